Source: an optimization exercise on an open RTL-to-GDS flow (aim: small area, a short achievable clock period and few clock cycles per item). Production flows keep margins and buffers that such runs may drop. At most, simulation tests tie the RTL to the original design; equivalence was not proved. The runs stand in the order in which they began. Some may have run side by side, so a run need not build on the results above it, and the first need not be the original design. Some runs may be left out. An edit can pass the tests and still lose a function that they never use. The RTL of runs 1 to 8, 11 to 13, 17 to 20 and 24 was laid out without a check of its function. Power figures rest on the tool's default switching activity, not on a simulated workload.

==> flow/design.v <==
module attack_step_rom (
    input  wire [5:0] addr,
    output reg  [26:0] data
);
    always @(*) begin
        case (addr)
            6'd0: data = 27'd0;
            6'd1: data = 27'd0;
            6'd2: data = 27'd0;
            6'd3: data = 27'd0;
            6'd4: data = 27'd244;
            6'd5: data = 27'd305;
            6'd6: data = 27'd366;
            6'd7: data = 27'd427;
            6'd8: data = 27'd489;
            6'd9: data = 27'd611;
            6'd10: data = 27'd733;
            6'd11: data = 27'd855;
            6'd12: data = 27'd978;
            6'd13: data = 27'd1222;
            6'd14: data = 27'd1467;
            6'd15: data = 27'd1711;
            6'd16: data = 27'd1956;
            6'd17: data = 27'd2445;
            6'd18: data = 27'd2934;
            6'd19: data = 27'd3423;
            6'd20: data = 27'd3912;
            6'd21: data = 27'd4890;
            6'd22: data = 27'd5868;
            6'd23: data = 27'd6846;
            6'd24: data = 27'd7825;
            6'd25: data = 27'd9779;
            6'd26: data = 27'd11736;
            6'd27: data = 27'd13689;
            6'd28: data = 27'd15650;
            6'd29: data = 27'd19554;
            6'd30: data = 27'd23465;
            6'd31: data = 27'd27369;
            6'd32: data = 27'd31298;
            6'd33: data = 27'd39109;
            6'd34: data = 27'd46923;
            6'd35: data = 27'd54738;
            6'd36: data = 27'd62597;
            6'd37: data = 27'd78198;
            6'd38: data = 27'd93703;
            6'd39: data = 27'd109320;
            6'd40: data = 27'd125246;
            6'd41: data = 27'd156076;
            6'd42: data = 27'd187406;
            6'd43: data = 27'd218014;
            6'd44: data = 27'd250286;
            6'd45: data = 27'd310559;
            6'd46: data = 27'd372976;
            6'd47: data = 27'd434783;
            6'd48: data = 27'd500573;
            6'd49: data = 27'd611141;
            6'd50: data = 27'd714433;
            6'd51: data = 27'd800917;
            6'd52: data = 27'd884734;
            6'd53: data = 27'd1079250;
            6'd54: data = 27'd1289612;
            6'd55: data = 27'd1463214;
            6'd56: data = 27'd1636282;
            6'd57: data = 27'd1976289;
            6'd58: data = 27'd2341142;
            6'd59: data = 27'd2669724;
            6'd60: data = 27'd2983809;
            6'd61: data = 27'd3170297;
            6'd62: data = 27'd3170297;
            6'd63: data = 27'd67108864;
            default: data = 27'd0;
        endcase
    end
endmodule
module decay_step_rom (
    input  wire [5:0] addr,
    output reg  [17:0] data
);
    always @(*) begin
        case (addr)
            6'd0: data = 18'd0;
            6'd1: data = 18'd0;
            6'd2: data = 18'd0;
            6'd3: data = 18'd0;
            6'd4: data = 18'd17;
            6'd5: data = 18'd21;
            6'd6: data = 18'd25;
            6'd7: data = 18'd29;
            6'd8: data = 18'd34;
            6'd9: data = 18'd42;
            6'd10: data = 18'd51;
            6'd11: data = 18'd59;
            6'd12: data = 18'd68;
            6'd13: data = 18'd85;
            6'd14: data = 18'd102;
            6'd15: data = 18'd119;
            6'd16: data = 18'd136;
            6'd17: data = 18'd170;
            6'd18: data = 18'd204;
            6'd19: data = 18'd238;
            6'd20: data = 18'd273;
            6'd21: data = 18'd341;
            6'd22: data = 18'd409;
            6'd23: data = 18'd477;
            6'd24: data = 18'd546;
            6'd25: data = 18'd682;
            6'd26: data = 18'd819;
            6'd27: data = 18'd955;
            6'd28: data = 18'd1092;
            6'd29: data = 18'd1364;
            6'd30: data = 18'd1637;
            6'd31: data = 18'd1910;
            6'd32: data = 18'd2184;
            6'd33: data = 18'd2729;
            6'd34: data = 18'd3274;
            6'd35: data = 18'd3820;
            6'd36: data = 18'd4368;
            6'd37: data = 18'd5457;
            6'd38: data = 18'd6539;
            6'd39: data = 18'd7629;
            6'd40: data = 18'd8741;
            6'd41: data = 18'd10892;
            6'd42: data = 18'd13079;
            6'd43: data = 18'd15215;
            6'd44: data = 18'd17467;
            6'd45: data = 18'd21674;
            6'd46: data = 18'd26030;
            6'd47: data = 18'd30344;
            6'd48: data = 18'd34935;
            6'd49: data = 18'd42652;
            6'd50: data = 18'd49861;
            6'd51: data = 18'd55897;
            6'd52: data = 18'd61747;
            6'd53: data = 18'd75322;
            6'd54: data = 18'd90004;
            6'd55: data = 18'd102120;
            6'd56: data = 18'd114199;
            6'd57: data = 18'd137928;
            6'd58: data = 18'd163392;
            6'd59: data = 18'd186324;
            6'd60: data = 18'd208245;
            6'd61: data = 18'd221260;
            6'd62: data = 18'd221260;
            6'd63: data = 18'd221260;
            default: data = 18'd0;
        endcase
    end
endmodule
module envelope_generator (
    input  wire        clk,
    input  wire        rst,           
    input  wire        cmd_valid,
    output wire        cmd_ready,
    input  wire [1:0]  cmd_op,        
    input  wire [4:0]  cmd_voice,     
    input  wire [3:0]  cmd_ar,        
    input  wire [3:0]  cmd_d1r,       
    input  wire [3:0]  cmd_d2r,       
    input  wire [3:0]  cmd_rr,        
    input  wire [3:0]  cmd_dl,        
    input  wire [3:0]  cmd_krs,       
    input  wire [3:0]  cmd_oct,       
    input  wire        cmd_oct_lsb,   
    output reg         rsp_valid,
    output reg  [9:0]  rsp_level,     
    output reg         rsp_stop       
);
    localparam NV  = 28;
    localparam NCB = 2;               
    localparam [1:0] OP_TICK   = 2'd0;
    localparam [1:0] OP_RECALC = 2'd1;
    localparam [1:0] OP_KEYON  = 2'd2;
    localparam [1:0] OP_KEYOFF = 2'd3;
    localparam [1:0] ATTACK  = 2'd0;
    localparam [1:0] DECAY1  = 2'd1;
    localparam [1:0] DECAY2  = 2'd2;
    localparam [1:0] RELEASE = 2'd3;
    localparam [26:0] EG_CEIL = 27'd67043328;    
    localparam W = 54;
    function automatic [4:0] inc28(input [4:0] x);
        inc28 = (x == 5'd27) ? 5'd0 : x + 5'd1;
    endfunction
    function automatic [4:0] dist28(input [4:0] a, input [4:0] b);
        reg [5:0] d;
        begin
            d = {1'b0, b} - {1'b0, a};
            dist28 = d[5] ? d[4:0] + 5'd28 : d[4:0];
        end
    endfunction
    reg [4:0] vc;           
    reg [4:0] sweep;        
    wire      sweeping = (sweep != 5'd0);
    always @(posedge clk) begin
        if (rst) begin
            vc    <= 5'd26;       
            sweep <= 5'd28;
        end else begin
            vc <= inc28(vc);
            if (sweeping) sweep <= sweep - 5'd1;
        end
    end
    localparam CW = 36;
    wire [CW-1:0] cmd_in = {cmd_op, cmd_voice, cmd_ar, cmd_d1r, cmd_d2r, cmd_rr,
                            cmd_dl, cmd_krs, cmd_oct, cmd_oct_lsb};
    reg          ir_v, sk_v;
    reg [CW-1:0] ir, sk;
    assign cmd_ready = !sk_v;
    wire xfer = cmd_valid && !sk_v;
    wire [1:0] ir_op    = ir[35:34];
    wire [4:0] ir_voice = ir[33:29];
    wire [3:0] ir_ar    = ir[28:25];
    wire [3:0] ir_d1r   = ir[24:21];
    wire [3:0] ir_d2r   = ir[20:17];
    wire [3:0] ir_rr    = ir[16:13];
    wire [3:0] ir_dl    = ir[12:9];
    wire [3:0] ir_krs   = ir[8:5];
    wire [3:0] ir_oct   = ir[4:1];
    wire       ir_lsb   = ir[0];
    wire       ir_tick  = (ir_op == OP_TICK);
    wire [3:0] oct_m1  = ir_oct - 4'd1;
    wire [5:0] ks      = {{2{oct_m1[3]}}, oct_m1} + {2'b0, ir_krs};       
    wire [5:0] ir_krv  = (ir_krs == 4'd15) ? 6'd16 : {ks[4:0], ir_lsb} + 6'd16;
    wire [25:0] ir_rates = {ir_ar, ir_d1r, ir_d2r, ir_rr, ir_krv, ir_dl};
    reg [4:0] h_nv, t_nv;
    reg [4:0] h_cnt, t_cnt;           
    wire h_on = (h_cnt != 5'd0);
    wire t_on = (t_cnt != 5'd0);
    wire proc = h_on && (h_nv == vc);      
    wire [4:0] tl_nv  = t_on ? t_nv  : h_nv;
    wire [4:0] tl_cnt = t_on ? t_cnt : h_cnt;
    wire [5:0] tl_end6 = {1'b0, tl_nv} + {1'b0, tl_cnt};
    wire [4:0] tl_end = (tl_end6 >= 6'd28) ? tl_end6[4:0] - 5'd28 : tl_end6[4:0];
    wire can_extend = (tl_cnt != 5'd0) && (tl_cnt != 5'd28) && (tl_end == ir_voice);
    wire tick_ok = can_extend || !t_on;
    wire in_h = h_on && (dist28(h_nv, ir_voice) < h_cnt);
    wire in_t = t_on && (dist28(t_nv, ir_voice) < t_cnt);
    wire pend0 = !in_h && !in_t;
    wire pend1 = in_h ^ in_t;
    reg         cb_v     [0:NCB-1];
    reg         cb_after [0:NCB-1];    
    reg  [4:0]  cb_voice [0:NCB-1];
    reg         cb_hr    [0:NCB-1];    
    reg  [1:0]  cb_env   [0:NCB-1];    
    reg  [25:0] cb_rates [0:NCB-1];
    reg          e_any, e_after, f_any;
    reg [NCB-1:0] e_hit, f_sel;
    reg          a_any, a_hr;
    reg [1:0]    a_env;
    reg [25:0]   a_rates;
    integer i;
    always @(*) begin
        e_any = 1'b0; e_after = 1'b0; e_hit = {NCB{1'b0}};
        f_any = 1'b0; f_sel = {NCB{1'b0}};
        a_any = 1'b0; a_hr = 1'b0; a_env = 2'b00; a_rates = 26'd0;
        for (i = 0; i < NCB; i = i + 1) begin
            if (cb_v[i] && cb_voice[i] == ir_voice) begin
                e_hit[i] = 1'b1;
                e_any    = 1'b1;
                e_after  = cb_after[i];
            end
            if (!cb_v[i] && !f_any) begin
                f_sel[i] = 1'b1;
                f_any    = 1'b1;
            end
            if (cb_v[i] && !cb_after[i] && cb_voice[i] == vc) begin
                a_any   = 1'b1;
                a_hr    = cb_hr[i];
                a_env   = cb_env[i];
                a_rates = cb_rates[i];
            end
        end
    end
    wire cfg_ok = (ir_voice != vc) &&
                  (e_any ? (e_after ? pend1 : pend0) : ((pend0 || pend1) && f_any));
    wire disp = ir_v && (ir_tick ? tick_ok : cfg_ok);
    wire disp_tick = disp && ir_tick;
    wire disp_cfg  = disp && !ir_tick;
    always @(posedge clk) begin
        if (rst) begin
            ir_v <= 1'b0;
            sk_v <= 1'b0;
        end else if (!ir_v || disp) begin
            if (sk_v) begin
                ir   <= sk;
                ir_v <= 1'b1;
                sk_v <= 1'b0;
            end else begin
                ir   <= cmd_in;
                ir_v <= xfer;
            end
        end else if (xfer) begin
            sk   <= cmd_in;
            sk_v <= 1'b1;
        end
    end
    reg [4:0] nh_nv, nh_cnt, nt_nv, nt_cnt;
    always @(*) begin
        nh_nv = h_nv; nh_cnt = h_cnt; nt_nv = t_nv; nt_cnt = t_cnt;
        if (proc) begin
            nh_nv  = inc28(h_nv);
            nh_cnt = h_cnt - 5'd1;
        end
        if (disp_tick) begin
            if (can_extend) begin
                if (t_on) nt_cnt = t_cnt + 5'd1;
                else      nh_cnt = nh_cnt + 5'd1;
            end else if (nh_cnt == 5'd0) begin
                nh_nv  = ir_voice;
                nh_cnt = 5'd1;
            end else begin
                nt_nv  = ir_voice;
                nt_cnt = 5'd1;
            end
        end
        if (nh_cnt == 5'd0 && nt_cnt != 5'd0) begin
            nh_nv  = nt_nv;
            nh_cnt = nt_cnt;
            nt_cnt = 5'd0;
        end
    end
    always @(posedge clk) begin
        if (rst) begin
            h_cnt <= 5'd0;
            t_cnt <= 5'd0;
        end else begin
            h_nv  <= nh_nv;
            h_cnt <= nh_cnt;
            t_nv  <= nt_nv;
            t_cnt <= nt_cnt;
        end
    end
    always @(posedge clk) begin
        for (i = 0; i < NCB; i = i + 1) begin
            if (rst) begin
                cb_v[i] <= 1'b0;
            end else begin
                if (cb_v[i] && cb_voice[i] == vc) begin
                    if (!cb_after[i]) cb_v[i]     <= 1'b0;    
                    else if (proc)    cb_after[i] <= 1'b0;    
                end
                if (disp_cfg && (e_any ? e_hit[i] : f_sel[i])) begin
                    cb_v[i]     <= 1'b1;
                    cb_voice[i] <= ir_voice;
                    if (!e_any) cb_after[i] <= pend1;
                    if (ir_op != OP_KEYOFF) begin
                        cb_hr[i]    <= 1'b1;
                        cb_rates[i] <= ir_rates;
                    end else if (!e_any) begin
                        cb_hr[i]    <= 1'b0;
                    end
                    case (ir_op)
                        OP_KEYON:  cb_env[i] <= 2'b01;
                        OP_KEYOFF: cb_env[i] <= {1'b1, e_any & cb_env[i][0]};
                        default:   if (!e_any) cb_env[i] <= 2'b00;
                    endcase
                end
            end
        end
    end
    reg [W-1:0] p0, p1, p2, p3;
    reg [W-1:0] sh [4:27];
    reg         t1, t2, t3;
    reg [5:0]   idx2;
    reg [26:0]  step3;
    localparam [W-1:0] RESET_REC = {ATTACK, 26'd0, 26'd0};
    reg [W-1:0] eff;
    always @(*) begin
        eff = sweeping ? RESET_REC : p0;
        if (a_any) begin
            if (a_hr) eff[25:0] = a_rates;
            if (a_env[0]) begin
                eff[53:52] = ATTACK;
                eff[51:26] = 26'd0;
            end
            if (a_env[1]) eff[53:52] = RELEASE;
        end
    end
    wire [1:0] st1 = p1[53:52];
    wire [3:0] code1 = (st1 == ATTACK) ? p1[25:22] :
                       (st1 == DECAY1) ? p1[21:18] :
                       (st1 == DECAY2) ? p1[17:14] : p1[13:10];
    wire [5:0] krv1 = p1[9:4];
    wire [6:0] sum1 = {1'b0, code1, 2'b00} + {1'b0, krv1};    
    wire [5:0] idx1 = (code1 == 4'd0)  ? 6'd0  :
                      (code1 == 4'd15) ? 6'd63 :
                      (sum1 < 7'd16)   ? 6'd0  :
                      (sum1 > 7'd79)   ? 6'd63 : sum1[5:0] - 6'd16;
    wire [26:0] a_step;
    wire [17:0] d_step;
    attack_step_rom u_ar (.addr(idx2), .data(a_step));
    decay_step_rom  u_dr (.addr(idx2), .data(d_step));
    wire [26:0] step2 = (p2[53:52] == ATTACK) ? a_step : {9'd0, d_step};
    wire [1:0]  st3  = p3[53:52];
    wire [25:0] vol3 = p3[51:26];
    wire [3:0]  thr3 = ~p3[3:0];                         
    wire [26:0] add3 = {1'b0, vol3} + step3;
    wire [26:0] sub3 = {1'b0, vol3} - step3;
    reg  [1:0]  nst3;
    reg  [25:0] nvol3;
    reg         stop3;
    always @(*) begin
        nst3  = st3;
        stop3 = 1'b0;
        if (st3 == ATTACK) begin
            if (add3 >= EG_CEIL) begin
                nvol3 = EG_CEIL[25:0];
                nst3  = DECAY1;
            end else begin
                nvol3 = add3[25:0];
            end
        end else begin
            nvol3 = sub3[26] ? 26'd0 : sub3[25:0];
            if (st3 == DECAY1 && nvol3[25:16] <= {thr3, 6'b0}) nst3 = DECAY2;
            if (st3 == RELEASE) stop3 = (nvol3 == 26'd0);
        end
    end
    integer k;
    always @(posedge clk) begin
        p1    <= eff;
        p2    <= p1;
        idx2  <= idx1;
        p3    <= p2;
        step3 <= step2;
        sh[4] <= t3 ? {nst3, nvol3, p3[25:0]} : p3;
        for (k = 5; k <= 27; k = k + 1) sh[k] <= sh[k-1];
        p0    <= sh[27];
        if (rst) begin
            t1 <= 1'b0;
            t2 <= 1'b0;
            t3 <= 1'b0;
            rsp_valid <= 1'b0;
        end else begin
            t1 <= proc;
            t2 <= t1;
            t3 <= t2;
            rsp_valid <= t3;
        end
        rsp_level <= nvol3[25:16];
        rsp_stop  <= stop3;
    end
endmodule
==> flow/run.sh <==
#!/bin/bash
# synth_recipe.tcl (not shown) runs the flow's synth.tcl, then flattens the netlist and writes it again
# the make line also repeats each setting of config.mk as NAME=value (left out here)
make -C /OpenROAD-flow-scripts/flow DESIGN_CONFIG=/design/flow/config.mk WORK_HOME=/design/flow/orfs CLKGATE_MAP_FILE= SYNTH_SCRIPT=/design/flow/synth_recipe.tcl finish
==> flow/config.mk <==
export PLATFORM = sky130hd
export DESIGN_NAME = envelope_generator
export DESIGN_NICKNAME = envelope_generator
export VERILOG_FILES = /design/flow/design.v
export SDC_FILE = /design/flow/constraint.sdc
export NUM_CORES = 4
export LEC_CHECK = 0
export CAP_MARGIN = 20
export CORE_MARGIN = 2
export CORE_UTILIZATION = 40
export SLEW_MARGIN = 20
export SYNTH_MEMORY_MAX_BITS = 65536
==> flow/constraint.sdc <==
create_clock -name core_clock -period 15.0 [get_ports {clk}]
set_input_delay 3.0000 -clock core_clock [delete_from_list [all_inputs] [get_ports {clk}]]
set_output_delay 3.0000 -clock core_clock [all_outputs]
set_load 0.01 [all_outputs]
==> impl_metrics.tcl, run 1 <==
set metrics [dict create \
    ir_drop_uv 115 \
    hold_viol_final 0 \
    n_fill_cell 10461 \
    max_slew_margin_pct 25.7 \
    drtAntennaViolNets 0 \
    vias 25245 \
    path_max_fanout 26 \
    grt_use_total_pct 14.4 \
    utilization_pct 47.0 \
    totalWireLength_mm 88.3 \
    final_cell_mix "dfxtp_1, nor2_1, nand2_1" \
    ys_async_sr_fraction_pct 0 \
    antenna_found_initial 0 \
    clock-sinks 1767 \
    reg2reg_from "p1[52]$_DFF_P_" \
    grt_max_degree 53 \
    layout_commonest_cell "dfxtp_1" \
    max_freq_ghz 0.158 \
    crit_path_end_kind "flop" \
    finalCritPeriodShare_pct 42.1 \
    grt_pass1_vias 24429 \
    syn_area_mm2 0.0484 \
    startpoint_type "flop" \
    cts-buffers-inserted 160 \
    cts_hold_buf 0 \
    fin_crit_ps 6310 \
    worst_slew_pin_slew_ps 1100 \
    rsz0062_at_grt "no" \
    gr-total-overflow 0 \
    h-tree-depth 4 \
    cts_resized 0 \
    die_w_um 352 \
    cts_tree "done" \
    drv_slew 0 \
    fp.dieH_um 352 \
    synth_top_area_share_pct 66.8 \
    power_density_mw_per_mm2 163 \
    holdCritPathClass "reg -> reg" \
    yosysWarnings 10 \
    gp_congestion 0.911 \
    synthFlopType "dfxtp_1" \
    dieArea_mm2 0.124 \
    design_area_mm2 0.0564 \
    synth.largest_area_cell "dfxtp_1" \
    dpl_cell_area_mm2 0.0507 \
    yosysSeqAreaShare_pct 76.2 \
    leakagePower_nw 22.1 \
    critical_path_class "reg -> reg" \
    finalSetupViolCount 0 \
    grt_pass1_wl_mm 138 \
    setup_tns_ps 0 \
    synthCells 3538 \
    synth_area_leaders "dfxtp_1, edfxtp_1, ha_1" \
    avgViaCountPerCell 4.68 \
    clk_pin_slew_ps 70 \
    nets 3816 \
    fin_worst_skew_ps 49.0 \
    start_util_pct 40.4 \
    syn_nets 3698 \
    syn_to_final_growth_pct 16.5 \
    core-area_mm2 0.120 \
    cts_root_buffer "clkbuf_16" \
    cap_violations 0 \
    cp_data_arrival_time_ps 6970 \
    layout.cells.non_filler 5392 \
    cts_buffer_depth 3 \
    dp.cells 5106 \
    cp.required_ps 15660 \
    first_pass_iters 7 \
    dp_hpwl_mm 56.6 \
    wl_per_cell_um 16.4 \
    num_rows 127 \
    cts_setup_buffers 0 \
    cp-startpoint "p1[52]$_DFF_P_" \
    outcome "timing/DRC/antenna clean" \
    drc 0 \
    drt_iter0_markers 1815 \
    drive_above_1_share_pct 11.2 \
    numPortBuffers 51 \
    synth_edf_count 152 \
    syn_area_per_cell_um2 13.7 \
    clk_latency_ps 770 \
    num_io_pins 52 \
    hold_start "sh[6][39]$_DFF_P_" \
    synth-seq-cells 1767 \
    synth_cell_type_count 96 \
]
==> metal layers <==
| layer | global-route usage [%] | up-vias | share of wire [%] |
|---|---|---|---|
| li1 | - | 12348 | - |
| met1 | 19.8 | 12005 | 47 |
| met2 | 21.6 | 671 | 43 |
| met3 | 3.25 | 221 | 5.3 |
| met4 | 6.92 | 0 | 3.9 |
| met5 | 0 | - | 0 |
==> worst max-delay path, cell delays in order (launching register included) <==
cell,delay [ps]
dfxtp_1,490
mux4_2,640
ha_1,310
a21o_1,160
a21oi_1,170
xnor2_1,230
inv_1,180
a21oi_1,620
nor2_1,130
o21ai_1,720
nand2_1,480
ha_1,1100
mux2i_1,350
a31o_2,330
a211oi_1,190
o21ai_1,80
==> state kept, by name (all words and copies together) (netlist names), 4 cells and up <==
name and cells:
sk 36, p3 54, t_cnt 5, t_nv 5, a_step 23, step3 23, h_cnt 5, vc 5
p1 54, sh 1296, h_nv 5, cb_voice 10, cb_env 4, cb_rates 52, ir 36, rsp_level 10
p0 54, sweep 5, d_step 18, p2 54
==> worst paths after layout <==
path / end / slack, ps / cells past startpoint
worst max-delay path: a_step[11]$_DFF_P_ / 8690 / 15
worst min-delay path: sh[7][39]$_DFF_P_ / 290 / 0
worst max register to register: a_step[11]$_DFF_P_ / 8690 / 15
worst min register to register: sh[7][39]$_DFF_P_ / 290 / 0
==> metrics by stage <==
step | setup slack [ps] | hold slack, ps | total power [W]
after floorplan | 7580 | 310 | 0.00506
after global placement | 8830 | 309 | 0.00511
after detailed placement | 8840 | 312 | 0.00511
after CTS | 8800 | 283 | 0.00934
after global routing | 8330 | 297 | 0.00956
final | 8690 | 292 | 0.00921
==> logic make-up after synthesis <==
family	after synthesis	synth area share [%]
compound gates	569	8.06
xor+xnor	93	1.71
fa+ha+maj	121	3.24
buf+inv	238	1.91
flops	1767	76.2
mux	92	2.24
simple gates	658	6.63
==> cell usage after synthesis (12+ instances only) <==
cell type  count
a211o_1       12
a211oi_1      23
a21o_1        25
a21oi_1      151
a221oi_1      41
a31oi_1       25
and2_1        48
and3_1        16
buf_2         15
clkbuf_1     105
dfxtp_1     1615
edfxtp_1     152
ha_1         114
inv_1        109
mux2_2        70
mux2i_1       13
nand2_1      171
nand2b_1      16
nand3_1       48
nand4_1       13
nor2_1       186
nor2b_1       22
nor3_1        52
nor4_1        13
o211ai_1      19
o21a_1        15
o21ai_0       91
o31ai_1       15
or3_1         19
xnor2_1       65
xor2_1        27
==> final cells by class <==
cell class | count | area, µm² | share of cell area (%)
Antenna cell | 1 | 2.50 | 0.00444
Tap cell | 1612 | 2020 | 3.58
Clock buffer | 213 | 4500 | 7.97
Inverter | 112 | 420 | 0.745
Multi-Input combinational cell | 1533 | 10700 | 18.9
Timing Repair Buffer | 82 | 743 | 1.32
Sequential cell | 1767 | 36900 | 65.4
Clock inverter | 72 | 1160 | 2.05
==> report_power, final <==
group | leakage (nW) | internal (W) | total (W) | switching (W)
Combinational | 4.95 | 0.0000872 | 0.000178 | 0.0000905
Clock | 2.76 | 0.00247 | 0.00421 | 0.00173
Sequential | 14.4 | 0.00480 | 0.00483 | 0.0000339
==> run 2, diff against run 1 <==
==> flow/design.v (replaced) <==
module attack_step_rom (
    input  wire [5:0]  addr,
    output wire [26:0] data
);
    localparam [64*27-1:0] TABLE = {
            27'd67108864,
            27'd3170297,
            27'd3170297,
            27'd2983809,
            27'd2669724,
            27'd2341142,
            27'd1976289,
            27'd1636282,
            27'd1463214,
            27'd1289612,
            27'd1079250,
            27'd884734,
            27'd800917,
            27'd714433,
            27'd611141,
            27'd500573,
            27'd434783,
            27'd372976,
            27'd310559,
            27'd250286,
            27'd218014,
            27'd187406,
            27'd156076,
            27'd125246,
            27'd109320,
            27'd93703,
            27'd78198,
            27'd62597,
            27'd54738,
            27'd46923,
            27'd39109,
            27'd31298,
            27'd27369,
            27'd23465,
            27'd19554,
            27'd15650,
            27'd13689,
            27'd11736,
            27'd9779,
            27'd7825,
            27'd6846,
            27'd5868,
            27'd4890,
            27'd3912,
            27'd3423,
            27'd2934,
            27'd2445,
            27'd1956,
            27'd1711,
            27'd1467,
            27'd1222,
            27'd978,
            27'd855,
            27'd733,
            27'd611,
            27'd489,
            27'd427,
            27'd366,
            27'd305,
            27'd244,
            27'd0,
            27'd0,
            27'd0,
            27'd0
        };
    assign data = TABLE[addr*27 +: 27];
endmodule
module decay_step_rom (
    input  wire [5:0]  addr,
    output wire [17:0] data
);
    localparam [64*18-1:0] TABLE = {
            18'd221260,
            18'd221260,
            18'd221260,
            18'd208245,
            18'd186324,
            18'd163392,
            18'd137928,
            18'd114199,
            18'd102120,
            18'd90004,
            18'd75322,
            18'd61747,
            18'd55897,
            18'd49861,
            18'd42652,
            18'd34935,
            18'd30344,
            18'd26030,
            18'd21674,
            18'd17467,
            18'd15215,
            18'd13079,
            18'd10892,
            18'd8741,
            18'd7629,
            18'd6539,
            18'd5457,
            18'd4368,
            18'd3820,
            18'd3274,
            18'd2729,
            18'd2184,
            18'd1910,
            18'd1637,
            18'd1364,
            18'd1092,
            18'd955,
            18'd819,
            18'd682,
            18'd546,
            18'd477,
            18'd409,
            18'd341,
            18'd273,
            18'd238,
            18'd204,
            18'd170,
            18'd136,
            18'd119,
            18'd102,
            18'd85,
            18'd68,
            18'd59,
            18'd51,
            18'd42,
            18'd34,
            18'd29,
            18'd25,
            18'd21,
            18'd17,
            18'd0,
            18'd0,
            18'd0,
            18'd0
        };
    assign data = TABLE[addr*18 +: 18];
endmodule
module envelope_generator (
    input  wire        clk,
    input  wire        rst,           
    input  wire        cmd_valid,
    output wire        cmd_ready,
    input  wire [1:0]  cmd_op,        
    input  wire [4:0]  cmd_voice,     
    input  wire [3:0]  cmd_ar,        
    input  wire [3:0]  cmd_d1r,       
    input  wire [3:0]  cmd_d2r,       
    input  wire [3:0]  cmd_rr,        
    input  wire [3:0]  cmd_dl,        
    input  wire [3:0]  cmd_krs,       
    input  wire [3:0]  cmd_oct,       
    input  wire        cmd_oct_lsb,   
    output reg         rsp_valid,
    output reg  [9:0]  rsp_level,     
    output reg         rsp_stop       
);
    localparam NV  = 28;
    localparam NCB = 2;               
    localparam [1:0] OP_TICK   = 2'd0;
    localparam [1:0] OP_RECALC = 2'd1;
    localparam [1:0] OP_KEYON  = 2'd2;
    localparam [1:0] OP_KEYOFF = 2'd3;
    localparam [1:0] ATTACK  = 2'd0;
    localparam [1:0] DECAY1  = 2'd1;
    localparam [1:0] DECAY2  = 2'd2;
    localparam [1:0] RELEASE = 2'd3;
    localparam [26:0] EG_CEIL = 27'd67043328;    
    localparam W = 54;
    function automatic [4:0] inc28(input [4:0] x);
        inc28 = (x == 5'd27) ? 5'd0 : x + 5'd1;
    endfunction
    function automatic [4:0] dist28(input [4:0] a, input [4:0] b);
        reg [5:0] d;
        begin
            d = {1'b0, b} - {1'b0, a};
            dist28 = d[5] ? d[4:0] + 5'd28 : d[4:0];
        end
    endfunction
    reg [4:0] vc;           
    reg [4:0] sweep;        
    wire      sweeping = (sweep != 5'd0);
    always @(posedge clk) begin
        if (rst) begin
            vc    <= 5'd26;       
            sweep <= 5'd28;
        end else begin
            vc <= inc28(vc);
            if (sweeping) sweep <= sweep - 5'd1;
        end
    end
    localparam CW = 36;
    wire [CW-1:0] cmd_in = {cmd_op, cmd_voice, cmd_ar, cmd_d1r, cmd_d2r, cmd_rr,
                            cmd_dl, cmd_krs, cmd_oct, cmd_oct_lsb};
    reg          ir_v, sk_v;
    reg [CW-1:0] ir, sk;
    assign cmd_ready = !sk_v;
    wire xfer = cmd_valid && !sk_v;
    wire [1:0] ir_op    = ir[35:34];
    wire [4:0] ir_voice = ir[33:29];
    wire [3:0] ir_ar    = ir[28:25];
    wire [3:0] ir_d1r   = ir[24:21];
    wire [3:0] ir_d2r   = ir[20:17];
    wire [3:0] ir_rr    = ir[16:13];
    wire [3:0] ir_dl    = ir[12:9];
    wire [3:0] ir_krs   = ir[8:5];
    wire [3:0] ir_oct   = ir[4:1];
    wire       ir_lsb   = ir[0];
    wire       ir_tick  = (ir_op == OP_TICK);
    wire [3:0] oct_m1  = ir_oct - 4'd1;
    wire [5:0] ks      = {{2{oct_m1[3]}}, oct_m1} + {2'b0, ir_krs};       
    wire [5:0] ir_krv  = (ir_krs == 4'd15) ? 6'd16 : {ks[4:0], ir_lsb} + 6'd16;
    wire [25:0] ir_rates = {ir_ar, ir_d1r, ir_d2r, ir_rr, ir_krv, ir_dl};
    reg [4:0] h_nv, t_nv;
    reg [4:0] h_cnt, t_cnt;           
    reg [4:0] h_end, t_end;           
    wire h_on = (h_cnt != 5'd0);
    wire t_on = (t_cnt != 5'd0);
    wire proc = h_on && (h_nv == vc);      
    wire [4:0] tl_cnt = t_on ? t_cnt : h_cnt;
    wire [4:0] tl_end = t_on ? t_end : h_end;
    wire can_extend = (tl_cnt != 5'd0) && (tl_cnt != 5'd28) && (tl_end == ir_voice);
    wire tick_ok = can_extend || !t_on;
    function automatic in_run(input [4:0] nv, input [4:0] e, input [4:0] cnt, input [4:0] v);
        begin
            if (cnt == 5'd0)       in_run = 1'b0;
            else if (cnt == 5'd28) in_run = 1'b1;
            else if (nv < e)       in_run = (v >= nv) && (v < e);
            else                   in_run = (v >= nv) || (v < e);
        end
    endfunction
    wire in_h = in_run(h_nv, h_end, h_cnt, ir_voice);
    wire in_t = in_run(t_nv, t_end, t_cnt, ir_voice);
    wire pend0 = !in_h && !in_t;
    wire pend1 = in_h ^ in_t;
    reg         cb_v     [0:NCB-1];
    reg         cb_after [0:NCB-1];    
    reg  [4:0]  cb_voice [0:NCB-1];
    reg         cb_hr    [0:NCB-1];    
    reg  [1:0]  cb_env   [0:NCB-1];    
    reg  [25:0] cb_rates [0:NCB-1];
    reg          e_any, e_after, f_any;
    reg [NCB-1:0] e_hit, f_sel;
    reg          a_any, a_hr;
    reg [1:0]    a_env;
    reg [25:0]   a_rates;
    integer i;
    always @(*) begin
        e_any = 1'b0; e_after = 1'b0; e_hit = {NCB{1'b0}};
        f_any = 1'b0; f_sel = {NCB{1'b0}};
        a_any = 1'b0; a_hr = 1'b0; a_env = 2'b00; a_rates = 26'd0;
        for (i = 0; i < NCB; i = i + 1) begin
            if (cb_v[i] && cb_voice[i] == ir_voice) begin
                e_hit[i] = 1'b1;
                e_any    = 1'b1;
                e_after  = cb_after[i];
            end
            if (!cb_v[i] && !f_any) begin
                f_sel[i] = 1'b1;
                f_any    = 1'b1;
            end
            if (cb_v[i] && !cb_after[i] && cb_voice[i] == vc) begin
                a_any   = 1'b1;
                a_hr    = cb_hr[i];
                a_env   = cb_env[i];
                a_rates = cb_rates[i];
            end
        end
    end
    wire cfg_ok = (ir_voice != vc) &&
                  (e_any ? (e_after ? pend1 : pend0) : ((pend0 || pend1) && f_any));
    wire disp = ir_v && (ir_tick ? tick_ok : cfg_ok);
    wire disp_tick = disp && ir_tick;
    wire disp_cfg  = disp && !ir_tick;
    always @(posedge clk) begin
        if (rst) begin
            ir_v <= 1'b0;
            sk_v <= 1'b0;
        end else if (!ir_v || disp) begin
            if (sk_v) begin
                ir   <= sk;
                ir_v <= 1'b1;
                sk_v <= 1'b0;
            end else begin
                ir   <= cmd_in;
                ir_v <= xfer;
            end
        end else if (xfer) begin
            sk_v <= 1'b1;
        end
        if (!sk_v) sk <= cmd_in;
    end
    reg [4:0] nh_nv, nh_cnt, nh_end, nt_nv, nt_cnt, nt_end;
    always @(*) begin
        nh_nv = h_nv; nh_cnt = h_cnt; nh_end = h_end;
        nt_nv = t_nv; nt_cnt = t_cnt; nt_end = t_end;
        if (proc) begin
            nh_nv  = inc28(h_nv);
            nh_cnt = h_cnt - 5'd1;
        end
        if (disp_tick) begin
            if (can_extend) begin
                if (t_on) begin
                    nt_cnt = t_cnt + 5'd1;
                    nt_end = inc28(t_end);
                end else begin
                    nh_cnt = nh_cnt + 5'd1;
                    nh_end = inc28(h_end);
                end
            end else if (nh_cnt == 5'd0) begin
                nh_nv  = ir_voice;
                nh_cnt = 5'd1;
                nh_end = inc28(ir_voice);
            end else begin
                nt_nv  = ir_voice;
                nt_cnt = 5'd1;
                nt_end = inc28(ir_voice);
            end
        end
        if (nh_cnt == 5'd0 && nt_cnt != 5'd0) begin
            nh_nv  = nt_nv;
            nh_cnt = nt_cnt;
            nh_end = nt_end;
            nt_cnt = 5'd0;
        end
    end
    always @(posedge clk) begin
        if (rst) begin
            h_cnt <= 5'd0;
            t_cnt <= 5'd0;
        end else begin
            h_cnt <= nh_cnt;
            t_cnt <= nt_cnt;
        end
        h_nv  <= nh_nv;
        h_end <= nh_end;
        t_nv  <= nt_nv;
        t_end <= nt_end;
    end
    always @(posedge clk) begin
        for (i = 0; i < NCB; i = i + 1) begin
            if (rst) begin
                cb_v[i] <= 1'b0;
            end else begin
                if (cb_v[i] && cb_voice[i] == vc) begin
                    if (!cb_after[i]) cb_v[i]     <= 1'b0;    
                    else if (proc)    cb_after[i] <= 1'b0;    
                end
                if (disp_cfg && (e_any ? e_hit[i] : f_sel[i])) begin
                    cb_v[i]     <= 1'b1;
                    cb_voice[i] <= ir_voice;
                    if (!e_any) cb_after[i] <= pend1;
                    if (ir_op != OP_KEYOFF) begin
                        cb_hr[i]    <= 1'b1;
                        cb_rates[i] <= ir_rates;
                    end else if (!e_any) begin
                        cb_hr[i]    <= 1'b0;
                    end
                    case (ir_op)
                        OP_KEYON:  cb_env[i] <= 2'b01;
                        OP_KEYOFF: cb_env[i] <= {1'b1, e_any & cb_env[i][0]};
                        default:   if (!e_any) cb_env[i] <= 2'b00;
                    endcase
                end
            end
        end
    end
    reg [W-1:0] p0, p1, p2, p3, p4;
    reg [W-1:0] sh [5:27];
    reg         t1, t2, t3, t4;
    reg [5:0]   idx2;
    reg [26:0]  step3;
    reg         c4;                  
    localparam [W-1:0] RESET_REC = {ATTACK, 26'd0, 26'd0};
    reg [W-1:0] eff;
    always @(*) begin
        eff = sweeping ? RESET_REC : p0;
        if (a_any) begin
            if (a_hr) eff[25:0] = a_rates;
            if (a_env[0]) begin
                eff[53:52] = ATTACK;
                eff[51:26] = 26'd0;
            end
            if (a_env[1]) eff[53:52] = RELEASE;
        end
    end
    wire [1:0] st1 = p1[53:52];
    wire [3:0] code1 = (st1 == ATTACK) ? p1[25:22] :
                       (st1 == DECAY1) ? p1[21:18] :
                       (st1 == DECAY2) ? p1[17:14] : p1[13:10];
    wire [5:0] krv1 = p1[9:4];
    wire [6:0] sum1 = {1'b0, code1, 2'b00} + {1'b0, krv1};    
    wire [5:0] idx1 = (code1 == 4'd0)  ? 6'd0  :
                      (code1 == 4'd15) ? 6'd63 :
                      (sum1 < 7'd16)   ? 6'd0  :
                      (sum1 > 7'd79)   ? 6'd63 : sum1[5:0] - 6'd16;
    wire [26:0] a_step;
    wire [17:0] d_step;
    attack_step_rom u_ar (.addr(idx2), .data(a_step));
    decay_step_rom  u_dr (.addr(idx2), .data(d_step));
    wire [26:0] step2 = (p2[53:52] == ATTACK) ? a_step : {9'd0, d_step};
    wire [1:0]  st3  = p3[53:52];
    wire [25:0] vol3 = p3[51:26];
    wire [26:0] r3   = (st3 == ATTACK) ? {1'b0, vol3} + step3 : {1'b0, vol3} - step3;
    wire [1:0]  st4  = p4[53:52];
    wire [25:0] r4   = p4[51:26];
    wire [3:0]  thr4 = ~p4[3:0];                         
    reg  [1:0]  nst4;
    reg  [25:0] nvol4;
    reg         stop4;
    always @(*) begin
        nst4  = st4;
        stop4 = 1'b0;
        if (st4 == ATTACK) begin
            if (c4 || (&r4[25:16])) begin               
                nvol4 = EG_CEIL[25:0];
                nst4  = DECAY1;
            end else begin
                nvol4 = r4;
            end
        end else begin
            nvol4 = c4 ? 26'd0 : r4;
            if (st4 == DECAY1 && nvol4[25:16] <= {thr4, 6'b0}) nst4 = DECAY2;
            if (st4 == RELEASE) stop4 = (nvol4 == 26'd0);
        end
    end
    integer k;
    always @(posedge clk) begin
        p1    <= eff;
        p2    <= p1;
        idx2  <= idx1;
        p3    <= p2;
        step3 <= step2;
        p4    <= t3 ? {st3, r3[25:0], p3[25:0]} : p3;
        c4    <= r3[26];
        sh[5] <= t4 ? {nst4, nvol4, p4[25:0]} : p4;
        for (k = 6; k <= 27; k = k + 1) sh[k] <= sh[k-1];
        p0    <= sh[27];
        if (rst) begin
            t1 <= 1'b0;
            t2 <= 1'b0;
            t3 <= 1'b0;
            t4 <= 1'b0;
            rsp_valid <= 1'b0;
        end else begin
            t1 <= proc;
            t2 <= t1;
            t3 <= t2;
            t4 <= t3;
            rsp_valid <= t4;
        end
        rsp_level <= nvol4[25:16];
        rsp_stop  <= stop4;
    end
endmodule
==> run 2 against run 1 <==
  * Still clean on timing, DRC and antenna
  * Fmax increased by 11%
  * Clock skew decreased by 10 ps
  * Via count decreased by 9.3%
  * Combinational power increased by 59%
  * Power decreased by 1.1%
  * Synthesized cell count decreased by 7.0%
  * Critical path depth increased by 3
  * Sequential share of layout area increased by 1.6 points
  * Routed wire length decreased by 13%
  * Area after synthesis decreased by 4.7%
  * Register-to-register slack improved by 630 ps
  * Critical path type unchanged
==> impl_metrics.tcl, run 2 <==
set metrics [dict create \
    num_rows 124 \
    report.power.total_w 0.00911 \
    cts_resized 0 \
    cp_num_cells 18 \
    synth_compound_area_share_pct 6.91 \
    ir_drop_uv 96.8 \
    path_buf_inv 0 \
    start_util_pct 40.3 \
    die_w_um 344 \
    drv_slew 0 \
    synth-seq-cells 1744 \
    synth_cell_type_count 86 \
    final_cell_mix "dfxtp_1, clkbuf_16, nand2_1" \
    drtAntennaViolNets 0 \
    synthFlopType "dfxtp_1" \
    cts_setup_buffers 0 \
    synth_mux_area_share_pct 2.44 \
    gp_congestion 0.880 \
    avgViaCountPerCell 4.53 \
    rsz0062_at_grt "no" \
    dp_hpwl_mm 48.3 \
    critical_path_class "reg -> reg" \
    grt_use_total_pct 13.2 \
    setup_tns_ps 0 \
    fp.dieH_um 344 \
    syn_to_final_growth_pct 16.5 \
    clk_pin_slew_ps 60 \
    hold_viol_final 0 \
    gr-total-overflow 0 \
    cp_data_arrival_time_ps 6150 \
    synthTopCellsByCount "dfxtp_1, nand2_1, a21oi_1" \
    synthSimpleGateAreaFrac_pct 6.25 \
    synth_area_leaders "dfxtp_1, edfxtp_1, ha_1" \
    numPortBuffers 51 \
    nets 3561 \
    yosys.cell_count.top_type "dfxtp_1" \
    grt_pass1_wl_mm 122 \
    layout_commonest_cell "dfxtp_1" \
    grt_use_met3_pct 2.87 \
    grt_max_degree 64 \
    r2r_cells 18 \
    syn_area_per_cell_um2 14.0 \
    drt_iter0_markers 1651 \
    core-area_mm2 0.114 \
    cpLargestDelayFamily "compound AO/OA/AOI/OAI gates" \
    critical_path.cell_chain "ha_1 -> a21boi_0 -> o21ai_0 -> a21boi_0 -> o21ai_0 -> nand2b_1 -> maj3_1 -> a21oi_1 -> a21oi_1 -> ha_1 -> mux2i_1 -> or4b_1 -> a311oi_1 -> nor2_1 -> o31a_1 -> and2_1 -> o31a_4 -> or3_1" \
    cts-buffers-inserted 157 \
    utilization_pct 47.0 \
    crit_path_top_delay_cell "edfxtp_1" \
    finalSetupViolCount 0 \
    outcome "timing/DRC/antenna clean" \
    synth_top_area_share_pct 70.9 \
    holdCritPathClass "reg -> reg" \
    synth_comb_area_leader "compound AO/OA/AOI/OAI gates" \
    drive_above_1_share_pct 11.2 \
    syn_area_mm2 0.0461 \
    reg2reg_from "ir[30]$_DFFE_PP_" \
    reg2reg_to "h_end[0]$_DFFE_PP_" \
    grt_pass1_vias 22284 \
    whs_ps 307 \
    power_density_mw_per_mm2 170 \
    wl_per_cell_um 15.3 \
    h-tree-depth 4 \
    startpoint_type "flop" \
    cap_violations 0 \
    rrSetupSlack_ps 9320 \
    antenna_found_initial 1 \
    max_slew_margin_pct 34.2 \
    crit_path_end_kind "flop" \
    endpoint "h_end[0]$_DFFE_PP_" \
    ys_async_sr_fraction_pct 0 \
    num_io_pins 52 \
    critical_path.max_stage_delay_ps 750 \
    cts_hold_buf 0 \
    fin_worst_skew_ps 38.8 \
    synthAdderAreaFrac_pct 2.86 \
    top_register "sh" \
    drc 0 \
    clk_latency_ps 760 \
    synth_edf_count 111 \
    largest_register_ffs 1242 \
    path_max_fanout 15 \
    leakagePower_nw 21.2 \
    synthCells 3292 \
    first_pass_iters 7 \
    cts_root_buffer "clkbuf_16" \
    totalWireLength_mm 77.3 \
    clock-sinks 1744 \
    use_met2_pct 19.9 \
    grtUsageMet1_pct 18.3 \
    cts_tree "done" \
    cts_buffer_depth 3 \
    fin_crit_ps 5680 \
    syn_nets 3433 \
    cp.required_ps 15460 \
    diodes 0 \
    cp-startpoint "ir[30]$_DFFE_PP_" \
    vias 22888 \
    yosysSeqAreaShare_pct 78.1 \
    synth.largest_area_cell "dfxtp_1" \
    finalCritPeriodShare_pct 37.9 \
    worst_slew_pin_slew_ps 979 \
    yosysWarnings 8 \
    synth_xor_area_share_pct 1.84 \
    dieArea_mm2 0.118 \
    max_freq_ghz 0.176 \
    busiest_layer "met2" \
]
[run 2: changes by cell type after synthesis, moves of 11 or more]
cell | previous run | this run
nor2_1 | 186 | 119
clkbuf_1 | 105 | 89
nand2_1 | 171 | 156
inv_1 | 109 | 79
o21ai_0 | 91 | 119
a221oi_1 | 41 | 29
ha_1 | 114 | 99
dfxtp_1 | 1615 | 1633
edfxtp_1 | 152 | 111
xor2_1 | 27 | 38
nor3_1 | 52 | 35
[run 2: cell families (layout without fill, tap and decap cells)]
family,count (synthesis),count (layout)
AO/OA/AOI/OAI,497,497
XOR/XNOR,97,97
adder cells (fa/ha/maj),104,104
buffers and inverters,186,435
flip-flops,1744,1744
multiplexers,95,95
AND/OR/NAND/NOR,569,569
[run 2: worst min path at each step]
stage / start / endpoint / depth (start not counted) / slack, ps
after floorplan: sh[27][0]$_DFF_P_ / p0[0]$_DFF_P_ / 0 / 310
after global placement: sh[6][38]$_DFF_P_ / sh[7][38]$_DFF_P_ / 0 / 310
after detailed placement: sh[27][34]$_DFF_P_ / p0[34]$_DFF_P_ / 0 / 310
after CTS: sh[18][2]$_DFF_P_ / sh[19][2]$_DFF_P_ / 0 / 300
after global routing: sh[6][53]$_DFF_P_ / sh[7][53]$_DFF_P_ / 0 / 310
final: sh[6][53]$_DFF_P_ / sh[7][53]$_DFF_P_ / 0 / 310
[run 2: final cells by class]
type | count | area, µm²
tap | 1512 | 1890
clock inverter | 64 | 933
sequential | 1744 | 36000
multi-input combinational | 1362 | 9390
timing repair buffer | 75 | 711
fill | 9909 | 60600
inverter | 80 | 300
clock buffer | 216 | 4460
[run 2: report_power, final]
group          switching, W  internal (W)
Sequential        0.0000631       0.00474
Combinational      0.000150      0.000133
Clock               0.00169       0.00234
Total               0.00190       0.00721
[run 2: metrics by stage]
step	instances	setup WS, ps	cell area [µm²]
floorplan	3292	9690	46100
global placement	4772	9410	48300
detailed placement	4772	9350	48300
global route	5053	8900	53700
finish	5053	9320	53700
CTS	5052	9320	53700
[run 2: routing by layer]
metal	wire [µm]	vias to the layer above
li1	-	11464
met1	37900	10794
met2	33600	480
met3	3500	150
met4	2280	0
met5	0	-
==> run 3, diff against run 2 <==
--- a/flow/config.mk
+++ b/flow/config.mk
@@ -8,5 +8,7 @@
 export CAP_MARGIN = 20
 export CORE_MARGIN = 2
-export CORE_UTILIZATION = 40
+export CORE_UTILIZATION = 60
+export CTS_BUF_LIST = sky130_fd_sc_hd__clkbuf_8
+export CTS_CLUSTER_SIZE = 30
 export SLEW_MARGIN = 20
 export SYNTH_MEMORY_MAX_BITS = 65536
==> run 3 against run 2 <==
  * Still clean on timing, DRC and antenna
  * Design area fell by 1.6%
  * Sequential cell count did not move
  * Area after synthesis did not move
  * Non-clock buffer count fell by 7
  * Register-to-register slack got worse by 210 ps
  * Critical endpoint is now h_end[2]$_DFFE_PP_
==> impl_metrics.tcl, run 3 <==
set metrics [dict create \
    design_area_mm2 0.0528 \
    max_freq_ghz 0.170 \
    final_cell_mix "dfxtp_1, clkbuf_8, inv_1" \
    worst_slew_pin_slew_ps 1120 \
    drive_above_1_share_pct 13.4 \
    top_register "sh" \
    vias 23869 \
    ys_async_sr_fraction_pct 0 \
    startpoint_type "flop" \
    crit_path_end_kind "flop" \
    critical_path.max_stage_delay_ps 800 \
    synth_comb_area_leader "compound AO/OA/AOI/OAI gates" \
    report.power.total_w 0.00877 \
    grt_pass1_vias 24637 \
    cts_hold_buf 0 \
    gp_congestion 0.880 \
    dieArea_mm2 0.0791 \
    cts_root_buffer "clkbuf_8" \
    synth_mux_area_share_pct 2.44 \
    fin_worst_skew_ps 94.0 \
    layout.cells.non_filler 4717 \
    synth_edf_count 111 \
    avgViaCountPerCell 5.06 \
    rrSetupSlack_ps 9110 \
    num_rows 101 \
    synth_compound_area_share_pct 6.91 \
    critical_path_class "reg -> reg" \
    wl_per_cell_um 17.8 \
    fp.dieH_um 281 \
    synth_area_leaders "dfxtp_1, edfxtp_1, ha_1" \
    outcome "timing/DRC/antenna clean" \
    dp.cells 4284 \
    h-tree-depth 4 \
    yosysWarnings 8 \
    antenna_found_initial 1 \
    path_max_fanout 15 \
    cts_setup_buffers 0 \
    clk_latency_ps 900 \
    numPortBuffers 51 \
    gr-total-overflow 0 \
    cap_violations 0 \
    largest_register_ffs 1242 \
    synth_cell_type_count 86 \
    syn_nets 3433 \
    syn_area_mm2 0.0461 \
    ir_drop_uv 129 \
    start_util_pct 60.6 \
    first_pass_iters 5 \
    synthFlopType "dfxtp_1" \
    layout_commonest_cell "dfxtp_1" \
    finalCritPeriodShare_pct 39.3 \
    synthAdderAreaFrac_pct 2.86 \
    syn_area_per_cell_um2 14.0 \
    path_buf_inv 0 \
    synth-seq-cells 1744 \
    yosysSeqAreaShare_pct 78.1 \
    dpl_cell_area_mm2 0.0477 \
    drc 0 \
    max_slew_margin_pct 23.4 \
    drv_slew 0 \
    dp_hpwl_mm 51.0 \
    fin_crit_ps 5890 \
    hold_viol_final 0 \
    cts_tree "done" \
    grt_pass1_wl_mm 133 \
    leakagePower_nw 21.5 \
    cp_data_arrival_time_ps 6420 \
    crit_path_top_delay_cell "edfxtp_1" \
    cts_buffer_depth 3 \
    synth_top_area_share_pct 70.9 \
    cts-buffers-inserted 234 \
    grt_use_total_pct 21.7 \
    holdCritPathClass "reg -> reg" \
    critical_path.cell_chain "ha_1 -> a21boi_0 -> o21ai_0 -> a21boi_0 -> o21ai_0 -> nand2b_1 -> maj3_1 -> a21oi_1 -> a21oi_1 -> ha_1 -> mux2i_1 -> or4b_1 -> a311oi_1 -> nor2_1 -> o31a_1 -> and2_1 -> o31a_4 -> or3_1" \
    synthCells 3292 \
    setup_tns_ps 0 \
    synthTopCellsByCount "dfxtp_1, nand2_1, a21oi_1" \
    rsz0062_at_grt "no" \
    finalSetupViolCount 0 \
    drtAntennaViolNets 0 \
    clock-sinks 1744 \
    totalWireLength_mm 84.1 \
    synthSimpleGateAreaFrac_pct 6.25 \
    clk_pin_slew_ps 70 \
    n_fill_cell 4920 \
    cts_resized 0 \
    grt_max_degree 61 \
    die_w_um 281 \
    power_density_mw_per_mm2 166 \
    yosys.cell_count.top_type "dfxtp_1" \
    core-area_mm2 0.0761 \
    synth.largest_area_cell "dfxtp_1" \
    synth_xor_area_share_pct 1.84 \
    drt_iter0_markers 1520 \
    whs_ps 264 \
    cpLargestDelayFamily "compound AO/OA/AOI/OAI gates" \
    nets 3631 \
    num_io_pins 52 \
    cp.required_ps 15530 \
    syn_to_final_growth_pct 14.6 \
]
run 3: cell counts after synthesis:
No cell type changed its count.
run 3: logic make-up after synthesis:
kind of cell | Yosys count
compound gates | 497
xor+xnor | 97
fa+ha+maj | 104
buf+inv | 186
flops | 1744
mux | 95
simple gates | 569
run 3: cell type report:
cell class                 instances  area (µm²)  area share (%)
antenna                            2        5.00         0.00947
inverter                          80         300           0.568
tap                             1030        1290            2.44
multi-input combinational       1362        9420            17.8
sequential                      1744       36000            68.2
timing repair buffer              68         638            1.21
clock buffer                     303        4170            7.89
clock inverter                   128         996            1.88
run 3: where the power goes:
group	internal, W	switching, W	total, W
sequential	0.00474	0.0000614	0.00480
combinational	0.000134	0.000153	0.000287
clock	0.00195	0.00173	0.00368
total	0.00682	0.00195	0.00877
run 3: per-stage QoR:
| stage | util, % | worst slack, ps |
|---|---|---|
| 2_1_floorplan | - | 9690 |
| 3_3_place_gp | 62.6 | 9240 |
| 3_5_place_dp | 62.7 | 9260 |
| 4_1_cts | 69.5 | 9200 |
| 5_1_grt | 69.5 | 8780 |
| 6_report | 69.5 | 9110 |
run 3: routing by layer:
layer | routed length (µm) | track usage (%)
met5 | 0 | 0
met4 | 1660 | 7.62
met3 | 3750 | 4.41
met2 | 39900 | 35.0
met1 | 38800 | 29.1
run 3: worst paths after layout:
path / cells after the start / endpoint / start
max reg2reg: 18 / h_end[2]$_DFFE_PP_ / ir[30]$_DFFE_PP_
min: 0 / p3[28]$_DFF_P_ / p2[28]$_DFF_P_
max: 18 / h_end[2]$_DFFE_PP_ / ir[30]$_DFFE_PP_
min reg2reg: 0 / p3[28]$_DFF_P_ / p2[28]$_DFF_P_
==> run 4, diff against run 3 <==
--- a/flow/design.v
+++ b/flow/design.v
@@ -201,5 +201,6 @@
     reg          ir_v, sk_v;
     reg [CW-1:0] ir, sk;
-    assign cmd_ready = !sk_v;
+    reg rdy;                          
+    assign cmd_ready = rdy;
     wire xfer = cmd_valid && !sk_v;
     wire [1:0] ir_op    = ir[35:34];
@@ -228,4 +229,12 @@
     wire can_extend = (tl_cnt != 5'd0) && (tl_cnt != 5'd28) && (tl_end == ir_voice);
     wire tick_ok = can_extend || !t_on;
+    reg         cb_v     [0:NCB-1];
+    reg         cb_res   [0:NCB-1];    
+    reg  [1:0]  cb_w     [0:NCB-1];    
+    reg         cb_ts    [0:NCB-1];    
+    reg  [4:0]  cb_voice [0:NCB-1];
+    reg         cb_hr    [0:NCB-1];    
+    reg  [1:0]  cb_env   [0:NCB-1];    
+    reg  [25:0] cb_rates [0:NCB-1];
     function automatic in_run(input [4:0] nv, input [4:0] e, input [4:0] cnt, input [4:0] v);
         begin
@@ -236,29 +245,21 @@
         end
     endfunction
-    wire in_h = in_run(h_nv, h_end, h_cnt, ir_voice);
-    wire in_t = in_run(t_nv, t_end, t_cnt, ir_voice);
-    wire pend0 = !in_h && !in_t;
-    wire pend1 = in_h ^ in_t;
-    reg         cb_v     [0:NCB-1];
-    reg         cb_after [0:NCB-1];    
-    reg  [4:0]  cb_voice [0:NCB-1];
-    reg         cb_hr    [0:NCB-1];    
-    reg  [1:0]  cb_env   [0:NCB-1];    
-    reg  [25:0] cb_rates [0:NCB-1];
-    reg          e_any, e_after, f_any;
-    reg [NCB-1:0] e_hit, f_sel;
+    reg          m_any, f_any;
+    reg [NCB-1:0] m_hit, f_sel, v_hit, c_hit;
     reg          a_any, a_hr;
     reg [1:0]    a_env;
     reg [25:0]   a_rates;
+    reg [1:0]    c_pend [0:NCB-1];
     integer i;
     always @(*) begin
-        e_any = 1'b0; e_after = 1'b0; e_hit = {NCB{1'b0}};
+        m_any = 1'b0; m_hit = {NCB{1'b0}};
         f_any = 1'b0; f_sel = {NCB{1'b0}};
         a_any = 1'b0; a_hr = 1'b0; a_env = 2'b00; a_rates = 26'd0;
         for (i = 0; i < NCB; i = i + 1) begin
-            if (cb_v[i] && cb_voice[i] == ir_voice) begin
-                e_hit[i] = 1'b1;
-                e_any    = 1'b1;
-                e_after  = cb_after[i];
+            v_hit[i] = cb_v[i] && (cb_voice[i] == ir_voice);
+            c_hit[i] = cb_v[i] && (cb_voice[i] == vc);
+            if (v_hit[i] && !cb_ts[i]) begin
+                m_hit[i] = 1'b1;
+                m_any    = 1'b1;
             end
             if (!cb_v[i] && !f_any) begin
@@ -266,5 +267,7 @@
                 f_any    = 1'b1;
             end
-            if (cb_v[i] && !cb_after[i] && cb_voice[i] == vc) begin
+            c_pend[i] = {1'b0, in_run(h_nv, h_end, h_cnt, cb_voice[i])}
+                      + {1'b0, in_run(t_nv, t_end, t_cnt, cb_voice[i])};
+            if (c_hit[i] && (cb_res[i] ? cb_w[i] : c_pend[i]) == 2'd0) begin
                 a_any   = 1'b1;
                 a_hr    = cb_hr[i];
@@ -274,6 +277,5 @@
         end
     end
-    wire cfg_ok = (ir_voice != vc) &&
-                  (e_any ? (e_after ? pend1 : pend0) : ((pend0 || pend1) && f_any));
+    wire cfg_ok = (ir_voice != vc) && (m_any || f_any);
     wire disp = ir_v && (ir_tick ? tick_ok : cfg_ok);
     wire disp_tick = disp && ir_tick;
@@ -283,4 +285,5 @@
             ir_v <= 1'b0;
             sk_v <= 1'b0;
+            rdy  <= 1'b0;
         end else if (!ir_v || disp) begin
             if (sk_v) begin
@@ -288,10 +291,13 @@
                 ir_v <= 1'b1;
                 sk_v <= 1'b0;
+                rdy  <= 1'b1;
             end else begin
                 ir   <= cmd_in;
                 ir_v <= xfer;
+                rdy  <= 1'b1;
             end
         end else if (xfer) begin
             sk_v <= 1'b1;
+            rdy  <= 1'b0;
         end
         if (!sk_v) sk <= cmd_in;
@@ -349,22 +355,30 @@
                 cb_v[i] <= 1'b0;
             end else begin
-                if (cb_v[i] && cb_voice[i] == vc) begin
-                    if (!cb_after[i]) cb_v[i]     <= 1'b0;    
-                    else if (proc)    cb_after[i] <= 1'b0;    
+                if (cb_v[i] && !cb_res[i]) begin
+                    cb_res[i] <= 1'b1;
+                    if (c_hit[i] && c_pend[i] == 2'd0) cb_v[i] <= 1'b0;    
+                    cb_w[i]   <= c_pend[i] - {1'b0, c_hit[i] && proc};
+                end else if (c_hit[i]) begin
+                    if (cb_w[i] == 2'd0) cb_v[i] <= 1'b0;      
+                    else if (proc)       cb_w[i] <= cb_w[i] - 2'd1;
                 end
-                if (disp_cfg && (e_any ? e_hit[i] : f_sel[i])) begin
-                    cb_v[i]     <= 1'b1;
-                    cb_voice[i] <= ir_voice;
-                    if (!e_any) cb_after[i] <= pend1;
+                if (disp_tick && v_hit[i]) cb_ts[i] <= 1'b1;
+                if (disp_cfg && (m_any ? m_hit[i] : f_sel[i])) begin
+                    if (!m_any) begin
+                        cb_v[i]     <= 1'b1;
+                        cb_res[i]   <= 1'b0;
+                        cb_ts[i]    <= 1'b0;
+                        cb_voice[i] <= ir_voice;
+                    end
                     if (ir_op != OP_KEYOFF) begin
                         cb_hr[i]    <= 1'b1;
                         cb_rates[i] <= ir_rates;
-                    end else if (!e_any) begin
+                    end else if (!m_any) begin
                         cb_hr[i]    <= 1'b0;
                     end
                     case (ir_op)
                         OP_KEYON:  cb_env[i] <= 2'b01;
-                        OP_KEYOFF: cb_env[i] <= {1'b1, e_any & cb_env[i][0]};
-                        default:   if (!e_any) cb_env[i] <= 2'b00;
+                        OP_KEYOFF: cb_env[i] <= {1'b1, m_any & cb_env[i][0]};
+                        default:   if (!m_any) cb_env[i] <= 2'b00;
                     endcase
                 end
--- a/flow/config.mk
+++ b/flow/config.mk
@@ -8,7 +8,5 @@
 export CAP_MARGIN = 20
 export CORE_MARGIN = 2
-export CORE_UTILIZATION = 60
-export CTS_BUF_LIST = sky130_fd_sc_hd__clkbuf_8
-export CTS_CLUSTER_SIZE = 30
+export CORE_UTILIZATION = 40
 export SLEW_MARGIN = 20
 export SYNTH_MEMORY_MAX_BITS = 65536
==> run 4 against run 3 <==
  * Die area grew 51%
  * Combinational power grew 18%
  * Sequential share of layout area shrank 1.6 points
  * Area after synthesis grew 0.93%
  * Via count shrank 2.3%
  * Non-clock buffer count grew 5
  * Largest cell class unchanged
  * Largest power group unchanged
  * Highest routed layer unchanged
==> impl_metrics.tcl, run 4 <==
set metrics [dict create \
    outcome "timing/DRC/antenna clean" \
    hold_viol_final 0 \
    power_density_mw_per_mm2 171 \
    whs_ps 299 \
    synth_top_area_share_pct 70.3 \
    synth_cell_type_count 84 \
    h-tree-depth 4 \
    gp_congestion 0.880 \
    top_register "sh" \
    crit_path_top_delay_cell "o31ai_4" \
    grt_pass1_vias 22739 \
    clk_latency_ps 780 \
    final_cell_mix "dfxtp_1, a21oi_1, clkbuf_16" \
    core-area_mm2 0.116 \
    syn_to_final_growth_pct 16.9 \
    cts_hold_buf 0 \
    avgViaCountPerCell 4.53 \
    critical_path.cell_chain "inv_1 -> ha_1 -> nor4b_1 -> or3_1 -> o21ai_0 -> inv_1 -> ha_1 -> nand2b_1 -> a221oi_1 -> a21oi_1 -> o21ba_2 -> o22ai_1 -> nand4b_1 -> o31ai_4 -> o221ai_1 -> o21a_1" \
    cp.required_ps 15500 \
    reg2reg_to "h_end[0]$_DFFE_PP_" \
    clock-sinks 1751 \
    cts_setup_buffers 0 \
    cts_root_buffer "clkbuf_16" \
    holdCritPathClass "reg -> reg" \
    cts_buffer_depth 3 \
    dpl_cell_area_mm2 0.0488 \
    startpoint_type "flop" \
    finalCritPeriodShare_pct 33.5 \
    cts-buffers-inserted 161 \
    yosysWarnings 11 \
    synth_edf_count 117 \
    grt_use_total_pct 13.0 \
    totalWireLength_mm 77.3 \
    endpoint "h_end[0]$_DFFE_PP_" \
    grt_pass1_wl_mm 122 \
    path_max_fanout 17 \
    r2r_cells 16 \
    start_util_pct 40.2 \
    numPortBuffers 51 \
    fp.dieH_um 345 \
    drt_iter0_markers 1392 \
    largest_register_ffs 1242 \
    worst_slew_pin_slew_ps 996 \
    drive_above_1_share_pct 10.8 \
    clk_pin_slew_ps 60 \
    design_area_mm2 0.0544 \
    synth.largest_area_cell "dfxtp_1" \
    num_rows 125 \
    max_freq_ghz 0.199 \
    cp-startpoint "h_cnt[0]$_SDFF_PP0_" \
    cp_data_arrival_time_ps 5530 \
    reg2reg_from "h_cnt[0]$_SDFF_PP0_" \
    rsz0062_at_grt "no" \
    syn_area_per_cell_um2 13.9 \
    leakagePower_nw 21.6 \
    critical_path_class "reg -> reg" \
    setup_slack_ps 9970 \
    syn_nets 3518 \
    synthCells 3354 \
    yosys.cell_count.top_type "dfxtp_1" \
    cap_violations 0 \
    grt_max_degree 63 \
    finalSetupViolCount 0 \
    synthFlopType "dfxtp_1" \
    crit_path_end_kind "flop" \
    yosysSeqAreaShare_pct 77.8 \
    ir_drop_uv 97.5 \
    max_slew_margin_pct 33.5 \
    ys_async_sr_fraction_pct 0 \
    rrSetupSlack_ps 9970 \
    vias 23330 \
    critical_path.max_stage_delay_ps 640 \
    drv_slew 0 \
    antenna_found_initial 3 \
    nets 3650 \
    synth-seq-cells 1751 \
    drtAntennaViolNets 0 \
    cts_resized 0 \
    setup_tns_ps 0 \
    dp_slack_ps 10000 \
    fin_crit_ps 5030 \
    fin_worst_skew_ps 37.6 \
    synthTopCellsByCount "dfxtp_1, a21oi_1, nand2_1" \
    dp_hpwl_mm 49.0 \
    wl_per_cell_um 15.0 \
    syn_area_mm2 0.0465 \
    drc 0 \
    first_pass_iters 5 \
    num_io_pins 52 \
    layout_commonest_cell "dfxtp_1" \
    gr-total-overflow 0 \
    synth_area_leaders "dfxtp_1, edfxtp_1, ha_1" \
    dieArea_mm2 0.119 \
    cts_tree "done" \
    die_w_um 345 \
]
run 4: cell types whose count changed after synthesis, moves of 10 or more:
cell,delta
a21oi_1,+19
and3_1,-12
clkbuf_1,-10
ha_1,+23
inv_1,+16
nand3_1,-13
nor2_1,+22
nor3_1,+27
run 4: stage by stage:
step                util, %  total power, W  cells
detailed placement     42.1         0.00528   4847
global placement       42.1         0.00527   4847
CTS                    47.0         0.00943   5145
floorplan                 -         0.00517   3354
finish                 47.0         0.00930   5148
global route           47.0         0.00967   5145
run 4: area by class of cell:
type	count	area, µm²
Fill cell	10116	61300
Sequential cell	1751	36200
Tap cell	1524	1910
Multi-Input combinational cell	1402	9590
Inverter	97	364
Clock buffer	230	4670
Antenna cell	3	7.51
Timing Repair Buffer	73	676
Clock inverter	68	971
run 4: worst min path at each step:
| stage | from | endpoint | slack (ps) | cells after the start |
|---|---|---|---|---|
| final | sh[14][29]$_DFF_P_ | sh[15][29]$_DFF_P_ | 300 | 0 |
| after global placement | sh[12][18]$_DFF_P_ | sh[13][18]$_DFF_P_ | 310 | 0 |
| after floorplan | sh[27][0]$_DFF_P_ | p0[0]$_DFF_P_ | 310 | 0 |
| after CTS | sh[22][27]$_DFF_P_ | sh[23][27]$_DFF_P_ | 300 | 0 |
| after global routing | sh[16][30]$_DFF_P_ | sh[17][30]$_DFF_P_ | 300 | 0 |
| after detailed placement | sh[27][12]$_DFF_P_ | p0[12]$_DFF_P_ | 310 | 0 |
run 4: kinds of logic (layout without fill, tap and decap cells):
kind of cell,count (synthesis),in the layout,synth area share [%]
flops,1751,1751,77.8
compound gates,511,511,7.00
buf+inv,201,468,1.68
simple gates,587,587,6.19
other cells,0,3,0
xor+xnor,99,99,1.86
mux,76,76,1.96
fa+ha+maj,129,129,3.49
run 4: worst max-delay path: cells and delay by family (launching register included):
family	cells	cell delay, ps
AND/OR/NAND/NOR	4	1230
AO/OA/AOI/OAI	8	2580
flip-flops	1	330
adder cells (fa/ha/maj)	2	380
buffers and inverters	2	220
run 4: where the power goes:
| group | total, W | leakage (nW) | switching (W) | internal [W] |
|---|---|---|---|---|
| Clock | 0.00413 | 2.72 | 0.00174 | 0.00239 |
| Combinational | 0.000338 | 4.61 | 0.000185 | 0.000154 |
| Sequential | 0.00483 | 14.3 | 0.0000687 | 0.00476 |
| Total | 0.00930 | 21.6 | 0.00199 | 0.00731 |
run 4: routing by layer:
| layer | GRT usage [%] | share of wire (%) | vias to the layer above |
|---|---|---|---|
| met5 | 0 | 0 | - |
| met4 | 5.64 | 2.9 | 0 |
| met3 | 2.88 | 4.3 | 154 |
| met2 | 19.9 | 44 | 468 |
| met1 | 17.6 | 49 | 11060 |
| li1 | - | - | 11648 |
==> run 5, diff against run 4 <==
--- a/flow/design.v
+++ b/flow/design.v
@@ -237,4 +237,5 @@
     reg  [1:0]  cb_env   [0:NCB-1];    
     reg  [25:0] cb_rates [0:NCB-1];
+    reg         cb_ap    [0:NCB-1];    
     function automatic in_run(input [4:0] nv, input [4:0] e, input [4:0] cnt, input [4:0] v);
         begin
@@ -269,5 +270,5 @@
             c_pend[i] = {1'b0, in_run(h_nv, h_end, h_cnt, cb_voice[i])}
                       + {1'b0, in_run(t_nv, t_end, t_cnt, cb_voice[i])};
-            if (c_hit[i] && (cb_res[i] ? cb_w[i] : c_pend[i]) == 2'd0) begin
+            if (cb_v[i] && cb_ap[i]) begin
                 a_any   = 1'b1;
                 a_hr    = cb_hr[i];
@@ -277,4 +278,6 @@
         end
     end
+    wire [4:0] vcn = inc28(vc);         
+    wire ir_pend0 = !in_run(h_nv, h_end, h_cnt, ir_voice) && !in_run(t_nv, t_end, t_cnt, ir_voice);
     wire cfg_ok = (ir_voice != vc) && (m_any || f_any);
     wire disp = ir_v && (ir_tick ? tick_ok : cfg_ok);
@@ -303,50 +306,43 @@
         if (!sk_v) sk <= cmd_in;
     end
-    reg [4:0] nh_nv, nh_cnt, nh_end, nt_nv, nt_cnt, nt_end;
-    always @(*) begin
-        nh_nv = h_nv; nh_cnt = h_cnt; nh_end = h_end;
-        nt_nv = t_nv; nt_cnt = t_cnt; nt_end = t_end;
-        if (proc) begin
-            nh_nv  = inc28(h_nv);
-            nh_cnt = h_cnt - 5'd1;
-        end
-        if (disp_tick) begin
-            if (can_extend) begin
-                if (t_on) begin
-                    nt_cnt = t_cnt + 5'd1;
-                    nt_end = inc28(t_end);
-                end else begin
-                    nh_cnt = nh_cnt + 5'd1;
-                    nh_end = inc28(h_end);
-                end
-            end else if (nh_cnt == 5'd0) begin
-                nh_nv  = ir_voice;
-                nh_cnt = 5'd1;
-                nh_end = inc28(ir_voice);
+    wire ext   = disp_tick && can_extend;
+    wire ext_h = ext && !t_on;                   
+    wire ext_t = ext && t_on;                    
+    wire nrun  = disp_tick && !can_extend;       
+    wire h_out = !h_on || (proc && h_cnt == 5'd1 && !ext_h);    
+    wire [4:0] h_nv1  = inc28(h_nv);
+    wire [4:0] h_end1 = inc28(h_end);
+    wire [4:0] t_end1 = inc28(t_end);
+    wire [4:0] v_end1 = inc28(ir_voice);
+    always @(posedge clk) begin
+        if (h_out) begin
+            if (t_on) begin
+                h_nv  <= t_nv;
+                h_cnt <= ext_t ? t_cnt + 5'd1 : t_cnt;
+                h_end <= ext_t ? t_end1 : t_end;
             end else begin
-                nt_nv  = ir_voice;
-                nt_cnt = 5'd1;
-                nt_end = inc28(ir_voice);
+                h_nv  <= ir_voice;
+                h_cnt <= nrun ? 5'd1 : 5'd0;
+                h_end <= v_end1;
+            end
+            t_cnt <= 5'd0;
+        end else begin
+            if (proc) h_nv <= h_nv1;
+            if (proc && !ext_h) h_cnt <= h_cnt - 5'd1;
+            else if (!proc && ext_h) h_cnt <= h_cnt + 5'd1;
+            if (ext_h) h_end <= h_end1;
+            if (ext_t) begin
+                t_cnt <= t_cnt + 5'd1;
+                t_end <= t_end1;
+            end else if (nrun) begin
+                t_nv  <= ir_voice;
+                t_cnt <= 5'd1;
+                t_end <= v_end1;
             end
         end
-        if (nh_cnt == 5'd0 && nt_cnt != 5'd0) begin
-            nh_nv  = nt_nv;
-            nh_cnt = nt_cnt;
-            nh_end = nt_end;
-            nt_cnt = 5'd0;
-        end
-    end
-    always @(posedge clk) begin
         if (rst) begin
             h_cnt <= 5'd0;
             t_cnt <= 5'd0;
-        end else begin
-            h_cnt <= nh_cnt;
-            t_cnt <= nt_cnt;
         end
-        h_nv  <= nh_nv;
-        h_end <= nh_end;
-        t_nv  <= nt_nv;
-        t_end <= nt_end;
     end
     always @(posedge clk) begin
@@ -355,12 +351,12 @@
                 cb_v[i] <= 1'b0;
             end else begin
+                if (cb_v[i] && cb_ap[i]) cb_v[i] <= 1'b0;    
                 if (cb_v[i] && !cb_res[i]) begin
                     cb_res[i] <= 1'b1;
-                    if (c_hit[i] && c_pend[i] == 2'd0) cb_v[i] <= 1'b0;    
                     cb_w[i]   <= c_pend[i] - {1'b0, c_hit[i] && proc};
-                end else if (c_hit[i]) begin
-                    if (cb_w[i] == 2'd0) cb_v[i] <= 1'b0;      
-                    else if (proc)       cb_w[i] <= cb_w[i] - 2'd1;
+                end else if (c_hit[i] && proc && cb_w[i] != 2'd0) begin
+                    cb_w[i]   <= cb_w[i] - 2'd1;
                 end
+                cb_ap[i] <= (cb_voice[i] == vcn) && ((cb_res[i] ? cb_w[i] : c_pend[i]) == 2'd0);
                 if (disp_tick && v_hit[i]) cb_ts[i] <= 1'b1;
                 if (disp_cfg && (m_any ? m_hit[i] : f_sel[i])) begin
@@ -370,4 +366,5 @@
                         cb_ts[i]    <= 1'b0;
                         cb_voice[i] <= ir_voice;
+                        cb_ap[i]    <= (ir_voice == vcn) && ir_pend0;
                     end
                     if (ir_op != OP_KEYOFF) begin
--- a/flow/config.mk
+++ b/flow/config.mk
@@ -8,5 +8,5 @@
 export CAP_MARGIN = 20
 export CORE_MARGIN = 2
-export CORE_UTILIZATION = 40
+export CORE_UTILIZATION = 65
 export SLEW_MARGIN = 20
 export SYNTH_MEMORY_MAX_BITS = 65536
==> run 5 against run 4 <==
  * Clock skew up 32 ps
  * Global-route usage up 16 points
  * Fmax up 7.1%
  * Via count up 11%
  * Register-to-register slack better by 340 ps
  * First-iteration DRC count up 90%
  * Die area down 37%
  * Utilization up 28 points
  * Sequential cell count up 2
  * Worst hold slack better by 1.3 ps
  * Non-clock buffer count up 4
  * Final cell count down 10%
  * Critical endpoint is now c4$_DFF_P_
  * Largest cell class unchanged
==> impl_metrics.tcl, run 5 <==
set metrics [dict create \
    grt_pass1_vias 27049 \
    dp_slack_ps 10260 \
    yosys.cell_count.top_type "dfxtp_1" \
    power_density_mw_per_mm2 176 \
    crit_path_top_delay_cell "a2111oi_0" \
    grt_max_degree 60 \
    syn_to_final_growth_pct 14.2 \
    nets 3734 \
    cp.required_ps 15670 \
    holdCritPathClass "reg -> reg" \
    critical_path.max_stage_delay_ps 810 \
    drive_above_1_share_pct 10.1 \
    finalSetupViolCount 0 \
    crit_path_end_kind "flop" \
    wl_per_cell_um 23.2 \
    layout_commonest_cell "dfxtp_1" \
    drt_iter0_markers 2651 \
    synth.largest_area_cell "dfxtp_1" \
    h-tree-depth 4 \
    synth_top_area_share_pct 68.5 \
    leakagePower_nw 21.7 \
    cts_hold_buf 0 \
    numPortBuffers 51 \
    syn_area_per_cell_um2 13.8 \
    drv_slew 0 \
    grt_pass1_wl_mm 165 \
    cp_data_arrival_time_ps 5370 \
    vias 25849 \
    seqCellArea_mm2 0.0364 \
    multi_input_area_mm2 0.0101 \
    rsz0062_at_grt "no" \
    setup_slack_ps 10310 \
    clk_latency_ps 770 \
    syn_area_mm2 0.0473 \
    outcome "timing/DRC/antenna clean" \
    dp_hpwl_mm 57.9 \
    yosysSeqAreaShare_pct 77.0 \
    num_rows 98 \
    gr-total-overflow 0 \
    gp_congestion 0.899 \
    antenna_found_initial 3 \
    critical_path.cell_chain "nor2_1 -> nand4b_1 -> nor4_1 -> nand2_1 -> or2_2 -> o21ai_0 -> xnor2_1 -> ha_1 -> o21ai_0 -> nor2_1 -> a311o_1 -> a2111oi_0 -> o41a_1 -> o211ai_1 -> a21oi_1 -> xnor2_1" \
    start_util_pct 66.0 \
    largest_register_ffs 1242 \
    cap_violations 0 \
    hold_viol_final 0 \
    cpLargestDelayFamily "compound AO/OA/AOI/OAI gates" \
    diodes 0 \
    worst_slew_pin_slew_ps 1030 \
    cts_buffer_depth 3 \
    avgViaCountPerCell 5.59 \
    ir_drop_uv 208 \
    drtAntennaViolNets 0 \
    synth-seq-cells 1753 \
    fin_crit_ps 4690 \
    cts_resized 0 \
    path_buf_inv 0 \
    path_max_fanout 4 \
    totalWireLength_mm 107 \
    yosysWarnings 12 \
    cts_root_buffer "clkbuf_16" \
    drc 0 \
    core-area_mm2 0.0717 \
    fp.dieH_um 274 \
    cts-buffers-inserted 151 \
    die_w_um 274 \
    critical_path_class "reg -> reg" \
    ys_async_sr_fraction_pct 0 \
    fin_worst_skew_ps 69.3 \
    n_fill_cell 3924 \
    first_pass_iters 6 \
    setup_tns_ps 0 \
    clk_pin_slew_ps 70 \
    final_cell_mix "dfxtp_1, nand2_1, a21oi_1" \
    num_io_pins 52 \
    synthTopCellsByCount "dfxtp_1, nand2_1, a21oi_1" \
    grt_use_total_pct 29.1 \
    syn_nets 3615 \
    max_slew_margin_pct 31.1 \
    cts_tree "done" \
    report.power.total_w 0.00949 \
    synth_edf_count 134 \
    clock-sinks 1753 \
    synthCells 3434 \
    top_register "sh" \
    cts_setup_buffers 0 \
    finalCritPeriodShare_pct 31.3 \
    synthFlopType "dfxtp_1" \
    max_freq_ghz 0.213 \
    startpoint_type "flop" \
    dieArea_mm2 0.0750 \
    synth_cell_type_count 83 \
    synth_area_leaders "dfxtp_1, edfxtp_1, ha_1" \
]
[run 5: changes by cell type after synthesis, moves of 8 or more]
cell and change:
a21o_1 +17, nand3_1 -8, a211oi_1 +12, nor3_1 -22, ha_1 +17, xor2_1 +11, nand2_1 +36, nand4_1 +9
dfxtp_1 -15, o21a_1 -8, nand2b_1 +13, edfxtp_1 +17
[run 5: final timing paths]
check,from,end,slack [ps],cells after the start
setup / recovery,step3[2]$_DFF_P_,c4$_DFF_P_,10310,16
hold / removal,sh[6][41]$_DFF_P_,sh[7][41]$_DFF_P_,300,0
setup reg to reg,step3[2]$_DFF_P_,c4$_DFF_P_,10310,16
hold reg to reg,sh[6][41]$_DFF_P_,sh[7][41]$_DFF_P_,300,0
[run 5: cell families after synthesis]
kind of cell	Yosys count	synth area share, %
flops	1753	77.0
simple gates	606	6.22
compound gates	551	7.48
buf+inv	203	1.70
fa+ha+maj	142	3.80
xor+xnor	107	1.98
mux	72	1.83
[run 5: cell type report]
class / count / area share [%]
sequential: 1753 / 67.4
clock inverter: 53 / 1.40
timing repair buffer: 77 / 1.32
tap: 950 / 2.20
clock buffer: 224 / 8.26
inverter: 92 / 0.639
multi-input combinational: 1478 / 18.8
[run 5: where the power goes]
part / leakage, nW / total, W / switching, W / internal, W
logic: 4.82 / 0.000547 / 0.000328 / 0.000219
clock network: 2.53 / 0.00403 / 0.00180 / 0.00223
registers: 14.3 / 0.00492 / 0.0000865 / 0.00483
[run 5: per-layer routing]
| metal | vias up | routed length [µm] | GRT usage (%) |
|---|---|---|---|
| li1 | 11925 | - | - |
| met1 | 12650 | 45900 | 38.8 |
| met2 | 1032 | 51800 | 47.9 |
| met3 | 240 | 5900 | 5.05 |
| met4 | 2 | 3500 | 10.8 |
| met5 | - | 15 | 0 |
[run 5: per-stage QoR]
stage	area, µm²	instances	utilization [%]	hold slack (ps)
3_5_place_dp	48800	4349	68.0	312
2_1_floorplan	47300	3434	-	310
5_1_grt	54000	4627	75.3	304
6_report	54000	4627	75.3	300
4_1_cts	54000	4626	75.3	293
3_3_place_gp	48800	4348	68.0	310
[run 5: worst reg2reg max path, delay by kind of cell (launching register included)]
kind            cells  cell delay (ps)
compound gates      7             2270
flops               1              340
fa+ha+maj           1              290
xor+xnor            2              290
simple gates        6             1450
==> run 6, diff against run 5 <==
--- a/flow/config.mk
+++ b/flow/config.mk
@@ -9,4 +9,6 @@
 export CORE_MARGIN = 2
 export CORE_UTILIZATION = 65
+export CTS_CLUSTER_DIAMETER = 100
+export CTS_CLUSTER_SIZE = 24
 export SLEW_MARGIN = 20
 export SYNTH_MEMORY_MAX_BITS = 65536
==> run 6 against run 5 <==
  * Still clean
  * Power is 17% lower
  * Highest routed layer unchanged
  * Routed wire length decreased by 11%
  * Combinational power shrank 1%
  * Largest power group unchanged
  * Sequential power about the same
  * Global-route usage fell by 3.4 points
  * Design area decreased by 5.4%
==> impl_metrics.tcl, run 6 <==
set metrics [dict create \
    hold_viol_final 0 \
    outcome "timing/DRC/antenna clean" \
    layout.cells.non_filler 4453 \
    grt_pass1_vias 25033 \
    synth_area_leaders "dfxtp_1, edfxtp_1, ha_1" \
    top_register "sh" \
    path_buf_inv 0 \
    layout_commonest_cell "dfxtp_1" \
    cts-buffers-inserted 83 \
    drtAntennaViolNets 0 \
    syn_area_per_cell_um2 13.8 \
    cap_violations 0 \
    critical_path_class "reg -> reg" \
    h-tree-depth 3 \
    first_pass_iters 6 \
    clk_pin_slew_ps 90 \
    num_io_pins 52 \
    setup_tns_ps 0 \
    max_freq_ghz 0.217 \
    startpoint_type "flop" \
    ys_async_sr_fraction_pct 0 \
    cts_resized 0 \
    synth_edf_count 134 \
    path_max_fanout 4 \
    worstHoldPathCells 0 \
    dp.cells 4349 \
    synth.largest_area_cell "dfxtp_1" \
    dp_hpwl_mm 57.9 \
    grt_max_degree 60 \
    drive_above_1_share_pct 6.34 \
    syn_area_mm2 0.0473 \
    cts_root_buffer "clkbuf_16" \
    die_w_um 274 \
    totalWireLength_mm 95.8 \
    synth_cell_type_count 83 \
    antenna_found_initial 3 \
    core-area_mm2 0.0717 \
    yosysSeqAreaShare_pct 77.0 \
    cp.required_ps 15530 \
    yosys.cell_count.top_type "dfxtp_1" \
    final_cell_mix "dfxtp_1, nand2_1, a21oi_1" \
    dieArea_mm2 0.0750 \
    synth-seq-cells 1753 \
    drt_iter0_markers 1912 \
    drv_slew 0 \
    grt_pass1_wl_mm 147 \
    critical_path.cell_chain "nor2_1 -> nand4b_1 -> nor4_1 -> nand2_1 -> or2_2 -> o21ai_0 -> xnor2_1 -> ha_1 -> o21ai_0 -> nor2_1 -> a311o_1 -> a2111oi_0 -> o41a_1 -> o21bai_1 -> a211oi_1 -> o31ai_1" \
    nets 3666 \
    cts_hold_buf 0 \
    numPortBuffers 51 \
    gp_congestion 0.899 \
    fin_crit_ps 4600 \
    max_slew_margin_pct 30.7 \
    avgViaCountPerCell 5.51 \
    cpLargestDelayFamily "compound AO/OA/AOI/OAI gates" \
    r2r_cells 16 \
    power_density_mw_per_mm2 155 \
    ir_drop_uv 159 \
    crit_path_top_delay_cell "a2111oi_0" \
    diodes 0 \
    synthCells 3434 \
    rsz0062_at_grt "no" \
    critical_path.max_stage_delay_ps 790 \
    num_rows 98 \
    holdCritPathClass "reg -> reg" \
    syn_to_final_growth_pct 8.06 \
    wl_per_cell_um 21.5 \
    fin_worst_skew_ps 33.9 \
    cp_data_arrival_time_ps 5120 \
    finalCritPeriodShare_pct 30.7 \
    start_util_pct 66.0 \
    worst_slew_pin_slew_ps 1040 \
    clk_latency_ps 680 \
    drc 0 \
    syn_nets 3615 \
    gr-total-overflow 0 \
    fp.dieH_um 274 \
    leakagePower_nw 20.3 \
    cts_setup_buffers 0 \
    synth_top_area_share_pct 68.5 \
    clock-sinks 1753 \
    cts_tree "done" \
    cp_num_cells 16 \
    synthTopCellsByCount "dfxtp_1, nand2_1, a21oi_1" \
    vias 24558 \
    n_fill_cell 4380 \
    yosysWarnings 12 \
    cts_buffer_depth 3 \
    finalSetupViolCount 0 \
    crit_path_end_kind "flop" \
    grt_use_total_pct 25.6 \
    largest_register_ffs 1242 \
    synthFlopType "dfxtp_1" \
]
-- run 6: per-layer routing --
metal | wire (µm) | vias to the layer above | part of all wire (%) | global-route usage (%)
met4 | 2190 | 4 | 2.3 | 6.87
met3 | 4720 | 160 | 4.9 | 3.95
met1 | 43100 | 12005 | 45 | 35.6
met5 | 27 | - | 0.028 | 0
li1 | - | 11691 | - | -
met2 | 45800 | 698 | 48 | 42.2
-- run 6: final cells by class --
type / count / area, µm² / area share, %
Sequential cell: 1753 / 36400 / 71.3
Multi-Input combinational cell: 1478 / 10100 / 19.8
Timing Repair Buffer: 77 / 721 / 1.41
Tap cell: 950 / 1190 / 2.32
Clock inverter: 8 / 145 / 0.284
Clock buffer: 95 / 2160 / 4.23
Inverter: 92 / 345 / 0.675
-- run 6: kinds of logic after synthesis --
logic type      count (synthesis)  synth area share, %
simple gates                  606                 6.22
compound gates                551                 7.48
flops                        1753                 77.0
mux                            72                 1.83
xor+xnor                      107                 1.98
buf+inv                       203                 1.70
fa+ha+maj                     142                 3.80
-- run 6: stage by stage --
stage,cell area (µm²),total power [W],setup WS [ps],utilization [%],hold slack (ps)
floorplan,47300,0.00540,9300,-,310
global placement,48800,0.00552,10330,68.0,310
detailed placement,48800,0.00555,10260,68.0,312
CTS,51100,0.00795,10370,71.2,311
global route,51100,0.00818,10110,71.3,314
finish,51100,0.00790,10400,71.3,314
-- run 6: power breakdown --
group          internal [W]  total [W]  switching (W)
clock               0.00105    0.00245        0.00140
sequential          0.00483    0.00491      0.0000838
combinational      0.000219   0.000541       0.000322
-- run 6: final timing paths --
| kind | start | endpoint | slack (ps) |
|---|---|---|---|
| setup reg to reg | step3[2]$_DFF_P_ | p4[50]$_DFF_P_ | 10400 |
| hold / removal | p2[51]$_DFF_P_ | p3[51]$_DFF_P_ | 310 |
| hold reg to reg | p2[51]$_DFF_P_ | p3[51]$_DFF_P_ | 310 |
| setup / recovery | step3[2]$_DFF_P_ | p4[50]$_DFF_P_ | 10400 |
-- run 6: worst reg2reg max path, cell delays in order (launching register included) --
cell	delay, ps
dfxtp_1	340
nor2_1	210
nand4b_1	190
nor4_1	460
nand2_1	130
or2_2	330
o21ai_0	220
xnor2_1	150
ha_1	290
o21ai_0	130
nor2_1	90
a311o_1	370
a2111oi_0	790
o41a_1	370
o21bai_1	80
a211oi_1	240
o31ai_1	80
==> run 7, diff against run 6 <==
--- a/flow/design.v
+++ b/flow/design.v
@@ -416,8 +416,8 @@
     attack_step_rom u_ar (.addr(idx2), .data(a_step));
     decay_step_rom  u_dr (.addr(idx2), .data(d_step));
-    wire [26:0] step2 = (p2[53:52] == ATTACK) ? a_step : {9'd0, d_step};
+    wire [26:0] step2 = (p2[53:52] == ATTACK) ? a_step : ~{9'd0, d_step};
     wire [1:0]  st3  = p3[53:52];
     wire [25:0] vol3 = p3[51:26];
-    wire [26:0] r3   = (st3 == ATTACK) ? {1'b0, vol3} + step3 : {1'b0, vol3} - step3;
+    wire [26:0] r3   = {1'b0, vol3} + step3 + {26'd0, st3 != ATTACK};
     wire [1:0]  st4  = p4[53:52];
     wire [25:0] r4   = p4[51:26];
--- a/flow/config.mk
+++ b/flow/config.mk
@@ -10,5 +10,5 @@
 export CORE_UTILIZATION = 65
 export CTS_CLUSTER_DIAMETER = 100
-export CTS_CLUSTER_SIZE = 24
+export CTS_CLUSTER_SIZE = 30
 export SLEW_MARGIN = 20
 export SYNTH_MEMORY_MAX_BITS = 65536
==> run 7 against run 6 <==
  * Critical path type is now reg -> out
  * Clock skew shrank 8.3 ps
  * Setup slack gained 61 ps
  * Die area shrank 1.5%
  * Via count shrank 5.1%
  * Combinational power shrank 7.0%
  * Synthesized cell count shrank 3.1%
  * Still clean on timing, DRC and antenna
  * Global-route usage shrank 1.1 points
  * Critical path depth shrank 15
==> impl_metrics.tcl, run 7 <==
set metrics [dict create \
    outcome "timing/DRC/antenna clean" \
    final_cell_mix "dfxtp_1, nand2_1, a21oi_1" \
    rsz0062_at_grt "no" \
    setup_tns_ps 0 \
    synth_area_leaders "dfxtp_1, edfxtp_1, ha_1" \
    cap_violations 0 \
    report.power.total_w 0.00768 \
    top_register "sh" \
    finalSetupViolCount 0 \
    syn_area_per_cell_um2 14.0 \
    grt_pass1_wl_mm 139 \
    cts_buffer_depth 3 \
    clk_pin_slew_ps 110 \
    clock-sinks 1754 \
    synthFlopType "dfxtp_1" \
    yosys.cell_count.top_type "dfxtp_1" \
    holdCritPathClass "reg -> reg" \
    cp-startpoint "rsp_level[5]$_DFF_P_" \
    totalWireLength_mm 90.0 \
    reg2reg_from "p3[53]$_DFF_P_" \
    whs_ps 321 \
    hold_viol_final 0 \
    grt_max_degree 80 \
    syn_to_final_growth_pct 7.65 \
    drtAntennaViolNets 0 \
    syn_nets 3502 \
    dpl_cell_area_mm2 0.0481 \
    synth_edf_count 134 \
    avgViaCountPerCell 5.37 \
    hold_start "sh[18][53]$_DFF_P_" \
    synthTopCellsByCount "dfxtp_1, nand2_1, a21oi_1" \
    path_buf_inv 1 \
    syn_area_mm2 0.0466 \
    drv_slew 0 \
    dieArea_mm2 0.0739 \
    synth.largest_area_cell "dfxtp_1" \
    layout.cells.non_filler 4340 \
    antenna_found_initial 2 \
    cts_root_buffer "clkbuf_16" \
    synth-seq-cells 1754 \
    ys_async_sr_fraction_pct 0 \
    die_w_um 272 \
    cts-buffers-inserted 69 \
    crit_path_end_kind "primary output" \
    synth_cell_type_count 77 \
    layout_commonest_cell "dfxtp_1" \
    dp_hpwl_mm 54.7 \
    h-tree-depth 3 \
    largest_register_ffs 1242 \
    crit_path_top_delay_cell "clkdlybuf4s50_1" \
    cts_hold_buf 0 \
    grt_use_total_pct 24.5 \
    core-area_mm2 0.0712 \
    cts_setup_buffers 0 \
    rrSetupSlack_ps 10870 \
    fin_crit_ps 4540 \
    critical_path_class "reg -> out" \
    max_slew_margin_pct 28.9 \
    critical_path.max_stage_delay_ps 560 \
    cpLargestDelayFamily "buffers and inverters" \
    critical_path.cell_chain "clkdlybuf4s50_1" \
    finalCritPeriodShare_pct 30.3 \
    first_pass_iters 5 \
    fin_worst_skew_ps 25.6 \
    ir_drop_uv 161 \
    start_util_pct 65.4 \
    drc 0 \
    cts_resized 0 \
    design_area_mm2 0.0502 \
    yosysSeqAreaShare_pct 78.2 \
    worst_slew_pin_slew_ps 1070 \
    power_density_mw_per_mm2 153 \
    synthCells 3326 \
    gr-total-overflow 0 \
    nets 3544 \
    wl_per_cell_um 20.7 \
    yosysWarnings 12 \
    clk_latency_ps 670 \
    startpoint_type "flop" \
    drt_iter0_markers 1922 \
    leakagePower_nw 19.8 \
    cp_data_arrival_time_ps 1540 \
    cts_tree "done" \
    cp.required_ps 12000 \
    num_rows 98 \
    vias 23294 \
    numPortBuffers 51 \
    grt_pass1_vias 23994 \
    num_io_pins 52 \
    synth_top_area_share_pct 69.6 \
    max_freq_ghz 0.220 \
    gp_congestion 0.858 \
    dp.cells 4244 \
    path_max_fanout 1 \
    drive_above_1_share_pct 5.93 \
    fp.dieH_um 272 \
]
run 7: where the power goes:
part	switching, W	internal [W]	total, W
Clock	0.00136	0.000875	0.00224
Combinational	0.000294	0.000208	0.000503
Sequential	0.0000924	0.00485	0.00494
run 7: kinds of logic after synthesis:
kind of cell | count (synthesis) | share of synthesized area [%]
XOR/XNOR | 97 | 1.82
AO/OA/AOI/OAI | 517 | 6.91
flip-flops | 1754 | 78.2
AND/OR/NAND/NOR | 537 | 5.53
adder cells (fa/ha/maj) | 143 | 3.89
buffers and inverters | 194 | 1.58
multiplexers | 84 | 2.08
run 7: area by class of cell:
cell class | instances | area [µm²]
sequential | 1754 | 36500
fill | 4416 | 21100
multi-input combinational | 1378 | 9480
clock buffer | 79 | 1760
tap | 950 | 1190
timing repair buffer | 77 | 742
inverter | 88 | 330
clock inverter | 11 | 209
antenna | 3 | 7.51
run 7: path summary, 6_finish.rpt:
path,end,cells past startpoint
min reg2reg,sh[19][53]$_DFF_P_,0
max,rsp_level[5],1
min,sh[19][53]$_DFF_P_,0
max reg2reg,p4[50]$_DFF_P_,11
run 7: per-layer routing:
metal / vias up / share of wire [%] / global-route usage, %
met5: - / 0 / 0
met4: 0 / 2.3 / 6.62
met3: 153 / 4.5 / 3.69
met2: 567 / 48 / 40.8
met1: 11300 / 45 / 33.9
li1: 11274 / - / -
run 7: metrics by stage:
| step | util, % | setup WS [ps] |
|---|---|---|
| floorplan | - | 9290 |
| global placement | 67.6 | 9940 |
| detailed placement | 67.6 | 9920 |
| CTS | 70.4 | 10430 |
| global route | 70.4 | 10400 |
| finish | 70.4 | 10460 |
==> run 8, diff against run 7 <==
--- a/flow/config.mk
+++ b/flow/config.mk
@@ -6,9 +6,10 @@
 export NUM_CORES = 4
 export LEC_CHECK = 0
+export ABC_AREA = 1
 export CAP_MARGIN = 20
 export CORE_MARGIN = 2
 export CORE_UTILIZATION = 65
 export CTS_CLUSTER_DIAMETER = 100
-export CTS_CLUSTER_SIZE = 30
+export CTS_CLUSTER_SIZE = 24
 export SLEW_MARGIN = 20
 export SYNTH_MEMORY_MAX_BITS = 65536
==> run 8 against run 7 <==
  * Via count up 12%
  * Area after synthesis rose by 0.67%
  * Utilization is 0.68 points higher
  * Non-clock buffer count is 5 lower
  * Setup slack worse by 510 ps
  * Routed wire length rose by 14%
  * Synthesized cell count increased by 12%
  * Sequential cell count stayed put
  * First-iteration DRC count is 15% higher
  * Critical endpoint is now cb_env[1][0]$_DFFE_PP_
  * Largest power group unchanged
==> impl_metrics.tcl, run 8 <==
set metrics [dict create \
    critical_path.max_stage_delay_ps 990 \
    clock-sinks 1754 \
    cts_tree "done" \
    power_density_mw_per_mm2 157 \
    fp.dieH_um 273 \
    grt_pass1_wl_mm 158 \
    setup_tns_ps 0 \
    rrSetupSlack_ps 11280 \
    final_cell_mix "dfxtp_1, nand2_1, inv_1" \
    h-tree-depth 3 \
    cts_buffer_depth 3 \
    syn_area_per_cell_um2 12.6 \
    syn_to_final_growth_pct 8.34 \
    cts_root_buffer "clkbuf_16" \
    syn_area_mm2 0.0469 \
    nets 3971 \
    yosysSeqAreaShare_pct 77.7 \
    clk_latency_ps 680 \
    num_io_pins 52 \
    synth_top_area_share_pct 69.1 \
    finalSetupViolCount 0 \
    holdCritPathClass "reg -> reg" \
    totalWireLength_mm 102 \
    vias 25978 \
    cts-buffers-inserted 84 \
    cts_resized 0 \
    gp_congestion 0.920 \
    drt_iter0_markers 2207 \
    leakagePower_nw 20.7 \
    ir_drop_uv 170 \
    drtAntennaViolNets 0 \
    synthTopCellsByCount "dfxtp_1, nand2_1, inv_1" \
    drv_slew 0 \
    synth.largest_area_cell "dfxtp_1" \
    max_freq_ghz 0.198 \
    wl_per_cell_um 21.4 \
    max_slew_margin_pct 25.1 \
    dp_hpwl_mm 62.5 \
    num_rows 98 \
    cts_setup_buffers 0 \
    setup_slack_ps 9950 \
    grt_pass1_vias 26927 \
    finalCritPeriodShare_pct 33.7 \
    die_w_um 273 \
    fin_worst_skew_ps 51.2 \
    yosysWarnings 12 \
    cp_data_arrival_time_ps 5390 \
    clk_pin_slew_ps 90 \
    synthCells 3724 \
    numPortBuffers 51 \
    top_register "sh" \
    synth_edf_count 134 \
    fin_crit_ps 5050 \
    cts_hold_buf 0 \
    dp_slack_ps 9210 \
    rsz0062_at_grt "no" \
    critical_path_class "in -> reg" \
    grt_use_total_pct 27.7 \
    n_fill_cell 4339 \
    critical_path.cell_chain "clkdlybuf4s50_1 -> inv_1 -> o21ai_0 -> nor2_1" \
    cp.required_ps 15340 \
    cap_violations 0 \
    crit_path_top_delay_cell "clkdlybuf4s50_1" \
    crit_path_end_kind "flop" \
    synth-seq-cells 1754 \
    synth_cell_type_count 56 \
    start_util_pct 65.7 \
    first_pass_iters 6 \
    synthFlopType "dfxtp_1" \
    drive_above_1_share_pct 4.25 \
    gr-total-overflow 0 \
    worst_slew_pin_slew_ps 1120 \
    dieArea_mm2 0.0744 \
    synth_area_leaders "dfxtp_1, edfxtp_1, nand2_1" \
    yosys.cell_count.top_type "dfxtp_1" \
    syn_nets 3900 \
    diodes 0 \
    outcome "timing/DRC/antenna clean" \
    grt_max_degree 53 \
    ys_async_sr_fraction_pct 0 \
    startpoint_type "input pin" \
    path_max_fanout 22 \
    layout_commonest_cell "dfxtp_1" \
    antenna_found_initial 3 \
    avgViaCountPerCell 5.45 \
    hold_viol_final 0 \
    core-area_mm2 0.0715 \
    largest_register_ffs 1242 \
    drc 0 \
]
==> run 8: changes by cell type after synthesis, moves of 58 or more <==
cell     previous run  this run
nand2_1           170       542
inv_1              88       253
nor2_1            131       214
o21ai_0           137       209
mux2_2             64         0
nand3_1            32        90
==> run 8: path summary, 6_finish.rpt <==
check	startpoint	endpoint	cells after the start
max reg2reg	cb_voice[1][0]$_DFFE_PP_	cb_ap[1]$_DFFE_PN_	15
max	rst	cb_env[1][0]$_DFFE_PP_	4
min reg2reg	sh[26][52]$_DFF_P_	sh[27][52]$_DFF_P_	0
min	sh[26][52]$_DFF_P_	sh[27][52]$_DFF_P_	0
==> run 8: report_power, final <==
| group | leakage (nW) | internal [W] | total, W | switching [W] |
|---|---|---|---|---|
| combinational | 5.27 | 0.000222 | 0.000629 | 0.000408 |
| sequential | 14.3 | 0.00480 | 0.00488 | 0.0000784 |
| clock | 1.15 | 0.00105 | 0.00248 | 0.00142 |
| total | 20.7 | 0.00607 | 0.00798 | 0.00191 |
==> run 8: cell families after synthesis <==
group	share of synthesized area, %
buffers and inverters	2.86
and+or+nand+nor	8.48
xor gates and xnor gates	1.19
DFF	77.7
adders and majority gates	3.73
AOI/OAI and AO/OA	6.05
==> run 8: routing by layer <==
layer	track usage, %	part of all wire, %	up-vias
met4	8.96	3.3	6
met1	37.8	43	12499
li1	-	-	12173
met5	0	0.040	-
met2	45.7	47	1040
met3	4.19	5.8	260
==> run 8: area by class of cell <==
cell class / count / area, µm² / area share [%]
clock buffers: 95 / 2140 / 4.22
flip-flops and latches: 1754 / 36500 / 71.7
multi-input cells: 1626 / 9170 / 18.0
inverters: 257 / 965 / 1.90
clock inverters: 12 / 236 / 0.465
well taps: 950 / 1190 / 2.34
repair buffers: 72 / 688 / 1.35
==> run 8: metrics by stage <==
stage               util (%)  std cells  cell area, µm²  hold slack, ps  power (W)
floorplan                  -       3724           46900             310    0.00542
global placement        67.8       4658           48400             310    0.00557
detailed placement      67.8       4658           48400             312    0.00559
CTS                     71.1       4765           50800             295    0.00800
global route            71.1       4766           50800             300    0.00827
finish                  71.1       4766           50800             292    0.00798
==> run 8: worst max-delay path: cells and delay by family <==
family	cells	cell delay (ps)
simple gates	1	250
buf+inv	2	1860
compound gates	1	270
==> run 9, diff against run 8 <==
--- a/flow/design.v
+++ b/flow/design.v
@@ -199,9 +199,9 @@
     wire [CW-1:0] cmd_in = {cmd_op, cmd_voice, cmd_ar, cmd_d1r, cmd_d2r, cmd_rr,
                             cmd_dl, cmd_krs, cmd_oct, cmd_oct_lsb};
-    reg          ir_v, sk_v;
-    reg [CW-1:0] ir, sk;
-    reg rdy;                          
+    reg          ir_v;
+    reg [CW-1:0] ir;
+    reg          rdy;
     assign cmd_ready = rdy;
-    wire xfer = cmd_valid && !sk_v;
+    wire xfer = cmd_valid && rdy;
     wire [1:0] ir_op    = ir[35:34];
     wire [4:0] ir_voice = ir[33:29];
@@ -284,25 +284,33 @@
     wire disp_tick = disp && ir_tick;
     wire disp_cfg  = disp && !ir_tick;
+    wire [4:0] ir_end1 = inc28(ir_voice);
+    wire t_free_next = disp_tick ? (can_extend && !t_on) : !t_on;
+    reg  [1:0] n_free;
+    always @(*) begin
+        n_free = 2'd0;
+        for (i = 0; i < NCB; i = i + 1)
+            n_free = n_free + {1'b0, !cb_v[i] || cb_ap[i]};
+    end
+    wire cb_free_next = (n_free == 2'd2) || (n_free == 2'd1 && !disp_cfg);
+    wire run_room = disp_tick ? (tl_cnt <= 5'd26) : (tl_cnt != 5'd0 && tl_cnt != 5'd28);
+    wire [4:0] run_end = disp_tick ? ir_end1 : tl_end;
+    wire in_sure = (cmd_op == OP_TICK) ? (t_free_next || (run_room && cmd_voice == run_end))
+                                       : (cb_free_next && cmd_voice != vcn);
+    wire ir_sure = ir_tick ? (t_free_next || (run_room && ir_voice == run_end))
+                           : (cb_free_next && ir_voice != vcn);
     always @(posedge clk) begin
         if (rst) begin
             ir_v <= 1'b0;
-            sk_v <= 1'b0;
-            rdy  <= 1'b0;
-        end else if (!ir_v || disp) begin
-            if (sk_v) begin
-                ir   <= sk;
-                ir_v <= 1'b1;
-                sk_v <= 1'b0;
-                rdy  <= 1'b1;
-            end else begin
-                ir   <= cmd_in;
-                ir_v <= xfer;
-                rdy  <= 1'b1;
-            end
+            rdy  <= 1'b1;
         end else if (xfer) begin
-            sk_v <= 1'b1;
-            rdy  <= 1'b0;
+            ir_v <= 1'b1;
+            rdy  <= in_sure;
+        end else if (ir_v && !disp) begin
+            rdy  <= ir_sure;
+        end else begin
+            ir_v <= 1'b0;
+            rdy  <= 1'b1;
         end
-        if (!sk_v) sk <= cmd_in;
+        if (rdy) ir <= cmd_in;
     end
     wire ext   = disp_tick && can_extend;
@@ -348,37 +356,37 @@
     always @(posedge clk) begin
         for (i = 0; i < NCB; i = i + 1) begin
-            if (rst) begin
-                cb_v[i] <= 1'b0;
-            end else begin
-                if (cb_v[i] && cb_ap[i]) cb_v[i] <= 1'b0;    
-                if (cb_v[i] && !cb_res[i]) begin
-                    cb_res[i] <= 1'b1;
-                    cb_w[i]   <= c_pend[i] - {1'b0, c_hit[i] && proc};
-                end else if (c_hit[i] && proc && cb_w[i] != 2'd0) begin
-                    cb_w[i]   <= cb_w[i] - 2'd1;
+            if (cb_v[i] && !cb_res[i]) begin
+                cb_res[i] <= 1'b1;
+                cb_w[i]   <= c_pend[i] - {1'b0, c_hit[i] && proc};
+            end else if (c_hit[i] && proc && cb_w[i] != 2'd0) begin
+                cb_w[i]   <= cb_w[i] - 2'd1;
+            end
+            cb_ap[i] <= (cb_voice[i] == vcn) && ((cb_res[i] ? cb_w[i] : c_pend[i]) == 2'd0);
+            if (disp_tick && v_hit[i]) cb_ts[i] <= 1'b1;
+            if (disp_cfg && (m_any ? m_hit[i] : f_sel[i])) begin
+                if (!m_any) begin
+                    cb_res[i]   <= 1'b0;
+                    cb_ts[i]    <= 1'b0;
+                    cb_voice[i] <= ir_voice;
+                    cb_ap[i]    <= (ir_voice == vcn) && ir_pend0;
                 end
-                cb_ap[i] <= (cb_voice[i] == vcn) && ((cb_res[i] ? cb_w[i] : c_pend[i]) == 2'd0);
-                if (disp_tick && v_hit[i]) cb_ts[i] <= 1'b1;
-                if (disp_cfg && (m_any ? m_hit[i] : f_sel[i])) begin
-                    if (!m_any) begin
-                        cb_v[i]     <= 1'b1;
-                        cb_res[i]   <= 1'b0;
-                        cb_ts[i]    <= 1'b0;
-                        cb_voice[i] <= ir_voice;
-                        cb_ap[i]    <= (ir_voice == vcn) && ir_pend0;
-                    end
-                    if (ir_op != OP_KEYOFF) begin
-                        cb_hr[i]    <= 1'b1;
-                        cb_rates[i] <= ir_rates;
-                    end else if (!m_any) begin
-                        cb_hr[i]    <= 1'b0;
-                    end
-                    case (ir_op)
-                        OP_KEYON:  cb_env[i] <= 2'b01;
-                        OP_KEYOFF: cb_env[i] <= {1'b1, m_any & cb_env[i][0]};
-                        default:   if (!m_any) cb_env[i] <= 2'b00;
-                    endcase
+                if (ir_op != OP_KEYOFF) begin
+                    cb_hr[i]    <= 1'b1;
+                    cb_rates[i] <= ir_rates;
+                end else if (!m_any) begin
+                    cb_hr[i]    <= 1'b0;
                 end
+                case (ir_op)
+                    OP_KEYON:  cb_env[i] <= 2'b01;
+                    OP_KEYOFF: cb_env[i] <= {1'b1, m_any & cb_env[i][0]};
+                    default:   if (!m_any) cb_env[i] <= 2'b00;
+                endcase
             end
+            if (rst)
+                cb_v[i] <= 1'b0;
+            else if (disp_cfg && !m_any && f_sel[i])
+                cb_v[i] <= 1'b1;
+            else if (cb_v[i] && cb_ap[i])
+                cb_v[i] <= 1'b0;                         
         end
     end
--- a/flow/config.mk
+++ b/flow/config.mk
@@ -6,10 +6,9 @@
 export NUM_CORES = 4
 export LEC_CHECK = 0
-export ABC_AREA = 1
 export CAP_MARGIN = 20
 export CORE_MARGIN = 2
 export CORE_UTILIZATION = 65
 export CTS_CLUSTER_DIAMETER = 100
-export CTS_CLUSTER_SIZE = 24
+export CTS_CLUSTER_SIZE = 30
 export SLEW_MARGIN = 20
 export SYNTH_MEMORY_MAX_BITS = 65536
==> run 9 against run 8 <==
  * Sequential cell count is 37 lower
  * Sequential share of layout area is 0.59 points higher
  * Global-route usage is 1.3 points lower
  * Clock skew is 14 ps lower
  * Sequential power is 1% lower
  * Routed wire length is 6.2% lower
  * Still clean on timing, DRC and antenna
  * Area after synthesis is 2.2% lower
  * Largest power group unchanged
==> impl_metrics.tcl, run 9 <==
set metrics [dict create \
    cp_data_arrival_time_ps 2000 \
    holdPathEnd "sh[27][44]$_DFF_P_" \
    drive_above_1_share_pct 4.88 \
    rsz0062_at_grt "no" \
    synth_cell_type_count 80 \
    top_register "sh" \
    finalCritPeriodShare_pct 33.3 \
    reg2reg_from "t_cnt[0]$_SDFFE_PP0N_" \
    nets 3543 \
    core-area_mm2 0.0700 \
    final_cell_mix "dfxtp_1, nand2_1, a21oi_1" \
    cap_violations 0 \
    totalWireLength_mm 95.8 \
    drc 0 \
    num_io_pins 52 \
    cts_setup_buffers 0 \
    clock-sinks 1717 \
    synth-seq-cells 1717 \
    ir_drop_uv 133 \
    holdCritPathClass "reg -> reg" \
    grt_pass1_wl_mm 147 \
    die_w_um 270 \
    cts_hold_buf 0 \
    dieArea_mm2 0.0728 \
    grt_use_total_pct 26.3 \
    fin_worst_skew_ps 37.6 \
    dp_hpwl_mm 57.9 \
    ys_async_sr_fraction_pct 0 \
    syn_nets 3504 \
    drtAntennaViolNets 0 \
    gp_congestion 0.888 \
    yosys.cell_count.top_type "dfxtp_1" \
    critical_path_class "reg -> out" \
    cts_resized 0 \
    cp.required_ps 12000 \
    num_rows 97 \
    cts_buffer_depth 3 \
    rrSetupSlack_ps 10490 \
    fin_crit_ps 5000 \
    diodes 0 \
    outcome "timing/DRC/antenna clean" \
    drv_slew 0 \
    crit_path_end_kind "primary output" \
    leakagePower_nw 19.5 \
    wl_per_cell_um 22.2 \
    path_max_fanout 39 \
    synthFlopType "dfxtp_1" \
    internal-power_w 0.00587 \
    hold_viol_final 0 \
    combPwrFrac_pct 8.6 \
    finalSetupViolCount 0 \
    gr-total-overflow 0 \
    synth_edf_count 128 \
    dp.cells 4235 \
    avgViaCountPerCell 5.53 \
    antenna_found_initial 5 \
    reg2reg_to "t_nv[1]$_DFFE_PP_" \
    syn_area_mm2 0.0459 \
    power_density_mw_per_mm2 156 \
    fp.dieH_um 270 \
    worst_slew_pin_slew_ps 1080 \
    drt_iter0_markers 1951 \
    clk_pin_slew_ps 100 \
    synth_top_area_share_pct 69.3 \
    largest_register_ffs 1242 \
    layout.cells.non_filler 4322 \
    h-tree-depth 3 \
    clkPwrFrac_pct 28.6 \
    cts-buffers-inserted 68 \
    synth.largest_area_cell "dfxtp_1" \
    clk_latency_ps 650 \
    synthCells 3327 \
    yosysWarnings 12 \
    grt_max_degree 78 \
    start_util_pct 65.5 \
    setup_tns_ps 0 \
    synthTopCellsByCount "dfxtp_1, nand2_1, a21oi_1" \
    cts_root_buffer "clkbuf_16" \
    syn_area_per_cell_um2 13.8 \
    worstHoldPathCells 0 \
    cts_tree "done" \
    p_switching_w 0.00182 \
    grt_pass1_vias 24863 \
    sw_frac_of_total_pct 23.7 \
    max_slew_margin_pct 27.8 \
    max_freq_ghz 0.200 \
    hold_start "sh[26][44]$_DFF_P_" \
    r2r_cells 10 \
    syn_to_final_growth_pct 7.47 \
    first_pass_iters 5 \
    p_seq_share_pct 62.8 \
    startpoint_type "flop" \
    numPortBuffers 51 \
    yosysSeqAreaShare_pct 77.7 \
    vias 23903 \
    synth_area_leaders "dfxtp_1, edfxtp_1, ha_1" \
    layout_commonest_cell "dfxtp_1" \
]
## run 9: logic make-up (layout without fill, tap and decap cells)
group | count (synthesis) | count (layout) | share of synthesized area (%)
buf+inv | 190 | 245 | 1.59
simple gates | 593 | 593 | 6.32
flops | 1717 | 1717 | 77.7
fa+ha+maj | 144 | 144 | 3.97
mux | 43 | 43 | 1.15
compound gates | 546 | 546 | 7.49
xor+xnor | 94 | 94 | 1.79
## run 9: power groups by stage
stage / clock (W) / combinational [W] / sequential (W)
after CTS: 0.00223 / 0.000658 / 0.00483
final: 0.00220 / 0.000664 / 0.00483
after global routing: 0.00238 / 0.000736 / 0.00484
after floorplan: 0 / 0.000489 / 0.00488
after detailed placement: 0 / 0.000650 / 0.00493
after global placement: 0 / 0.000630 / 0.00493
## run 9: how the worst max path moves through the flow
stage | slack, ps | start | endpoint
after CTS | 9960 | rdy$_SDFF_PP1_ | cmd_ready
after floorplan | 10640 | cmd_voice[0] | rdy$_SDFF_PP1_
after global placement | 9830 | cmd_voice[1] | rdy$_SDFF_PP1_
final | 10000 | rdy$_SDFF_PP1_ | cmd_ready
after detailed placement | 9930 | cmd_voice[1] | rdy$_SDFF_PP1_
after global routing | 9910 | rdy$_SDFF_PP1_ | cmd_ready
## run 9: worst max-delay path, cell delays in order (launching register included)
cell,delay [ps]
dfxtp_1,320
buf_4,410
clkdlybuf4s50_1,640
## run 9: stage by stage
step,setup slack (ps),util (%),cell area [µm²],hold slack (ps),total power (W)
3_3_place_gp,9830,67.7,47400,309,0.00556
3_5_place_dp,9930,67.7,47400,312,0.00558
2_1_floorplan,10640,-,45900,310,0.00537
4_1_cts,9960,70.4,49300,307,0.00772
6_report,10000,70.4,49300,308,0.00769
5_1_grt,9910,70.4,49300,317,0.00796
## run 9: per-layer routing
metal | global-route usage, % | vias to the layer above | routed length (µm)
li1 | - | 11306 | -
met1 | 35.4 | 11671 | 41400
met2 | 44.8 | 726 | 46900
met3 | 3.27 | 198 | 4710
met4 | 8.54 | 2 | 2800
met5 | 0 | - | 13
## run 9: final cells by class
class	instances	area, µm²
multi-input cells	1420	9560
clock buffers	79	1790
fillers	4366	20700
inverters	84	315
well taps	940	1180
clock inverters	7	126
flip-flops and latches	1717	35700
repair buffers	75	711
Testbench counts for the RTL of run 9, summed over its fixed seeds: cycles 46,648, cmds 45,850.
==> run 10, diff against run 9 <==
--- a/flow/config.mk
+++ b/flow/config.mk
@@ -8,7 +8,7 @@
 export CAP_MARGIN = 20
 export CORE_MARGIN = 2
-export CORE_UTILIZATION = 65
-export CTS_CLUSTER_DIAMETER = 100
-export CTS_CLUSTER_SIZE = 30
+export CORE_UTILIZATION = 70
+export CTS_CLUSTER_DIAMETER = 80
+export CTS_CLUSTER_SIZE = 26
 export SLEW_MARGIN = 20
 export SYNTH_MEMORY_MAX_BITS = 65536
==> run 10 against run 9 <==
  * Register-to-register slack better by 230 ps
  * Final cell count down 1.6%
  * Utilization up 6.1 points
  * Power up 3.3%
  * Worst hold slack worse by 4.7 ps
  * Sequential cell count unchanged
  * Largest cell class unchanged
  * Clock power up 9%
  * Routed wire length up 19%
  * Still clean
  * First-iteration DRC count up 75%
  * Synthesized cell count unchanged
  * Largest power group unchanged
  * Setup slack better by 380 ps
==> impl_metrics.tcl, run 10 <==
set metrics [dict create \
    clk_pin_slew_ps 100 \
    largest_register_ffs 1242 \
    layout_commonest_cell "dfxtp_1" \
    nets 3553 \
    syn_area_per_cell_um2 13.8 \
    fp.dieH_um 260 \
    clock-sinks 1717 \
    syn_area_mm2 0.0459 \
    clk_latency_ps 690 \
    endpoint "rsp_valid" \
    reg2reg_from "t_cnt[1]$_SDFFE_PP0N_" \
    rsz0062_at_grt "no" \
    synth.largest_area_cell "dfxtp_1" \
    avgViaCountPerCell 6.05 \
    totalWireLength_mm 114 \
    fin_worst_skew_ps 53.0 \
    top_register "sh" \
    yosys.cell_count.top_type "dfxtp_1" \
    r2r_cells 9 \
    synthFlopType "dfxtp_1" \
    crit_path_top_delay_cell "clkdlybuf4s50_1" \
    numPortBuffers 51 \
    vias 25749 \
    wl_per_cell_um 26.7 \
    cts-buffers-inserted 78 \
    drc 0 \
    outcome "timing/DRC/antenna clean" \
    drive_above_1_share_pct 5.33 \
    holdCritPathClass "reg -> reg" \
    cp.required_ps 12000 \
    cts_resized 0 \
    power_density_mw_per_mm2 160 \
    drv_slew 0 \
    finalSetupViolCount 0 \
    synth_edf_count 128 \
    max_slew_margin_pct 26.6 \
    max_freq_ghz 0.216 \
    cp-startpoint "rsp_valid$_SDFF_PP0_" \
    final_cell_mix "dfxtp_1, nand2_1, a21oi_1" \
    synthTopCellsByCount "dfxtp_1, nand2_1, a21oi_1" \
    grt_pass1_wl_mm 169 \
    synth_cell_type_count 80 \
    setup_tns_ps 0 \
    dp_hpwl_mm 67.1 \
    gr-total-overflow 0 \
    syn_to_final_growth_pct 7.91 \
    cap_violations 0 \
    synthCells 3327 \
    hold_viol_final 0 \
    critical_path.max_stage_delay_ps 560 \
    syn_nets 3504 \
    leakagePower_nw 19.7 \
    drtAntennaViolNets 0 \
    h-tree-depth 3 \
    grt_use_total_pct 33.9 \
    startpoint_type "flop" \
    gp_congestion 0.890 \
    first_pass_iters 10 \
    cts_root_buffer "clkbuf_16" \
    report.power.total_w 0.00794 \
    critical_path_class "reg -> out" \
    rrSetupSlack_ps 10720 \
    critical_path.cell_chain "clkdlybuf4s50_1" \
    antenna_found_initial 7 \
    cts_tree "done" \
    worst_slew_pin_slew_ps 1100 \
    grt_pass1_vias 26394 \
    synth_area_leaders "dfxtp_1, edfxtp_1, ha_1" \
    num_io_pins 52 \
    cp_num_cells 1 \
    grt_max_degree 66 \
    cp_data_arrival_time_ps 1620 \
    start_util_pct 70.9 \
    ir_drop_uv 132 \
    finalCritPeriodShare_pct 30.8 \
    yosysWarnings 12 \
    synth_top_area_share_pct 69.3 \
    core-area_mm2 0.0647 \
    die_w_um 260 \
    reg2reg_to "h_end[4]$_DFFE_PP_" \
    crit_path_end_kind "primary output" \
    synth-seq-cells 1717 \
    cpLargestDelayFamily "buffers and inverters" \
    drt_iter0_markers 3408 \
    yosysSeqAreaShare_pct 77.7 \
    dieArea_mm2 0.0676 \
    fin_crit_ps 4620 \
    num_rows 93 \
    path_buf_inv 1 \
    cts_setup_buffers 0 \
    ys_async_sr_fraction_pct 0 \
    cts_buffer_depth 3 \
    path_max_fanout 1 \
    cts_hold_buf 0 \
]
-- run 10: area by class of cell --
| type | count | area, µm² |
|---|---|---|
| Antenna cell | 2 | 5.00 |
| Tap cell | 855 | 1070 |
| Clock inverter | 13 | 239 |
| Sequential cell | 1717 | 35700 |
| Timing Repair Buffer | 75 | 691 |
| Fill cell | 3411 | 15200 |
| Multi-Input combinational cell | 1420 | 9560 |
| Inverter | 84 | 315 |
| Clock buffer | 88 | 1990 |
-- run 10: cell families after synthesis --
logic type,count (synthesis),share of synthesized area (%)
flops,1717,77.7
xor+xnor,94,1.79
simple gates,593,6.32
buf+inv,190,1.59
compound gates,546,7.49
mux,43,1.15
fa+ha+maj,144,3.97
-- run 10: layer usage --
layer	part of all wire, %	track usage, %	wire [µm]	up-vias
li1	-	-	-	11319
met1	38	42.8	43300	12357
met2	48	56.0	54600	1587
met3	8.2	7.31	9280	480
met4	5.5	16.3	6290	6
met5	0.069	0	78	-
-- run 10: stage by stage --
step / hold WS (ps) / util, % / instance area, µm² / setup slack (ps) / cells
finish: 303 / 76.6 / 49500 / 10380 / 4254
global route: 300 / 76.5 / 49500 / 10340 / 4252
CTS: 312 / 76.5 / 49500 / 10330 / 4252
detailed placement: 312 / 73.1 / 47300 / 9950 / 4151
global placement: 309 / 73.1 / 47300 / 9880 / 4151
floorplan: 310 / - / 45900 / 10640 / 3327
-- run 10: worst min-delay path by stage --
stage                                    end          startpoint  slack (ps)  cells after the start
after floorplan                p0[0]$_DFF_P_   sh[27][0]$_DFF_P_         310                      0
after global placement    sh[18][40]$_DFF_P_  sh[17][40]$_DFF_P_         310                      0
after detailed placement      p2[42]$_DFF_P_      p1[42]$_DFF_P_         310                      0
after CTS                     p3[45]$_DFF_P_      p2[45]$_DFF_P_         310                      0
after global routing          p3[47]$_DFF_P_      p2[47]$_DFF_P_         300                      0
final                      sh[27][3]$_DFF_P_   sh[26][3]$_DFF_P_         300                      0
-- run 10: power breakdown --
| group | switching [W] | internal, W |
|---|---|---|
| combinational | 0.000421 | 0.000272 |
| sequential | 0.000114 | 0.00473 |
| clock | 0.00142 | 0.000983 |
==> run 11, diff against run 10 <==
--- a/flow/design.v
+++ b/flow/design.v
@@ -230,5 +230,4 @@
     wire tick_ok = can_extend || !t_on;
     reg         cb_v     [0:NCB-1];
-    reg         cb_res   [0:NCB-1];    
     reg  [1:0]  cb_w     [0:NCB-1];    
     reg         cb_ts    [0:NCB-1];    
@@ -251,5 +250,4 @@
     reg [1:0]    a_env;
     reg [25:0]   a_rates;
-    reg [1:0]    c_pend [0:NCB-1];
     integer i;
     always @(*) begin
@@ -268,6 +266,4 @@
                 f_any    = 1'b1;
             end
-            c_pend[i] = {1'b0, in_run(h_nv, h_end, h_cnt, cb_voice[i])}
-                      + {1'b0, in_run(t_nv, t_end, t_cnt, cb_voice[i])};
             if (cb_v[i] && cb_ap[i]) begin
                 a_any   = 1'b1;
@@ -279,5 +275,7 @@
     end
     wire [4:0] vcn = inc28(vc);         
-    wire ir_pend0 = !in_run(h_nv, h_end, h_cnt, ir_voice) && !in_run(t_nv, t_end, t_cnt, ir_voice);
+    wire ir_in_h = in_run(h_nv, h_end, h_cnt, ir_voice);
+    wire ir_in_t = in_run(t_nv, t_end, t_cnt, ir_voice);
+    wire [1:0] ir_pend = {1'b0, ir_in_h} + {1'b0, ir_in_t};    
     wire cfg_ok = (ir_voice != vc) && (m_any || f_any);
     wire disp = ir_v && (ir_tick ? tick_ok : cfg_ok);
@@ -356,18 +354,14 @@
     always @(posedge clk) begin
         for (i = 0; i < NCB; i = i + 1) begin
-            if (cb_v[i] && !cb_res[i]) begin
-                cb_res[i] <= 1'b1;
-                cb_w[i]   <= c_pend[i] - {1'b0, c_hit[i] && proc};
-            end else if (c_hit[i] && proc && cb_w[i] != 2'd0) begin
-                cb_w[i]   <= cb_w[i] - 2'd1;
-            end
-            cb_ap[i] <= (cb_voice[i] == vcn) && ((cb_res[i] ? cb_w[i] : c_pend[i]) == 2'd0);
+            if (c_hit[i] && proc && cb_w[i] != 2'd0)
+                cb_w[i] <= cb_w[i] - 2'd1;
+            cb_ap[i] <= (cb_voice[i] == vcn) && (cb_w[i] == 2'd0);
             if (disp_tick && v_hit[i]) cb_ts[i] <= 1'b1;
             if (disp_cfg && (m_any ? m_hit[i] : f_sel[i])) begin
                 if (!m_any) begin
-                    cb_res[i]   <= 1'b0;
+                    cb_w[i]     <= ir_pend;
                     cb_ts[i]    <= 1'b0;
                     cb_voice[i] <= ir_voice;
-                    cb_ap[i]    <= (ir_voice == vcn) && ir_pend0;
+                    cb_ap[i]    <= (ir_voice == vcn) && (ir_pend == 2'd0);
                 end
                 if (ir_op != OP_KEYOFF) begin
@@ -424,8 +418,8 @@
     attack_step_rom u_ar (.addr(idx2), .data(a_step));
     decay_step_rom  u_dr (.addr(idx2), .data(d_step));
-    wire [26:0] step2 = (p2[53:52] == ATTACK) ? a_step : ~{9'd0, d_step};
+    wire [26:0] step2 = !t2 ? 27'd0 : (p2[53:52] == ATTACK) ? a_step : ~{9'd0, d_step};
     wire [1:0]  st3  = p3[53:52];
     wire [25:0] vol3 = p3[51:26];
-    wire [26:0] r3   = {1'b0, vol3} + step3 + {26'd0, st3 != ATTACK};
+    wire [26:0] r3   = {1'b0, vol3} + step3 + {26'd0, t3 && st3 != ATTACK};
     wire [1:0]  st4  = p4[53:52];
     wire [25:0] r4   = p4[51:26];
@@ -438,5 +432,5 @@
         stop4 = 1'b0;
         if (st4 == ATTACK) begin
-            if (c4 || (&r4[25:16])) begin               
+            if (t4 && (c4 || (&r4[25:16]))) begin       
                 nvol4 = EG_CEIL[25:0];
                 nst4  = DECAY1;
@@ -446,5 +440,5 @@
         end else begin
             nvol4 = c4 ? 26'd0 : r4;
-            if (st4 == DECAY1 && nvol4[25:16] <= {thr4, 6'b0}) nst4 = DECAY2;
+            if (t4 && st4 == DECAY1 && nvol4[25:16] <= {thr4, 6'b0}) nst4 = DECAY2;
             if (st4 == RELEASE) stop4 = (nvol4 == 26'd0);
         end
@@ -457,7 +451,7 @@
         p3    <= p2;
         step3 <= step2;
-        p4    <= t3 ? {st3, r3[25:0], p3[25:0]} : p3;
+        p4    <= {st3, r3[25:0], p3[25:0]};
         c4    <= r3[26];
-        sh[5] <= t4 ? {nst4, nvol4, p4[25:0]} : p4;
+        sh[5] <= {nst4, nvol4, p4[25:0]};
         for (k = 6; k <= 27; k = k + 1) sh[k] <= sh[k-1];
         p0    <= sh[27];
==> flow/flow/run.sh (new file) <==
#!/bin/bash
# The standard layout (standard.sh, unchanged synthesis), except that the
# buffers placed on the ports are sky130_fd_sc_hd__buf_2 cells instead of the
# buffer the placer picks by default (a slow delay buffer).
set -euo pipefail
export BUFFER_PORTS_ARGS="-buffer_cell sky130_fd_sc_hd__buf_2"
bash standard.sh > standard_flow.log 2>&1
==> flow/standard.sh (new file) <==
#!/bin/bash
# synth_recipe.tcl (not shown) runs the flow's synth.tcl, then flattens the netlist and writes it again
# the make line also repeats each setting of config.mk as NAME=value (left out here)
make -C /OpenROAD-flow-scripts/flow DESIGN_CONFIG=/design/flow/config.mk WORK_HOME=/design/flow/orfs CLKGATE_MAP_FILE= SYNTH_SCRIPT=/design/flow/synth_recipe.tcl "${@:-finish}"
--- a/flow/config.mk
+++ b/flow/config.mk
@@ -8,6 +8,6 @@
 export CAP_MARGIN = 20
 export CORE_MARGIN = 2
-export CORE_UTILIZATION = 70
-export CTS_CLUSTER_DIAMETER = 80
+export CORE_UTILIZATION = 65
+export CTS_CLUSTER_DIAMETER = 100
 export CTS_CLUSTER_SIZE = 26
 export SLEW_MARGIN = 20
removed: flow/run.sh
==> run 11 against run 10 <==
  * Combinational power fell by 51%
  * Power is 6.8% lower
  * Setup slack got worse by 240 ps
  * Clock skew shrank 12 ps
  * Design area down 3.3%
  * Sequential share of layout area up 1.9 points
  * Worst hold slack got worse by 6.9 ps
  * Final cell count fell by 3.0%
  * Clock-buffer cell count shrank 2
  * Largest cell class unchanged
  * Largest power group unchanged
  * Highest routed layer unchanged
==> impl_metrics.tcl, run 11 <==
set metrics [dict create \
    cts_buffer_depth 3 \
    num_io_pins 52 \
    core-area_mm2 0.0683 \
    layout_commonest_cell "dfxtp_1" \
    worst_slew_pin_slew_ps 1150 \
    num_rows 96 \
    start_util_pct 65.4 \
    clkPwrFrac_pct 31.1 \
    vias 22124 \
    synthAdderAreaFrac_pct 2.93 \
    combPwrFrac_pct 4.6 \
    grt_max_degree 73 \
    leakagePower_nw 18.9 \
    cp_data_arrival_time_ps 1870 \
    wl_per_cell_um 20.5 \
    critical_path.max_stage_delay_ps 940 \
    synthTopCellsByCount "dfxtp_1, nand2_1, a21oi_1" \
    final_cell_mix "dfxtp_1, nand2_1, a21oi_1" \
    avgViaCountPerCell 5.36 \
    yosysSeqAreaShare_pct 79.2 \
    numPortBuffers 51 \
    max_slew_margin_pct 23.3 \
    path_max_fanout 40 \
    synth_area_leaders "dfxtp_1, edfxtp_1, ha_1" \
    fin_worst_skew_ps 40.7 \
    cp-startpoint "rdy$_SDFF_PP1_" \
    clk_pin_slew_ps 100 \
    rsz0062_at_grt "no" \
    power_density_mw_per_mm2 155 \
    report.power.total_w 0.00740 \
    synthCells 3194 \
    totalWireLength_mm 84.6 \
    synth-seq-cells 1705 \
    rrSetupSlack_ps 11150 \
    antenna_found_initial 4 \
    syn_area_per_cell_um2 14.0 \
    dp.cells 4030 \
    cts_root_buffer "clkbuf_16" \
    yosys.cell_count.top_type "dfxtp_1" \
    internal-power_w 0.00577 \
    dp_hpwl_mm 50.9 \
    reg2reg_to "p4[42]$_DFF_P_" \
    dieArea_mm2 0.0709 \
    gp_congestion 0.870 \
    path_buf_inv 1 \
    ys_async_sr_fraction_pct 0 \
    largest_register_ffs 1242 \
    startpoint_type "flop" \
    grt_use_total_pct 24.2 \
    synthSimpleGateAreaFrac_pct 6.38 \
    setup_tns_ps 0 \
    first_pass_iters 8 \
    syn_area_mm2 0.0447 \
    hold_viol_final 0 \
    max_freq_ghz 0.205 \
    cp.required_ps 12000 \
    synth_edf_count 124 \
    cts_tree "done" \
    cts-buffers-inserted 76 \
    synth_compound_area_share_pct 7.03 \
    synth_xor_area_share_pct 1.90 \
    drv_slew 0 \
    cts_resized 0 \
    cts_setup_buffers 0 \
    critical_path.cell_chain "buf_2" \
    syn_to_final_growth_pct 7.18 \
    syn_nets 3333 \
    ir_drop_uv 144 \
    cp_num_cells 1 \
    cpLargestDelayFamily "flip-flops" \
    synth.largest_area_cell "dfxtp_1" \
    top_register "sh" \
    finalSetupViolCount 0 \
    crit_path_top_delay_cell "dfxtp_2" \
    nets 3365 \
    fin_crit_ps 4870 \
    drive_above_1_share_pct 6.35 \
    drt_iter0_markers 1550 \
    grt_pass1_vias 22748 \
    synth_comb_area_leader "compound AO/OA/AOI/OAI gates" \
    drc 0 \
    synthFlopType "dfxtp_1" \
    h-tree-depth 3 \
    drtAntennaViolNets 0 \
    holdCritPathClass "reg -> reg" \
    synth_cell_type_count 82 \
    outcome "timing/DRC/antenna clean" \
    finalCritPeriodShare_pct 32.5 \
    clk_latency_ps 670 \
    clock-sinks 1705 \
    cap_violations 0 \
    p_seq_share_pct 64.3 \
    gr-total-overflow 0 \
    reg2reg_from "p3[52]$_DFF_P_" \
    synth_mux_area_share_pct 0.907 \
    fp.dieH_um 266 \
    sw_frac_of_total_pct 22.0 \
    synth_top_area_share_pct 70.8 \
    layout.cells.non_filler 4127 \
    crit_path_end_kind "primary output" \
    critical_path_class "reg -> out" \
    p_switching_w 0.00163 \
    cts_hold_buf 0 \
    r2r_cells 13 \
    die_w_um 266 \
    yosysWarnings 10 \
    grt_pass1_wl_mm 131 \
    endpoint "cmd_ready" \
]
## run 11: cell count changes in the layout (fill, tap and decap cells not counted), moves of 19 or more
| cell | delta |
|---|---|
| buf_2 | +51 |
| clkdlybuf4s50_1 | -51 |
| ha_1 | -38 |
| nor2b_1 | +21 |
| a21o_1 | -20 |
| mux2_2 | -20 |
| o21ai_0 | -19 |
## run 11: worst min path at each step
stage,from,endpoint,slack [ps],depth (start not counted)
global placement,sh[5][40]$_DFF_P_,sh[6][40]$_DFF_P_,310,0
global route,sh[9][2]$_DFF_P_,sh[10][2]$_DFF_P_,310,0
detailed placement,sh[13][50]$_DFF_P_,sh[14][50]$_DFF_P_,310,0
finish,sh[23][26]$_DFF_P_,sh[24][26]$_DFF_P_,300,0
CTS,sh[21][27]$_DFF_P_,sh[22][27]$_DFF_P_,290,0
floorplan,sh[27][0]$_DFF_P_,p0[0]$_DFF_P_,310,0
## run 11: kinds of logic after synthesis
kind of cell / after synthesis
flip-flops: 1705
buffers and inverters: 184
AND/OR/NAND/NOR: 578
adder cells (fa/ha/maj): 102
AO/OA/AOI/OAI: 497
XOR/XNOR: 97
multiplexers: 31
## run 11: power by group through the flow
stage,combinational [W],sequential [W],clock (W)
2_1_floorplan,0.000266,0.00481,0
3_3_place_gp,0.000328,0.00485,0
3_5_place_dp,0.000337,0.00486,0
4_1_cts,0.000341,0.00476,0.00236
5_1_grt,0.000385,0.00477,0.00251
6_report,0.000340,0.00476,0.00230
## run 11: area by class of cell
type / count / area, µm²
flip-flops and latches: 1705 / 35400
fillers: 4297 / 20500
multi-input cells: 1305 / 8590
clock buffers: 86 / 1940
well taps: 882 / 1100
repair buffers: 68 / 403
inverters: 70 / 263
clock inverters: 10 / 214
diodes: 1 / 2.50
## run 11: metal layers
metal	up-vias	track usage, %	part of all wire, %	routed length [µm]
li1	10756	-	-	-
met1	10686	32.2	44	37400
met2	528	41.0	49	41500
met4	2	6.97	2.6	2200
met5	-	0	0.015	13
met3	152	3.78	4.2	3570
## run 11: through the flow
step | worst slack, ps | instance area [µm²] | hold slack (ps) | util (%)
final | 10130 | 47900 | 296 | 70.1
after global routing | 10020 | 47900 | 309 | 70.1
after CTS | 10070 | 47900 | 293 | 70.1
after detailed placement | 10370 | 45700 | 312 | 66.9
after global placement | 10310 | 45700 | 310 | 66.9
after floorplan | 10820 | 44700 | 310 | -
==> run 12, diff against run 11 <==
--- a/flow/design.v
+++ b/flow/design.v
@@ -189,5 +189,5 @@
     always @(posedge clk) begin
         if (rst) begin
-            vc    <= 5'd26;       
+            vc    <= 5'd25;       
             sweep <= 5'd28;
         end else begin
@@ -201,7 +201,8 @@
     reg          ir_v;
     reg [CW-1:0] ir;
-    reg          rdy;
-    assign cmd_ready = rdy;
-    wire xfer = cmd_valid && rdy;
+    reg          rdy;                 
+    reg          rdy_o;               
+    assign cmd_ready = rdy_o;
+    wire xfer = cmd_valid && rdy_o;
     wire [1:0] ir_op    = ir[35:34];
     wire [4:0] ir_voice = ir[33:29];
@@ -222,6 +223,5 @@
     reg [4:0] h_cnt, t_cnt;           
     reg [4:0] h_end, t_end;           
-    wire h_on = (h_cnt != 5'd0);
-    wire t_on = (t_cnt != 5'd0);
+    reg  h_on, t_on;                  
     wire proc = h_on && (h_nv == vc);      
     wire [4:0] tl_cnt = t_on ? t_cnt : h_cnt;
@@ -299,14 +299,18 @@
     always @(posedge clk) begin
         if (rst) begin
-            ir_v <= 1'b0;
-            rdy  <= 1'b1;
+            ir_v  <= 1'b0;
+            rdy   <= 1'b1;
+            rdy_o <= 1'b0;
         end else if (xfer) begin
-            ir_v <= 1'b1;
-            rdy  <= in_sure;
+            ir_v  <= 1'b1;
+            rdy   <= in_sure;
+            rdy_o <= in_sure;
         end else if (ir_v && !disp) begin
-            rdy  <= ir_sure;
+            rdy   <= ir_sure;
+            rdy_o <= ir_sure;
         end else begin
-            ir_v <= 1'b0;
-            rdy  <= 1'b1;
+            ir_v  <= 1'b0;
+            rdy   <= 1'b1;
+            rdy_o <= 1'b1;
         end
         if (rdy) ir <= cmd_in;
@@ -323,4 +327,6 @@
     always @(posedge clk) begin
         if (h_out) begin
+            h_on <= t_on || nrun;
+            t_on <= 1'b0;
             if (t_on) begin
                 h_nv  <= t_nv;
@@ -334,4 +340,6 @@
             t_cnt <= 5'd0;
         end else begin
+            h_on <= 1'b1;
+            if (nrun) t_on <= 1'b1;
             if (proc) h_nv <= h_nv1;
             if (proc && !ext_h) h_cnt <= h_cnt - 5'd1;
@@ -350,4 +358,6 @@
             h_cnt <= 5'd0;
             t_cnt <= 5'd0;
+            h_on  <= 1'b0;
+            t_on  <= 1'b0;
         end
     end
==> run 12 against run 11 <==
  * Critical endpoint is now rsp_valid
  * Largest cell class unchanged
  * Design area about the same
  * Largest power group unchanged
  * First-iteration DRC count grew 2.3%
  * Register-to-register slack worse by 100 ps
  * Sequential share of layout area grew 0.088 points
  * Synthesized cell count decreased by 0.78%
  * Routed wire length grew 4.0%
  * Non-clock buffer count rose by 2
  * Fmax is 15% higher
==> impl_metrics.tcl, run 12 <==
set metrics [dict create \
    outcome "timing/DRC/antenna clean" \
    cp-startpoint "rsp_valid$_SDFF_PP0_" \
    synth_edf_count 124 \
    die_w_um 266 \
    clkPwrFrac_pct 32.5 \
    synth.largest_area_cell "dfxtp_1" \
    totalWireLength_mm 88.1 \
    h-tree-depth 3 \
    dp.cells 4011 \
    start_util_pct 65.4 \
    clock-sinks 1708 \
    syn_area_per_cell_um2 14.1 \
    holdCritPathClass "reg -> reg" \
    drt_iter0_markers 1585 \
    whs_ps 317 \
    cpLargestDelayFamily "flip-flops" \
    clk_latency_ps 660 \
    rsz0062_at_grt "no" \
    gr-total-overflow 0 \
    cap_violations 0 \
    path_max_fanout 1 \
    num_rows 96 \
    critical_path.max_stage_delay_ps 410 \
    avgViaCountPerCell 5.42 \
    top_register "sh" \
    num_io_pins 52 \
    gp_congestion 0.854 \
    yosys.cell_count.top_type "dfxtp_1" \
    cts_tree "done" \
    grt_use_total_pct 24.9 \
    cts_hold_buf 0 \
    vias 22266 \
    critical_path_class "reg -> out" \
    clk_pin_slew_ps 100 \
    cts_root_buffer "clkbuf_16" \
    ir_drop_uv 141 \
    path_buf_inv 1 \
    drive_above_1_share_pct 6.20 \
    leakagePower_nw 19.0 \
    numPortBuffers 51 \
    sw_frac_of_total_pct 20.7 \
    use_met2_pct 42.7 \
    largest_register_ffs 1242 \
    worst_slew_pin_slew_ps 1020 \
    n_fill_cell 4280 \
    internal-power_w 0.00566 \
    cp.required_ps 12000 \
    p_seq_share_pct 65.3 \
    yosysSeqAreaShare_pct 79.3 \
    busiest_layer "met2" \
    synthCells 3169 \
    power_density_mw_per_mm2 149 \
    fp.dieH_um 266 \
    cp_data_arrival_time_ps 1230 \
    layout.cells.non_filler 4110 \
    fin_worst_skew_ps 26.2 \
    synth_cell_type_count 82 \
    hold_start "sh[6][36]$_DFF_P_" \
    utilization_pct 70.1 \
    combPwrFrac_pct 2.2 \
    cts-buffers-inserted 76 \
    setup_tns_ps 0 \
    cts_buffer_depth 3 \
    syn_to_final_growth_pct 7.17 \
    drtAntennaViolNets 0 \
    synthFlopType "dfxtp_1" \
    cts_resized 0 \
    synth-seq-cells 1708 \
    syn_area_mm2 0.0447 \
    synth_top_area_share_pct 70.9 \
    drc 0 \
    cts_setup_buffers 0 \
    max_freq_ghz 0.236 \
    fin_crit_ps 4230 \
    ys_async_sr_fraction_pct 0 \
    synthTopCellsByCount "dfxtp_1, nand2_1, a21oi_1" \
    hold_viol_final 0 \
    reg2reg_from "t_on$_SDFFE_PP0P_" \
    crit_path_top_delay_cell "dfxtp_1" \
    diodes 0 \
    grtUsageMet1_pct 33.1 \
    yosysWarnings 10 \
    max_slew_margin_pct 31.8 \
    grt_pass1_wl_mm 135 \
    grt_use_met3_pct 3.36 \
    grt_pass1_vias 23116 \
    crit_path_end_kind "primary output" \
    finalCritPeriodShare_pct 28.2 \
    final_cell_mix "dfxtp_1, nand2_1, a21oi_1" \
    dieArea_mm2 0.0709 \
    grt_max_degree 73 \
    core-area_mm2 0.0683 \
    nets 3352 \
    critical_path.cell_chain "buf_2" \
    first_pass_iters 6 \
    wl_per_cell_um 21.4 \
    antenna_found_initial 0 \
    startpoint_type "flop" \
    finalSetupViolCount 0 \
    synth_area_leaders "dfxtp_1, edfxtp_1, ha_1" \
    drv_slew 0 \
    p_switching_w 0.00147 \
    layout_commonest_cell "dfxtp_1" \
    syn_nets 3313 \
    dp_hpwl_mm 53.1 \
]
==> run 12: worst paths after layout <==
path / end / slack (ps) / depth (start not counted)
setup / recovery: rsp_valid / 10770 / 1
hold / removal: sh[7][36]$_DFF_P_ / 320 / 0
setup reg to reg: h_end[3]$_DFFE_PP_ / 11050 / 8
hold reg to reg: sh[7][36]$_DFF_P_ / 320 / 0
==> run 12: final cells by class <==
| type | instances | area (µm²) | area share (%) |
|---|---|---|---|
| sequential | 1708 | 35400 | 74.0 |
| multi-input combinational | 1275 | 8530 | 17.8 |
| clock buffer | 90 | 2000 | 4.17 |
| tap | 882 | 1100 | 2.30 |
| timing repair buffer | 70 | 405 | 0.846 |
| inverter | 77 | 289 | 0.603 |
| clock inverter | 8 | 149 | 0.311 |
==> run 12: layer usage <==
layer / wire length (µm) / vias to the layer above
met5: 0 / -
met4: 1970 / 0
met2: 43400 / 601
met3: 3670 / 140
met1: 39000 / 10836
li1: - / 10689
==> run 12: cell families after synthesis <==
kind of cell | share of synthesized area, %
multiplexers | 0.893
AO/OA/AOI/OAI | 6.92
adder cells (fa/ha/maj) | 3.07
AND/OR/NAND/NOR | 6.21
XOR/XNOR | 1.92
flip-flops | 79.3
buffers and inverters | 1.73
==> run 12: power by group through the flow <==
stage | sequential, W | combinational, W | clock (W)
floorplan | 0.00474 | 0.000124 | 0
global placement | 0.00476 | 0.000152 | 0
detailed placement | 0.00476 | 0.000159 | 0
CTS | 0.00466 | 0.000161 | 0.00236
global route | 0.00466 | 0.000178 | 0.00251
finish | 0.00466 | 0.000160 | 0.00232
==> run 12: through the flow <==
stage,setup WS [ps],area [µm²],total power (W)
3_3_place_gp,10620,45700,0.00491
3_5_place_dp,10680,45700,0.00492
4_1_cts,10730,47900,0.00718
5_1_grt,10740,47900,0.00735
2_1_floorplan,10930,44700,0.00487
6_report,10770,47900,0.00713
==> run 13, diff against run 12 <==
--- a/flow/config.mk
+++ b/flow/config.mk
@@ -6,4 +6,5 @@
 export NUM_CORES = 4
 export LEC_CHECK = 0
+export ABC_CLOCK_PERIOD_IN_PS = 3500
 export CAP_MARGIN = 20
 export CORE_MARGIN = 2
==> run 13 against run 12 <==
  * Die area unchanged
  * Critical path depth unchanged
  * Synthesized cell count unchanged
  * Sequential share of layout area unchanged
  * Design area unchanged
  * Largest cell class unchanged
==> impl_metrics.tcl, run 13 <==
set metrics [dict create \
    wl_per_cell_um 21.4 \
    cts_setup_buffers 0 \
    synth.largest_area_cell "dfxtp_1" \
    n_fill_cell 4280 \
    synth_area_leaders "dfxtp_1, edfxtp_1, ha_1" \
    first_pass_iters 6 \
    crit_path_top_delay_cell "dfxtp_1" \
    path_max_fanout 1 \
    drive_above_1_share_pct 6.20 \
    grt_pass1_wl_mm 135 \
    finalCritPeriodShare_pct 28.2 \
    cpLargestDelayFamily "flip-flops" \
    fp.dieH_um 266 \
    h-tree-depth 3 \
    cts-buffers-inserted 76 \
    setup_tns_ps 0 \
    cts_buffer_depth 3 \
    path_buf_inv 1 \
    synth_top_area_share_pct 70.9 \
    yosysWarnings 10 \
    dp_hpwl_mm 53.1 \
    rsz0062_at_grt "no" \
    num_rows 96 \
    cts_resized 0 \
    drtAntennaViolNets 0 \
    grt_pass1_vias 23116 \
    ir_drop_uv 141 \
    cp.required_ps 12000 \
    syn_area_mm2 0.0447 \
    start_util_pct 65.4 \
    layout_commonest_cell "dfxtp_1" \
    syn_nets 3313 \
    final_cell_mix "dfxtp_1, nand2_1, a21oi_1" \
    synthFlopType "dfxtp_1" \
    numPortBuffers 51 \
    cts_tree "done" \
    syn_to_final_growth_pct 7.17 \
    gp_congestion 0.854 \
    nets 3352 \
    cap_violations 0 \
    design_area_mm2 0.0479 \
    antenna_found_initial 0 \
    max_slew_margin_pct 31.8 \
    diodes 0 \
    synth-seq-cells 1708 \
    synthCells 3169 \
    drt_iter0_markers 1585 \
    top_register "sh" \
    drc 0 \
    crit_path_end_kind "primary output" \
    finalSetupViolCount 0 \
    synth_edf_count 124 \
    drv_slew 0 \
    outcome "timing/DRC/antenna clean" \
    critical_path_class "reg -> out" \
    dpl_cell_area_mm2 0.0457 \
    synthTopCellsByCount "dfxtp_1, nand2_1, a21oi_1" \
    clk_pin_slew_ps 100 \
    grt_max_degree 73 \
    power_density_mw_per_mm2 149 \
    clock-sinks 1708 \
    leakagePower_nw 19.0 \
    gr-total-overflow 0 \
    cts_hold_buf 0 \
    yosysSeqAreaShare_pct 79.3 \
    grt_use_total_pct 24.9 \
    dieArea_mm2 0.0709 \
    critical_path.max_stage_delay_ps 410 \
    core-area_mm2 0.0683 \
    ys_async_sr_fraction_pct 0 \
    largest_register_ffs 1242 \
    totalWireLength_mm 88.1 \
    syn_area_per_cell_um2 14.1 \
    cp_data_arrival_time_ps 1230 \
    vias 22266 \
    hold_viol_final 0 \
    die_w_um 266 \
    num_io_pins 52 \
    fin_crit_ps 4230 \
    avgViaCountPerCell 5.42 \
    holdCritPathClass "reg -> reg" \
    critical_path.cell_chain "buf_2" \
    startpoint_type "flop" \
    synth_cell_type_count 82 \
    cts_root_buffer "clkbuf_16" \
    clk_latency_ps 660 \
    fin_worst_skew_ps 26.2 \
    max_freq_ghz 0.236 \
    worst_slew_pin_slew_ps 1020 \
    yosys.cell_count.top_type "dfxtp_1" \
]
[run 13: final timing paths]
kind / from / endpoint / slack, ps / cells after the start
hold / removal: sh[6][36]$_DFF_P_ / sh[7][36]$_DFF_P_ / 320 / 0
setup reg to reg: t_on$_SDFFE_PP0P_ / h_end[3]$_DFFE_PP_ / 11050 / 8
setup / recovery: rsp_valid$_SDFF_PP0_ / rsp_valid / 10770 / 1
hold reg to reg: sh[6][36]$_DFF_P_ / sh[7][36]$_DFF_P_ / 320 / 0
[run 13: through the flow]
step                      std cells  total power [W]  setup slack (ps)  util, %  hold slack (ps)
after floorplan                3169          0.00487             10930        -              310
after detailed placement       4011          0.00492             10680     66.9              312
final                          4110          0.00713             10770     70.1              317
after global routing           4110          0.00735             10740     70.1              318
after CTS                      4109          0.00718             10730     70.1              308
after global placement         4011          0.00491             10620     66.9              310
[run 13: cell type report]
class | count | area (µm²) | share of cell area [%]
inverters | 77 | 289 | 0.603
repair buffers | 70 | 405 | 0.846
clock buffers | 90 | 2000 | 4.17
multi-input cells | 1275 | 8530 | 17.8
flip-flops and latches | 1708 | 35400 | 74.0
clock inverters | 8 | 149 | 0.311
well taps | 882 | 1100 | 2.30
[run 13: metal layers]
metal	track usage, %	vias to the layer above	share of wire (%)
li1	-	10689	-
met1	33.1	10836	44
met2	42.7	601	49
met3	3.36	140	4.2
met4	7.00	0	2.2
met5	0	-	0
[run 13: power breakdown]
group	internal (W)	switching [W]	leakage [nW]	total [W]
registers	0.00462	0.0000353	13.9	0.00466
logic	0.0000680	0.0000920	4.01	0.000160
clock network	0.000968	0.00135	1.04	0.00232
[run 13: kinds of logic after synthesis]
group                    after synthesis  share of synthesized area (%)
flip-flops                          1708                           79.3
AO/OA/AOI/OAI                        483                           6.92
buffers and inverters                186                           1.73
XOR/XNOR                              98                           1.92
adder cells (fa/ha/maj)              107                           3.07
multiplexers                          32                          0.893
AND/OR/NAND/NOR                      555                           6.21
==> run 14, diff against run 13 <==
--- a/flow/design.v
+++ b/flow/design.v
@@ -196,7 +196,10 @@
         end
     end
-    localparam CW = 36;
+    wire [3:0] oct_m1 = cmd_oct - 4'd1;
+    wire [5:0] ks     = {{2{oct_m1[3]}}, oct_m1} + {2'b0, cmd_krs};       
+    wire [5:0] krv_in = (cmd_krs == 4'd15) ? 6'd16 : {ks[4:0], cmd_oct_lsb} + 6'd16;
+    localparam CW = 33;
     wire [CW-1:0] cmd_in = {cmd_op, cmd_voice, cmd_ar, cmd_d1r, cmd_d2r, cmd_rr,
-                            cmd_dl, cmd_krs, cmd_oct, cmd_oct_lsb};
+                            krv_in, cmd_dl};
     reg          ir_v;
     reg [CW-1:0] ir;
@@ -205,19 +208,8 @@
     assign cmd_ready = rdy_o;
     wire xfer = cmd_valid && rdy_o;
-    wire [1:0] ir_op    = ir[35:34];
-    wire [4:0] ir_voice = ir[33:29];
-    wire [3:0] ir_ar    = ir[28:25];
-    wire [3:0] ir_d1r   = ir[24:21];
-    wire [3:0] ir_d2r   = ir[20:17];
-    wire [3:0] ir_rr    = ir[16:13];
-    wire [3:0] ir_dl    = ir[12:9];
-    wire [3:0] ir_krs   = ir[8:5];
-    wire [3:0] ir_oct   = ir[4:1];
-    wire       ir_lsb   = ir[0];
-    wire       ir_tick  = (ir_op == OP_TICK);
-    wire [3:0] oct_m1  = ir_oct - 4'd1;
-    wire [5:0] ks      = {{2{oct_m1[3]}}, oct_m1} + {2'b0, ir_krs};       
-    wire [5:0] ir_krv  = (ir_krs == 4'd15) ? 6'd16 : {ks[4:0], ir_lsb} + 6'd16;
-    wire [25:0] ir_rates = {ir_ar, ir_d1r, ir_d2r, ir_rr, ir_krv, ir_dl};
+    wire [1:0]  ir_op    = ir[32:31];
+    wire [4:0]  ir_voice = ir[30:26];
+    wire [25:0] ir_rates = ir[25:0];      
+    wire        ir_tick  = (ir_op == OP_TICK);
     reg [4:0] h_nv, t_nv;
     reg [4:0] h_cnt, t_cnt;           
@@ -401,17 +393,10 @@
     reg [26:0]  step3;
     reg         c4;                  
-    localparam [W-1:0] RESET_REC = {ATTACK, 26'd0, 26'd0};
-    reg [W-1:0] eff;
-    always @(*) begin
-        eff = sweeping ? RESET_REC : p0;
-        if (a_any) begin
-            if (a_hr) eff[25:0] = a_rates;
-            if (a_env[0]) begin
-                eff[53:52] = ATTACK;
-                eff[51:26] = 26'd0;
-            end
-            if (a_env[1]) eff[53:52] = RELEASE;
-        end
-    end
+    wire        new_rates = a_any && a_hr;
+    wire        zero_vol  = sweeping || (a_any && a_env[0]);
+    wire        to_rel    = a_any && a_env[1];
+    wire [W-1:0] eff = {to_rel ? RELEASE : zero_vol ? ATTACK : p0[53:52],
+                        zero_vol ? 26'd0 : p0[51:26],
+                        new_rates ? a_rates : sweeping ? 26'd0 : p0[25:0]};
     wire [1:0] st1 = p1[53:52];
     wire [3:0] code1 = (st1 == ATTACK) ? p1[25:22] :
--- a/flow/config.mk
+++ b/flow/config.mk
@@ -6,5 +6,4 @@
 export NUM_CORES = 4
 export LEC_CHECK = 0
-export ABC_CLOCK_PERIOD_IN_PS = 3500
 export CAP_MARGIN = 20
 export CORE_MARGIN = 2
==> run 14 against run 13 <==
  * Utilization about the same
  * Synthesized cell count up 0.28%
  * Clock-buffer cell count is 5 higher
  * Routed wire length down 5.4%
  * Clock skew increased by 2.1 ps
  * Sequential cell count fell by 3
  * Combinational power down about 10%
  * Sequential power about the same
  * Die area decreased by 0.20%
  * Critical path type is now in -> reg
  * Largest power group unchanged
==> impl_metrics.tcl, run 14 <==
set metrics [dict create \
    outcome "timing/DRC/antenna clean" \
    syn_area_per_cell_um2 14.0 \
    ir_drop_uv 121 \
    dp_hpwl_mm 50.7 \
    synthTopCellsByCount "dfxtp_1, nand2_1, a21oi_1" \
    num_io_pins 52 \
    power_density_mw_per_mm2 149 \
    synth-seq-cells 1705 \
    startpoint_type "input pin" \
    synthFlopType "dfxtp_1" \
    cap_violations 0 \
    gr-total-overflow 0 \
    cts-buffers-inserted 76 \
    syn_nets 3317 \
    max_slew_margin_pct 25.8 \
    critical_path_class "in -> reg" \
    ys_async_sr_fraction_pct 0 \
    path_max_fanout 2 \
    diodes 0 \
    drt_iter0_markers 1508 \
    critical_path.max_stage_delay_ps 430 \
    cp_data_arrival_time_ps 4660 \
    largest_register_ffs 1242 \
    worst_slew_pin_slew_ps 1110 \
    report.power.total_w 0.00711 \
    first_pass_iters 6 \
    grt_pass1_vias 22357 \
    cp.required_ps 15420 \
    finalCritPeriodShare_pct 28.2 \
    synth_edf_count 121 \
    syn_to_final_growth_pct 7.26 \
    drtAntennaViolNets 0 \
    grt_max_degree 64 \
    cts_resized 0 \
    leakagePower_nw 18.9 \
    setup_tns_ps 0 \
    die_w_um 266 \
    h-tree-depth 3 \
    crit_path_end_kind "flop" \
    finalSetupViolCount 0 \
    yosysSeqAreaShare_pct 79.2 \
    holdCritPathClass "reg -> reg" \
    hold_viol_final 0 \
    critical_path.cell_chain "buf_2 -> inv_1 -> ha_1 -> inv_1 -> fa_1 -> a21o_1 -> a21oi_1 -> xor2_1 -> xnor2_1 -> and2_1" \
    synth_area_leaders "dfxtp_1, edfxtp_1, ha_1" \
    utilization_pct 70.1 \
    num_rows 96 \
    core-area_mm2 0.0682 \
    vias 22206 \
    grt_use_total_pct 23.6 \
    clk_latency_ps 670 \
    top_register "sh" \
    synth_cell_type_count 83 \
    syn_area_mm2 0.0446 \
    avgViaCountPerCell 5.38 \
    numPortBuffers 51 \
    clock-sinks 1705 \
    cts_hold_buf 0 \
    crit_top_cell "inv_1" \
    layout.cells.non_filler 4128 \
    synth_top_area_share_pct 71.1 \
    yosysWarnings 10 \
    clk_pin_slew_ps 100 \
    start_util_pct 65.4 \
    antenna_found_initial 3 \
    cts_setup_buffers 0 \
    gp_congestion 0.883 \
    cts_tree "done" \
    yosys.cell_count.top_type "dfxtp_1" \
    fp.dieH_um 266 \
    n_fill_cell 4353 \
    crit_path_top_delay_cell "fa_1" \
    rrSetupSlack_ps 11060 \
    rsz0062_at_grt "no" \
    wl_per_cell_um 20.2 \
    drv_slew 0 \
    dieArea_mm2 0.0708 \
    grt_pass1_wl_mm 128 \
    synthCells 3178 \
    dp.cells 4023 \
    fin_worst_skew_ps 28.3 \
    cts_buffer_depth 3 \
    nets 3358 \
    final_cell_mix "dfxtp_1, nand2_1, a21oi_1" \
    cts_root_buffer "clkbuf_16" \
    fin_crit_ps 4240 \
    synth.largest_area_cell "dfxtp_1" \
    totalWireLength_mm 83.3 \
    layout_commonest_cell "dfxtp_1" \
    max_freq_ghz 0.236 \
    drive_above_1_share_pct 6.47 \
    drc 0 \
]
[run 14: cell families (layout without fill, tap and decap cells)]
family / count (synthesis) / count (layout) / synth area share, %
multiplexers: 31 / 31 / 0.827
XOR/XNOR: 97 / 97 / 1.90
AO/OA/AOI/OAI: 497 / 497 / 7.06
buffers and inverters: 178 / 246 / 1.75
AND/OR/NAND/NOR: 568 / 568 / 6.32
flip-flops: 1705 / 1705 / 79.2
adder cells (fa/ha/maj): 102 / 102 / 2.93
[run 14: routing by layer]
layer,GRT usage [%],wire [µm],vias to the layer above
li1,-,-,10729
met1,32.0,37300,10729
met2,39.7,40200,599
met3,3.11,3620,147
met4,7.73,2210,2
met5,0,13,-
[run 14: stage by stage]
step	cell area (µm²)	hold WS [ps]	setup WS, ps
finish	47900	314	10760
global route	47900	322	10640
CTS	47900	308	10760
detailed placement	45700	312	10060
global placement	45700	310	10090
floorplan	44600	310	10280
[run 14: where the power goes]
| group | switching (W) | internal [W] | total, W |
|---|---|---|---|
| Clock | 0.00134 | 0.000976 | 0.00231 |
| Sequential | 0.0000366 | 0.00462 | 0.00465 |
| Combinational | 0.0000816 | 0.0000627 | 0.000144 |
[run 14: critical path: cells and delay by family]
kind | cells | cell delay (ps)
AO/OA/AOI/OAI | 2 | 340
XOR/XNOR | 2 | 260
adder cells (fa/ha/maj) | 2 | 700
buffers and inverters | 3 | 200
AND/OR/NAND/NOR | 1 | 160
[run 14: path summary, 6_finish.rpt]
kind	startpoint	endpoint	cells after the start
max	cmd_oct[0]	ir[9]$_SDFFCE_PN0P_	10
min	sh[25][26]$_DFF_P_	sh[26][26]$_DFF_P_	0
max reg2reg	p3[53]$_DFF_P_	c4$_DFF_P_	13
min reg2reg	sh[25][26]$_DFF_P_	sh[26][26]$_DFF_P_	0
[run 14: area by class of cell]
class	instances	area, µm²	share of cell area [%]
Clock inverter	10	204	0.426
Sequential cell	1705	35300	73.9
Timing Repair Buffer	74	428	0.894
Inverter	67	251	0.526
Clock buffer	95	1990	4.17
Tap cell	882	1100	2.31
Multi-Input combinational cell	1295	8530	17.8
Testbench counts for the RTL of run 14, summed over its fixed seeds: cycles 46,656, cmds 45,850.
==> run 15, diff against run 14 <==
==> flow/flow/run.sh (replaced) <==
#!/bin/bash
# The standard layout (standard.sh, unchanged synthesis), except that:
#  - the buffers placed on the ports are sky130_fd_sc_hd__buf_2 cells instead of
#    the buffer the placer picks by default (a slow delay buffer);
#  - the timing repair after clock tree synthesis and global routing aims for a
#    setup slack margin of 11 ns at the design's clock period.
set -euo pipefail
export BUFFER_PORTS_ARGS="-buffer_cell sky130_fd_sc_hd__buf_2"
export SETUP_SLACK_MARGIN=11
bash standard.sh > standard_flow.log 2>&1
==> run 15 against run 14 <==
  * Combinational power grew 8%
  * Die area stayed put
  * Via count grew 1.5%
  * Critical path type is now reg -> out
  * Register-to-register slack gained 60 ps
  * Still clean on timing, DRC and antenna
  * Design area grew 0.45%
  * Final cell count stayed put
==> impl_metrics.tcl, run 15 <==
set metrics [dict create \
    grt_pass1_vias 23481 \
    synth_mux_area_share_pct 0.827 \
    h-tree-depth 3 \
    cts_buffer_depth 3 \
    synth.largest_area_cell "dfxtp_1" \
    top_register "sh" \
    worstHoldPathCells 0 \
    rrSetupSlack_ps 11120 \
    finalSetupViolCount 0 \
    setup_tns_ps 0 \
    first_pass_iters 5 \
    leakagePower_nw 19.0 \
    drive_above_1_share_pct 7.55 \
    cts-buffers-inserted 76 \
    numPortBuffers 51 \
    yosysWarnings 10 \
    drc 0 \
    vias 22544 \
    synthTopCellsByCount "dfxtp_1, nand2_1, a21oi_1" \
    drtAntennaViolNets 0 \
    critical_path.cell_chain "buf_6" \
    totalWireLength_mm 88.5 \
    layout_commonest_cell "dfxtp_1" \
    combPwrFrac_pct 2.2 \
    wl_met2_mm 43.5 \
    holdPathEnd "sh[10][1]$_DFF_P_" \
    clk_pin_slew_ps 100 \
    syn_to_final_growth_pct 7.74 \
    critical_path.max_stage_delay_ps 370 \
    path_buf_inv 1 \
    gr-total-overflow 0 \
    max_slew_margin_pct 33.1 \
    cpLargestDelayFamily "flip-flops" \
    synth_edf_count 121 \
    syn_area_per_cell_um2 14.0 \
    whs_ps 307 \
    drt_iter0_markers 1498 \
    cp_data_arrival_time_ps 1140 \
    outcome "timing/DRC/antenna clean" \
    largest_register_ffs 1242 \
    final_cell_mix "dfxtp_1, nand2_1, a21oi_1" \
    core-area_mm2 0.0682 \
    ys_async_sr_fraction_pct 0 \
    dieArea_mm2 0.0708 \
    grt_max_degree 77 \
    wl_met3_mm 4.00 \
    startpoint_type "flop" \
    cp.required_ps 12000 \
    synthFlopType "dfxtp_1" \
    cts_tree "done" \
    n_fill_cell 4287 \
    clk_latency_ps 660 \
    synth-seq-cells 1705 \
    worst_slew_pin_slew_ps 1000 \
    gp_congestion 0.884 \
    p_seq_share_pct 65.3 \
    m1WireLength_mm 38.7 \
    highest_layer "met4" \
    ir_drop_uv 133 \
    crit_path_top_delay_cell "dfxtp_2" \
    layout.cells.non_filler 4128 \
    p_switching_w 0.00147 \
    synth_compound_area_share_pct 7.06 \
    drv_slew 0 \
    yosys.cell_count.top_type "dfxtp_1" \
    report.power.total_w 0.00712 \
    grt_use_total_pct 25.3 \
    fin_crit_ps 4140 \
    crit_path_end_kind "primary output" \
    start_util_pct 65.4 \
    max_freq_ghz 0.241 \
    num_rows 96 \
    antenna_found_initial 2 \
    reg2reg_to "c4$_DFF_P_" \
    utilization_pct 70.5 \
    syn_nets 3317 \
    reg2reg_from "p3[53]$_DFF_P_" \
    r2r_cells 13 \
    power_density_mw_per_mm2 148 \
    synth_cell_type_count 83 \
    hold_start "sh[9][1]$_DFF_P_" \
    sw_frac_of_total_pct 20.7 \
    nets 3368 \
    fp.dieH_um 266 \
    diodes 0 \
    synthAdderAreaFrac_pct 2.93 \
    synthCells 3178 \
    yosysSeqAreaShare_pct 79.2 \
    path_max_fanout 1 \
    fin_worst_skew_ps 39.0 \
    critical_path_class "reg -> out" \
    hold_viol_final 0 \
    clock-sinks 1705 \
    die_w_um 266 \
    synth_area_leaders "dfxtp_1, edfxtp_1, ha_1" \
    internal-power_w 0.00565 \
    grt_pass1_wl_mm 137 \
    holdCritPathClass "reg -> reg" \
    syn_area_mm2 0.0446 \
    wl_per_cell_um 21.4 \
    dp.cells 4024 \
    num_io_pins 52 \
    dp_hpwl_mm 53.9 \
    synth_top_area_share_pct 71.1 \
    avgViaCountPerCell 5.46 \
    synth_comb_area_leader "compound AO/OA/AOI/OAI gates" \
    cap_violations 0 \
    finalCritPeriodShare_pct 27.6 \
    synth_xor_area_share_pct 1.90 \
    cts_root_buffer "clkbuf_16" \
    rsz0062_at_grt "yes" \
    clkPwrFrac_pct 32.5 \
    synthSimpleGateAreaFrac_pct 6.32 \
]
-- run 15: how the worst max path moves through the flow --
stage | from | cells past startpoint | endpoint
floorplan | cmd_oct[0] | 9 | ir[9]$_SDFFCE_PN0P_
finish | rsp_stop$_SDFF_PP0_ | 1 | rsp_stop
detailed placement | cmd_oct[0] | 10 | ir[9]$_SDFFCE_PN0P_
global route | rsp_stop$_SDFF_PP0_ | 1 | rsp_stop
global placement | cmd_oct[0] | 10 | ir[9]$_SDFFCE_PN0P_
CTS | rsp_stop$_SDFF_PP0_ | 1 | rsp_stop
-- run 15: metal layers --
metal	global-route usage, %	vias to the layer above
met5	0	-
met2	43.4	638
met1	34.1	11007
li1	-	10745
met4	7.35	0
met3	3.02	154
-- run 15: metrics by stage --
step | cell area, µm² | setup WS [ps]
2_1_floorplan | 44700 | 10390
3_3_place_gp | 45700 | 10100
3_5_place_dp | 45700 | 10130
4_1_cts | 48000 | 10840
5_1_grt | 48100 | 10830
6_report | 48100 | 10860
-- run 15: final cells by class --
| cell class | instances | area (µm²) | area share (%) |
|---|---|---|---|
| clock buffers | 86 | 1970 | 4.10 |
| multi-input cells | 1295 | 8570 | 17.8 |
| flip-flops and latches | 1705 | 35400 | 73.6 |
| inverters | 67 | 269 | 0.560 |
| repair buffers | 84 | 606 | 1.26 |
| clock inverters | 9 | 185 | 0.385 |
| well taps | 882 | 1100 | 2.30 |
-- run 15: power groups by stage --
stage	sequential, W	combinational [W]	clock, W
3_5_place_dp	0.00476	0.000149	0
6_report	0.00465	0.000156	0.00231
5_1_grt	0.00466	0.000175	0.00250
3_3_place_gp	0.00475	0.000143	0
2_1_floorplan	0.00474	0.000116	0
4_1_cts	0.00465	0.000154	0.00235
-- run 15: kinds of logic after synthesis --
| family | after synthesis |
|---|---|
| AO/OA/AOI/OAI | 497 |
| XOR/XNOR | 97 |
| adder cells (fa/ha/maj) | 102 |
| buffers and inverters | 178 |
| flip-flops | 1705 |
| multiplexers | 31 |
| AND/OR/NAND/NOR | 568 |
-- run 15: what timing repair did --
action,in CTS,in global routing
setup buffers,5,4
hold buffers,0,0
pin swaps,8,8
setup endpoints to repair,19,29
gates resized for setup,34,5
==> run 16, diff against run 15 <==
==> flow/flow/run.sh (replaced) <==
#!/bin/bash
# The standard layout (standard.sh), with three changes:
#  1. After the standard synthesis, the combinational logic between the
#     registers is mapped again by Yosys/ABC (yosys.log): the registers keep
#     their names and cells; only the gates between them change.
#  2. The buffers placed on the ports are sky130_fd_sc_hd__buf_2 cells instead of
#     the slow delay buffer the placer picks by default.
#  3. The timing repair after clock tree synthesis and global routing aims for a
#     setup slack margin of 11 ns at the design's clock period.
set -euo pipefail
W=$(pwd)
R=$W/orfs/results/$FLOW_PLATFORM/envelope_generator/base
LIB=$FLOW_HOME/platforms/$FLOW_PLATFORM/lib/sky130_fd_sc_hd__tt_025C_1v80.lib
YOSYS=$(command -v yosys || echo $FLOW_HOME/../tools/install/yosys/bin/yosys)
DONT_USE="sky130_fd_sc_hd__lpflow_bleeder_1 sky130_fd_sc_hd__lpflow_clkbufkapwr_1 sky130_fd_sc_hd__lpflow_clkbufkapwr_16 sky130_fd_sc_hd__lpflow_clkbufkapwr_2 sky130_fd_sc_hd__lpflow_clkbufkapwr_4 sky130_fd_sc_hd__lpflow_clkbufkapwr_8 sky130_fd_sc_hd__lpflow_clkinvkapwr_1 sky130_fd_sc_hd__lpflow_clkinvkapwr_16 sky130_fd_sc_hd__lpflow_clkinvkapwr_2 sky130_fd_sc_hd__lpflow_clkinvkapwr_4 sky130_fd_sc_hd__lpflow_clkinvkapwr_8 sky130_fd_sc_hd__lpflow_decapkapwr_12 sky130_fd_sc_hd__lpflow_decapkapwr_3 sky130_fd_sc_hd__lpflow_decapkapwr_4 sky130_fd_sc_hd__lpflow_decapkapwr_6 sky130_fd_sc_hd__lpflow_decapkapwr_8 sky130_fd_sc_hd__lpflow_inputiso0n_1 sky130_fd_sc_hd__lpflow_inputiso0p_1 sky130_fd_sc_hd__lpflow_inputiso1n_1 sky130_fd_sc_hd__lpflow_inputiso1p_1 sky130_fd_sc_hd__lpflow_inputisolatch_1 sky130_fd_sc_hd__lpflow_isobufsrc_1 sky130_fd_sc_hd__lpflow_isobufsrc_16 sky130_fd_sc_hd__lpflow_isobufsrc_2 sky130_fd_sc_hd__lpflow_isobufsrc_4 sky130_fd_sc_hd__lpflow_isobufsrc_8 sky130_fd_sc_hd__lpflow_isobufsrckapwr_16 sky130_fd_sc_hd__lpflow_lsbuf_lh_hl_isowell_tap_1 sky130_fd_sc_hd__lpflow_lsbuf_lh_hl_isowell_tap_2 sky130_fd_sc_hd__lpflow_lsbuf_lh_hl_isowell_tap_4 sky130_fd_sc_hd__lpflow_lsbuf_lh_isowell_4 sky130_fd_sc_hd__lpflow_lsbuf_lh_isowell_tap_1 sky130_fd_sc_hd__lpflow_lsbuf_lh_isowell_tap_2 sky130_fd_sc_hd__lpflow_lsbuf_lh_isowell_tap_4 sky130_fd_sc_hd__probe_p_8 sky130_fd_sc_hd__probec_p_8 "

export BUFFER_PORTS_ARGS="-buffer_cell sky130_fd_sc_hd__buf_2"
export SETUP_SLACK_MARGIN=11

# standard synthesis
bash standard.sh synth > standard_synth.log 2>&1

# map the logic between the registers again
cp $R/1_2_yosys.v $W/standard_netlist.v
FF=$(grep -oE "sky130_fd_sc_hd__e?dfxtp_[0-9]+" $W/standard_netlist.v | sort -u | tr '\n' ' ')
DU=""
for c in $DONT_USE; do DU="$DU -dont_use $c"; done
cat > $W/remap.ys <<EOT
read_liberty -ignore_miss_func $LIB
read_verilog $W/standard_netlist.v
hierarchy -top $FLOW_TOP
blackbox $FF
flatten
opt -purge
abc -liberty $LIB $DU -D 4000
opt_clean -purge
stat -liberty $LIB
write_verilog -noattr $W/remapped.v
EOT
$YOSYS -s $W/remap.ys > $W/yosys.log 2>&1
cp $W/remapped.v $R/1_2_yosys.v
rm -f $R/1_synth.odb $R/1_synth.sdc

# the rest of the standard layout
bash standard.sh > standard_flow.log 2>&1
==> run 16 against run 15 <==
  * Critical path type unchanged
  * Non-clock buffer count up 10
  * Final cell count down 3.8%
  * Synthesized cell count down 8.0%
  * Utilization up 1.3 points
  * Clock-buffer cell count up 5
  * Fmax up 0.71%
  * Routed wire length up 1.7%
  * Worst hold slack better by 1.6 ps
==> impl_metrics.tcl, run 16 <==
set metrics [dict create \
    outcome "timing/DRC/antenna clean" \
    gr-total-overflow 0 \
    ir_drop_uv 123 \
    critical_path_class "reg -> out" \
    syn_area_mm2 0.0424 \
    cp.required_ps 12000 \
    fin_worst_skew_ps 35.0 \
    reg2reg_from "p3[52]$_DFF_P_" \
    fp.dieH_um 259 \
    finalSetupViolCount 0 \
    hold_viol_final 0 \
    synthCells 2925 \
    max_slew_margin_pct 33.3 \
    grt_pass1_vias 22614 \
    reg2reg_to "p4[51]$_DFF_P_" \
    clk_latency_ps 670 \
    startpoint_type "flop" \
    grt_use_total_pct 26.9 \
    r2r_cells 11 \
    avgViaCountPerCell 5.55 \
    cts_root_buffer "clkbuf_16" \
    setup_tns_ps 0 \
    path_buf_inv 1 \
    clk_pin_slew_ps 100 \
    cap_violations 0 \
    dieArea_mm2 0.0673 \
    rrSetupSlack_ps 11190 \
    dpl_cell_area_mm2 0.0439 \
    cts_buffer_depth 3 \
    cpLargestDelayFamily "flip-flops" \
    cts_tree "done" \
    syn_nets 2964 \
    worstHoldPathCells 0 \
    cp_data_arrival_time_ps 1110 \
    die_w_um 259 \
    antenna_found_initial 1 \
    crit_path_end_kind "primary output" \
    syn_to_final_growth_pct 9.19 \
    syn_area_per_cell_um2 14.5 \
    layout_commonest_cell "dfxtp_1" \
    drt_iter0_markers 1804 \
    dp_hpwl_mm 53.7 \
    drtAntennaViolNets 0 \
    grt_pass1_wl_mm 137 \
    cts-buffers-inserted 75 \
    totalWireLength_mm 90.1 \
    core-area_mm2 0.0645 \
    max_freq_ghz 0.243 \
    drc 0 \
    critical_path.max_stage_delay_ps 360 \
    design_area_mm2 0.0463 \
    num_io_pins 52 \
    nets 3135 \
    leakagePower_nw 17.6 \
    numPortBuffers 51 \
    finalCritPeriodShare_pct 27.4 \
    worst_slew_pin_slew_ps 1000 \
    gp_congestion 0.901 \
    largest_register_ffs 1242 \
    critical_path.cell_chain "buf_6" \
    power_density_mw_per_mm2 152 \
    rsz0062_at_grt "yes" \
    h-tree-depth 3 \
    clock-sinks 1705 \
    hold_start "p4[19]$_DFF_P_" \
    vias 22059 \
    drv_slew 0 \
    path_max_fanout 1 \
    num_rows 93 \
    drive_above_1_share_pct 6.77 \
    holdPathEnd "sh[5][19]$_DFF_P_" \
    start_util_pct 65.7 \
    final_cell_mix "dfxtp_1, nand2_1, o21ai_0" \
    dp.cells 3855 \
    yosysWarnings 10 \
    wl_per_cell_um 22.7 \
    fin_crit_ps 4110 \
    grt_max_degree 66 \
    top_register "sh" \
    first_pass_iters 5 \
    holdCritPathClass "reg -> reg" \
    layout.cells.non_filler 3972 \
    crit_path_top_delay_cell "dfxtp_2" \
]
==> run 16: final cells by class <==
class | count | area [µm²]
clock inverters | 6 | 118
diodes | 1 | 2.50
clock buffers | 91 | 1980
multi-input cells | 1189 | 6960
well taps | 855 | 1070
repair buffers | 94 | 659
inverters | 31 | 120
fillers | 3869 | 18200
flip-flops and latches | 1705 | 35400
==> run 16: per-stage QoR <==
| stage | worst slack (ps) | util, % | hold slack [ps] | power (W) |
|---|---|---|---|---|
| after global placement | 10410 | 68.1 | 309 | 0.00482 |
| final | 10890 | 71.8 | 309 | 0.00702 |
| after global routing | 10840 | 71.8 | 321 | 0.00722 |
| after CTS | 10860 | 71.7 | 306 | 0.00705 |
| after floorplan | 10760 | - | 310 | 0.00479 |
| after detailed placement | 10430 | 68.1 | 312 | 0.00483 |
==> run 16: how the worst max path moves through the flow <==
stage / from / to / slack, ps / cells after the start
finish: rsp_valid$_SDFF_PP0_ / rsp_valid / 10890 / 1
global placement: cmd_voice[0] / rdy_o$_SDFF_PP0_ / 10410 / 9
detailed placement: cmd_voice[0] / rdy_o$_SDFF_PP0_ / 10430 / 9
CTS: sh[5][43]$_DFF_P_ / rsp_level[1] / 10860 / 1
floorplan: cmd_voice[0] / rdy_o$_SDFF_PP0_ / 10760 / 8
global route: rdy_o$_SDFF_PP0_ / cmd_ready / 10840 / 1
==> run 16: routing by layer <==
| metal | track usage [%] | wire, µm | up-vias |
|---|---|---|---|
| li1 | - | - | 10310 |
| met1 | 36.3 | 38300 | 10736 |
| met2 | 44.8 | 43600 | 815 |
| met3 | 3.75 | 4970 | 198 |
| met4 | 9.93 | 3180 | 0 |
| met5 | 0 | 0 | - |
==> run 16: where the power goes <==
group	internal [W]	switching, W
combinational	0.0000420	0.0000617
sequential	0.00460	0.0000272
clock	0.000953	0.00133
==> run 16: timing repair <==
item	in CTS	in global routing
hold buffers	0	0
gates resized for setup	31	2
pin swaps	0	2
setup endpoints to repair	85	43
setup buffers	11	8
==> run 17, diff against run 16 <==
--- a/flow/design.v
+++ b/flow/design.v
@@ -229,4 +229,5 @@
     reg  [25:0] cb_rates [0:NCB-1];
     reg         cb_ap    [0:NCB-1];    
+    reg         cb_la    [0:NCB-1];    
     function automatic in_run(input [4:0] nv, input [4:0] e, input [4:0] cnt, input [4:0] v);
         begin
@@ -239,5 +240,5 @@
     reg          m_any, f_any;
     reg [NCB-1:0] m_hit, f_sel, v_hit, c_hit;
-    reg          a_any, a_hr;
+    reg          a_any, a_hr, l_any, l_idx;
     reg [1:0]    a_env;
     reg [25:0]   a_rates;
@@ -247,8 +248,9 @@
         f_any = 1'b0; f_sel = {NCB{1'b0}};
         a_any = 1'b0; a_hr = 1'b0; a_env = 2'b00; a_rates = 26'd0;
+        l_any = 1'b0; l_idx = 1'b0;
         for (i = 0; i < NCB; i = i + 1) begin
             v_hit[i] = cb_v[i] && (cb_voice[i] == ir_voice);
             c_hit[i] = cb_v[i] && (cb_voice[i] == vc);
-            if (v_hit[i] && !cb_ts[i]) begin
+            if (v_hit[i] && !cb_ts[i] && !cb_la[i]) begin
                 m_hit[i] = 1'b1;
                 m_any    = 1'b1;
@@ -258,4 +260,8 @@
                 f_any    = 1'b1;
             end
+            if (c_hit[i] && cb_w[i] == 2'd1) begin
+                l_any = 1'b1;
+                l_idx = i;
+            end
             if (cb_v[i] && cb_ap[i]) begin
                 a_any   = 1'b1;
@@ -280,5 +286,5 @@
         n_free = 2'd0;
         for (i = 0; i < NCB; i = i + 1)
-            n_free = n_free + {1'b0, !cb_v[i] || cb_ap[i]};
+            n_free = n_free + {1'b0, !cb_v[i] || cb_ap[i] || (t4 && lt4 && li4 == i)};
     end
     wire cb_free_next = (n_free == 2'd2) || (n_free == 2'd1 && !disp_cfg);
@@ -358,4 +364,6 @@
             if (c_hit[i] && proc && cb_w[i] != 2'd0)
                 cb_w[i] <= cb_w[i] - 2'd1;
+            if (c_hit[i] && proc && cb_w[i] == 2'd1)
+                cb_la[i] <= 1'b1;
             cb_ap[i] <= (cb_voice[i] == vcn) && (cb_w[i] == 2'd0);
             if (disp_tick && v_hit[i]) cb_ts[i] <= 1'b1;
@@ -363,4 +371,5 @@
                 if (!m_any) begin
                     cb_w[i]     <= ir_pend;
+                    cb_la[i]    <= 1'b0;
                     cb_ts[i]    <= 1'b0;
                     cb_voice[i] <= ir_voice;
@@ -385,4 +394,6 @@
             else if (cb_v[i] && cb_ap[i])
                 cb_v[i] <= 1'b0;                         
+            else if (t4 && lt4 && li4 == i)
+                cb_v[i] <= 1'b0;                         
         end
     end
@@ -390,4 +401,6 @@
     reg [W-1:0] sh [5:27];
     reg         t1, t2, t3, t4;
+    reg         lt1, lt2, lt3, lt4;      
+    reg         li1, li2, li3, li4;      
     reg [5:0]   idx2;
     reg [26:0]  step3;
@@ -396,4 +409,8 @@
     wire        zero_vol  = sweeping || (a_any && a_env[0]);
     wire        to_rel    = a_any && a_env[1];
+    wire        l_hr    = cb_hr[li4];
+    wire [1:0]  l_env   = cb_env[li4];
+    wire [25:0] l_rates = cb_rates[li4];
+    wire        lat4    = t4 && lt4;
     wire [W-1:0] eff = {to_rel ? RELEASE : zero_vol ? ATTACK : p0[53:52],
                         zero_vol ? 26'd0 : p0[51:26],
@@ -448,5 +465,15 @@
         p4    <= {st3, r3[25:0], p3[25:0]};
         c4    <= r3[26];
-        sh[5] <= {nst4, nvol4, p4[25:0]};
+        sh[5] <= {(lat4 && l_env[1]) ? RELEASE : (lat4 && l_env[0]) ? ATTACK : nst4,
+                  (lat4 && l_env[0]) ? 26'd0 : nvol4,
+                  (lat4 && l_hr) ? l_rates : p4[25:0]};
+        lt1   <= l_any;
+        li1   <= l_idx;
+        lt2   <= lt1;
+        li2   <= li1;
+        lt3   <= lt2;
+        li3   <= li2;
+        lt4   <= lt3;
+        li4   <= li3;
         for (k = 6; k <= 27; k = k + 1) sh[k] <= sh[k-1];
         p0    <= sh[27];
==> run 17 against run 16 <==
  * Still clean on timing, DRC and antenna
  * Synthesized cell count rose by 3.7%
  * Final cell count rose by 2.9%
  * Register-to-register slack improved by 30 ps
  * Sequential power rose by 1%
==> impl_metrics.tcl, run 17 <==
set metrics [dict create \
    outcome "timing/DRC/antenna clean" \
    hold_viol_final 0 \
    start_util_pct 65.7 \
    largest_register_ffs 1242 \
    rsz0062_at_grt "yes" \
    wl_per_cell_um 20.5 \
    syn_area_mm2 0.0433 \
    grt_pass1_vias 22457 \
    critical_path.max_stage_delay_ps 360 \
    gr-total-overflow 0 \
    fp.dieH_um 262 \
    max_slew_margin_pct 27.4 \
    fin_crit_ps 4130 \
    cts_buffer_depth 3 \
    diodes 0 \
    ir_drop_uv 140 \
    syn_to_final_growth_pct 9.05 \
    drc 0 \
    critical_path_class "reg -> out" \
    syn_nets 3073 \
    die_w_um 262 \
    first_pass_iters 5 \
    clk_pin_slew_ps 100 \
    layout_commonest_cell "dfxtp_1" \
    dp_hpwl_mm 51.1 \
    gp_congestion 0.939 \
    cts_hold_buf 0 \
    max_freq_ghz 0.242 \
    cp.required_ps 12000 \
    path_buf_inv 1 \
    fin_worst_skew_ps 30.1 \
    crit_path_top_delay_cell "dfxtp_2" \
    nets 3229 \
    drt_iter0_markers 1677 \
    finalCritPeriodShare_pct 27.5 \
    holdCritPathClass "reg -> reg" \
    worst_slew_pin_slew_ps 1090 \
    antenna_found_initial 1 \
    final_cell_mix "dfxtp_1, nor2_1, nand2_1" \
    grt_max_degree 53 \
    grt_pass1_wl_mm 128 \
    core-area_mm2 0.0659 \
    rrSetupSlack_ps 11220 \
    totalWireLength_mm 83.7 \
    leakagePower_nw 17.9 \
    setup_tns_ps 0 \
    cp_data_arrival_time_ps 1130 \
    clock-sinks 1725 \
    grt_use_total_pct 24.4 \
    cap_violations 0 \
    vias 22145 \
    startpoint_type "flop" \
    synthCells 3034 \
    cts-buffers-inserted 77 \
    numPortBuffers 51 \
    drtAntennaViolNets 0 \
    cts_root_buffer "clkbuf_16" \
    drv_slew 0 \
    path_max_fanout 2 \
    num_rows 94 \
    dp_slack_ps 10520 \
    crit_path_end_kind "primary output" \
    h-tree-depth 3 \
    drive_above_1_share_pct 6.27 \
    clk_latency_ps 670 \
    yosysWarnings 11 \
    setup_slack_ps 10870 \
    power_density_mw_per_mm2 151 \
    finalSetupViolCount 0 \
    cts_tree "done" \
    critical_path.cell_chain "buf_6" \
    top_register "sh" \
    utilization_pct 71.7 \
    dieArea_mm2 0.0687 \
    cpLargestDelayFamily "flip-flops" \
    num_io_pins 52 \
    syn_area_per_cell_um2 14.3 \
    avgViaCountPerCell 5.42 \
]
==> run 17: per-layer routing <==
| metal | wire (µm) | track usage (%) | part of all wire (%) |
|---|---|---|---|
| met5 | 0 | 0 | 0 |
| met4 | 2780 | 8.21 | 3.3 |
| met3 | 3940 | 4.10 | 4.7 |
| met1 | 36000 | 31.7 | 43 |
| met2 | 40900 | 41.7 | 49 |
==> run 17: cell type report <==
type                       instances  area [µm²]
clock buffer                     100        2010
clock inverter                    11         204
fill                            4154       18600
inverter                          40         150
multi-input combinational       1269        7510
sequential                      1725       35800
tap                              864        1080
timing repair buffer              77         500
==> run 17: final timing paths <==
| path | from | end | cells past startpoint |
|---|---|---|---|
| worst max-delay path | rdy_o$_SDFF_PP0_ | cmd_ready | 1 |
| worst min-delay path | sh[24][26]$_DFF_P_ | sh[25][26]$_DFF_P_ | 0 |
| worst max register to register | t_on$_SDFFE_PP0P_ | h_end[0]$_DFFE_PP_ | 14 |
| worst min register to register | sh[24][26]$_DFF_P_ | sh[25][26]$_DFF_P_ | 0 |
==> run 17: stage by stage <==
stage	total power (W)	area (µm²)	hold slack [ps]	std cells
6_report	0.00712	47200	318	4086
4_1_cts	0.00716	47100	318	4080
3_5_place_dp	0.00489	44800	312	3969
5_1_grt	0.00732	47200	327	4086
3_3_place_gp	0.00488	44800	310	3969
2_1_floorplan	0.00485	43300	310	3034
==> run 17: repair_timing <==
item	CTS	global route
endpoints found under the setup margin	19	71
setup buffers	0	6
pin swaps	0	1
resized for setup	13	19
==> run 17: power breakdown <==
group / total, W / internal (W) / switching, W
clock: 0.00233 / 0.000976 / 0.00135
combinational: 0.000101 / 0.0000418 / 0.0000588
sequential: 0.00469 / 0.00465 / 0.0000352
==> run 18, diff against run 17 <==
--- a/flow/design.v
+++ b/flow/design.v
@@ -185,13 +185,12 @@
     endfunction
     reg [4:0] vc;           
-    reg [4:0] sweep;        
-    wire      sweeping = (sweep != 5'd0);
+    reg       sweeping;     
     always @(posedge clk) begin
         if (rst) begin
-            vc    <= 5'd25;       
-            sweep <= 5'd28;
+            vc       <= 5'd25;    
+            sweeping <= 1'b1;
         end else begin
             vc <= inc28(vc);
-            if (sweeping) sweep <= sweep - 5'd1;
+            if (vc == 5'd24) sweeping <= 1'b0;
         end
     end
@@ -229,5 +228,4 @@
     reg  [25:0] cb_rates [0:NCB-1];
     reg         cb_ap    [0:NCB-1];    
-    reg         cb_la    [0:NCB-1];    
     function automatic in_run(input [4:0] nv, input [4:0] e, input [4:0] cnt, input [4:0] v);
         begin
@@ -240,5 +238,5 @@
     reg          m_any, f_any;
     reg [NCB-1:0] m_hit, f_sel, v_hit, c_hit;
-    reg          a_any, a_hr, l_any, l_idx;
+    reg          a_any, a_hr;
     reg [1:0]    a_env;
     reg [25:0]   a_rates;
@@ -248,9 +246,8 @@
         f_any = 1'b0; f_sel = {NCB{1'b0}};
         a_any = 1'b0; a_hr = 1'b0; a_env = 2'b00; a_rates = 26'd0;
-        l_any = 1'b0; l_idx = 1'b0;
         for (i = 0; i < NCB; i = i + 1) begin
             v_hit[i] = cb_v[i] && (cb_voice[i] == ir_voice);
             c_hit[i] = cb_v[i] && (cb_voice[i] == vc);
-            if (v_hit[i] && !cb_ts[i] && !cb_la[i]) begin
+            if (v_hit[i] && !cb_ts[i]) begin
                 m_hit[i] = 1'b1;
                 m_any    = 1'b1;
@@ -260,8 +257,4 @@
                 f_any    = 1'b1;
             end
-            if (c_hit[i] && cb_w[i] == 2'd1) begin
-                l_any = 1'b1;
-                l_idx = i;
-            end
             if (cb_v[i] && cb_ap[i]) begin
                 a_any   = 1'b1;
@@ -286,5 +279,5 @@
         n_free = 2'd0;
         for (i = 0; i < NCB; i = i + 1)
-            n_free = n_free + {1'b0, !cb_v[i] || cb_ap[i] || (t4 && lt4 && li4 == i)};
+            n_free = n_free + {1'b0, !cb_v[i] || cb_ap[i]};
     end
     wire cb_free_next = (n_free == 2'd2) || (n_free == 2'd1 && !disp_cfg);
@@ -364,6 +357,4 @@
             if (c_hit[i] && proc && cb_w[i] != 2'd0)
                 cb_w[i] <= cb_w[i] - 2'd1;
-            if (c_hit[i] && proc && cb_w[i] == 2'd1)
-                cb_la[i] <= 1'b1;
             cb_ap[i] <= (cb_voice[i] == vcn) && (cb_w[i] == 2'd0);
             if (disp_tick && v_hit[i]) cb_ts[i] <= 1'b1;
@@ -371,5 +362,4 @@
                 if (!m_any) begin
                     cb_w[i]     <= ir_pend;
-                    cb_la[i]    <= 1'b0;
                     cb_ts[i]    <= 1'b0;
                     cb_voice[i] <= ir_voice;
@@ -394,6 +384,4 @@
             else if (cb_v[i] && cb_ap[i])
                 cb_v[i] <= 1'b0;                         
-            else if (t4 && lt4 && li4 == i)
-                cb_v[i] <= 1'b0;                         
         end
     end
@@ -401,6 +389,4 @@
     reg [W-1:0] sh [5:27];
     reg         t1, t2, t3, t4;
-    reg         lt1, lt2, lt3, lt4;      
-    reg         li1, li2, li3, li4;      
     reg [5:0]   idx2;
     reg [26:0]  step3;
@@ -409,8 +395,4 @@
     wire        zero_vol  = sweeping || (a_any && a_env[0]);
     wire        to_rel    = a_any && a_env[1];
-    wire        l_hr    = cb_hr[li4];
-    wire [1:0]  l_env   = cb_env[li4];
-    wire [25:0] l_rates = cb_rates[li4];
-    wire        lat4    = t4 && lt4;
     wire [W-1:0] eff = {to_rel ? RELEASE : zero_vol ? ATTACK : p0[53:52],
                         zero_vol ? 26'd0 : p0[51:26],
@@ -465,15 +447,5 @@
         p4    <= {st3, r3[25:0], p3[25:0]};
         c4    <= r3[26];
-        sh[5] <= {(lat4 && l_env[1]) ? RELEASE : (lat4 && l_env[0]) ? ATTACK : nst4,
-                  (lat4 && l_env[0]) ? 26'd0 : nvol4,
-                  (lat4 && l_hr) ? l_rates : p4[25:0]};
-        lt1   <= l_any;
-        li1   <= l_idx;
-        lt2   <= lt1;
-        li2   <= li1;
-        lt3   <= lt2;
-        li3   <= li2;
-        lt4   <= lt3;
-        li4   <= li3;
+        sh[5] <= {nst4, nvol4, p4[25:0]};
         for (k = 6; k <= 27; k = k + 1) sh[k] <= sh[k-1];
         p0    <= sh[27];
--- a/flow/flow/run.sh
+++ b/flow/flow/run.sh
@@ -7,5 +7,5 @@
 #     the slow delay buffer the placer picks by default.
 #  3. The timing repair after clock tree synthesis and global routing aims for a
-#     setup slack margin of 11 ns at the design's clock period.
+#     setup slack margin of 10.9 ns at the design's clock period.
 set -euo pipefail
 W=$(pwd)
@@ -16,5 +16,5 @@
 
 export BUFFER_PORTS_ARGS="-buffer_cell sky130_fd_sc_hd__buf_2"
-export SETUP_SLACK_MARGIN=11
+export SETUP_SLACK_MARGIN=10.9
 
 # standard synthesis
==> run 18 against run 17 <==
  * Setup slack worse by 27 ps
  * Power decreased by 0.62%
  * Utilization increased by 0.089 points
  * Die area fell by 2.7%
  * Global-route usage grew 2.6 points
==> impl_metrics.tcl, run 18 <==
set metrics [dict create \
    cts-buffers-inserted 76 \
    rsz0062_at_grt "yes" \
    top_register "sh" \
    wl_per_cell_um 22.9 \
    cap_violations 0 \
    critical_path_class "reg -> out" \
    path_buf_inv 1 \
    largest_register_ffs 1242 \
    multi_input_area_mm2 0.00677 \
    first_pass_iters 6 \
    final_cell_mix "dfxtp_1, nand2_1, nor2_1" \
    sw_frac_of_total_pct 20.8 \
    n_fill_cell 3807 \
    num_io_pins 52 \
    max_slew_margin_pct 43.2 \
    cts_hold_buf 0 \
    fin_worst_skew_ps 35.0 \
    grt_pass1_wl_mm 137 \
    clk_latency_ps 670 \
    clock-sinks 1701 \
    finalCritPeriodShare_pct 27.7 \
    gp_congestion 0.892 \
    reg2reg_from "ir[28]$_DFFE_PP_" \
    setup_tns_ps 0 \
    yosysWarnings 10 \
    dp_hpwl_mm 53.5 \
    drc 0 \
    critical_path.max_stage_delay_ps 370 \
    syn_area_mm2 0.0421 \
    crit_path_top_delay_cell "dfxtp_4" \
    power_density_mw_per_mm2 153 \
    seqCellArea_mm2 0.0353 \
    clk_pin_slew_ps 100 \
    holdCritPathClass "reg -> reg" \
    num_rows 93 \
    drtAntennaViolNets 0 \
    nets 3092 \
    holdPathEnd "p3[48]$_DFF_P_" \
    start_util_pct 65.6 \
    internal-power_w 0.00560 \
    syn_nets 2917 \
    path_max_fanout 1 \
    critical_path.cell_chain "buf_6" \
    drv_slew 0 \
    worstHoldPathCells 0 \
    leakagePower_nw 17.5 \
    dp.cells 3810 \
    numPortBuffers 51 \
    r2r_cells 12 \
    core-area_mm2 0.0642 \
    ir_drop_uv 119 \
    totalWireLength_mm 89.9 \
    reg2reg_to "cb_rates[1][1]$_DFFE_PP_" \
    outcome "timing/DRC/antenna clean" \
    hold_start "p2[48]$_DFF_P_" \
    grt_use_total_pct 26.9 \
    synthCells 2878 \
    cpLargestDelayFamily "flip-flops" \
    die_w_um 259 \
    cp_num_cells 1 \
    syn_to_final_growth_pct 9.49 \
    antenna_found_initial 0 \
    diodes 0 \
    p_switching_w 0.00147 \
    grt_pass1_vias 22690 \
    crit_path_end_kind "primary output" \
    cp.required_ps 12000 \
    worst_slew_pin_slew_ps 844 \
    cts_buffer_depth 3 \
    vias 21734 \
    layout.cells.non_filler 3925 \
    fp.dieH_um 259 \
    syn_area_per_cell_um2 14.6 \
    h-tree-depth 3 \
    layout_commonest_cell "dfxtp_1" \
    gr-total-overflow 0 \
    startpoint_type "flop" \
    max_freq_ghz 0.240 \
    drt_iter0_markers 1991 \
    clkPwrFrac_pct 32.6 \
    hold_viol_final 0 \
    combPwrFrac_pct 1.9 \
    fin_crit_ps 4160 \
    cts_root_buffer "clkbuf_16" \
    avgViaCountPerCell 5.54 \
    dieArea_mm2 0.0668 \
    cts_tree "done" \
    grt_max_degree 54 \
    p_seq_share_pct 65.5 \
    drive_above_1_share_pct 7.00 \
    rrSetupSlack_ps 11030 \
    cp_data_arrival_time_ps 1160 \
    finalSetupViolCount 0 \
]
-- run 18: per-stage QoR --
step	util, %	cell area, µm²	hold slack, ps	total power (W)	setup WS (ps)
6_report	71.8	46100	316	0.00707	10840
5_1_grt	71.8	46100	322	0.00728	10800
3_5_place_dp	68.0	43700	312	0.00486	9710
2_1_floorplan	-	42100	310	0.00481	10890
3_3_place_gp	68.0	43700	310	0.00486	9910
4_1_cts	71.7	46000	310	0.00711	10810
-- run 18: metal layers --
layer | GRT usage [%] | share of wire, %
met5 | 0 | 0
met4 | 9.14 | 3.0
met3 | 4.00 | 5.4
met2 | 46.2 | 50
met1 | 35.2 | 42
-- run 18: final cells by class --
class	count	area share (%)
timing repair buffer	95	1.45
clock inverter	10	0.469
inverter	40	0.331
multi-input combinational	1139	14.7
clock buffer	85	4.20
tap	855	2.32
sequential	1701	76.5
-- run 18: how the worst max path moves through the flow --
stage                                    start                       end  slack, ps
final                     rsp_valid$_SDFF_PP0_                 rsp_valid      10840
after global routing       rsp_stop$_SDFF_PP0_                  rsp_stop      10800
after detailed placement      ir[28]$_DFFE_PP_  cb_rates[1][8]$_DFFE_PP_       9710
after floorplan                   cmd_voice[3]            rdy$_SDFF_PP1_      10890
after global placement        ir[28]$_DFFE_PP_  cb_rates[1][5]$_DFFE_PP_       9910
after CTS                  rsp_stop$_SDFF_PP0_                  rsp_stop      10810
-- run 18: power groups by stage --
| stage | registers, W | clock network [W] | logic [W] |
|---|---|---|---|
| after floorplan | 0.00473 | 0 | 0.0000764 |
| after global placement | 0.00474 | 0 | 0.000117 |
| after detailed placement | 0.00474 | 0 | 0.000120 |
| after CTS | 0.00464 | 0.00235 | 0.000128 |
| after global routing | 0.00464 | 0.00250 | 0.000143 |
| final | 0.00464 | 0.00231 | 0.000131 |
-- run 18: repair_timing --
item                       CTS  global route
setup buffers               13             5
setup endpoints to repair   81            70
pin swaps                    1             2
resized for setup           33             7
gates cloned                 0             2
==> run 19, diff against run 18 <==
--- a/flow/config.mk
+++ b/flow/config.mk
@@ -8,7 +8,7 @@
 export CAP_MARGIN = 20
 export CORE_MARGIN = 2
-export CORE_UTILIZATION = 65
-export CTS_CLUSTER_DIAMETER = 100
-export CTS_CLUSTER_SIZE = 26
+export CORE_UTILIZATION = 75
+export CTS_CLUSTER_DIAMETER = 80
+export CTS_CLUSTER_SIZE = 28
 export SLEW_MARGIN = 20
 export SYNTH_MEMORY_MAX_BITS = 65536
==> run 19 against run 18 <==
  * Sequential cell count is the same
  * Fmax shrank 0.77%
  * Setup slack lost 32 ps
  * Via count grew 13%
  * Final cell count shrank 2.8%
  * Sequential share of layout area grew 0.42 points
  * Critical endpoint is now rsp_stop
==> impl_metrics.tcl, run 19 <==
set metrics [dict create \
    vias 24657 \
    holdCritPathClass "reg -> reg" \
    multi_input_area_mm2 0.00682 \
    start_util_pct 76.1 \
    dp_hpwl_mm 67.2 \
    n_fill_cell 2364 \
    fin_worst_skew_ps 42.5 \
    top_register "sh" \
    core-area_mm2 0.0553 \
    gp_congestion 0.943 \
    gr-total-overflow 0 \
    setup_tns_ps 0 \
    yosysWarnings 10 \
    power_density_mw_per_mm2 155 \
    dpl_cell_area_mm2 0.0435 \
    ir_drop_uv 126 \
    finalSetupViolCount 0 \
    grt_pass1_vias 24994 \
    grt_max_degree 54 \
    drc 0 \
    dp.cells 3699 \
    nets 3078 \
    hold_viol_final 0 \
    largest_register_ffs 1242 \
    finalCritPeriodShare_pct 27.9 \
    report.power.total_w 0.00709 \
    syn_to_final_growth_pct 8.91 \
    cp.required_ps 12000 \
    max_freq_ghz 0.239 \
    seqCellArea_mm2 0.0353 \
    cpLargestDelayFamily "flip-flops" \
    critical_path_class "reg -> out" \
    dp_slack_ps 9650 \
    clock-sinks 1701 \
    syn_nets 2917 \
    path_buf_inv 1 \
    first_pass_iters 12 \
    clk_pin_slew_ps 120 \
    worst_slew_pin_slew_ps 1240 \
    wl_per_cell_um 30.8 \
    drive_above_1_share_pct 6.84 \
    drv_slew 0 \
    syn_area_mm2 0.0421 \
    clk_latency_ps 690 \
    avgViaCountPerCell 6.46 \
    layout_commonest_cell "dfxtp_1" \
    leakagePower_nw 17.4 \
    final_cell_mix "dfxtp_1, nand2_1, nor2_1" \
    critical_path.max_stage_delay_ps 390 \
    startpoint_type "flop" \
    setup_slack_ps 10810 \
    design_area_mm2 0.0459 \
    syn_area_per_cell_um2 14.6 \
    cts_tree "done" \
    num_rows 86 \
    antenna_found_initial 9 \
    cts-buffers-inserted 71 \
    cp_data_arrival_time_ps 1190 \
    h-tree-depth 3 \
    cts_root_buffer "clkbuf_16" \
    max_slew_margin_pct 17.2 \
    totalWireLength_mm 117 \
    drtAntennaViolNets 0 \
    drt_iter0_markers 4214 \
    numPortBuffers 51 \
    grt_pass1_wl_mm 169 \
    fin_crit_ps 4190 \
    rsz0062_at_grt "yes" \
    num_io_pins 52 \
    crit_path_end_kind "primary output" \
    layout.cells.non_filler 3815 \
    grt_use_total_pct 41.0 \
    critical_path.cell_chain "buf_6" \
    synthCells 2878 \
    outcome "timing/DRC/antenna clean" \
    cap_violations 0 \
    crit_path_top_delay_cell "dfxtp_4" \
    fp.dieH_um 241 \
    dieArea_mm2 0.0581 \
    die_w_um 241 \
    path_max_fanout 1 \
    cts_buffer_depth 3 \
]
-- run 19: per-stage QoR --
| stage | hold WS, ps | util (%) |
|---|---|---|
| 3_5_place_dp | 312 | 78.7 |
| 4_1_cts | 303 | 82.7 |
| 6_report | 302 | 82.9 |
| 3_3_place_gp | 310 | 78.7 |
| 5_1_grt | 322 | 82.9 |
| 2_1_floorplan | 310 | - |
-- run 19: final timing paths --
kind	slack [ps]	to	startpoint	cells after the start
setup / recovery	10810	rsp_stop	rsp_stop$_SDFF_PP0_	1
hold / removal	300	sh[27][15]$_DFF_P_	sh[26][15]$_DFF_P_	0
setup reg to reg	10850	idx2[0]$_SDFF_PN0_	p1[52]$_SDFF_PP1_	8
hold reg to reg	300	sh[27][15]$_DFF_P_	sh[26][15]$_DFF_P_	0
-- run 19: cell type report --
| type | instances | share of cell area, % |
|---|---|---|
| well taps | 748 | 2.04 |
| multi-input cells | 1139 | 14.9 |
| clock inverters | 7 | 0.319 |
| inverters | 40 | 0.338 |
| clock buffers | 84 | 4.12 |
| flip-flops and latches | 1701 | 77.0 |
| repair buffers | 86 | 1.30 |
| diodes | 10 | 0.0546 |
-- run 19: report_power, final --
group          total, W  internal (W)  switching, W
logic          0.000132     0.0000489     0.0000828
clock network   0.00231      0.000928       0.00138
registers       0.00465       0.00460     0.0000451
-- run 19: timing repair --
item | CTS | global route
setup buffers | 10 | 3
setup endpoints to repair | 102 | 75
hold buffers | 0 | 0
resized for setup | 43 | 11
cloned | 0 | 2
pin swaps | 0 | 3
endpoints found under the hold margin | 0 | 0
-- run 19: per-layer routing --
metal | GRT usage [%] | share of wire [%]
met3 | 13.9 | 11
met4 | 26.7 | 8.7
met1 | 46.2 | 33
met5 | 0.589 | 0.090
met2 | 66.8 | 47
==> run 20, diff against run 19 <==
--- a/flow/design.v
+++ b/flow/design.v
@@ -212,11 +212,12 @@
     wire        ir_tick  = (ir_op == OP_TICK);
     reg [4:0] h_nv, t_nv;
-    reg [4:0] h_cnt, t_cnt;           
-    reg [4:0] h_end, t_end;           
-    reg  h_on, t_on;                  
+    reg [4:0] h_end, t_end;
+    reg  h_on, t_on;
+    reg  h_full, t_full;
     wire proc = h_on && (h_nv == vc);      
-    wire [4:0] tl_cnt = t_on ? t_cnt : h_cnt;
-    wire [4:0] tl_end = t_on ? t_end : h_end;
-    wire can_extend = (tl_cnt != 5'd0) && (tl_cnt != 5'd28) && (tl_end == ir_voice);
+    wire [4:0] tl_nv   = t_on ? t_nv   : h_nv;
+    wire [4:0] tl_end  = t_on ? t_end  : h_end;
+    wire       tl_full = t_on ? t_full : h_full;
+    wire can_extend = h_on && !tl_full && (tl_end == ir_voice);
     wire tick_ok = can_extend || !t_on;
     reg         cb_v     [0:NCB-1];
@@ -228,8 +229,8 @@
     reg  [25:0] cb_rates [0:NCB-1];
     reg         cb_ap    [0:NCB-1];    
-    function automatic in_run(input [4:0] nv, input [4:0] e, input [4:0] cnt, input [4:0] v);
+    function automatic in_run(input [4:0] nv, input [4:0] e, input on, input full, input [4:0] v);
         begin
-            if (cnt == 5'd0)       in_run = 1'b0;
-            else if (cnt == 5'd28) in_run = 1'b1;
+            if (!on)               in_run = 1'b0;
+            else if (full)         in_run = 1'b1;
             else if (nv < e)       in_run = (v >= nv) && (v < e);
             else                   in_run = (v >= nv) || (v < e);
@@ -266,6 +267,6 @@
     end
     wire [4:0] vcn = inc28(vc);         
-    wire ir_in_h = in_run(h_nv, h_end, h_cnt, ir_voice);
-    wire ir_in_t = in_run(t_nv, t_end, t_cnt, ir_voice);
+    wire ir_in_h = in_run(h_nv, h_end, h_on, h_full, ir_voice);
+    wire ir_in_t = in_run(t_nv, t_end, t_on, t_full, ir_voice);
     wire [1:0] ir_pend = {1'b0, ir_in_h} + {1'b0, ir_in_t};    
     wire cfg_ok = (ir_voice != vc) && (m_any || f_any);
@@ -282,5 +283,5 @@
     end
     wire cb_free_next = (n_free == 2'd2) || (n_free == 2'd1 && !disp_cfg);
-    wire run_room = disp_tick ? (tl_cnt <= 5'd26) : (tl_cnt != 5'd0 && tl_cnt != 5'd28);
+    wire run_room = disp_tick ? (!h_on || (!tl_full && inc28(tl_end) != tl_nv)) : (h_on && !tl_full);
     wire [4:0] run_end = disp_tick ? ir_end1 : tl_end;
     wire in_sure = (cmd_op == OP_TICK) ? (t_free_next || (run_room && cmd_voice == run_end))
@@ -311,9 +312,9 @@
     wire ext_t = ext && t_on;                    
     wire nrun  = disp_tick && !can_extend;       
-    wire h_out = !h_on || (proc && h_cnt == 5'd1 && !ext_h);    
     wire [4:0] h_nv1  = inc28(h_nv);
     wire [4:0] h_end1 = inc28(h_end);
     wire [4:0] t_end1 = inc28(t_end);
     wire [4:0] v_end1 = inc28(ir_voice);
+    wire h_out = !h_on || (proc && !h_full && h_nv1 == h_end && !ext_h);    
     always @(posedge clk) begin
         if (h_out) begin
@@ -321,34 +322,33 @@
             t_on <= 1'b0;
             if (t_on) begin
-                h_nv  <= t_nv;
-                h_cnt <= ext_t ? t_cnt + 5'd1 : t_cnt;
-                h_end <= ext_t ? t_end1 : t_end;
+                h_nv   <= t_nv;
+                h_end  <= ext_t ? t_end1 : t_end;
+                h_full <= ext_t ? (t_end1 == t_nv) : t_full;
             end else begin
-                h_nv  <= ir_voice;
-                h_cnt <= nrun ? 5'd1 : 5'd0;
-                h_end <= v_end1;
+                h_nv   <= ir_voice;
+                h_end  <= v_end1;
+                h_full <= 1'b0;
             end
-            t_cnt <= 5'd0;
         end else begin
-            h_on <= 1'b1;
-            if (nrun) t_on <= 1'b1;
-            if (proc) h_nv <= h_nv1;
-            if (proc && !ext_h) h_cnt <= h_cnt - 5'd1;
-            else if (!proc && ext_h) h_cnt <= h_cnt + 5'd1;
+            if (proc) begin
+                h_nv   <= h_nv1;
+                h_full <= 1'b0;
+            end else if (ext_h) begin
+                h_full <= (h_end1 == h_nv);
+            end
             if (ext_h) h_end <= h_end1;
             if (ext_t) begin
-                t_cnt <= t_cnt + 5'd1;
-                t_end <= t_end1;
+                t_end  <= t_end1;
+                t_full <= (t_end1 == t_nv);
             end else if (nrun) begin
-                t_nv  <= ir_voice;
-                t_cnt <= 5'd1;
-                t_end <= v_end1;
+                t_on   <= 1'b1;
+                t_nv   <= ir_voice;
+                t_end  <= v_end1;
+                t_full <= 1'b0;
             end
         end
         if (rst) begin
-            h_cnt <= 5'd0;
-            t_cnt <= 5'd0;
-            h_on  <= 1'b0;
-            t_on  <= 1'b0;
+            h_on <= 1'b0;
+            t_on <= 1'b0;
         end
     end
--- a/flow/config.mk
+++ b/flow/config.mk
@@ -8,7 +8,7 @@
 export CAP_MARGIN = 20
 export CORE_MARGIN = 2
-export CORE_UTILIZATION = 75
-export CTS_CLUSTER_DIAMETER = 80
-export CTS_CLUSTER_SIZE = 28
+export CORE_UTILIZATION = 65
+export CTS_CLUSTER_DIAMETER = 100
+export CTS_CLUSTER_SIZE = 26
 export SLEW_MARGIN = 20
 export SYNTH_MEMORY_MAX_BITS = 65536
==> run 20 against run 19 <==
  * Final cell count increased by 2.6%
  * Clock-buffer cell count up 2
  * Routed wire length is 19% lower
  * Largest cell class unchanged
  * Sequential cell count down 8
  * Clock skew fell by 16 ps
==> impl_metrics.tcl, run 20 <==
set metrics [dict create \
    n_fill_cell 3693 \
    reg2reg_to "c4$_DFF_P_" \
    use_met2_pct 46.4 \
    critical_path_class "reg -> out" \
    path_max_fanout 2 \
    nets 3081 \
    avgViaCountPerCell 5.61 \
    final_cell_mix "dfxtp_1, nand2_1, nor2_1" \
    hold_start "sh[25][41]$_DFF_P_" \
    largest_register_ffs 1242 \
    dp_slack_ps 10290 \
    grt_pass1_vias 22626 \
    finalCritPeriodShare_pct 27.7 \
    drv_slew 0 \
    worst_slew_pin_slew_ps 1070 \
    drt_iter0_markers 2481 \
    path_buf_inv 1 \
    critical_path.cell_chain "buf_6" \
    cts_hold_buf 0 \
    max_freq_ghz 0.241 \
    hold_viol_final 0 \
    r2r_cells 13 \
    syn_area_per_cell_um2 14.7 \
    ir_drop_uv 126 \
    syn_nets 2896 \
    syn_area_mm2 0.0419 \
    fp.dieH_um 258 \
    numPortBuffers 51 \
    top_register "sh" \
    totalWireLength_mm 95.0 \
    busiest_layer "met2" \
    drc 0 \
    start_util_pct 65.4 \
    setup_slack_ps 10850 \
    synthCells 2857 \
    startpoint_type "flop" \
    clock-sinks 1693 \
    cp_data_arrival_time_ps 1150 \
    yosysWarnings 10 \
    drtAntennaViolNets 0 \
    critical_path.max_stage_delay_ps 380 \
    fin_crit_ps 4150 \
    utilization_pct 71.7 \
    first_pass_iters 5 \
    gr-total-overflow 0 \
    drive_above_1_share_pct 7.62 \
    wl_per_cell_um 24.3 \
    core-area_mm2 0.0641 \
    max_slew_margin_pct 28.3 \
    dieArea_mm2 0.0665 \
    grt_pass1_wl_mm 142 \
    die_w_um 258 \
    syn_to_final_growth_pct 9.75 \
    crit_path_top_delay_cell "dfxtp_4" \
    num_io_pins 52 \
    rrSetupSlack_ps 10940 \
    dpl_cell_area_mm2 0.0434 \
    h-tree-depth 3 \
    grt_use_met3_pct 4.68 \
    leakagePower_nw 17.5 \
    fin_worst_skew_ps 26.3 \
    design_area_mm2 0.0460 \
    clk_pin_slew_ps 110 \
    rsz0062_at_grt "yes" \
    cap_violations 0 \
    cp.required_ps 12000 \
    holdPathEnd "sh[26][41]$_DFF_P_" \
    setup_tns_ps 0 \
    cpLargestDelayFamily "flip-flops" \
    cts_root_buffer "clkbuf_16" \
    grt_max_degree 67 \
    grtUsageMet1_pct 38.2 \
    num_rows 93 \
    worstHoldPathCells 0 \
    antenna_found_initial 2 \
    dp_hpwl_mm 56.0 \
    diodes 0 \
    cts_buffer_depth 3 \
    cts-buffers-inserted 75 \
    crit_path_end_kind "primary output" \
    finalSetupViolCount 0 \
    layout_commonest_cell "dfxtp_1" \
    outcome "timing/DRC/antenna clean" \
    gp_congestion 0.911 \
    holdCritPathClass "reg -> reg" \
    clk_latency_ps 660 \
    vias 21944 \
    reg2reg_from "p3[52]$_DFF_P_" \
    grt_use_total_pct 28.4 \
    power_density_mw_per_mm2 153 \
    cts_tree "done" \
]
[run 20: where the power goes]
part	total, W	switching [W]	internal (W)
Clock	0.00230	0.00135	0.000944
Combinational	0.000145	0.0000892	0.0000557
Sequential	0.00461	0.0000338	0.00458
Total	0.00705	0.00148	0.00558
[run 20: worst max path at each step]
| stage | from | slack [ps] | depth (start not counted) | end |
|---|---|---|---|---|
| floorplan | cmd_voice[0] | 10860 | 9 | rdy$_SDFF_PP1_ |
| global placement | t_on$_SDFFE_PP0P_ | 10390 | 14 | rdy_o$_SDFF_PP0_ |
| detailed placement | p3[52]$_DFF_P_ | 10290 | 13 | c4$_DFF_P_ |
| CTS | p3[52]$_DFF_P_ | 10720 | 13 | c4$_DFF_P_ |
| global route | rdy_o$_SDFF_PP0_ | 10810 | 1 | cmd_ready |
| finish | rdy_o$_SDFF_PP0_ | 10850 | 1 | cmd_ready |
[run 20: cell type report]
cell class                 instances  area, µm²  area share, %
inverter                          40        150          0.326
tap                              855       1070           2.33
multi-input combinational       1124       6770           14.7
clock buffer                      86       1940           4.22
clock inverter                     8        139          0.302
sequential                      1693      35100           76.4
timing repair buffer             108        781           1.70
[run 20: metrics by stage]
step / hold slack, ps / power, W / cells
after floorplan: 310 / 0.00478 / 2857
after global placement: 309 / 0.00484 / 3787
after detailed placement: 312 / 0.00485 / 3787
after CTS: 322 / 0.00706 / 3888
after global routing: 328 / 0.00725 / 3914
final: 319 / 0.00705 / 3914
[run 20: metal layers]
layer / wire length, µm / part of all wire, %
met3: 6070 / 6.4
met2: 45400 / 48
met5: 12 / 0.013
met4: 3620 / 3.8
met1: 39900 / 42
[run 20: repair_timing]
action,CTS,global route
endpoints found under the setup margin,80,73
gates resized for setup,40,10
setup buffers,7,26
endpoints found under the hold margin,0,0
pin swaps,0,1
==> run 21, diff against run 20 <==
--- a/flow/design.v
+++ b/flow/design.v
@@ -143,4 +143,76 @@
     assign data = TABLE[addr*18 +: 18];
 endmodule
+module decay_step_neg_rom (
+    input  wire [5:0]  addr,
+    output wire [26:0] data
+);
+    localparam [64*27-1:0] TABLE = {
+            27'd133996468,
+            27'd133996468,
+            27'd133996468,
+            27'd134009483,
+            27'd134031404,
+            27'd134054336,
+            27'd134079800,
+            27'd134103529,
+            27'd134115608,
+            27'd134127724,
+            27'd134142406,
+            27'd134155981,
+            27'd134161831,
+            27'd134167867,
+            27'd134175076,
+            27'd134182793,
+            27'd134187384,
+            27'd134191698,
+            27'd134196054,
+            27'd134200261,
+            27'd134202513,
+            27'd134204649,
+            27'd134206836,
+            27'd134208987,
+            27'd134210099,
+            27'd134211189,
+            27'd134212271,
+            27'd134213360,
+            27'd134213908,
+            27'd134214454,
+            27'd134214999,
+            27'd134215544,
+            27'd134215818,
+            27'd134216091,
+            27'd134216364,
+            27'd134216636,
+            27'd134216773,
+            27'd134216909,
+            27'd134217046,
+            27'd134217182,
+            27'd134217251,
+            27'd134217319,
+            27'd134217387,
+            27'd134217455,
+            27'd134217490,
+            27'd134217524,
+            27'd134217558,
+            27'd134217592,
+            27'd134217609,
+            27'd134217626,
+            27'd134217643,
+            27'd134217660,
+            27'd134217669,
+            27'd134217677,
+            27'd134217686,
+            27'd134217694,
+            27'd134217699,
+            27'd134217703,
+            27'd134217707,
+            27'd134217711,
+            27'd0,
+            27'd0,
+            27'd0,
+            27'd0
+        };
+    assign data = TABLE[addr*27 +: 27];
+endmodule
 module envelope_generator (
     input  wire        clk,
@@ -409,11 +481,11 @@
                       (sum1 > 7'd79)   ? 6'd63 : sum1[5:0] - 6'd16;
     wire [26:0] a_step;
-    wire [17:0] d_step;
-    attack_step_rom u_ar (.addr(idx2), .data(a_step));
-    decay_step_rom  u_dr (.addr(idx2), .data(d_step));
-    wire [26:0] step2 = !t2 ? 27'd0 : (p2[53:52] == ATTACK) ? a_step : ~{9'd0, d_step};
+    wire [26:0] d_nstep;
+    attack_step_rom    u_ar (.addr(idx2), .data(a_step));
+    decay_step_neg_rom u_dr (.addr(idx2), .data(d_nstep));
+    wire [26:0] step2 = !t2 ? 27'd0 : (p2[53:52] == ATTACK) ? a_step : d_nstep;
     wire [1:0]  st3  = p3[53:52];
     wire [25:0] vol3 = p3[51:26];
-    wire [26:0] r3   = {1'b0, vol3} + step3 + {26'd0, t3 && st3 != ATTACK};
+    wire [26:0] r3   = {1'b0, vol3} + step3;
     wire [1:0]  st4  = p4[53:52];
     wire [25:0] r4   = p4[51:26];
==> run 21 against run 20 <==
  * Setup slack improved by 2.2 ps
  * Global-route usage fell by 0.50 points
  * Clock skew fell by 2.1 ps
  * Fmax barely moved
  * Clock power barely moved
  * Worst hold slack improved by 1.8 ps
  * Critical path type unchanged
  * Largest power group unchanged
  * Highest routed layer unchanged
==> impl_metrics.tcl, run 21 <==
set metrics [dict create \
    outcome "timing/DRC/antenna clean" \
    dieArea_mm2 0.0670 \
    avgViaCountPerCell 5.63 \
    grt_max_degree 62 \
    drtAntennaViolNets 0 \
    first_pass_iters 6 \
    syn_nets 2937 \
    cts_root_buffer "clkbuf_16" \
    fin_crit_ps 4150 \
    h-tree-depth 3 \
    vias 22147 \
    largest_register_ffs 1242 \
    totalWireLength_mm 92.4 \
    critical_path.max_stage_delay_ps 370 \
    critical_path_class "reg -> out" \
    r2r_cells 13 \
    cp.required_ps 12000 \
    grt_pass1_vias 22771 \
    utilization_pct 71.7 \
    fin_worst_skew_ps 24.2 \
    cpLargestDelayFamily "flip-flops" \
    dpl_cell_area_mm2 0.0438 \
    max_slew_margin_pct 20.3 \
    seqCellArea_mm2 0.0351 \
    numPortBuffers 51 \
    multi_input_area_mm2 0.00710 \
    num_io_pins 52 \
    drv_slew 0 \
    finalCritPeriodShare_pct 27.7 \
    layout_commonest_cell "dfxtp_1" \
    critical_path.cell_chain "buf_6" \
    nets 3101 \
    path_buf_inv 1 \
    hold_viol_final 0 \
    synthCells 2898 \
    setup_tns_ps 0 \
    syn_to_final_growth_pct 9.33 \
    gr-total-overflow 0 \
    holdCritPathClass "reg -> reg" \
    worstHoldPathCells 0 \
    drc 0 \
    syn_area_mm2 0.0422 \
    design_area_mm2 0.0461 \
    drive_above_1_share_pct 6.98 \
    ir_drop_uv 149 \
    yosysWarnings 10 \
    clk_pin_slew_ps 100 \
    finalSetupViolCount 0 \
    cts-buffers-inserted 75 \
    crit_path_top_delay_cell "dfxtp_4" \
    fp.dieH_um 259 \
    grt_pass1_wl_mm 140 \
    gp_congestion 0.891 \
    crit_path_end_kind "primary output" \
    final_cell_mix "dfxtp_1, nand2_1, nor2_1" \
    cp_data_arrival_time_ps 1150 \
    cts_tree "done" \
    clk_latency_ps 650 \
    diodes 0 \
    startpoint_type "flop" \
    dp_hpwl_mm 54.8 \
    grt_use_total_pct 27.9 \
    leakagePower_nw 17.4 \
    cts_buffer_depth 3 \
    core-area_mm2 0.0643 \
    wl_per_cell_um 23.5 \
    die_w_um 259 \
    drt_iter0_markers 2184 \
    n_fill_cell 3775 \
    top_register "sh" \
    clock-sinks 1693 \
    path_max_fanout 2 \
    start_util_pct 65.6 \
    antenna_found_initial 2 \
    cp_num_cells 1 \
    num_rows 93 \
    power_density_mw_per_mm2 153 \
    max_freq_ghz 0.241 \
    worst_slew_pin_slew_ps 1190 \
    cap_violations 0 \
    syn_area_per_cell_um2 14.6 \
    rsz0062_at_grt "yes" \
]
==> run 21: worst paths after layout <==
check	slack, ps	endpoint	from
worst max-delay path	10850	cmd_ready	rdy_o$_SDFF_PP0_
worst max register to register	11060	p4[50]$_DFF_P_	step3[2]$_SDFF_PN0_
worst min register to register	320	sh[8][26]$_DFF_P_	sh[7][26]$_DFF_P_
worst min-delay path	320	sh[8][26]$_DFF_P_	sh[7][26]$_DFF_P_
==> run 21: final cells by class <==
| cell class | instances | share of cell area (%) |
|---|---|---|
| flip-flops and latches | 1693 | 76.2 |
| multi-input cells | 1172 | 15.4 |
| clock buffers | 87 | 4.21 |
| well taps | 855 | 2.32 |
| repair buffers | 86 | 1.31 |
| inverters | 34 | 0.298 |
| clock inverters | 8 | 0.290 |
==> run 21: timing repair <==
item / 4_1_cts / 5_1_grt
hold buffers: 0 / 0
gates resized for setup: 36 / 10
gates cloned: 0 / 1
setup endpoints to repair: 70 / 65
pin swaps: 1 / 1
setup buffers: 7 / 2
==> run 21: stage by stage <==
step	setup WS, ps	power (W)	hold slack, ps	std cells
finish	10850	0.00705	321	3935
global route	10820	0.00725	327	3935
CTS	10830	0.00708	311	3932
detailed placement	9730	0.00487	312	3830
global placement	9950	0.00486	310	3830
floorplan	10910	0.00480	310	2898
==> run 21: layer usage <==
| metal | vias to the layer above | global-route usage [%] | wire length [µm] |
|---|---|---|---|
| li1 | 10204 | - | - |
| met1 | 10820 | 37.3 | 39000 |
| met2 | 903 | 46.5 | 45000 |
| met3 | 218 | 4.04 | 5340 |
| met4 | 2 | 10.3 | 3100 |
| met5 | - | 0 | 20 |
==> run 21: where the power goes <==
group / switching [W] / internal, W / leakage, nW
logic: 0.0000899 / 0.0000565 / 2.59
registers: 0.0000410 / 0.00458 / 13.8
clock network: 0.00134 / 0.000945 / 1.01
total: 0.00147 / 0.00558 / 17.4
Testbench counts for the RTL of run 21, summed over its fixed seeds: cycles 46,656, cmds 45,850.
==> run 22, diff against run 21 <==
--- a/flow/config.mk
+++ b/flow/config.mk
@@ -10,5 +10,5 @@
 export CORE_UTILIZATION = 65
 export CTS_CLUSTER_DIAMETER = 100
-export CTS_CLUSTER_SIZE = 26
+export CTS_CLUSTER_SIZE = 20
 export SLEW_MARGIN = 20
 export SYNTH_MEMORY_MAX_BITS = 65536
==> run 22 against run 21 <==
  * Still clean on timing, DRC and antenna
  * Area after synthesis is the same
  * Sequential power about the same
  * Clock-buffer cell count up 24
  * Sequential cell count is the same
  * Fmax down 0.35%
  * Synthesized cell count unchanged
  * Sequential share of layout area down 0.87 points
  * Final cell count grew 0.56%
  * Non-clock buffer count fell by 3
  * Setup slack got worse by 14 ps
  * Combinational power hardly changed
  * Critical path type unchanged
  * Largest power group unchanged
==> impl_metrics.tcl, run 22 <==
set metrics [dict create \
    gp_congestion 0.891 \
    grt_pass1_wl_mm 146 \
    cts_buffer_depth 3 \
    synthCells 2898 \
    cp_data_arrival_time_ps 1170 \
    drv_slew 0 \
    r2r_cells 13 \
    numPortBuffers 51 \
    seqCellArea_mm2 0.0351 \
    rsz0062_at_grt "yes" \
    critical_path.max_stage_delay_ps 370 \
    hold_start "sh[26][1]$_DFF_P_" \
    cts-buffers-inserted 95 \
    holdCritPathClass "reg -> reg" \
    num_rows 93 \
    finalCritPeriodShare_pct 27.8 \
    grt_pass1_vias 23406 \
    totalWireLength_mm 96.9 \
    hold_viol_final 0 \
    final_cell_mix "dfxtp_1, nand2_1, nor2_1" \
    grt_use_total_pct 29.2 \
    power_density_mw_per_mm2 158 \
    reg2reg_to "c4$_DFF_P_" \
    cpLargestDelayFamily "flip-flops" \
    reg2reg_from "step3[0]$_SDFF_PN0_" \
    syn_area_per_cell_um2 14.6 \
    drive_above_1_share_pct 7.51 \
    fp.dieH_um 259 \
    cts_hold_buf 0 \
    cts_tree "done" \
    clock-sinks 1693 \
    layout_commonest_cell "dfxtp_1" \
    cap_violations 0 \
    max_slew_margin_pct 19.8 \
    num_io_pins 52 \
    dp.cells 3830 \
    finalSetupViolCount 0 \
    clk_pin_slew_ps 80 \
    path_max_fanout 2 \
    antenna_found_initial 4 \
    diodes 0 \
    worst_slew_pin_slew_ps 1190 \
    drtAntennaViolNets 0 \
    top_register "sh" \
    core-area_mm2 0.0643 \
    leakagePower_nw 17.7 \
    path_buf_inv 1 \
    grt_max_degree 62 \
    dp_hpwl_mm 54.8 \
    multi_input_area_mm2 0.00711 \
    critical_path.cell_chain "buf_6" \
    wl_per_cell_um 24.5 \
    worstHoldPathCells 0 \
    cts_root_buffer "clkbuf_16" \
    avgViaCountPerCell 5.69 \
    fin_crit_ps 4170 \
    syn_to_final_growth_pct 10.6 \
    syn_nets 2937 \
    gr-total-overflow 0 \
    vias 22501 \
    dieArea_mm2 0.0670 \
    crit_path_top_delay_cell "dfxtp_4" \
    critical_path_class "reg -> out" \
    rrSetupSlack_ps 11000 \
    first_pass_iters 9 \
    cp.required_ps 12000 \
    nets 3118 \
    max_freq_ghz 0.240 \
    start_util_pct 65.6 \
    n_fill_cell 3747 \
    syn_area_mm2 0.0422 \
    clk_latency_ps 690 \
    crit_path_end_kind "primary output" \
    holdPathEnd "sh[27][1]$_DFF_P_" \
    setup_tns_ps 0 \
    fin_worst_skew_ps 42.6 \
    layout.cells.non_filler 3957 \
    outcome "timing/DRC/antenna clean" \
    h-tree-depth 3 \
    ir_drop_uv 113 \
    drt_iter0_markers 2498 \
    yosysWarnings 10 \
    drc 0 \
    die_w_um 259 \
    startpoint_type "flop" \
    largest_register_ffs 1242 \
]
[run 22: what timing repair did]
action	4_1_cts	5_1_grt
gates resized for setup	36	10
pin swaps	1	1
setup buffers	6	0
endpoints found under the setup margin	68	69
cloned	0	1
[run 22: area by class of cell]
cell class | instances | share of cell area [%]
flip-flops and latches | 1693 | 75.3
well taps | 855 | 2.29
clock buffers | 111 | 5.27
clock inverters | 9 | 0.362
multi-input cells | 1172 | 15.2
inverters | 34 | 0.290
repair buffers | 83 | 1.24
[run 22: through the flow]
step	area [µm²]	util [%]	hold slack (ps)	setup WS (ps)	power (W)
detailed placement	43800	68.1	312	9730	0.00487
floorplan	42300	-	310	10910	0.00480
global placement	43800	68.1	310	9950	0.00486
CTS	46600	72.4	302	10810	0.00739
finish	46700	72.5	301	10830	0.00736
global route	46700	72.5	308	10810	0.00757
[run 22: power breakdown]
group | switching, W | internal [W] | total (W)
sequential | 0.0000413 | 0.00458 | 0.00462
combinational | 0.0000912 | 0.0000565 | 0.000148
clock | 0.00142 | 0.00118 | 0.00259
[run 22: layer usage]
layer	vias to the layer above	GRT usage [%]	wire (µm)
li1	10236	-	-
met2	1002	49.2	47600
met3	262	4.75	5810
met5	-	0	0
met4	0	11.5	3690
met1	11001	38.0	39900
[run 22: how the worst max path moves through the flow]
stage	depth (start not counted)	start	end
after floorplan	9	cmd_voice[4]	rdy$_SDFF_PP1_
after global placement	11	ir[26]$_DFFE_PP_	cb_hr[0]$_SDFFCE_PN1P_
after detailed placement	11	ir[29]$_DFFE_PP_	cb_hr[0]$_SDFFCE_PN1P_
after CTS	1	rsp_stop$_SDFF_PP0_	rsp_stop
after global routing	1	rdy_o$_SDFF_PP0_	cmd_ready
final	1	rdy_o$_SDFF_PP0_	cmd_ready
==> run 23, diff against run 22 <==
--- a/flow/config.mk
+++ b/flow/config.mk
@@ -9,6 +9,6 @@
 export CORE_MARGIN = 2
 export CORE_UTILIZATION = 65
-export CTS_CLUSTER_DIAMETER = 100
-export CTS_CLUSTER_SIZE = 20
+export CTS_CLUSTER_DIAMETER = 150
+export CTS_CLUSTER_SIZE = 26
 export SLEW_MARGIN = 20
 export SYNTH_MEMORY_MAX_BITS = 65536
==> run 23 against run 22 <==
  * Global-route usage fell by 1.1 points
  * Routed wire length fell by 3.9%
  * Critical endpoint is now rsp_stop
  * Utilization fell by 0.79 points
  * Clock skew fell by 1.4 ps
  * Largest power group unchanged
  * Sequential cell count did not move
==> impl_metrics.tcl, run 23 <==
set metrics [dict create \
    outcome "timing/DRC/antenna clean" \
    grt_use_total_pct 28.1 \
    power_density_mw_per_mm2 153 \
    cts_buffer_depth 3 \
    grt_max_degree 62 \
    drive_above_1_share_pct 6.99 \
    grt_pass1_wl_mm 142 \
    vias 22208 \
    fin_crit_ps 4150 \
    top_register "sh" \
    finalSetupViolCount 0 \
    diodes 0 \
    syn_area_per_cell_um2 14.6 \
    cp.required_ps 12000 \
    drt_iter0_markers 2221 \
    cts-buffers-inserted 75 \
    totalWireLength_mm 93.2 \
    cap_violations 0 \
    max_freq_ghz 0.241 \
    cpLargestDelayFamily "flip-flops" \
    leakagePower_nw 17.4 \
    final_cell_mix "dfxtp_1, nand2_1, nor2_1" \
    drc 0 \
    crit_path_top_delay_cell "dfxtp_4" \
    r2r_cells 14 \
    setup_tns_ps 0 \
    first_pass_iters 8 \
    hold_start "sh[26][13]$_DFF_P_" \
    critical_path_class "reg -> out" \
    core-area_mm2 0.0643 \
    gr-total-overflow 0 \
    largest_register_ffs 1242 \
    syn_area_mm2 0.0422 \
    gp_congestion 0.891 \
    numPortBuffers 51 \
    setup_slack_ps 10850 \
    reg2reg_to "p4[50]$_DFF_P_" \
    dieArea_mm2 0.0670 \
    n_fill_cell 3806 \
    path_buf_inv 1 \
    cts_root_buffer "clkbuf_16" \
    rsz0062_at_grt "yes" \
    cp_data_arrival_time_ps 1150 \
    nets 3101 \
    grt_pass1_vias 23080 \
    synthCells 2898 \
    clock-sinks 1693 \
    worst_slew_pin_slew_ps 1160 \
    critical_path.max_stage_delay_ps 370 \
    clk_pin_slew_ps 100 \
    worstHoldPathCells 0 \
    antenna_found_initial 0 \
    h-tree-depth 3 \
    max_slew_margin_pct 22.2 \
    layout_commonest_cell "dfxtp_1" \
    wl_per_cell_um 23.7 \
    drv_slew 0 \
    die_w_um 259 \
    num_rows 93 \
    crit_path_end_kind "primary output" \
    ir_drop_uv 152 \
    startpoint_type "flop" \
    holdPathEnd "sh[27][13]$_DFF_P_" \
    start_util_pct 65.6 \
    fin_worst_skew_ps 41.2 \
    finalCritPeriodShare_pct 27.7 \
    rrSetupSlack_ps 11040 \
    fp.dieH_um 259 \
    yosysWarnings 10 \
    clk_latency_ps 670 \
    cts_hold_buf 0 \
    hold_viol_final 0 \
    syn_to_final_growth_pct 9.39 \
    critical_path.cell_chain "buf_6" \
    holdCritPathClass "reg -> reg" \
    path_max_fanout 1 \
    dp_slack_ps 9730 \
    reg2reg_from "p3[28]$_DFF_P_" \
    dp_hpwl_mm 54.8 \
    drtAntennaViolNets 0 \
    num_io_pins 52 \
    whs_ps 303 \
    avgViaCountPerCell 5.65 \
    cts_tree "done" \
    syn_nets 2937 \
]
[run 23: worst max path at each step]
| stage | startpoint | to | cells after the start |
|---|---|---|---|
| 6_report | rsp_stop$_SDFF_PP0_ | rsp_stop | 1 |
| 5_1_grt | rdy_o$_SDFF_PP0_ | cmd_ready | 1 |
| 4_1_cts | rsp_stop$_SDFF_PP0_ | rsp_stop | 1 |
| 3_5_place_dp | ir[29]$_DFFE_PP_ | cb_hr[0]$_SDFFCE_PN1P_ | 11 |
| 3_3_place_gp | ir[26]$_DFFE_PP_ | cb_hr[0]$_SDFFCE_PN1P_ | 11 |
| 2_1_floorplan | cmd_voice[4] | rdy$_SDFF_PP1_ | 9 |
[run 23: power by group]
group / switching, W / internal [W]
sequential: 0.0000413 / 0.00458
combinational: 0.0000909 / 0.0000567
clock: 0.00134 / 0.000943
[run 23: area by class of cell]
type	count	area [µm²]	area share, %
Tap cell	855	1070	2.32
Clock buffer	86	1940	4.20
Clock inverter	6	146	0.317
Timing Repair Buffer	86	603	1.31
Inverter	34	138	0.298
Multi-Input combinational cell	1172	7120	15.4
Sequential cell	1693	35100	76.1
[run 23: per-stage QoR]
stage          total power [W]  cell area, µm²  utilization (%)  cells
2_1_floorplan          0.00480           42300                -   2898
3_3_place_gp           0.00486           43800             68.1   3830
3_5_place_dp           0.00487           43800             68.1   3830
4_1_cts                0.00709           46100             71.6   3928
5_1_grt                0.00726           46200             71.7   3932
6_report               0.00706           46200             71.7   3932
[run 23: timing repair]
item,in CTS,in global routing
hold endpoints to repair,0,0
resized for setup,35,12
setup buffers,6,3
endpoints found under the setup margin,69,67
gates cloned,0,1
pin swaps,1,2
[run 23: layer usage]
| layer | GRT usage, % | part of all wire, % | vias to the layer above |
|---|---|---|---|
| li1 | - | - | 10218 |
| met3 | 4.46 | 5.3 | 256 |
| met2 | 47.8 | 49 | 938 |
| met1 | 36.7 | 42 | 10796 |
| met4 | 10.4 | 3.6 | 0 |
| met5 | 0 | 0 | - |
==> run 24, diff against run 23 <==
==> flow/design.v: back to that of run 20 <==
--- a/flow/flow/run.sh
+++ b/flow/flow/run.sh
@@ -7,5 +7,5 @@
 #     the slow delay buffer the placer picks by default.
 #  3. The timing repair after clock tree synthesis and global routing aims for a
-#     setup slack margin of 10.9 ns at the design's clock period.
+#     setup slack margin of 11 ns at the design's clock period.
 set -euo pipefail
 W=$(pwd)
@@ -16,5 +16,5 @@
 
 export BUFFER_PORTS_ARGS="-buffer_cell sky130_fd_sc_hd__buf_2"
-export SETUP_SLACK_MARGIN=10.9
+export SETUP_SLACK_MARGIN=11
 
 # standard synthesis
--- a/flow/config.mk
+++ b/flow/config.mk
@@ -9,5 +9,5 @@
 export CORE_MARGIN = 2
 export CORE_UTILIZATION = 65
-export CTS_CLUSTER_DIAMETER = 150
+export CTS_CLUSTER_DIAMETER = 100
 export CTS_CLUSTER_SIZE = 26
 export SLEW_MARGIN = 20
==> run 24 against run 23 <==
  * Register-to-register slack got worse by 210 ps
  * Power up 0.54%
  * Via count is 0.77% lower
  * Combinational power decreased by 3%
  * Clock skew shrank 20 ps
  * Global-route usage is 1.5 points higher
  * Setup slack worse by 22 ps
  * Fmax down 0.54%
  * Routed wire length increased by 4.4%
  * Clock power up 2%
  * Worst hold slack improved by 16 ps
  * Sequential cell count unchanged
  * Critical path type unchanged
  * Highest routed layer is now met5
==> impl_metrics.tcl, run 24 <==
set metrics [dict create \
    setup_tns_ps 0 \
    drive_above_1_share_pct 7.44 \
    numPortBuffers 51 \
    fin_crit_ps 4170 \
    avgViaCountPerCell 5.64 \
    hold_viol_final 0 \
    layout_commonest_cell "dfxtp_1" \
    holdCritPathClass "reg -> reg" \
    h-tree-depth 3 \
    wl_per_cell_um 24.9 \
    grt_pass1_vias 22865 \
    gr-total-overflow 0 \
    synthCells 2857 \
    num_io_pins 52 \
    cts_tree "done" \
    dp.cells 3788 \
    drt_iter0_markers 2133 \
    path_buf_inv 1 \
    grt_max_degree 67 \
    outcome "timing/DRC/antenna clean" \
    cts_hold_buf 0 \
    whs_ps 319 \
    dieArea_mm2 0.0665 \
    drc 0 \
    finalSetupViolCount 0 \
    finalCritPeriodShare_pct 27.8 \
    clk_latency_ps 670 \
    clk_pin_slew_ps 100 \
    final_cell_mix "dfxtp_1, nand2_1, nor2_1" \
    syn_area_per_cell_um2 14.7 \
    syn_area_mm2 0.0419 \
    first_pass_iters 8 \
    top_register "sh" \
    startpoint_type "flop" \
    cp.required_ps 12000 \
    critical_path.cell_chain "buf_6" \
    num_rows 93 \
    path_max_fanout 2 \
    drtAntennaViolNets 0 \
    ir_drop_uv 144 \
    grt_pass1_wl_mm 146 \
    die_w_um 258 \
    cts_buffer_depth 3 \
    clock-sinks 1693 \
    syn_nets 2896 \
    yosysWarnings 10 \
    power_density_mw_per_mm2 154 \
    crit_path_top_delay_cell "dfxtp_4" \
    cap_violations 0 \
    cts-buffers-inserted 76 \
    layout.cells.non_filler 3907 \
    max_freq_ghz 0.240 \
    cpLargestDelayFamily "flip-flops" \
    leakagePower_nw 17.5 \
    vias 22038 \
    critical_path.max_stage_delay_ps 400 \
    diodes 0 \
    worst_slew_pin_slew_ps 976 \
    fin_worst_skew_ps 21.0 \
    drv_slew 0 \
    totalWireLength_mm 97.3 \
    gp_congestion 0.899 \
    rsz0062_at_grt "yes" \
    core-area_mm2 0.0641 \
    grt_use_total_pct 29.6 \
    fp.dieH_um 258 \
    start_util_pct 65.4 \
    antenna_found_initial 2 \
    cp_data_arrival_time_ps 1170 \
    max_slew_margin_pct 34.4 \
    nets 3070 \
    dp_hpwl_mm 57.4 \
    syn_to_final_growth_pct 9.71 \
    critical_path_class "reg -> out" \
    cts_root_buffer "clkbuf_16" \
    largest_register_ffs 1242 \
    crit_path_end_kind "primary output" \
]
run 24: through the flow:
stage | setup WS (ps) | instance area (µm²) | util (%) | total power, W
2_1_floorplan | 10860 | 41900 | - | 0.00478
3_3_place_gp | 10550 | 43500 | 67.8 | 0.00484
3_5_place_dp | 10100 | 43500 | 67.8 | 0.00485
4_1_cts | 10800 | 45800 | 71.4 | 0.00711
5_1_grt | 10780 | 46000 | 71.7 | 0.00730
6_report | 10830 | 46000 | 71.7 | 0.00710
run 24: routing by layer:
| layer | track usage (%) | up-vias | share of wire, % |
|---|---|---|---|
| li1 | - | 10049 | - |
| met1 | 39.5 | 10868 | 42 |
| met2 | 49.6 | 910 | 49 |
| met3 | 4.48 | 209 | 5.9 |
| met4 | 10.3 | 2 | 3.4 |
| met5 | 0 | - | 0.013 |
run 24: layout make-up:
cell class / instances / area, µm²
clock buffer: 89 / 1980
clock inverter: 10 / 161
fill: 3664 / 18100
inverter: 40 / 150
multi-input combinational: 1124 / 6790
sequential: 1693 / 35100
tap: 855 / 1070
timing repair buffer: 96 / 678
run 24: final timing paths:
path / start / cells past startpoint / slack [ps] / end
worst max register to register: p3[52]$_DFF_P_ / 13 / 10830 / c4$_DFF_P_
worst max-delay path: rdy_o$_SDFF_PP0_ / 1 / 10830 / cmd_ready
worst min-delay path: sh[24][3]$_DFF_P_ / 0 / 320 / sh[25][3]$_DFF_P_
worst min register to register: sh[24][3]$_DFF_P_ / 0 / 320 / sh[25][3]$_DFF_P_
run 24: power by group:
part / internal, W / switching (W)
combinational: 0.0000543 / 0.0000897
clock: 0.000967 / 0.00137
sequential: 0.00458 / 0.0000352
run 24: what timing repair did:
item                       4_1_cts  5_1_grt
pin swaps                        1        1
resized for setup               39        8
setup buffers                    5       15
setup endpoints to repair       64       92
==> run 25, diff against run 24 <==
==> flow/design.v: back to that of run 21 <==
==> run 25 against run 24 <==
  * Clock-buffer cell count rose by 4
  * Design area rose by 0.87%
  * Utilization rose by 0.36 points
  * Routed wire length fell by 2.4%
  * Register-to-register slack improved by 270 ps
  * Setup slack improved by 28 ps
  * First-iteration DRC count fell by 5.0%
  * Non-clock buffer count did not move
  * Sequential share of layout area fell by 0.66 points
  * Global-route usage fell by 1.1 points
  * Still clean on timing, DRC and antenna
==> impl_metrics.tcl, run 25 <==
set metrics [dict create \
    outcome "timing/DRC/antenna clean" \
    setup_tns_ps 0 \
    drtAntennaViolNets 0 \
    grt_use_total_pct 28.4 \
    drive_above_1_share_pct 7.43 \
    start_util_pct 65.6 \
    hold_start "sh[5][40]$_DFF_P_" \
    seqCellArea_mm2 0.0351 \
    critical_path.cell_chain "buf_6" \
    max_freq_ghz 0.241 \
    grt_pass1_wl_mm 144 \
    grt_max_degree 64 \
    path_max_fanout 1 \
    finalCritPeriodShare_pct 27.6 \
    clk_latency_ps 660 \
    die_w_um 259 \
    cts_hold_buf 0 \
    cp-startpoint "rsp_valid$_SDFF_PP0_" \
    dpl_cell_area_mm2 0.0438 \
    syn_area_mm2 0.0422 \
    vias 22188 \
    crit_path_top_delay_cell "dfxtp_4" \
    dieArea_mm2 0.0670 \
    cts_buffer_depth 3 \
    reg2reg_from "p3[28]$_DFF_P_" \
    avgViaCountPerCell 5.62 \
    antenna_found_initial 2 \
    cp.required_ps 12000 \
    drv_slew 0 \
    hold_viol_final 0 \
    yosysWarnings 10 \
    core-area_mm2 0.0643 \
    clock-sinks 1693 \
    syn_to_final_growth_pct 9.90 \
    fp.dieH_um 259 \
    rsz0062_at_grt "yes" \
    synthCells 2898 \
    ir_drop_uv 137 \
    cap_violations 0 \
    syn_area_per_cell_um2 14.6 \
    fin_worst_skew_ps 57.6 \
    max_slew_margin_pct 26.1 \
    design_area_mm2 0.0464 \
    h-tree-depth 3 \
    cp_data_arrival_time_ps 1140 \
    path_buf_inv 1 \
    power_density_mw_per_mm2 154 \
    num_rows 93 \
    nets 3112 \
    fin_crit_ps 4140 \
    num_io_pins 52 \
    drt_iter0_markers 2027 \
    finalSetupViolCount 0 \
    startpoint_type "flop" \
    gr-total-overflow 0 \
    totalWireLength_mm 95.0 \
    clk_pin_slew_ps 90 \
    layout_commonest_cell "dfxtp_1" \
    n_fill_cell 3749 \
    cts-buffers-inserted 76 \
    numPortBuffers 51 \
    gp_congestion 0.942 \
    wl_per_cell_um 24.0 \
    top_register "sh" \
    cts_tree "done" \
    final_cell_mix "dfxtp_1, nand2_1, nor2_1" \
    worst_slew_pin_slew_ps 1100 \
    dp_hpwl_mm 55.0 \
    grt_pass1_vias 23012 \
    critical_path.max_stage_delay_ps 370 \
    first_pass_iters 6 \
    syn_nets 2937 \
    multi_input_area_mm2 0.00714 \
    whs_ps 304 \
    largest_register_ffs 1242 \
    crit_path_end_kind "primary output" \
    drc 0 \
    cts_root_buffer "clkbuf_16" \
    critical_path_class "reg -> out" \
    holdCritPathClass "reg -> reg" \
    cpLargestDelayFamily "flip-flops" \
    utilization_pct 72.1 \
    leakagePower_nw 17.5 \
]
==> run 25: final timing paths <==
path | endpoint | depth (start not counted) | slack, ps
hold / removal | sh[6][40]$_DFF_P_ | 0 | 300
setup / recovery | rsp_valid | 1 | 10860
setup reg to reg | p4[38]$_DFF_P_ | 12 | 11100
hold reg to reg | sh[6][40]$_DFF_P_ | 0 | 300
==> run 25: repair_timing <==
item / CTS / global route
gates cloned: 0 / 1
setup buffers: 7 / 11
hold endpoints to repair: 0 / 0
resized for setup: 37 / 11
pin swaps: 1 / 3
endpoints found under the setup margin: 85 / 95
==> run 25: where the power goes <==
part | switching, W | internal [W]
clock network | 0.00137 | 0.000983
logic | 0.0000926 | 0.0000578
registers | 0.0000394 | 0.00458
total | 0.00151 | 0.00562
==> run 25: per-layer routing <==
metal	GRT usage, %	up-vias	share of wire [%]
met5	0	-	0
li1	-	10235	-
met1	37.6	10800	41
met3	3.90	219	5.7
met2	48.3	934	49
met4	10.4	0	3.6
==> run 25: through the flow <==
| stage | setup slack, ps | instances | total power [W] |
|---|---|---|---|
| CTS | 10830 | 3937 | 0.00714 |
| global placement | 10220 | 3829 | 0.00486 |
| finish | 10860 | 3951 | 0.00713 |
| detailed placement | 10070 | 3830 | 0.00487 |
| floorplan | 10910 | 2898 | 0.00480 |
| global route | 10830 | 3950 | 0.00732 |
==> run 25: final cells by class <==
type                       instances  share of cell area, %
sequential                      1693                   75.8
multi-input combinational       1172                   15.4
clock buffer                      93                   4.38
tap                              855                   2.31
timing repair buffer              96                   1.48
clock inverter                     7                  0.343
inverter                          34                  0.289
antenna                            1                0.00540
Testbench counts for the RTL of run 25, summed over its fixed seeds: cycles 46,656, cmds 45,850.
==> run 26, diff against run 25 <==
--- a/flow/flow/run.sh
+++ b/flow/flow/run.sh
@@ -7,5 +7,5 @@
 #     the slow delay buffer the placer picks by default.
 #  3. The timing repair after clock tree synthesis and global routing aims for a
-#     setup slack margin of 11 ns at the design's clock period.
+#     setup slack margin of 10.9 ns at the design's clock period.
 set -euo pipefail
 W=$(pwd)
@@ -16,5 +16,5 @@
 
 export BUFFER_PORTS_ARGS="-buffer_cell sky130_fd_sc_hd__buf_2"
-export SETUP_SLACK_MARGIN=11
+export SETUP_SLACK_MARGIN=10.9
 
 # standard synthesis
--- a/flow/config.mk
+++ b/flow/config.mk
@@ -11,4 +11,5 @@
 export CTS_CLUSTER_DIAMETER = 100
 export CTS_CLUSTER_SIZE = 26
+export GPL_TIMING_DRIVEN = 0
 export SLEW_MARGIN = 20
 export SYNTH_MEMORY_MAX_BITS = 65536
==> run 26 against run 25 <==
  * Clock skew decreased by 26 ps
  * Largest cell class unchanged
  * Non-clock buffer count decreased by 15
  * Routed wire length decreased by 2.2%
  * Synthesized cell count unchanged
  * Clock-buffer cell count decreased by 2
  * Final cell count decreased by 0.40%
  * Highest routed layer unchanged
  * Still clean on timing, DRC and antenna
  * Register-to-register slack got worse by 140 ps
  * Fmax decreased by 0.10%
==> impl_metrics.tcl, run 26 <==
set metrics [dict create \
    first_pass_iters 5 \
    hold_start "sh[16][35]$_DFF_P_" \
    worst_slew_pin_slew_ps 1180 \
    report.power.total_w 0.00708 \
    path_buf_inv 1 \
    syn_area_mm2 0.0422 \
    antenna_found_initial 0 \
    numPortBuffers 51 \
    synthCells 2898 \
    diodes 0 \
    cts_tree "done" \
    critical_path.max_stage_delay_ps 380 \
    finalSetupViolCount 0 \
    grt_use_total_pct 27.9 \
    yosysWarnings 10 \
    use_met2_pct 48.0 \
    reg2reg_to "h_full$_DFFE_PP_" \
    fin_worst_skew_ps 31.4 \
    fin_crit_ps 4150 \
    gp_congestion 0.877 \
    start_util_pct 65.6 \
    power_density_mw_per_mm2 153 \
    fp.dieH_um 259 \
    design_area_mm2 0.0463 \
    crit_path_end_kind "primary output" \
    dp_slack_ps 9440 \
    totalWireLength_mm 92.8 \
    cp_data_arrival_time_ps 1150 \
    cts-buffers-inserted 75 \
    dpl_cell_area_mm2 0.0439 \
    avgViaCountPerCell 5.64 \
    ir_drop_uv 130 \
    max_slew_margin_pct 21.2 \
    rsz0062_at_grt "yes" \
    crit_path_top_delay_cell "dfxtp_2" \
    vias 22204 \
    reg2reg_from "h_nv[1]$_DFFE_PP_" \
    hold_viol_final 0 \
    worstHoldPathCells 0 \
    syn_to_final_growth_pct 9.74 \
    path_max_fanout 1 \
    cts_hold_buf 0 \
    startpoint_type "flop" \
    holdCritPathClass "reg -> reg" \
    final_cell_mix "dfxtp_1, nand2_1, nor2_1" \
    outcome "timing/DRC/antenna clean" \
    rrSetupSlack_ps 10960 \
    setup_tns_ps 0 \
    utilization_pct 72.0 \
    max_freq_ghz 0.241 \
    cp.required_ps 12000 \
    h-tree-depth 3 \
    grt_pass1_wl_mm 141 \
    holdPathEnd "sh[17][35]$_DFF_P_" \
    grt_max_degree 64 \
    die_w_um 259 \
    nets 3096 \
    cap_violations 0 \
    finalCritPeriodShare_pct 27.6 \
    dieArea_mm2 0.0670 \
    syn_nets 2937 \
    cts_root_buffer "clkbuf_16" \
    drc 0 \
    grt_pass1_vias 23259 \
    busiest_layer "met2" \
    largest_register_ffs 1242 \
    num_io_pins 52 \
    gr-total-overflow 0 \
    syn_area_per_cell_um2 14.6 \
    core-area_mm2 0.0643 \
    cts_buffer_depth 3 \
    leakagePower_nw 17.5 \
    cpLargestDelayFamily "flip-flops" \
    setup_slack_ps 10850 \
    num_rows 93 \
    drtAntennaViolNets 0 \
    drv_slew 0 \
    critical_path_class "reg -> out" \
    drt_iter0_markers 1874 \
    grt_use_met3_pct 4.07 \
    clk_pin_slew_ps 110 \
    critical_path.cell_chain "buf_6" \
    drive_above_1_share_pct 7.18 \
    top_register "sh" \
    wl_per_cell_um 23.6 \
    dp_hpwl_mm 54.4 \
    grtUsageMet1_pct 35.9 \
    clk_latency_ps 660 \
    layout_commonest_cell "dfxtp_1" \
    r2r_cells 8 \
    clock-sinks 1693 \
]
-- run 26: metrics by stage --
stage | hold slack (ps) | instances
2_1_floorplan | 310 | 2898
5_1_grt | 316 | 3935
4_1_cts | 315 | 3931
3_3_place_gp | 310 | 3804
3_5_place_dp | 312 | 3821
6_report | 313 | 3935
-- run 26: worst max-delay path by stage --
stage / to / slack [ps] / cells after the start / start
finish: rsp_stop / 10850 / 1 / rsp_stop$_SDFF_PP0_
global route: rsp_stop / 10830 / 1 / rsp_stop$_SDFF_PP0_
CTS: rsp_stop / 10830 / 1 / rsp_stop$_SDFF_PP0_
detailed placement: cb_hr[0]$_SDFFCE_PN1P_ / 9440 / 11 / ir[26]$_DFFE_PP_
global placement: p1[53]$_SDFF_PP1_ / 7650 / 5 / cb_v[1]$_SDFFE_PP0P_
floorplan: rdy$_SDFF_PP1_ / 10910 / 9 / cmd_voice[4]
-- run 26: per-layer routing --
| metal | up-vias | part of all wire [%] |
|---|---|---|
| met5 | - | 0 |
| met4 | 0 | 3.8 |
| met3 | 256 | 5.2 |
| met2 | 877 | 50 |
| met1 | 10876 | 41 |
| li1 | 10195 | - |
-- run 26: timing repair --
item / in CTS / in global routing
pin swaps: 3 / 2
setup buffers: 10 / 3
endpoints found under the setup margin: 111 / 90
gates cloned: 0 / 1
hold endpoints to repair: 0 / 0
resized for setup: 38 / 10
-- run 26: final cells by class --
class	count	area [µm²]
Multi-Input combinational cell	1172	7130
Sequential cell	1693	35200
Clock buffer	91	1940
Tap cell	855	1070
Fill cell	3766	18000
Clock inverter	9	211
Timing Repair Buffer	81	671
Inverter	34	133
-- run 26: report_power, final --
group	internal (W)	total, W	switching [W]	leakage, nW
Combinational	0.0000581	0.000150	0.0000923	2.60
Sequential	0.00458	0.00462	0.0000394	13.8
Clock	0.000960	0.00231	0.00135	1.03
==> run 27, diff against run 26 <==
--- a/flow/config.mk
+++ b/flow/config.mk
@@ -11,5 +11,5 @@
 export CTS_CLUSTER_DIAMETER = 100
 export CTS_CLUSTER_SIZE = 26
-export GPL_TIMING_DRIVEN = 0
+export PLACE_DENSITY = 0.75
 export SLEW_MARGIN = 20
 export SYNTH_MEMORY_MAX_BITS = 65536
==> run 27 against run 26 <==
  * Clock skew up 8.8 ps
  * Final cell count hardly changed
  * Via count shrank 1.2%
  * Design area down 0.41%
==> impl_metrics.tcl, run 27 <==
set metrics [dict create \
    grt_use_total_pct 27.7 \
    r2r_cells 13 \
    antenna_found_initial 4 \
    gp_congestion 0.896 \
    worst_slew_pin_slew_ps 1340 \
    rrSetupSlack_ps 10990 \
    clk_latency_ps 660 \
    startpoint_type "flop" \
    max_slew_margin_pct 9.92 \
    cp.required_ps 12000 \
    dp_hpwl_mm 51.3 \
    cpLargestDelayFamily "flip-flops" \
    dieArea_mm2 0.0670 \
    avgViaCountPerCell 5.57 \
    cp_data_arrival_time_ps 1140 \
    drive_above_1_share_pct 6.91 \
    cts_root_buffer "clkbuf_16" \
    cts-buffers-inserted 75 \
    fin_crit_ps 4140 \
    num_io_pins 52 \
    power_density_mw_per_mm2 153 \
    drt_iter0_markers 2200 \
    syn_to_final_growth_pct 9.29 \
    m1WireLength_mm 39.0 \
    drc 0 \
    dp.cells 3831 \
    cap_violations 0 \
    cts_tree "done" \
    syn_area_mm2 0.0422 \
    top_register "sh" \
    max_freq_ghz 0.242 \
    clk_pin_slew_ps 100 \
    wl_met3_mm 5.07 \
    layout_commonest_cell "dfxtp_1" \
    crit_path_end_kind "primary output" \
    highest_layer "met4" \
    drv_slew 0 \
    fp.dieH_um 259 \
    rsz0062_at_grt "yes" \
    drtAntennaViolNets 0 \
    totalWireLength_mm 91.3 \
    fin_worst_skew_ps 40.2 \
    leakagePower_nw 17.4 \
    cts_buffer_depth 3 \
    reg2reg_to "p4[50]$_DFF_P_" \
    ir_drop_uv 134 \
    wl_met2_mm 44.4 \
    path_buf_inv 1 \
    critical_path_class "reg -> out" \
    synthCells 2898 \
    grt_max_degree 63 \
    grt_pass1_wl_mm 141 \
    reg2reg_from "step3[1]$_SDFF_PN0_" \
    h-tree-depth 3 \
    outcome "timing/DRC/antenna clean" \
    num_rows 93 \
    syn_area_per_cell_um2 14.6 \
    clock-sinks 1693 \
    vias 21947 \
    first_pass_iters 6 \
    gr-total-overflow 0 \
    crit_path_top_delay_cell "dfxtp_2" \
    core-area_mm2 0.0643 \
    wl_per_cell_um 23.2 \
    final_cell_mix "dfxtp_1, nand2_1, nor2_1" \
    finalSetupViolCount 0 \
    layout.cells.non_filler 3938 \
    critical_path.max_stage_delay_ps 380 \
    nets 3104 \
    cp-startpoint "sh[5][43]$_DFF_P_" \
    start_util_pct 65.6 \
    cp_num_cells 1 \
    path_max_fanout 2 \
    yosysWarnings 10 \
    die_w_um 259 \
    syn_nets 2937 \
    numPortBuffers 51 \
    setup_tns_ps 0 \
    hold_viol_final 0 \
    endpoint "rsp_level[1]" \
    critical_path.cell_chain "buf_6" \
    largest_register_ffs 1242 \
    finalCritPeriodShare_pct 27.6 \
    grt_pass1_vias 23033 \
    holdCritPathClass "reg -> reg" \
]
[run 27: how the worst min path moves through the flow]
stage	startpoint	end	slack (ps)	cells after the start
6_report	sh[23][13]$_DFF_P_	sh[24][13]$_DFF_P_	310	0
3_3_place_gp	p2[6]$_DFF_P_	p3[6]$_DFF_P_	310	0
5_1_grt	sh[20][15]$_DFF_P_	sh[21][15]$_DFF_P_	320	0
3_5_place_dp	sh[14][20]$_DFF_P_	sh[15][20]$_DFF_P_	310	0
4_1_cts	sh[23][13]$_DFF_P_	sh[24][13]$_DFF_P_	320	0
2_1_floorplan	sh[27][0]$_DFF_P_	p0[0]$_DFF_P_	310	0
[run 27: worst register-to-register path: stages (launching register included)]
cell and delay [ps]:
dfxtp_1 360, a22oi_1 330, o31ai_2 150, maj3_1 440, maj3_1 440, or4b_1 240
a21boi_0 90, buf_4 170, o2111ai_1 210, a21oi_1 120, o31ai_1 500, a21oi_1 260
maj3_1 430, xnor2_1 150
[run 27: stage by stage]
stage	area, µm²	hold slack [ps]	util [%]	power, W	setup slack (ps)
detailed placement	43800	312	68.1	0.00486	9790
global placement	43800	310	68.1	0.00486	9970
floorplan	42300	310	-	0.00480	10910
CTS	46100	316	71.6	0.00708	10840
finish	46100	308	71.7	0.00705	10860
global route	46100	323	71.7	0.00725	10840
[run 27: cell type report]
type | instances | area (µm²)
antenna | 1 | 2.50
clock buffer | 86 | 1920
clock inverter | 8 | 143
fill | 3801 | 18200
inverter | 34 | 138
multi-input combinational | 1172 | 7080
sequential | 1693 | 35100
tap | 855 | 1070
timing repair buffer | 89 | 622
[run 27: repair_timing]
| item | 4_1_cts | 5_1_grt |
|---|---|---|
| gates resized for setup | 32 | 6 |
| setup buffers | 7 | 4 |
| endpoints found under the setup margin | 65 | 51 |
| hold buffers | 0 | 0 |
| pin swaps | 2 | 0 |
| cloned | 1 | 0 |
[run 27: power breakdown]
group          switching [W]  internal, W
logic              0.0000896    0.0000578
registers          0.0000389      0.00458
clock network        0.00135     0.000935
[run 27: metal layers]
layer / vias up / GRT usage [%]
met5: - / 0
met4: 0 / 9.23
met3: 200 / 3.89
met2: 892 / 46.8
met1: 10642 / 37.3
li1: 10213 / -

==> port drivers added, routing unchanged <==
No port has a modelled driver above. Below, the same layouts with a new extraction and two added sets of constraints.
Step 1 sets driving cells, clkbuf_16 on the clock port and buf_2 on the other inputs (assumed; they add their load-dependent delay and slew).
Step 2 times the ports against the registers' clock, not the clock port: input delays grow and output delays shrink by t, the midpoint of the rising clock arrivals with the driver on.
Three values: ideal, step 1, step 2; two values: the first two.
| run | shift t [ns] | slack for setup (ns) | slew at the worst register clock pin (ns) | cell pins on the clock port's net |
|---|---|---|---|---|
| run 1 | 0.821 | 8.690 / 8.690 / 8.690 | 0.07 / 0.07 | 1 |
| run 2 | 0.808 | 9.317 / 9.317 / 9.317 | 0.07 / 0.07 | 1 |
| run 3 | 0.922 | 9.107 / 9.107 / 9.107 | 0.08 / 0.08 | 1 |
| run 4 | 0.818 | 9.971 / 9.971 / 9.971 | 0.07 / 0.07 | 1 |
| run 5 | 0.800 | 10.306 / 10.285 / 10.306 | 0.08 / 0.08 | 1 |
| run 6 | 0.728 | 10.401 / 10.351 / 10.401 | 0.10 / 0.10 | 1 |
| run 7 | 0.721 | 10.461 / 10.395 / 10.133 | 0.11 / 0.11 | 1 |
| run 8 | 0.723 | 9.948 / 9.990 / 9.267 | 0.10 / 0.10 | 1 |
| run 9 | 0.706 | 10.000 / 9.933 / 9.863 | 0.13 / 0.13 | 1 |
| run 10 | 0.728 | 10.375 / 10.309 / 9.949 | 0.11 / 0.11 | 1 |
| run 11 | 0.722 | 10.131 / 10.063 / 10.384 | 0.10 / 0.10 | 1 |
| run 12 | 0.708 | 10.769 / 10.705 / 10.672 | 0.11 / 0.11 | 1 |
| run 13 | 0.708 | 10.769 / 10.705 / 10.672 | 0.11 / 0.11 | 1 |
| run 14 | 0.714 | 10.763 / 10.748 / 10.091 | 0.11 / 0.11 | 1 |
| run 15 | 0.713 | 10.858 / 10.791 / 10.236 | 0.11 / 0.11 | 1 |
| run 16 | 0.715 | 10.887 / 10.822 / 10.453 | 0.10 / 0.10 | 1 |
| run 17 | 0.719 | 10.868 / 10.803 / 10.574 | 0.10 / 0.10 | 1 |
| run 18 | 0.718 | 10.840 / 10.775 / 10.523 | 0.11 / 0.11 | 1 |
| run 19 | 0.734 | 10.808 / 10.741 / 10.296 | 0.12 / 0.12 | 1 |
| run 20 | 0.715 | 10.846 / 10.778 / 10.512 | 0.11 / 0.11 | 1 |
| run 21 | 0.712 | 10.848 / 10.781 / 10.399 | 0.11 / 0.11 | 1 |
| run 22 | 0.729 | 10.834 / 10.768 / 10.228 | 0.10 / 0.10 | 1 |
| run 23 | 0.716 | 10.852 / 10.787 / 10.477 | 0.11 / 0.11 | 1 |
| run 24 | 0.721 | 10.830 / 10.765 / 10.515 | 0.11 / 0.11 | 1 |
| run 25 | 0.706 | 10.858 / 10.794 / 10.445 | 0.12 / 0.12 | 1 |
| run 26 | 0.718 | 10.853 / 10.787 / 10.331 | 0.11 / 0.11 | 1 |
| run 27 | 0.712 | 10.862 / 10.794 / 10.479 | 0.11 / 0.11 | 1 |
After both steps every run listed still meets setup and hold. The setup slack of run 8, which loses most, moves by +0.042 ns with the drivers and by -0.681 ns with both steps.
